From an optimization exercise on the open Yosys and OpenROAD flow, aimed at small area; shortcuts taken in it are not production practice.
Where RTL was checked, it was by simulation tests only, not by an equivalence proof against the original.
Runs are listed by start time; runs that overlapped did not see each other's results, and the first one shown may already differ from the original design.
Some runs may be left out. An edit can pass the tests and still lose a function that they never use.
The RTL of run 2 was laid out without a check of its function.

**config.mk**
```make
export PLATFORM = sky130hd
export DESIGN_NAME = fps_top
export DESIGN_NICKNAME = fps_top
export VERILOG_FILES = /design/flow/design.v
export SDC_FILE = /design/flow/constraint.sdc
export NUM_CORES = 4
export LEC_CHECK = 0
export CAP_MARGIN = 20
export CORE_MARGIN = 2
export CORE_UTILIZATION = 40
export PLACE_DENSITY = 0.6
export SLEW_MARGIN = 20
```
**constraint.sdc**
```tcl
create_clock -name core_clock -period 8.0 [get_ports {clk}]
set_input_delay 1.6000 -clock core_clock [delete_from_list [all_inputs] [get_ports {clk}]]
set_output_delay 1.6000 -clock core_clock [all_outputs]
set_load 0.01 [all_outputs]
```
**design.v**
```verilog
module fps_top (
    input             clk,
    input             rst,           
    input             reg_we,
    input      [4:0]  reg_addr,
    input      [31:0] reg_wdata,
    output reg [31:0] reg_rdata,
    output     [8:0]  ibuf_addr,
    input      [7:0]  ibuf_rdata,
    output reg        obuf_we,
    output     [8:0]  obuf_addr,
    output reg [7:0]  obuf_wdata,
    output reg        fdesc_we,
    output     [7:0]  fdesc_addr,
    output     [31:0] fdesc_wdata,
    output            irq
);
    localparam [2:0] OP_CHECKSUM = 3'd0, OP_ENCODE = 3'd1, OP_DECODE_RSP = 3'd2,
                     OP_EXTRACT  = 3'd3, OP_DECODE_FRAME = 3'd4, OP_BAD = 3'd7;
    localparam [2:0] R_OK = 3'd1, R_NOT_FOUND = 3'd2, R_INCOMPLETE = 3'd3,
                     R_ENC_ERR = 3'd4, R_MALFORMED = 3'd5, R_BAD_OP = 3'd6,
                     R_BAD_RANGE = 3'd7;
    localparam [2:0] S_IDLE = 3'd0, S_CHECK = 3'd1, S_HDR = 3'd2, S_FETCH = 3'd3,
                     S_USE = 3'd4, S_POST = 3'd5;
    localparam [2:0] P_SEARCH = 3'd0, P_ST = 3'd1, P_CMD = 3'd2, P_LEN = 3'd3,
                     P_PAY = 3'd4, P_RCV = 3'd5;
    localparam [2:0] P_SEEK1 = 3'd0, P_SEEK = 3'd1, P_END = 3'd2;
    reg        irq_en;
    reg [3:0]  op;
    reg [15:0] in_off, in_len;
    reg [7:0]  arg;
    reg        done;
    reg [2:0]  result;
    reg [2:0]  state;
    reg [2:0]  op_l;
    reg [2:0]  phase;
    reg        prev;       
    reg [8:0]  p;          
    reg [9:0]  j;          
    reg [9:0]  r;          
    reg [7:0]  acc;        
    reg [7:0]  k;          
    reg [7:0]  tb;         
    reg [15:0] w [0:7];    
    wire [7:0] b     = ibuf_rdata;
    wire       busy  = (state != S_IDLE);
    wire       start = reg_we && reg_addr == 5'd0 && reg_wdata[0] && !busy;
    wire       r0    = (r == 10'd0);
    assign ibuf_addr   = p;
    assign obuf_addr   = j[8:0];
    assign fdesc_addr  = k;
    assign fdesc_wdata = {7'd0, j[8:0], 7'd0, w[7][8:0]};
    assign irq         = done & irq_en;
    wire ok      = (result == R_OK);
    wire v_chk   = ok && (op_l == OP_CHECKSUM || op_l == OP_ENCODE);
    wire v_enc   = ok && op_l == OP_ENCODE;
    wire v_rsp   = ok && op_l == OP_DECODE_RSP;
    wire v_off   = (result == R_OK || result == R_INCOMPLETE) && op_l == OP_DECODE_RSP;
    wire v_ext   = ok && op_l == OP_EXTRACT;
    wire v_frm   = ok && op_l == OP_DECODE_FRAME;
    wire chk_ok  = v_rsp && (acc == k);
    wire [2:0]  wsel = reg_addr[4] ? reg_addr[2:0] : (reg_addr[1:0] == 2'd3 && !reg_addr[3]) ? 3'd7 : 3'd6;
    wire [15:0] wr_q = w[wsel];
    reg  [15:0] wmask;
    always @(*) begin
        case (reg_addr)
            5'd7:  wmask = {16{v_rsp}};
            5'd9:  wmask = {7'd0, {9{v_off}}};
            5'd11: wmask = {6'd0, {10{v_ext}}};
            5'd16, 5'd17, 5'd18, 5'd19, 5'd20, 5'd21, 5'd22, 5'd23:
                   wmask = {16{v_frm}};
            default: wmask = 16'd0;
        endcase
    end
    always @(*) begin
        case (reg_addr)
            5'd0:  reg_rdata = {24'd0, op, 2'b00, irq_en, 1'b0};
            5'd1:  reg_rdata = {23'd0, chk_ok, 1'b0, result, 2'b00, done, busy};
            5'd2:  reg_rdata = {16'd0, in_off};
            5'd3:  reg_rdata = {16'd0, in_len};
            5'd4:  reg_rdata = {24'd0, arg};
            5'd5:  reg_rdata = v_enc ? {23'd0, j[8:0]} : v_rsp ? {24'd0, tb} : 32'd0;
            5'd6:  reg_rdata = {24'd0, v_chk ? acc : 8'd0};
            5'd7:  reg_rdata = {8'd0, v_rsp ? tb : 8'd0, 16'd0};
            5'd8:  reg_rdata = v_rsp ? {16'd0, acc, k} : 32'd0;
            5'd10: reg_rdata = {24'd0, v_ext ? k : 8'd0};
            5'd12: reg_rdata = {24'd0, v_frm ? tb : 8'd0};
            default: reg_rdata = 32'd0;
        endcase
        reg_rdata[15:0] = reg_rdata[15:0] | (wr_q & wmask);
    end
    wire use_st = (state == S_USE);
    wire is_enc = (op_l == OP_ENCODE);
    wire is_rsp = (op_l == OP_DECODE_RSP);
    wire is_ext = (op_l == OP_EXTRACT);
    wire is_frm = (op_l == OP_DECODE_FRAME);
    always @(*) begin
        obuf_we    = 1'b0;
        obuf_wdata = b;
        if (state == S_HDR) begin
            obuf_we = 1'b1;
            case (j[1:0])
                2'd0: obuf_wdata = 8'h55;
                2'd1: obuf_wdata = 8'hAA;
                2'd2: obuf_wdata = acc;
                default: obuf_wdata = r[7:0];
            endcase
        end else if (state == S_FETCH && is_enc && r0) begin
            obuf_we    = 1'b1;
            obuf_wdata = acc;
        end else if (use_st && (is_enc || (is_rsp && phase == P_PAY)))
            obuf_we = 1'b1;
    end
    always @(*) begin
        fdesc_we = use_st && is_ext && phase == P_END && b == 8'h7C;
    end
    integer i;
    reg        push, load7;
    reg [15:0] wdin;
    always @(*) begin
        push  = 1'b0;
        load7 = 1'b0;
        wdin  = {b, acc};
        if (state == S_CHECK && is_ext) begin
            load7 = 1'b1;                        
            wdin  = {6'd0, j};
        end else if (state == S_POST && is_ext) begin
            load7 = 1'b1;                        
            wdin  = {6'd0, j};
        end else if (state == S_FETCH && r0) begin
            if (is_ext && phase == P_SEEK1) push = 1'b1;
            if (is_rsp && (phase == P_ST || phase == P_CMD)) push = 1'b1;
        end else if (use_st) begin
            if (is_rsp) begin
                if (phase == P_SEARCH && b == 8'h55) begin
                    load7 = 1'b1;                
                    wdin  = {6'd0, j};
                end
                if (phase == P_CMD) push = 1'b1;  
            end
            if (is_ext && b == 8'h7A && phase != P_END) begin
                wdin = {6'd0, j};                
                if (phase == P_SEEK1) push = 1'b1; else load7 = 1'b1;
            end
            if (is_frm && j[0] == 1'b0 && j >= 10'd4) push = 1'b1;
        end
    end
    always @(posedge clk) begin
        if (push) begin
            for (i = 0; i < 7; i = i + 1) w[i] <= w[i + 1];
        end
        if (push || load7) w[7] <= wdin;
    end
    wire bad_range = (|in_off[15:10]) || (|in_len[15:10]) ||
                     ({1'b0, in_off[9:0]} + {1'b0, in_len[9:0]} > 11'd512);
    task finish(input [2:0] code);
        begin
            done   <= 1'b1;
            result <= code;
            state  <= S_IDLE;
        end
    endtask
    always @(posedge clk) begin
        if (rst) begin
            irq_en <= 1'b0; op <= 4'd0; in_off <= 16'd0; in_len <= 16'd0; arg <= 8'd0;
            done <= 1'b0; result <= 3'd0;
            state <= S_IDLE;
        end else begin
            if (reg_we) begin
                case (reg_addr)
                    5'd0: begin irq_en <= reg_wdata[1]; op <= reg_wdata[7:4]; end
                    5'd1: if (reg_wdata[1]) done <= 1'b0;
                    5'd2: in_off <= reg_wdata[15:0];
                    5'd3: in_len <= reg_wdata[15:0];
                    5'd4: arg <= reg_wdata[7:0];
                    default: ;
                endcase
            end
            case (state)
                S_IDLE: if (start) begin
                    op_l  <= (reg_wdata[7] || (reg_wdata[6] && reg_wdata[5:4] != 2'd0))
                             ? OP_BAD : reg_wdata[6:4];
                    p     <= in_off[8:0];
                    r     <= in_len[9:0];
                    j     <= 10'd0;
                    k     <= 8'd0;
                    acc   <= (reg_wdata[7:4] == 4'd1) ? arg : 8'd0;
                    phase <= 3'd0;
                    prev  <= 1'b0;
                    done  <= 1'b0;
                    state <= S_CHECK;
                end
                S_CHECK: begin
                    if (op_l == OP_BAD)
                        finish(R_BAD_OP);
                    else if (bad_range)
                        finish(R_BAD_RANGE);
                    else if (is_enc)
                        if (r[9:8] != 2'd0) finish(R_ENC_ERR);
                        else state <= S_HDR;
                    else if (is_frm && r != 10'd20)
                        finish(R_MALFORMED);
                    else
                        state <= S_FETCH;
                end
                S_HDR: begin                     
                    j <= j + 10'd1;
                    if (j[1:0] == 2'd3) begin
                        acc   <= acc ^ r[7:0];
                        state <= S_FETCH;
                    end
                end
                S_FETCH: begin
                    state <= S_USE;
                    if (r0) begin
                        if (is_rsp && phase == P_PAY)
                            phase <= P_RCV;
                        else if (is_enc) begin   
                            j <= j + 10'd1;
                            finish(R_OK);
                        end else if (is_rsp)
                            finish(phase == P_SEARCH ? R_NOT_FOUND : R_INCOMPLETE);
                        else
                            finish(R_OK);        
                    end
                end
                S_POST: begin
                    state <= S_FETCH;
                    if (is_rsp) begin
                        if (r > {2'd0, tb}) begin
                            r     <= {2'd0, tb};
                            j     <= 10'd0;
                            phase <= P_PAY;
                        end else
                            finish(R_INCOMPLETE);
                    end else
                        phase <= P_SEEK1;        
                end
                default: begin  
                    state <= S_FETCH;
                    p <= p + 9'd1;
                    j <= j + 10'd1;
                    r <= r - 10'd1;
                    case (op_l)
                        OP_CHECKSUM, OP_ENCODE:
                            acc <= acc ^ b;
                        OP_DECODE_RSP: case (phase)
                            P_SEARCH: begin
                                if (prev && b == 8'hAB)
                                    phase <= P_ST;
                                prev <= (b == 8'h55);
                            end
                            P_ST:  begin acc <= acc ^ b; phase <= P_CMD; end
                            P_CMD: begin acc <= acc ^ b; phase <= P_LEN; end
                            P_LEN: begin
                                acc   <= acc ^ b;
                                tb    <= b;
                                state <= S_POST;
                            end
                            P_PAY: acc <= acc ^ b;
                            default: begin       
                                k <= b;
                                finish(R_OK);
                            end
                        endcase
                        OP_EXTRACT: begin
                            if (phase == P_END) begin
                                if (b == 8'h7C) begin
                                    k     <= k + 8'd1;
                                    state <= S_POST;
                                end
                            end else if (prev && b == 8'h7B) begin
                                phase <= P_END;
                                prev  <= 1'b0;
                            end else begin
                                prev <= (b == 8'h7A);
                                if (b == 8'h7A) phase <= P_SEEK;
                            end
                        end
                        default: begin           
                            if ((j == 10'd0 && b != 8'h7A) || (j == 10'd1 && b != 8'h7B))
                                finish(R_MALFORMED);
                            else if (j == 10'd2)
                                tb <= b;
                            else if (j == 10'd19)
                                finish(b == 8'h7C ? R_OK : R_MALFORMED);
                            else if (j[0])
                                acc <= b;
                        end
                    endcase
                end
            endcase
        end
    end
endmodule
```
**run.sh**
```bash
#!/bin/bash
# synth_recipe.tcl (not shown) runs the flow's synth.tcl, then flattens the netlist and writes it again
# the make line also repeats each setting of config.mk as NAME=value (left out here)
make -C /OpenROAD-flow-scripts/flow DESIGN_CONFIG=/design/flow/config.mk WORK_HOME=/design/flow/orfs CLKGATE_MAP_FILE= SYNTH_SCRIPT=/design/flow/synth_recipe.tcl finish
```
==> notes.md, run 1 <==
# TYPE chip_impl_metric gauge
chip_impl_metric{name="timing.clock.skew",unit="ns"} 0.0144
chip_impl_metric{name="hpwlAfterDp",unit="um"} 30300
chip_impl_metric{name="antennaDiodeCount",unit=""} 0
chip_impl_metric{name="n_fill_cell",unit=""} 3167
chip_impl_metric{name="io_pins",unit=""} 149
chip_impl_metric{name="rrSetupSlack",unit="ns"} 4.68
chip_impl_metric{name="global_route.usage.total",unit="%"} 23.8
chip_impl_metric{name="drc_errors",unit=""} 0
chip_impl_metric{name="dpl_worst_slack",unit="ns"} 1.49
chip_impl_metric{name="antenna_violations_before_repair",unit=""} 1
chip_impl_metric{name="cts_made_buffers",unit=""} 27
chip_impl_info{name="crit_type",value="input port to output pin"} 1
chip_impl_metric{name="num_rows",unit=""} 67
chip_impl_metric{name="syn-instance-count",unit=""} 1359
chip_impl_metric{name="detailed_place.area",unit="um2"} 14600
chip_impl_metric{name="grt_start_max_net_pins",unit=""} 71
chip_impl_info{name="netlist_top_cells_area",value="edfxtp_1 (42%), dfxtp_1 (7.7%), nand2_1 (5.3%), a21oi_1 (4.0%), buf_4 (2.8%)"} 1
chip_impl_info{name="status",value="complete, no violations"} 1
chip_impl_info{name="cts_tree",value="done"} 1
chip_impl_info{name="kind_of_start_point_of_the_critical_path",value="input port"} 1
chip_impl_metric{name="h_tree_levels",unit=""} 1
chip_impl_metric{name="globalRouteMet1Util",unit="%"} 33.4
chip_impl_info{name="ys_dominant_reg_cell",value="edfxtp_1"} 1
chip_impl_metric{name="yosysSeqAreaShare",unit="%"} 49.7
chip_impl_metric{name="setup_tns",unit="ns"} 0
chip_impl_info{name="post-synth-top-area-cell",value="edfxtp_1"} 1
chip_impl_metric{name="grt_pass1_vias",unit=""} 10300
chip_impl_info{name="timing.critical_path.to",value="reg_rdata[14]"} 1
chip_impl_metric{name="postRouteWirelength",unit="um"} 43000
chip_impl_info{name="commonest_non_fill_non_tap_cell_in_the_layout",value="nand2_1"} 1
chip_impl_info{name="setup.worst_path.start",value="reg_addr[1]"} 1
chip_impl_metric{name="groute.layer.met2.usage",unit="%"} 37.2
chip_impl_metric{name="final_min_period_over_clock_period",unit="%"} 83.2
chip_impl_metric{name="worst_ep_required_time",unit="ns"} 6.40
chip_impl_metric{name="postCtsSetupRepairBufs",unit=""} 0
chip_impl_info{name="most-common-layout-cells",value="nand2_1 (189), edfxtp_1 (188), clkdlybuf4s50_1 (109)"} 1
chip_impl_metric{name="crit_fanout",unit=""} 12
chip_impl_metric{name="syn2layout_area_growth",unit="%"} 16.3
chip_impl_info{name="setup.worst_path.end_class",value="output pin"} 1
chip_impl_metric{name="initial_utilization",unit="%"} 40.3
chip_impl_metric{name="timing.final.ws_setup",unit="ns"} 1.34
chip_impl_metric{name="synth-edff-count",unit=""} 188
chip_impl_metric{name="timing.final.max_slew_violations",unit=""} 0
chip_impl_metric{name="grt_pass1_wl",unit="um"} 64400
chip_impl_metric{name="clk-insertion-delay-late",unit="ns"} 0.56
chip_impl_metric{name="die-width",unit="um"} 187
chip_impl_info{name="grt_most_used_layer",value="met2"} 1
chip_impl_metric{name="drive_above_1_share",unit="%"} 8.43
chip_impl_metric{name="portBuffers",unit=""} 110
chip_impl_metric{name="synth.cell_area",unit="um2"} 13500
chip_impl_metric{name="max_cap_viols",unit=""} 0
chip_impl_metric{name="finalWeightedCongestion",unit=""} 0.942
chip_impl_metric{name="final-setup-viol-count",unit=""} 0
chip_impl_metric{name="detailedRoute.firstPassIterationCount",unit=""} 7
chip_impl_metric{name="post_layout_min_period",unit="ns"} 6.66
chip_impl_metric{name="multiInputGateArea",unit="um2"} 5960
chip_impl_metric{name="avgSynthCellArea",unit="um2"} 9.90
chip_impl_info{name="r2r_end",value="w[7][8]"} 1
chip_impl_info{name="cts.root.buffer_cell",value="clkbuf_16"} 1
chip_impl_metric{name="worst-r2r-cell-count",unit=""} 6
chip_impl_metric{name="timing.slew.headroom",unit="%"} 35.2
chip_impl_metric{name="async_flop_share",unit="%"} 0
chip_impl_metric{name="fp.dieH",unit="um"} 187
chip_impl_metric{name="cts.hold.buffers_added",unit=""} 0
chip_impl_metric{name="area.sequential",unit="um2"} 6690
chip_impl_metric{name="synth.ff_latch_count",unit=""} 240
chip_impl_metric{name="coreArea",unit="um2"} 33400
chip_impl_metric{name="detailedRoute.firstIterationViolations",unit=""} 1405
chip_impl_metric{name="clock_tree.buffer_depth",unit=""} 3
chip_impl_metric{name="postLayoutCellArea",unit="um2"} 15600
chip_impl_metric{name="fp.dieArea",unit="um2"} 35100
chip_impl_metric{name="final_report_hold_violation_count",unit=""} 0
chip_impl_metric{name="gr-total-overflow",unit=""} 0
chip_impl_metric{name="route.detailed.vias_per_inst",unit=""} 5.94
chip_impl_info{name="r2r_start",value="op_l[2]"} 1
chip_impl_info{name="hold_path_class",value="flip-flop to flip-flop"} 1
chip_impl_metric{name="post-synth-top-area-fraction",unit="%"} 42.0
chip_impl_metric{name="met3_routing_resource_usage_after_global_routing",unit="%"} 3.86
chip_impl_metric{name="fmaxAchievable",unit="MHz"} 150
chip_impl_metric{name="wire_per_inst",unit="um"} 23.0
chip_impl_metric{name="routed-via-count",unit=""} 11100
chip_impl_metric{name="arrival",unit="ns"} 5.06
chip_impl_metric{name="post_cts.resized_instances",unit=""} 0
chip_impl_metric{name="clkSlewWorstSetupHoldPaths",unit="ns"} 0.07
chip_impl_metric{name="synth_cell_types",unit=""} 87
chip_impl_metric{name="drt.antenna.violating_nets",unit=""} 0
chip_impl_metric{name="synthesis.yosys.warnings",unit=""} 2
chip_impl_info{name="setup_repair_after_global_routing_missed_its_margin",value="false"} 1
chip_impl_metric{name="finish.net_count",unit=""} 1477
chip_impl_metric{name="tritoncts_num_sinks",unit=""} 240
chip_impl_metric{name="worst_tran_pin_value",unit="ns"} 0.968
-- state kept, by name, indices dropped and copies added, names as in the netlist, 3 cells and up --
register and cells:
op 4, in_len 16, arg 8, tb 8
p 9, r 10, acc 8, state 3
phase 3, result 3, op_l 3, j 10
k 8, w 128, in_off 16
-- critical path: stages --
cell	delay, ns
clkdlybuf4s50_1	0.71
buf_4	0.30
nand2_1	0.21
nor2_1	0.75
buf_4	0.28
a32o_1	0.13
a211oi_1	0.04
o21ai_0	0.39
clkdlybuf4s50_1	0.62
-- metal layers --
metal / part of all wire, % / vias to the layer above
met3: 8.2 / 92
li1: - / 5078
met1: 43 / 5414
met5: 0 / -
met2: 45 / 534
met4: 3.7 / 0
-- logic make-up (layout without fill, tap and decap cells) --
kind of cell               count (synthesis)  in the layout  share of synthesized area [%]
AOI/OAI and AO/OA                        346            346                           17.4
xor gates and xnor gates                  57             57                           3.71
adders and majority gates                 27             27                           2.57
buffers and inverters                    184            227                           6.78
DFF                                      240            240                           49.7
muxes                                     27             27                           2.24
other                                      1             22                         0.0279
and+or+nand+nor                          477            477                           17.5
-- how the worst min path moves through the flow --
| stage | start | to | slack, ns | cells past startpoint |
|---|---|---|---|---|
| after floorplan | w[3][14] | w[2][14] | 0.42 | 0 |
| after global placement | w[5][7] | w[4][7] | 0.43 | 0 |
| after detailed placement | w[5][2] | w[4][2] | 0.44 | 0 |
| after CTS | w[4][7] | w[3][7] | 0.45 | 0 |
| after global routing | w[3][3] | w[2][3] | 0.46 | 0 |
| final | w[6][14] | w[5][14] | 0.45 | 0 |
-- through the flow --
stage / cells / hold slack [ns] / utilization, %
2_1_floorplan: 1380 / 0.420 / -
3_3_place_gp: 1820 / 0.427 / 43.9
3_5_place_dp: 1820 / 0.436 / 43.9
4_1_cts: 1870 / 0.450 / 46.8
5_1_grt: 1871 / 0.456 / 46.9
6_report: 1871 / 0.450 / 46.9
-- synth_stat cells (4+ instances only) --
master,n
and2_1,6
a21oi_1,107
or4_1,4
nor3_2,5
a22oi_1,37
xor2_1,27
nor4b_1,4
o22ai_1,20
o221ai_1,9
clkbuf_1,65
nor2_1,86
and3_1,12
o21a_1,4
nor3b_1,8
nor3_1,21
buf_4,51
edfxtp_1,188
mux2i_1,14
o21ai_0,52
a32oi_1,4
nor2b_1,29
inv_1,41
nor4_1,13
xnor2_1,30
nand4_1,25
a31oi_1,7
nand2_1,189
o211ai_1,10
a211oi_1,18
mux2_2,8
dfxtp_1,52
ha_1,26
o21ai_1,8
nand2b_1,10
a222oi_1,23
a221oi_1,4
buf_2,18
or3_1,7
a21o_1,8
nand3_1,35
buf_1,8
-- area by class of cell --
type	instances	share of cell area [%]
clock buffers	29	4.49
clock inverters	21	1.83
inverters	41	0.984
multi-input cells	956	38.1
flip-flops and latches	240	42.7
well taps	448	3.58
repair buffers	136	8.25
Power of run 1 is not shown: the default activity estimate is doubtful for this run.
==> run 2: changes to the inputs <==
--- a/design.v
+++ b/design.v
@@ -21,10 +21,10 @@
                      R_ENC_ERR = 3'd4, R_MALFORMED = 3'd5, R_BAD_OP = 3'd6,
                      R_BAD_RANGE = 3'd7;
     localparam [2:0] S_IDLE = 3'd0, S_CHECK = 3'd1, S_HDR = 3'd2, S_FETCH = 3'd3,
-                     S_USE = 3'd4, S_POST = 3'd5;
+                     S_USE = 3'd4, S_POST = 3'd5, S_PUSHC = 3'd6;
     localparam [2:0] P_SEARCH = 3'd0, P_ST = 3'd1, P_CMD = 3'd2, P_LEN = 3'd3,
                      P_PAY = 3'd4, P_RCV = 3'd5;
-    localparam [2:0] P_SEEK1 = 3'd0, P_SEEK = 3'd1, P_END = 3'd2;
+    localparam [2:0] P_SEEK = 3'd0, P_END = 3'd1;
     reg        irq_en;
     reg [3:0]  op;
     reg [15:0] in_off, in_len;
@@ -41,26 +41,33 @@
     reg [7:0]  acc;        
     reg [7:0]  k;          
     reg [7:0]  tb;         
-    reg [15:0] w [0:7];    
+    reg [2:0]  c;          
+    reg [15:0] q [0:7];    
+    wire [9:0] cand = {acc[1:0], tb};
     wire [7:0] b     = ibuf_rdata;
     wire       busy  = (state != S_IDLE);
     wire       start = reg_we && reg_addr == 5'd0 && reg_wdata[0] && !busy;
     wire       r0    = (r == 10'd0);
+    wire is_enc = (op_l == OP_ENCODE);
+    wire is_rsp = (op_l == OP_DECODE_RSP);
+    wire is_ext = (op_l == OP_EXTRACT);
+    wire is_frm = (op_l == OP_DECODE_FRAME);
     assign ibuf_addr   = p;
     assign obuf_addr   = j[8:0];
     assign fdesc_addr  = k;
-    assign fdesc_wdata = {7'd0, j[8:0], 7'd0, w[7][8:0]};
+    assign fdesc_wdata = {7'd0, j[8:0], 7'd0, cand[8:0]};
     assign irq         = done & irq_en;
     wire ok      = (result == R_OK);
     wire v_chk   = ok && (op_l == OP_CHECKSUM || op_l == OP_ENCODE);
-    wire v_enc   = ok && op_l == OP_ENCODE;
-    wire v_rsp   = ok && op_l == OP_DECODE_RSP;
-    wire v_off   = (result == R_OK || result == R_INCOMPLETE) && op_l == OP_DECODE_RSP;
-    wire v_ext   = ok && op_l == OP_EXTRACT;
-    wire v_frm   = ok && op_l == OP_DECODE_FRAME;
+    wire v_enc   = ok && is_enc;
+    wire v_rsp   = ok && is_rsp;
+    wire v_off   = (result == R_OK || result == R_INCOMPLETE) && is_rsp;
+    wire v_ext   = ok && is_ext;
+    wire v_frm   = ok && is_frm;
     wire chk_ok  = v_rsp && (acc == k);
-    wire [2:0]  wsel = reg_addr[4] ? reg_addr[2:0] : (reg_addr[1:0] == 2'd3 && !reg_addr[3]) ? 3'd7 : 3'd6;
-    wire [15:0] wr_q = w[wsel];
+    wire [2:0]  wsel = reg_addr[4] ? reg_addr[2:0] : (reg_addr[3:0] == 4'd9) ? 3'd6 : 3'd7;
+    wire [2:0]  wpos = wsel + c;
+    wire [15:0] wr_q = q[wpos];
     reg  [15:0] wmask;
     always @(*) begin
         case (reg_addr)
@@ -90,10 +97,22 @@
         reg_rdata[15:0] = reg_rdata[15:0] | (wr_q & wmask);
     end
     wire use_st = (state == S_USE);
-    wire is_enc = (op_l == OP_ENCODE);
-    wire is_rsp = (op_l == OP_DECODE_RSP);
-    wire is_ext = (op_l == OP_EXTRACT);
-    wire is_frm = (op_l == OP_DECODE_FRAME);
+    wire fin_in = (state == S_FETCH) && r0;      
+    wire push_cand = (state == S_PUSHC) ||
+                     (use_st && is_rsp && phase == P_SEARCH && prev && b == 8'hAB);
+    wire need_push = push_cand ||
+                     (use_st && is_rsp && phase == P_CMD) ||
+                     (use_st && is_frm && j[0] == 1'b0 && j >= 10'd4) ||
+                     (fin_in && is_rsp && (phase == P_ST || phase == P_CMD));
+    wire stall = need_push && (c != 3'd0);
+    wire push  = need_push && (c == 3'd0);
+    wire [15:0] wdin = push_cand ? {6'd0, cand} : {b, acc};
+    integer i;
+    always @(posedge clk) begin
+        for (i = 0; i < 7; i = i + 1) q[i] <= q[i + 1];
+        q[7] <= push ? wdin : q[0];
+        if (!push) c <= c - 3'd1;
+    end
     always @(*) begin
         obuf_we    = 1'b0;
         obuf_wdata = b;
@@ -105,7 +124,7 @@
                 2'd2: obuf_wdata = acc;
                 default: obuf_wdata = r[7:0];
             endcase
-        end else if (state == S_FETCH && is_enc && r0) begin
+        end else if (fin_in && is_enc) begin
             obuf_we    = 1'b1;
             obuf_wdata = acc;
         end else if (use_st && (is_enc || (is_rsp && phase == P_PAY)))
@@ -113,43 +132,6 @@
     end
     always @(*) begin
         fdesc_we = use_st && is_ext && phase == P_END && b == 8'h7C;
-    end
-    integer i;
-    reg        push, load7;
-    reg [15:0] wdin;
-    always @(*) begin
-        push  = 1'b0;
-        load7 = 1'b0;
-        wdin  = {b, acc};
-        if (state == S_CHECK && is_ext) begin
-            load7 = 1'b1;                        
-            wdin  = {6'd0, j};
-        end else if (state == S_POST && is_ext) begin
-            load7 = 1'b1;                        
-            wdin  = {6'd0, j};
-        end else if (state == S_FETCH && r0) begin
-            if (is_ext && phase == P_SEEK1) push = 1'b1;
-            if (is_rsp && (phase == P_ST || phase == P_CMD)) push = 1'b1;
-        end else if (use_st) begin
-            if (is_rsp) begin
-                if (phase == P_SEARCH && b == 8'h55) begin
-                    load7 = 1'b1;                
-                    wdin  = {6'd0, j};
-                end
-                if (phase == P_CMD) push = 1'b1;  
-            end
-            if (is_ext && b == 8'h7A && phase != P_END) begin
-                wdin = {6'd0, j};                
-                if (phase == P_SEEK1) push = 1'b1; else load7 = 1'b1;
-            end
-            if (is_frm && j[0] == 1'b0 && j >= 10'd4) push = 1'b1;
-        end
-    end
-    always @(posedge clk) begin
-        if (push) begin
-            for (i = 0; i < 7; i = i + 1) w[i] <= w[i + 1];
-        end
-        if (push || load7) w[7] <= wdin;
     end
     wire bad_range = (|in_off[15:10]) || (|in_len[15:10]) ||
                      ({1'b0, in_off[9:0]} + {1'b0, in_len[9:0]} > 11'd512);
@@ -158,6 +140,12 @@
             done   <= 1'b1;
             result <= code;
             state  <= S_IDLE;
+        end
+    endtask
+    task load_cand;
+        begin
+            tb       <= j[7:0];
+            acc[1:0] <= j[9:8];
         end
     endtask
     always @(posedge clk) begin
@@ -176,7 +164,7 @@
                     default: ;
                 endcase
             end
-            case (state)
+            if (!stall) case (state)
                 S_IDLE: if (start) begin
                     op_l  <= (reg_wdata[7] || (reg_wdata[6] && reg_wdata[5:4] != 2'd0))
                              ? OP_BAD : reg_wdata[6:4];
@@ -200,6 +188,8 @@
                         else state <= S_HDR;
                     else if (is_frm && r != 10'd20)
                         finish(R_MALFORMED);
+                    else if (is_ext)
+                        state <= S_POST;         
                     else
                         state <= S_FETCH;
                 end
@@ -225,17 +215,20 @@
                     end
                 end
                 S_POST: begin
-                    state <= S_FETCH;
                     if (is_rsp) begin
+                        state <= S_FETCH;
                         if (r > {2'd0, tb}) begin
                             r     <= {2'd0, tb};
                             j     <= 10'd0;
                             phase <= P_PAY;
                         end else
                             finish(R_INCOMPLETE);
-                    end else
-                        phase <= P_SEEK1;        
-                end
+                    end else begin
+                        load_cand;               
+                        state <= S_PUSHC;
+                    end
+                end
+                S_PUSHC: state <= S_FETCH;
                 default: begin  
                     state <= S_FETCH;
                     p <= p + 9'd1;
@@ -248,9 +241,11 @@
                             P_SEARCH: begin
                                 if (prev && b == 8'hAB)
                                     phase <= P_ST;
+                                if (b == 8'h55)
+                                    load_cand;
                                 prev <= (b == 8'h55);
                             end
-                            P_ST:  begin acc <= acc ^ b; phase <= P_CMD; end
+                            P_ST:  begin acc <= b; phase <= P_CMD; end
                             P_CMD: begin acc <= acc ^ b; phase <= P_LEN; end
                             P_LEN: begin
                                 acc   <= acc ^ b;
@@ -267,6 +262,7 @@
                             if (phase == P_END) begin
                                 if (b == 8'h7C) begin
                                     k     <= k + 8'd1;
+                                    phase <= P_SEEK;
                                     state <= S_POST;
                                 end
                             end else if (prev && b == 8'h7B) begin
@@ -274,7 +270,7 @@
                                 prev  <= 1'b0;
                             end else begin
                                 prev <= (b == 8'h7A);
-                                if (b == 8'h7A) phase <= P_SEEK;
+                                if (b == 8'h7A) load_cand;
                             end
                         end
                         default: begin           
==> run 2 against run 1 <==
Still clean. Die area down 5.4%. Clock skew increased by 0.0030 ns. Fmax down 10%. Via count rose by 1.1%. Global-route usage up 1.1 points. Non-clock buffer count grew 1. Setup slack got worse by 0.75 ns. Sequential share of layout area down 5.8 points. Count of clock-buffer cells in the layout grew 9. Highest routed layer unchanged.
==> notes.md, run 2 <==
# TYPE chip_impl_metric gauge
chip_impl_info{name="status",value="complete, no violations"} 1
chip_impl_info{name="setup_repair_after_global_routing_missed_its_margin",value="false"} 1
chip_impl_metric{name="initial_utilization",unit="%"} 40.5
chip_impl_metric{name="detailedRoute.firstIterationViolations",unit=""} 1506
chip_impl_info{name="cts.root.buffer_cell",value="clkbuf_16"} 1
chip_impl_info{name="post-synth-top-area-cell",value="dfxtp_1"} 1
chip_impl_metric{name="post_layout_min_period",unit="ns"} 7.41
chip_impl_metric{name="placed_cells_incl_taps",unit=""} 1849
chip_impl_metric{name="die-width",unit="um"} 182
chip_impl_metric{name="postLayoutCellArea",unit="um2"} 14900
chip_impl_metric{name="cts.hold.buffers_added",unit=""} 0
chip_impl_metric{name="synth.cell_area",unit="um2"} 12700
chip_impl_metric{name="final_min_period_over_clock_period",unit="%"} 92.6
chip_impl_metric{name="syn-instance-count",unit=""} 1431
chip_impl_metric{name="synthesis.yosys.warnings",unit=""} 2
chip_impl_metric{name="area.sequential",unit="um2"} 5500
chip_impl_metric{name="antenna_violations_before_repair",unit=""} 0
chip_impl_metric{name="crit_fanout",unit=""} 37
chip_impl_metric{name="detailed_place.area",unit="um2"} 13900
chip_impl_info{name="most-common-layout-cells",value="nand2_1 (191), dfxtp_1 (180), a21oi_1 (123)"} 1
chip_impl_metric{name="grt_pass1_wl",unit="um"} 63800
chip_impl_info{name="top_reg_by_flops",value="q"} 1
chip_impl_metric{name="final-setup-viol-count",unit=""} 0
chip_impl_metric{name="timing.slew.headroom",unit="%"} 29.2
chip_impl_metric{name="h_tree_levels",unit=""} 1
chip_impl_metric{name="coreArea",unit="um2"} 31400
chip_impl_info{name="kind_of_start_point_of_the_critical_path",value="input port"} 1
chip_impl_info{name="hold_path_class",value="flip-flop to flip-flop"} 1
chip_impl_metric{name="grt_pass1_vias",unit=""} 10300
chip_impl_metric{name="yosysSeqAreaShare",unit="%"} 43.2
chip_impl_metric{name="wire_per_inst",unit="um"} 22.3
chip_impl_metric{name="gr-total-overflow",unit=""} 0
chip_impl_metric{name="postRouteWirelength",unit="um"} 42300
chip_impl_metric{name="final_report_hold_violation_count",unit=""} 0
chip_impl_metric{name="tritoncts_num_sinks",unit=""} 243
chip_impl_metric{name="num_rows",unit=""} 65
chip_impl_metric{name="utilization",unit="%"} 47.4
chip_impl_metric{name="setup_tns",unit="ns"} 0
chip_impl_metric{name="async_flop_share",unit="%"} 0
chip_impl_metric{name="arrival",unit="ns"} 5.81
chip_impl_info{name="cts_tree",value="done"} 1
chip_impl_info{name="commonest_non_fill_non_tap_cell_in_the_layout",value="nand2_1"} 1
chip_impl_metric{name="post_cts.resized_instances",unit=""} 0
chip_impl_metric{name="grt_start_max_net_pins",unit=""} 58
chip_impl_metric{name="fp.dieArea",unit="um2"} 33200
chip_impl_metric{name="drive_above_1_share",unit="%"} 8.23
chip_impl_info{name="ys_dominant_reg_cell",value="dfxtp_1"} 1
chip_impl_info{name="netlist_top_cells_area",value="dfxtp_1 (28%), edfxtp_1 (15%), nand2_1 (5.6%), a21oi_1 (4.8%), nor2_1 (3.5%)"} 1
chip_impl_metric{name="flip_flop_count_of_the_largest_register_after_layout",unit=""} 128
chip_impl_metric{name="fmaxAchievable",unit="MHz"} 135
chip_impl_metric{name="fp.dieH",unit="um"} 182
chip_impl_metric{name="finalWeightedCongestion",unit=""} 0.959
chip_impl_metric{name="synth-edff-count",unit=""} 63
chip_impl_metric{name="drc_errors",unit=""} 0
chip_impl_metric{name="final-instance-count-excl-fill",unit=""} 1897
chip_impl_metric{name="timing.clock.skew",unit="ns"} 0.0173
chip_impl_metric{name="synth.ff_latch_count",unit=""} 243
chip_impl_info{name="synth_common_cells",value="nand2_1 (191), dfxtp_1 (180), a21oi_1 (123), nor2_1 (117), clkbuf_1 (93)"} 1
chip_impl_metric{name="timing.final.max_slew_violations",unit=""} 0
chip_impl_metric{name="drt.antenna.violating_nets",unit=""} 0
chip_impl_metric{name="portBuffers",unit=""} 110
chip_impl_metric{name="global_route.usage.total",unit="%"} 24.9
chip_impl_metric{name="clkSlewWorstSetupHoldPaths",unit="ns"} 0.06
chip_impl_metric{name="syn2layout_area_growth",unit="%"} 17.2
chip_impl_metric{name="n_fill_cell",unit=""} 3001
chip_impl_metric{name="hpwlAfterDp",unit="um"} 30700
chip_impl_info{name="largestRegisters",value="q (128), in_len (16), in_off (16)"} 1
chip_impl_metric{name="route.detailed.vias_per_inst",unit=""} 5.92
chip_impl_metric{name="multiInputGateArea",unit="um2"} 6500
chip_impl_metric{name="postCtsSetupRepairBufs",unit=""} 0
chip_impl_metric{name="post-synth-top-area-fraction",unit="%"} 28.4
chip_impl_metric{name="detailedRoute.firstPassIterationCount",unit=""} 9
chip_impl_metric{name="synth_cell_types",unit=""} 84
chip_impl_metric{name="worst_ep_required_time",unit="ns"} 6.40
chip_impl_metric{name="antennaDiodeCount",unit=""} 0
chip_impl_metric{name="clk-insertion-delay-late",unit="ns"} 0.55
chip_impl_info{name="crit_type",value="input port to output pin"} 1
chip_impl_metric{name="max_cap_viols",unit=""} 0
chip_impl_metric{name="avgSynthCellArea",unit="um2"} 8.88
chip_impl_metric{name="clock_tree.buffer_depth",unit=""} 3
chip_impl_info{name="yosysMostFrequentCell",value="nand2_1"} 1
chip_impl_metric{name="cts_made_buffers",unit=""} 26
chip_impl_metric{name="finish.net_count",unit=""} 1554
chip_impl_metric{name="routed-via-count",unit=""} 11200
chip_impl_metric{name="io_pins",unit=""} 149
chip_impl_metric{name="worst_tran_pin_value",unit="ns"} 1.05
chip_impl_info{name="setup.worst_path.end_class",value="output pin"} 1
[run 2: cell count changes after synthesis, moves of 12 or more]
cell and change:
nor2_1 +31, nand4_1 -12, clkbuf_1 +28, edfxtp_1 -125, dfxtp_1 +128, o31ai_1 +15
a22oi_1 -17, o21ai_0 +19, a21oi_1 +16, o22ai_1 -14, a211oi_1 +25, buf_2 -13
[run 2: cell type report]
| type | instances | share of cell area, % |
|---|---|---|
| clock inverters | 10 | 0.773 |
| inverters | 33 | 0.832 |
| flip-flops and latches | 243 | 36.9 |
| clock buffers | 38 | 5.56 |
| multi-input cells | 1034 | 43.7 |
| well taps | 402 | 3.38 |
| repair buffers | 137 | 8.89 |
[run 2: metrics by stage]
stage                     setup slack (ns)  hold WS (ns)
after floorplan                       1.67         0.323
after global placement               0.687         0.327
after detailed placement             0.625         0.331
after CTS                            0.626         0.344
after global routing                 0.330         0.350
final                                0.592         0.338
[run 2: layer usage]
layer / share of wire, % / vias to the layer above / GRT usage (%) / wire [um]
met1: 45 / 5367 / 36.1 / 19100
li1: - / 5230 / - / -
met5: 0 / - / 0 / 0
met2: 43 / 552 / 37.5 / 18000
met4: 3.3 / 0 / 8.19 / 1390
met3: 8.8 / 86 / 4.23 / 3720
[run 2: worst paths after layout]
check / slack, ns / depth (start not counted) / endpoint / start
worst max-delay path: 0.59 / 14 / reg_rdata[0] / reg_addr[0]
worst min-delay path: 0.34 / 0 / q[0][1] / q[1][1]
worst max register to register: 3.84 / 9 / k[6] / op_l[1]
worst min register to register: 0.34 / 0 / q[0][1] / q[1][1]
[run 2: kinds of logic after synthesis]
kind of cell / count (synthesis) / share of synthesized area, %
flops: 243 / 43.2
xor+xnor: 59 / 4.07
compound gates: 385 / 20.0
mux: 40 / 4.44
buf+inv: 175 / 6.43
other cells: 1 / 0.0295
simple gates: 497 / 18.6
fa+ha+maj: 31 / 3.17
[run 2: worst max-delay path: stages]
cell             delay [ns]
clkdlybuf4s50_1        0.63
nand2b_1               0.28
nor4_1                 0.09
a21oi_1                0.29
ha_1                   0.21
inv_1                  0.05
fa_2                   0.82
buf_12                 0.27
mux2_2                 0.35
a221oi_1               0.31
a21oi_1                0.08
o22ai_1                0.12
o21ai_0                0.15
clkdlybuf4s50_1        0.53
Power of run 2 is not shown: the default activity estimate is doubtful for this run.
==> run 3: changes to the inputs <==
--- a/design.v
+++ b/design.v
@@ -67,18 +67,18 @@
     wire chk_ok  = v_rsp && (acc == k);
     wire [2:0]  wsel = reg_addr[4] ? reg_addr[2:0] : (reg_addr[3:0] == 4'd9) ? 3'd6 : 3'd7;
     wire [2:0]  wpos = wsel + c;
-    wire [15:0] wr_q = q[wpos];
-    reg  [15:0] wmask;
-    always @(*) begin
-        case (reg_addr)
-            5'd7:  wmask = {16{v_rsp}};
-            5'd9:  wmask = {7'd0, {9{v_off}}};
-            5'd11: wmask = {6'd0, {10{v_ext}}};
-            5'd16, 5'd17, 5'd18, 5'd19, 5'd20, 5'd21, 5'd22, 5'd23:
-                   wmask = {16{v_frm}};
-            default: wmask = 16'd0;
-        endcase
-    end
+    wire rd_full = (reg_addr[4:3] == 2'b10 && v_frm) || (reg_addr == 5'd7 && v_rsp);
+    wire rd_9    = (reg_addr == 5'd9) && v_off;
+    wire rd_11   = (reg_addr == 5'd11) && v_ext;
+    wire rd_en   = rd_full || rd_9 || rd_11;
+    reg  [15:0] wr_q;
+    integer m;
+    always @(*) begin
+        wr_q = 16'd0;
+        for (m = 0; m < 8; m = m + 1)
+            wr_q = wr_q | (q[m] & {16{rd_en && wpos == m}});
+    end
+    wire [15:0] wmask = {{6{rd_full}}, rd_full || rd_11, 9'h1FF};
     always @(*) begin
         case (reg_addr)
             5'd0:  reg_rdata = {24'd0, op, 2'b00, irq_en, 1'b0};
@@ -111,7 +111,8 @@
     always @(posedge clk) begin
         for (i = 0; i < 7; i = i + 1) q[i] <= q[i + 1];
         q[7] <= push ? wdin : q[0];
-        if (!push) c <= c - 3'd1;
+        if (rst) c <= 3'd0;
+        else if (!push) c <= c - 3'd1;
     end
     always @(*) begin
         obuf_we    = 1'b0;
==> flow/run.sh (new file) <==
#!/bin/bash
# Own layout flow: the standard flow (standard.sh) with these changes:
#  - after the standard synthesis, its combinational logic is re-mapped by
#    ABC for area (flow/reabc.ys, flow/area.abc); the registers are kept
#  - port buffers are sky130_fd_sc_hd__buf_1
#  - clock tree: small clock buffers, no dummy loads
# Every tool's output goes to a log file in this folder.
set -euo pipefail
W=$PWD
R=$W/orfs/results/${FLOW_PLATFORM:-sky130hd}/fps_top/base
YOSYS=$(command -v yosys || echo "$FLOW_HOME/../tools/install/yosys/bin/yosys")
LIB=$FLOW_HOME/platforms/sky130hd/lib/sky130_fd_sc_hd__tt_025C_1v80.lib
KNOBS=(
  "BUFFER_PORTS_ARGS=-buffer_cell sky130_fd_sc_hd__buf_1"
  "CTS_ARGS=-sink_clustering_enable -repair_clock_nets -dont_use_dummy_load -buf_list sky130_fd_sc_hd__clkbuf_4 -root_buf sky130_fd_sc_hd__clkbuf_4 -sink_clustering_size 10 -sink_clustering_max_diameter 50"
)
bash standard.sh "${KNOBS[@]}" "$R/1_2_yosys.v" > std_synth.log 2>&1
cp "$R/1_2_yosys.v" "$R/1_2_yosys_std.v"
sed -e "s#@LIB@#$LIB#g; s#@IN@#$R/1_2_yosys_std.v#; s#@OUT@#$R/1_2_yosys.v#; s#@ABC@#$W/flow/area.abc#" flow/reabc.ys > reabc_run.ys
"$YOSYS" -s reabc_run.ys > reabc.log 2>&1
bash standard.sh "${KNOBS[@]}" finish > std_finish.log 2>&1
==> flow/area.abc (new file) <==
strash
&get -n
&deepsyn -T 60
&put
dch -f
amap
strash
dch -f
map -a
topo
==> flow/reabc.ys (new file) <==
# Re-map the combinational logic of the standard synthesis for area.
# The registers (their cells, instance names and output nets) are kept as
# they are: the flip-flop cells stay unflattened instances.
read_liberty -ignore_miss_func @LIB@
read_verilog @IN@
hierarchy -top fps_top
setattr -mod -set keep_hierarchy 1 sky130_fd_sc_hd__dfxtp_1 sky130_fd_sc_hd__edfxtp_1 sky130_fd_sc_hd__conb_1
flatten
delete t:$scopeinfo
rename -hide w:*.*
opt -purge
abc -script @ABC@ -liberty @LIB@ -dont_use *probe* -dont_use *lpflow*
opt_clean -purge
hilomap -singleton -hicell sky130_fd_sc_hd__conb_1 HI -locell sky130_fd_sc_hd__conb_1 LO
insbuf -buf sky130_fd_sc_hd__buf_4 A X
opt_clean -purge
stat -liberty @LIB@
setattr -mod -set blackbox 1 sky130_fd_sc_hd__dfxtp_1 sky130_fd_sc_hd__edfxtp_1 sky130_fd_sc_hd__conb_1
write_verilog -noattr -noexpr -nohex -nodec @OUT@
==> standard.sh (new file) <==
#!/bin/bash
# synth_recipe.tcl (not shown) runs the flow's synth.tcl, then flattens the netlist and writes it again
# the make line also repeats each setting of config.mk as NAME=value (left out here)
make -C /OpenROAD-flow-scripts/flow DESIGN_CONFIG=/design/flow/config.mk WORK_HOME=/design/flow/orfs CLKGATE_MAP_FILE= SYNTH_SCRIPT=/design/flow/synth_recipe.tcl "${@:-finish}"
removed: run.sh
==> run 3 against run 2 <==
Critical path depth grew 5. Fmax grew 5.2%. Setup slack gained 0.37 ns. Non-clock buffer count shrank 12. First-iteration DRC count shrank 18%. Largest cell class is now flip-flops and latches. Highest routed layer unchanged.
==> notes.md, run 3 <==
# TYPE chip_impl_metric gauge
chip_impl_metric{name="drive_above_1_share",unit="%"} 4.12
chip_impl_metric{name="synth.cell_area",unit="um2"} 10800
chip_impl_info{name="cp_slowest_cell",value="nor2_1"} 1
chip_impl_metric{name="h_tree_levels",unit=""} 2
chip_impl_metric{name="grt_pass1_vias",unit=""} 10000
chip_impl_metric{name="postCtsSetupRepairBufs",unit=""} 0
chip_impl_metric{name="wire_per_inst",unit="um"} 22.8
chip_impl_info{name="cts_tree",value="done"} 1
chip_impl_metric{name="fp.dieArea",unit="um2"} 28400
chip_impl_info{name="largestRegisters",value="q (128), in_len (16), in_off (16)"} 1
chip_impl_metric{name="post_layout_min_period",unit="ns"} 7.04
chip_impl_metric{name="syn-instance-count",unit=""} 1314
chip_impl_metric{name="finalWeightedCongestion",unit=""} 1.02
chip_impl_info{name="hold_path_class",value="flip-flop to flip-flop"} 1
chip_impl_info{name="top_reg_by_flops",value="q"} 1
chip_impl_metric{name="post_cts.resized_instances",unit=""} 0
chip_impl_metric{name="fmaxAchievable",unit="MHz"} 142
chip_impl_info{name="most-common-layout-cells",value="clkinv_1 (220), dfxtp_1 (183), nor2_1 (171)"} 1
chip_impl_info{name="crit_top_cell",value="nand2_1"} 1
chip_impl_metric{name="drt.antenna.violating_nets",unit=""} 0
chip_impl_metric{name="setup_tns",unit="ns"} 0
chip_impl_metric{name="drc_errors",unit=""} 0
chip_impl_metric{name="initial_utilization",unit="%"} 40.4
chip_impl_metric{name="timing.final.max_slew_violations",unit=""} 0
chip_impl_info{name="cts.root.buffer_cell",value="clkbuf_4"} 1
chip_impl_info{name="status",value="complete, no violations"} 1
chip_impl_metric{name="antenna_violations_before_repair",unit=""} 1
chip_impl_metric{name="tritoncts_num_sinks",unit=""} 243
chip_impl_metric{name="postRouteWirelength",unit="um"} 40900
chip_impl_metric{name="max_cap_viols",unit=""} 0
chip_impl_metric{name="hold_ws",unit="ns"} 0.315
chip_impl_metric{name="worstPathBufferInverterCount",unit=""} 5
chip_impl_metric{name="avgSynthCellArea",unit="um2"} 8.24
chip_impl_metric{name="coreArea",unit="um2"} 26800
chip_impl_metric{name="fp.dieH",unit="um"} 169
chip_impl_info{name="setup_repair_after_global_routing_missed_its_margin",value="false"} 1
chip_impl_metric{name="num_rows",unit=""} 60
chip_impl_metric{name="portBuffers",unit=""} 110
chip_impl_metric{name="worst_ep_required_time",unit="ns"} 6.40
chip_impl_metric{name="detailedRoute.firstIterationViolations",unit=""} 1228
chip_impl_metric{name="timing.final.ws_setup",unit="ns"} 0.959
chip_impl_metric{name="hpwlAfterDp",unit="um"} 30900
chip_impl_metric{name="crit_fanout",unit=""} 8
chip_impl_metric{name="dpl_worst_slack",unit="ns"} 1.01
chip_impl_metric{name="clock_tree.buffer_depth",unit=""} 3
chip_impl_metric{name="global_route.usage.total",unit="%"} 28.4
chip_impl_metric{name="syn2layout_area_growth",unit="%"} 9.26
chip_impl_info{name="setup.worst_path.end_class",value="output pin"} 1
chip_impl_metric{name="clk-insertion-delay-late",unit="ns"} 0.67
chip_impl_info{name="cpLargestDelayFamily",value="simple AND/OR/NAND/NOR gates"} 1
chip_impl_metric{name="die-width",unit="um"} 169
chip_impl_metric{name="cts.hold.buffers_added",unit=""} 0
chip_impl_metric{name="final_report_hold_violation_count",unit=""} 0
chip_impl_info{name="commonest_non_fill_non_tap_cell_in_the_layout",value="clkinv_1"} 1
chip_impl_info{name="crit_type",value="input port to output pin"} 1
chip_impl_metric{name="final-setup-viol-count",unit=""} 0
chip_impl_metric{name="worst_tran_pin_value",unit="ns"} 1.17
chip_impl_metric{name="detailedRoute.firstPassIterationCount",unit=""} 6
chip_impl_metric{name="clkSlewWorstSetupHoldPaths",unit="ns"} 0.11
chip_impl_metric{name="routed-via-count",unit=""} 10600
chip_impl_metric{name="gr-total-overflow",unit=""} 0
chip_impl_metric{name="timing.slew.headroom",unit="%"} 21.9
chip_impl_metric{name="cp_slowest_stage_delay",unit="ns"} 0.62
chip_impl_metric{name="grt_start_max_net_pins",unit=""} 23
chip_impl_metric{name="arrival",unit="ns"} 5.44
chip_impl_metric{name="cts_made_buffers",unit=""} 36
chip_impl_metric{name="route.detailed.vias_per_inst",unit=""} 5.90
chip_impl_metric{name="timing.clock.skew",unit="ns"} 0.0971
chip_impl_metric{name="finish.net_count",unit=""} 1505
chip_impl_metric{name="io_pins",unit=""} 149
chip_impl_info{name="kind_of_start_point_of_the_critical_path",value="input port"} 1
chip_impl_metric{name="flip_flop_count_of_the_largest_register_after_layout",unit=""} 128
chip_impl_metric{name="synthesis.yosys.warnings",unit=""} 2
chip_impl_metric{name="final_min_period_over_clock_period",unit="%"} 88.0
chip_impl_metric{name="grt_pass1_wl",unit="um"} 60900
chip_impl_info{name="worstPathCellList",value="buf_1 > clkinv_1 > nor2_1 > o21ai_0 > nand2_1 > nand2_1 > o21ai_0 > a21oi_1 > or2_2 > nand2_1 > clkinv_1 > nor2_1 > clkinv_1 > nor2_1 > nand2_1 > nand3_1 > a21oi_1 > o21ai_0 > buf_1"} 1
==> run 3: layer usage <==
metal | track usage [%] | part of all wire [%]
met1 | 37.6 | 42
met2 | 44.6 | 45
met3 | 5.00 | 8.6
met4 | 15.1 | 5.3
met5 | 0 | 0
==> run 3: cell type report <==
class	instances	area, um2
clock buffer	36	270
fill	2747	15000
antenna	1	2.50
timing repair buffer	125	526
inverter	220	826
multi-input combinational	831	4320
sequential	243	5470
tap	341	427
==> run 3: path summary, 6_finish.rpt <==
check	slack, ns	endpoint	start	depth (start not counted)
worst max-delay path	0.96	reg_rdata[9]	reg_addr[1]	19
worst min-delay path	0.31	q[1][13]	q[2][13]	0
worst max register to register	2.23	q[7][9]	op_l[2]	15
worst min register to register	0.31	q[1][13]	q[2][13]	0
==> run 3: through the flow <==
| step | instance area (um2) | cells | util [%] |
|---|---|---|---|
| 2_1_floorplan | 10900 | 1335 | - |
| 3_3_place_gp | 11600 | 1760 | 43.1 |
| 3_5_place_dp | 11600 | 1760 | 43.1 |
| 4_1_cts | 11800 | 1796 | 44.1 |
| 5_1_grt | 11800 | 1797 | 44.2 |
| 6_report | 11800 | 1797 | 44.2 |
==> run 3: worst reg2reg max path, cell delays in order, from the launching register on <==
cell and delay, ns:
edfxtp_1 0.56, nor2_1 0.34, clkinv_1 0.22, nor2_1 0.13, buf_4 0.21, clkinv_1 0.29
nor3_1 0.79, nand4_1 0.13, or4_2 0.64, nand2_1 0.13, o21ai_0 0.09, o22ai_1 0.52
nand2_1 0.63, nor2_1 0.73, nand2_1 0.17, o211ai_1 0.14
Power of run 3 is not shown: the default activity estimate is doubtful for this run.
==> run 4: changes to the inputs <==
--- a/design.v
+++ b/design.v
@@ -10,7 +10,7 @@
     output reg        obuf_we,
     output     [8:0]  obuf_addr,
     output reg [7:0]  obuf_wdata,
-    output reg        fdesc_we,
+    output            fdesc_we,
     output     [7:0]  fdesc_addr,
     output     [31:0] fdesc_wdata,
     output            irq
@@ -20,18 +20,19 @@
     localparam [2:0] R_OK = 3'd1, R_NOT_FOUND = 3'd2, R_INCOMPLETE = 3'd3,
                      R_ENC_ERR = 3'd4, R_MALFORMED = 3'd5, R_BAD_OP = 3'd6,
                      R_BAD_RANGE = 3'd7;
-    localparam [2:0] S_IDLE = 3'd0, S_CHECK = 3'd1, S_HDR = 3'd2, S_FETCH = 3'd3,
-                     S_USE = 3'd4, S_POST = 3'd5, S_PUSHC = 3'd6;
+    localparam [3:0] S_IDLE = 4'd0, S_CHECK = 4'd1, S_HDR = 4'd2, S_FETCH = 4'd3,
+                     S_USE = 4'd4, S_POST = 4'd5, S_FD = 4'd6, S_LDC = 4'd7,
+                     S_CUR = 4'd8;
     localparam [2:0] P_SEARCH = 3'd0, P_ST = 3'd1, P_CMD = 3'd2, P_LEN = 3'd3,
                      P_PAY = 3'd4, P_RCV = 3'd5;
-    localparam [2:0] P_SEEK = 3'd0, P_END = 3'd1;
+    localparam [2:0] P_SEEK = 3'd0, P_END = 3'd1, P_INIT = 3'd2;
     reg        irq_en;
     reg [3:0]  op;
     reg [15:0] in_off, in_len;
     reg [7:0]  arg;
     reg        done;
     reg [2:0]  result;
-    reg [2:0]  state;
+    reg [3:0]  state;
     reg [2:0]  op_l;
     reg [2:0]  phase;
     reg        prev;       
@@ -39,7 +40,6 @@
     reg [9:0]  j;          
     reg [9:0]  r;          
     reg [7:0]  acc;        
-    reg [7:0]  k;          
     reg [7:0]  tb;         
     reg [2:0]  c;          
     reg [15:0] q [0:7];    
@@ -52,9 +52,62 @@
     wire is_rsp = (op_l == OP_DECODE_RSP);
     wire is_ext = (op_l == OP_EXTRACT);
     wire is_frm = (op_l == OP_DECODE_FRAME);
+    wire use_st = (state == S_USE);
+    reg        wr_req;
+    reg  [2:0] wr_tgt;
+    reg  [15:0] wr_data;
+    always @(*) begin
+        wr_req  = 1'b0;
+        wr_tgt  = 3'd5;
+        wr_data = {b, acc};
+        case (state)
+            S_FD: begin                          
+                wr_req  = 1'b1;
+                wr_data = (phase == P_INIT) ? {6'd0, cand}
+                                            : {q[0][15:8], q[0][7:0] + 8'd1};
+            end
+            S_CUR: begin                         
+                wr_req  = 1'b1;
+                wr_tgt  = 3'd7;
+                wr_data = {6'd0, cand};
+            end
+            S_USE: begin
+                if (is_rsp) begin
+                    if (phase == P_SEARCH && prev && b == 8'hAB) begin
+                        wr_req  = 1'b1;          
+                        wr_tgt  = 3'd6;
+                        wr_data = {6'd0, cand};
+                    end
+                    if (phase == P_CMD) begin
+                        wr_req = 1'b1;           
+                        wr_tgt = 3'd7;
+                    end
+                    if (phase == P_RCV) begin
+                        wr_req  = 1'b1;          
+                        wr_data = {acc, b};
+                    end
+                end
+                if (is_frm && j[0] == 1'b0 && j >= 10'd4) begin
+                    wr_req = 1'b1;               
+                    wr_tgt = j[3:1] - 3'd2;
+                end
+            end
+            default: ;
+        endcase
+    end
+    wire at_head = (c + wr_tgt == 3'd0);
+    wire stall   = wr_req && !at_head;
+    wire wr_go   = wr_req && at_head;
+    integer i;
+    always @(posedge clk) begin
+        for (i = 0; i < 7; i = i + 1) q[i] <= q[i + 1];
+        q[7] <= wr_go ? wr_data : q[0];
+        c <= rst ? 3'd0 : c - 3'd1;
+    end
     assign ibuf_addr   = p;
     assign obuf_addr   = j[8:0];
-    assign fdesc_addr  = k;
+    assign fdesc_we    = (state == S_FD) && phase != P_INIT && at_head;
+    assign fdesc_addr  = q[0][7:0];
     assign fdesc_wdata = {7'd0, j[8:0], 7'd0, cand[8:0]};
     assign irq         = done & irq_en;
     wire ok      = (result == R_OK);
@@ -64,21 +117,31 @@
     wire v_off   = (result == R_OK || result == R_INCOMPLETE) && is_rsp;
     wire v_ext   = ok && is_ext;
     wire v_frm   = ok && is_frm;
-    wire chk_ok  = v_rsp && (acc == k);
-    wire [2:0]  wsel = reg_addr[4] ? reg_addr[2:0] : (reg_addr[3:0] == 4'd9) ? 3'd6 : 3'd7;
+    reg  [2:0]  wsel;
+    always @(*) begin
+        case (reg_addr[3:0])
+            4'd7, 4'd11: wsel = 3'd7;
+            4'd9:        wsel = 3'd6;
+            default:     wsel = 3'd5;
+        endcase
+        if (reg_addr[4]) wsel = reg_addr[2:0];
+    end
     wire [2:0]  wpos = wsel + c;
-    wire rd_full = (reg_addr[4:3] == 2'b10 && v_frm) || (reg_addr == 5'd7 && v_rsp);
+    wire rd_full = (reg_addr[4:3] == 2'b10 && v_frm) ||
+                   ((reg_addr == 5'd7 || reg_addr == 5'd8) && v_rsp);
     wire rd_9    = (reg_addr == 5'd9) && v_off;
+    wire rd_10   = (reg_addr == 5'd10) && v_ext;
     wire rd_11   = (reg_addr == 5'd11) && v_ext;
-    wire rd_en   = rd_full || rd_9 || rd_11;
+    wire rd_en   = rd_full || rd_9 || rd_10 || rd_11;
     reg  [15:0] wr_q;
     integer m;
     always @(*) begin
         wr_q = 16'd0;
         for (m = 0; m < 8; m = m + 1)
-            wr_q = wr_q | (q[m] & {16{rd_en && wpos == m}});
+            wr_q = wr_q | (q[m] & {16{wpos == m}});
     end
-    wire [15:0] wmask = {{6{rd_full}}, rd_full || rd_11, 9'h1FF};
+    wire [15:0] wmask = {{6{rd_full}}, rd_full || rd_11, rd_full || rd_9 || rd_11, {8{rd_en}}};
+    wire chk_ok = v_rsp && (wr_q[15:8] == wr_q[7:0]);
     always @(*) begin
         case (reg_addr)
             5'd0:  reg_rdata = {24'd0, op, 2'b00, irq_en, 1'b0};
@@ -89,31 +152,12 @@
             5'd5:  reg_rdata = v_enc ? {23'd0, j[8:0]} : v_rsp ? {24'd0, tb} : 32'd0;
             5'd6:  reg_rdata = {24'd0, v_chk ? acc : 8'd0};
             5'd7:  reg_rdata = {8'd0, v_rsp ? tb : 8'd0, 16'd0};
-            5'd8:  reg_rdata = v_rsp ? {16'd0, acc, k} : 32'd0;
-            5'd10: reg_rdata = {24'd0, v_ext ? k : 8'd0};
             5'd12: reg_rdata = {24'd0, v_frm ? tb : 8'd0};
             default: reg_rdata = 32'd0;
         endcase
         reg_rdata[15:0] = reg_rdata[15:0] | (wr_q & wmask);
     end
-    wire use_st = (state == S_USE);
     wire fin_in = (state == S_FETCH) && r0;      
-    wire push_cand = (state == S_PUSHC) ||
-                     (use_st && is_rsp && phase == P_SEARCH && prev && b == 8'hAB);
-    wire need_push = push_cand ||
-                     (use_st && is_rsp && phase == P_CMD) ||
-                     (use_st && is_frm && j[0] == 1'b0 && j >= 10'd4) ||
-                     (fin_in && is_rsp && (phase == P_ST || phase == P_CMD));
-    wire stall = need_push && (c != 3'd0);
-    wire push  = need_push && (c == 3'd0);
-    wire [15:0] wdin = push_cand ? {6'd0, cand} : {b, acc};
-    integer i;
-    always @(posedge clk) begin
-        for (i = 0; i < 7; i = i + 1) q[i] <= q[i + 1];
-        q[7] <= push ? wdin : q[0];
-        if (rst) c <= 3'd0;
-        else if (!push) c <= c - 3'd1;
-    end
     always @(*) begin
         obuf_we    = 1'b0;
         obuf_wdata = b;
@@ -131,9 +175,6 @@
         end else if (use_st && (is_enc || (is_rsp && phase == P_PAY)))
             obuf_we = 1'b1;
     end
-    always @(*) begin
-        fdesc_we = use_st && is_ext && phase == P_END && b == 8'h7C;
-    end
     wire bad_range = (|in_off[15:10]) || (|in_len[15:10]) ||
                      ({1'b0, in_off[9:0]} + {1'b0, in_len[9:0]} > 11'd512);
     task finish(input [2:0] code);
@@ -149,6 +190,13 @@
             acc[1:0] <= j[9:8];
         end
     endtask
+    task advance;
+        begin
+            p <= p + 9'd1;
+            j <= j + 10'd1;
+            r <= r - 10'd1;
+        end
+    endtask
     always @(posedge clk) begin
         if (rst) begin
             irq_en <= 1'b0; op <= 4'd0; in_off <= 16'd0; in_len <= 16'd0; arg <= 8'd0;
@@ -172,7 +220,6 @@
                     p     <= in_off[8:0];
                     r     <= in_len[9:0];
                     j     <= 10'd0;
-                    k     <= 8'd0;
                     acc   <= (reg_wdata[7:4] == 4'd1) ? arg : 8'd0;
                     phase <= 3'd0;
                     prev  <= 1'b0;
@@ -189,9 +236,11 @@
                         else state <= S_HDR;
                     else if (is_frm && r != 10'd20)
                         finish(R_MALFORMED);
-                    else if (is_ext)
-                        state <= S_POST;         
-                    else
+                    else if (is_ext) begin
+                        load_cand;               
+                        phase <= P_INIT;
+                        state <= S_FD;
+                    end else
                         state <= S_FETCH;
                 end
                 S_HDR: begin                     
@@ -215,26 +264,30 @@
                             finish(R_OK);        
                     end
                 end
-                S_POST: begin
-                    if (is_rsp) begin
-                        state <= S_FETCH;
-                        if (r > {2'd0, tb}) begin
-                            r     <= {2'd0, tb};
-                            j     <= 10'd0;
-                            phase <= P_PAY;
-                        end else
-                            finish(R_INCOMPLETE);
-                    end else begin
-                        load_cand;               
-                        state <= S_PUSHC;
-                    end
+                S_POST: begin                    
+                    state <= S_FETCH;
+                    if (r > {2'd0, tb}) begin
+                        r     <= {2'd0, tb};
+                        j     <= 10'd0;
+                        phase <= P_PAY;
+                    end else
+                        finish(R_INCOMPLETE);
+                end
+                S_FD: begin                      
+                    if (phase != P_INIT) advance;
+                    state <= S_LDC;
+                end
+                S_LDC: begin
+                    load_cand;                   
+                    state <= S_CUR;
+                end
+                S_CUR: begin
+                    phase <= P_SEEK;
+                    state <= S_FETCH;
                 end
-                S_PUSHC: state <= S_FETCH;
                 default: begin  
                     state <= S_FETCH;
-                    p <= p + 9'd1;
-                    j <= j + 10'd1;
-                    r <= r - 10'd1;
+                    advance;
                     case (op_l)
                         OP_CHECKSUM, OP_ENCODE:
                             acc <= acc ^ b;
@@ -254,17 +307,13 @@
                                 state <= S_POST;
                             end
                             P_PAY: acc <= acc ^ b;
-                            default: begin       
-                                k <= b;
-                                finish(R_OK);
-                            end
+                            default: finish(R_OK);  
                         endcase
                         OP_EXTRACT: begin
                             if (phase == P_END) begin
                                 if (b == 8'h7C) begin
-                                    k     <= k + 8'd1;
-                                    phase <= P_SEEK;
-                                    state <= S_POST;
+                                    p <= p; j <= j; r <= r;
+                                    state <= S_FD;
                                 end
                             end else if (prev && b == 8'h7B) begin
                                 phase <= P_END;
==> run 4 against run 3 <==
Worst hold slack better by 0.024 ns. Area after synthesis about the same. Cell area down 0.53%. Setup slack worse by 0.49 ns. Register-to-register slack better by 0.30 ns. Wire length down 3.1%. Critical path type unchanged.
==> notes.md, run 4 <==
# TYPE chip_impl_metric gauge
chip_impl_metric{name="portBuffers",unit=""} 110
chip_impl_metric{name="timing.slew.headroom",unit="%"} 28.1
chip_impl_metric{name="die-width",unit="um"} 169
chip_impl_metric{name="io_pins",unit=""} 149
chip_impl_metric{name="fp.dieArea",unit="um2"} 28400
chip_impl_metric{name="timing.final.max_slew_violations",unit=""} 0
chip_impl_metric{name="max_cap_viols",unit=""} 0
chip_impl_metric{name="detailedRoute.firstIterationViolations",unit=""} 1111
chip_impl_metric{name="routed-via-count",unit=""} 10300
chip_impl_metric{name="finish.net_count",unit=""} 1503
chip_impl_metric{name="syn2layout_area_growth",unit="%"} 8.70
chip_impl_metric{name="worst_tran_pin_value",unit="ns"} 1.07
chip_impl_info{name="cts_tree",value="done"} 1
chip_impl_metric{name="worst_ep_required_time",unit="ns"} 6.40
chip_impl_info{name="commonest_non_fill_non_tap_cell_in_the_layout",value="clkinv_1"} 1
chip_impl_metric{name="fp.dieH",unit="um"} 169
chip_impl_metric{name="drive_above_1_share",unit="%"} 4.13
chip_impl_metric{name="post_cts.resized_instances",unit=""} 0
chip_impl_metric{name="crit_fanout",unit=""} 7
chip_impl_info{name="setup_repair_after_global_routing_missed_its_margin",value="false"} 1
chip_impl_info{name="crit_type",value="input port to output pin"} 1
chip_impl_metric{name="fmaxAchievable",unit="MHz"} 133
chip_impl_metric{name="final_report_hold_violation_count",unit=""} 0
chip_impl_metric{name="num_rows",unit=""} 60
chip_impl_metric{name="detailed_place.area",unit="um2"} 11500
chip_impl_metric{name="clkSlewWorstSetupHoldPaths",unit="ns"} 0.10
chip_impl_metric{name="setup_tns",unit="ns"} 0
chip_impl_metric{name="finalWeightedCongestion",unit=""} 0.992
chip_impl_metric{name="synthesis.yosys.warnings",unit=""} 2
chip_impl_metric{name="gr-total-overflow",unit=""} 0
chip_impl_metric{name="h_tree_levels",unit=""} 1
chip_impl_metric{name="syn-instance-count",unit=""} 1320
chip_impl_metric{name="detailedRoute.firstPassIterationCount",unit=""} 5
chip_impl_info{name="kind_of_start_point_of_the_critical_path",value="input port"} 1
chip_impl_metric{name="hpwlAfterDp",unit="um"} 30800
chip_impl_metric{name="final-setup-viol-count",unit=""} 0
chip_impl_metric{name="cp_slowest_stage_delay",unit="ns"} 0.51
chip_impl_metric{name="clk-insertion-delay-late",unit="ns"} 0.72
chip_impl_metric{name="avgSynthCellArea",unit="um2"} 8.20
chip_impl_info{name="setup.worst_path.end_class",value="output pin"} 1
chip_impl_info{name="hold_path_class",value="flip-flop to flip-flop"} 1
chip_impl_metric{name="initial_utilization",unit="%"} 40.4
chip_impl_info{name="top_reg_by_flops",value="q"} 1
chip_impl_metric{name="grt_pass1_wl",unit="um"} 59200
chip_impl_metric{name="post_layout_min_period",unit="ns"} 7.53
chip_impl_metric{name="arrival",unit="ns"} 5.93
chip_impl_metric{name="final_min_period_over_clock_period",unit="%"} 94.1
chip_impl_metric{name="drt.antenna.violating_nets",unit=""} 0
chip_impl_metric{name="route.detailed.vias_per_inst",unit=""} 5.73
chip_impl_info{name="status",value="complete, no violations"} 1
chip_impl_info{name="most-common-layout-cells",value="clkinv_1 (225), dfxtp_1 (184), nor2_1 (169)"} 1
chip_impl_info{name="cts.root.buffer_cell",value="clkbuf_4"} 1
chip_impl_metric{name="tritoncts_num_sinks",unit=""} 236
chip_impl_metric{name="postRouteWirelength",unit="um"} 39700
chip_impl_metric{name="timing.clock.skew",unit="ns"} 0.0439
chip_impl_info{name="cp_slowest_cell",value="a2111oi_0"} 1
chip_impl_metric{name="synth.cell_area",unit="um2"} 10800
chip_impl_metric{name="grt_pass1_vias",unit=""} 9597
chip_impl_metric{name="postLayoutCellArea",unit="um2"} 11800
chip_impl_metric{name="postCtsSetupRepairBufs",unit=""} 0
chip_impl_metric{name="cts_made_buffers",unit=""} 31
chip_impl_metric{name="grt_start_max_net_pins",unit=""} 21
chip_impl_metric{name="global_route.usage.total",unit="%"} 27.4
chip_impl_info{name="largestRegisters",value="q (128), in_len (16), in_off (16)"} 1
chip_impl_metric{name="antenna_violations_before_repair",unit=""} 1
chip_impl_metric{name="clock_tree.buffer_depth",unit=""} 3
chip_impl_metric{name="flip_flop_count_of_the_largest_register_after_layout",unit=""} 128
chip_impl_info{name="crit_top_cell",value="clkinv_1"} 1
chip_impl_metric{name="drc_errors",unit=""} 0
chip_impl_metric{name="cts.hold.buffers_added",unit=""} 0
chip_impl_metric{name="wire_per_inst",unit="um"} 22.1
chip_impl_metric{name="coreArea",unit="um2"} 26800
==> run 4: final timing paths <==
| kind | cells after the start | start | slack (ns) | endpoint |
|---|---|---|---|---|
| max reg2reg | 20 | state[2] | 2.53 | r[1] |
| min reg2reg | 0 | q[4][11] | 0.34 | q[3][11] |
| max | 25 | reg_addr[0] | 0.47 | reg_rdata[8] |
| min | 0 | q[4][11] | 0.34 | q[3][11] |
==> run 4: area by class of cell <==
type                       count  area (um2)
fill                        2828       15000
sequential                   236        5250
multi-input combinational    831        4450
inverter                     225         845
timing repair buffer         130         563
tap                          341         427
clock buffer                  31         233
antenna                        2        5.00
==> run 4: worst max-delay path, delay by kind of cell <==
kind | cells | cell delay (ns)
AND/OR/NAND/NOR | 9 | 1.18
AO/OA/AOI/OAI | 7 | 1.62
buffers and inverters | 9 | 1.53
==> run 4: metrics by stage <==
step | worst slack, ns | instances | hold WS, ns | utilization, %
detailed placement | 0.562 | 1763 | 0.336 | 43.0
floorplan | 1.40 | 1341 | 0.327 | -
CTS | 0.528 | 1794 | 0.335 | 43.9
global placement | 0.613 | 1763 | 0.333 | 43.0
global route | 0.186 | 1796 | 0.343 | 43.9
finish | 0.472 | 1796 | 0.339 | 43.9
==> run 4: metal layers <==
layer	up-vias	wire length, um	global-route usage (%)
met5	-	0	0
met2	423	18300	44.0
li1	4886	-	-
met4	0	1580	10.5
met3	89	2470	3.74
met1	4885	17400	37.5
Power of run 4 is not shown: the default activity estimate is doubtful for this run.
==> run 5: changes to the inputs <==
==> flow/run.sh (replaced) <==
#!/bin/bash
# Own layout flow: the standard flow (standard.sh) with these changes:
#  - after the standard synthesis, its combinational logic is re-mapped by
#    ABC for area (flow/reabc.ys, flow/area.abc), three runs with different
#    seeds; the smallest result that yosys proves equivalent to the standard
#    synthesis is used (else the standard synthesis). Registers are kept.
#  - port buffers are sky130_fd_sc_hd__buf_1
#  - one tie cell for all constant outputs
#  - clock tree: small clock buffers, no dummy loads
# Every tool's output goes to a log file in this folder.
set -euo pipefail
W=$PWD
R=$W/orfs/results/${FLOW_PLATFORM:-sky130hd}/fps_top/base
YOSYS=$(command -v yosys || echo "$FLOW_HOME/../tools/install/yosys/bin/yosys")
LIB=$FLOW_HOME/platforms/sky130hd/lib/sky130_fd_sc_hd__tt_025C_1v80.lib
KNOBS=(
  "BUFFER_PORTS_ARGS=-buffer_cell sky130_fd_sc_hd__buf_1"
  "SKIP_REPAIR_TIE_FANOUT=1"
  "CTS_ARGS=-sink_clustering_enable -repair_clock_nets -dont_use_dummy_load -buf_list sky130_fd_sc_hd__clkbuf_4 -root_buf sky130_fd_sc_hd__clkbuf_4 -sink_clustering_size 9 -sink_clustering_max_diameter 45"
)
bash standard.sh "${KNOBS[@]}" "$R/1_2_yosys.v" > std_synth.log 2>&1
cp "$R/1_2_yosys.v" "$R/1_2_yosys_std.v"

for S in 1 2 3; do
  sed -e "s/@SEED@/$S/" flow/area.abc > "area_$S.abc"
  sed -e "s#@LIB@#$LIB#g; s#@IN@#$R/1_2_yosys_std.v#; s#@OUT@#$W/remap_$S.v#; s#@ABC@#$W/area_$S.abc#" flow/reabc.ys > "reabc_$S.ys"
  "$YOSYS" -s "reabc_$S.ys" > "reabc_$S.log" 2>&1 &
done
wait || true

best=""
for f in $(for S in 1 2 3; do
             a=$(grep "Chip area for module '.fps_top'" "reabc_$S.log" 2>/dev/null | awk '{print $NF}')
             [[ -n "$a" && -s "remap_$S.v" ]] && echo "$a $S"
           done | sort -g | awk '{print $2}'); do
  sed -e "s#@LIB@#$LIB#g; s#@GOLD@#$R/1_2_yosys_std.v#; s#@GATE@#$W/remap_$f.v#" flow/equiv.ys > "equiv_$f.ys"
  if "$YOSYS" -s "equiv_$f.ys" > "equiv_$f.log" 2>&1; then best=$f; break; fi
done
echo "chosen re-map: ${best:-none (standard synthesis kept)}" > remap_choice.log
if [[ -n "$best" ]]; then
  cp "remap_$best.v" "$R/1_2_yosys.v"
fi

bash standard.sh "${KNOBS[@]}" finish > std_finish.log 2>&1
==> flow/area.abc (replaced) <==
strash
&get -n
&deepsyn -T 60 -S @SEED@
&dch -f
&nf -a -p -R 1000 -F 8 -A 8
&put
topo
==> flow/equiv.ys (new file) <==
# Equivalence of the re-mapped netlist with the standard synthesis: the
# registers are matched by name, then proven equal by induction.
read_liberty -ignore_miss_func @LIB@
read_verilog @GOLD@
rename fps_top gold
read_verilog @GATE@
rename fps_top gate
hierarchy -check
flatten gold gate
delete t:$scopeinfo
opt_clean
equiv_make gold gate eq
hierarchy -top eq
equiv_simple -undef
equiv_induct -undef
equiv_status -assert
==> run 5 against run 4 <==
Clock skew rose by 0.037 ns. Area after synthesis fell by 3.2%. Critical path type unchanged. Critical path depth fell by 8. Die area fell by 3.1%. First-iteration DRC count rose by 27%. Cell count fell by 15%. Highest routed layer unchanged. Largest cell class unchanged. Still clean. Cell area fell by 2.9%. Sequential share of layout area rose by 1.3 points. Global-route usage fell by 1.0 points. Via count fell by 5.0%. Count of clock-buffer cells in the layout rose by 4. Critical endpoint unchanged.
==> notes.md, run 5 <==
# TYPE chip_impl_metric gauge
chip_impl_metric{name="wire_per_inst",unit="um"} 24.3
chip_impl_metric{name="timing.slew.headroom",unit="%"} 26.0
chip_impl_metric{name="drt.antenna.violating_nets",unit=""} 0
chip_impl_metric{name="syn2layout_area_growth",unit="%"} 8.98
chip_impl_metric{name="finalWeightedCongestion",unit=""} 0.957
chip_impl_info{name="most-common-layout-cells",value="dfxtp_1 (184), nand2_1 (113), buf_1 (110)"} 1
chip_impl_metric{name="io_pins",unit=""} 149
chip_impl_metric{name="cp_slowest_stage_delay",unit="ns"} 0.41
chip_impl_metric{name="drive_above_1_share",unit="%"} 5.43
chip_impl_info{name="kind_of_start_point_of_the_critical_path",value="input port"} 1
chip_impl_metric{name="postRouteWirelength",unit="um"} 37300
chip_impl_info{name="top_reg_by_flops",value="q"} 1
chip_impl_metric{name="grt_start_max_net_pins",unit=""} 35
chip_impl_info{name="cts.root.buffer_cell",value="clkbuf_4"} 1
chip_impl_info{name="crit_type",value="input port to output pin"} 1
chip_impl_metric{name="whs_path_depth",unit=""} 0
chip_impl_info{name="cp_slowest_cell",value="nor3_1"} 1
chip_impl_metric{name="crit_fanout",unit=""} 17
chip_impl_metric{name="flip_flop_count_of_the_largest_register_after_layout",unit=""} 128
chip_impl_metric{name="num_rows",unit=""} 59
chip_impl_metric{name="die-width",unit="um"} 166
chip_impl_metric{name="clkSlewWorstSetupHoldPaths",unit="ns"} 0.09
chip_impl_metric{name="tritoncts_num_sinks",unit=""} 236
chip_impl_metric{name="fmaxAchievable",unit="MHz"} 139
chip_impl_metric{name="detailedRoute.firstPassIterationCount",unit=""} 9
chip_impl_metric{name="area.sequential",unit="um2"} 5250
chip_impl_metric{name="detailedRoute.firstIterationViolations",unit=""} 1414
chip_impl_metric{name="fp.dieArea",unit="um2"} 27500
chip_impl_metric{name="clk-insertion-delay-late",unit="ns"} 0.65
chip_impl_metric{name="worst_ep_required_time",unit="ns"} 6.40
chip_impl_metric{name="coreArea",unit="um2"} 25900
chip_impl_metric{name="fp.dieH",unit="um"} 166
chip_impl_info{name="status",value="complete, no violations"} 1
chip_impl_metric{name="final_report_hold_violation_count",unit=""} 0
chip_impl_metric{name="n_fill_cell",unit=""} 2522
chip_impl_metric{name="arrival",unit="ns"} 5.59
chip_impl_metric{name="synth.cell_area",unit="um2"} 10500
chip_impl_metric{name="worst_tran_pin_value",unit="ns"} 1.10
chip_impl_metric{name="grt_pass1_vias",unit=""} 9164
chip_impl_metric{name="final_min_period_over_clock_period",unit="%"} 89.9
chip_impl_metric{name="finish.net_count",unit=""} 1248
chip_impl_metric{name="timing.final.max_slew_violations",unit=""} 0
chip_impl_metric{name="multiInputGateArea",unit="um2"} 4820
chip_impl_metric{name="hpwlAfterDp",unit="um"} 26700
chip_impl_metric{name="setup_tns",unit="ns"} 0
chip_impl_info{name="setup.worst_path.end_class",value="output pin"} 1
chip_impl_metric{name="final-setup-viol-count",unit=""} 0
chip_impl_info{name="largestRegisters",value="q (128), in_len (16), in_off (16)"} 1
chip_impl_metric{name="h_tree_levels",unit=""} 2
chip_impl_info{name="cts_tree",value="done"} 1
chip_impl_metric{name="global_route.usage.total",unit="%"} 26.3
chip_impl_metric{name="syn-instance-count",unit=""} 1079
chip_impl_metric{name="gr-total-overflow",unit=""} 0
chip_impl_metric{name="cts.hold.buffers_added",unit=""} 0
chip_impl_info{name="setup_repair_after_global_routing_missed_its_margin",value="false"} 1
chip_impl_info{name="worstPathCellList",value="buf_1 > nand2b_1 > mux2i_1 > nor3_1 > a22oi_1 > mux2i_1 > buf_4 > a21oi_1 > buf_4 > a222oi_1 > nand3_1 > xnor2_1 > o21ai_0 > a2111oi_0 > nand3_1 > nand3_1 > buf_1"} 1
chip_impl_metric{name="synthesis.yosys.warnings",unit=""} 2
chip_impl_metric{name="post_cts.resized_instances",unit=""} 0
chip_impl_metric{name="cts_made_buffers",unit=""} 35
chip_impl_metric{name="avgSynthCellArea",unit="um2"} 9.72
chip_impl_metric{name="route.detailed.vias_per_inst",unit=""} 6.37
chip_impl_info{name="commonest_non_fill_non_tap_cell_in_the_layout",value="dfxtp_1"} 1
chip_impl_metric{name="drc_errors",unit=""} 0
chip_impl_metric{name="clock_tree.buffer_depth",unit=""} 3
chip_impl_metric{name="portBuffers",unit=""} 110
chip_impl_metric{name="timing.clock.skew",unit="ns"} 0.0807
chip_impl_metric{name="antenna_violations_before_repair",unit=""} 2
chip_impl_info{name="hold_path_class",value="flip-flop to flip-flop"} 1
chip_impl_info{name="crit_top_cell",value="nand3_1"} 1
chip_impl_metric{name="initial_utilization",unit="%"} 40.5
chip_impl_metric{name="post_layout_min_period",unit="ns"} 7.19
chip_impl_metric{name="postCtsSetupRepairBufs",unit=""} 0
chip_impl_metric{name="worst-r2r-cell-count",unit=""} 14
chip_impl_metric{name="max_cap_viols",unit=""} 0
chip_impl_metric{name="grt_pass1_wl",unit="um"} 56400
chip_impl_metric{name="routed-via-count",unit=""} 9769
## run 5: cell count changes in the layout (fill, tap and decap cells not counted), moves of 13 or more
cell / delta
o22ai_1: -39
xnor2_1: +13
a22oi_1: -21
a22o_1: +47
nor2_1: -76
conb_1: -21
o221ai_1: -17
o21ai_0: -36
xor2_1: +14
nand2_1: -32
clkinv_1: -201
a222oi_1: +48
## run 5: final timing paths
| kind | startpoint | end | slack (ns) |
|---|---|---|---|
| max | reg_addr[1] | reg_rdata[8] | 0.81 |
| min | q[2][8] | q[1][8] | 0.29 |
| max reg2reg | op_l[2] | r[1] | 2.53 |
| min reg2reg | q[2][8] | q[1][8] | 0.29 |
## run 5: worst max-delay path, delay by kind of cell
kind | cells | cell delay (ns)
AOI/OAI and AO/OA | 5 | 1.07
xor gates and xnor gates | 1 | 0.23
buffers and inverters | 4 | 0.88
muxes | 2 | 0.43
and+or+nand+nor | 5 | 1.37
## run 5: metrics by stage
| stage | instances | worst slack, ns | utilization, % | hold slack (ns) | instance area, um2 |
|---|---|---|---|---|---|
| 4_1_cts | 1533 | 0.935 | 44.0 | 0.290 | 11400 |
| 2_1_floorplan | 1079 | 1.23 | - | 0.330 | 10500 |
| 6_report | 1534 | 0.809 | 44.1 | 0.294 | 11400 |
| 3_3_place_gp | 1498 | 0.987 | 43.0 | 0.332 | 11100 |
| 5_1_grt | 1534 | 0.525 | 44.1 | 0.306 | 11400 |
| 3_5_place_dp | 1498 | 0.981 | 43.0 | 0.337 | 11100 |
## run 5: final cells by class
type / count / share of cell area, %
Tap cell: 335 / 3.67
Timing Repair Buffer: 133 / 5.12
Clock buffer: 35 / 2.30
Antenna cell: 1 / 0.0219
Multi-Input combinational cell: 770 / 42.2
Sequential cell: 236 / 45.9
Inverter: 24 / 0.788
## run 5: per-layer routing
metal	track usage, %	wire, um	vias up
met4	10.4	1580	0
met5	0	0	-
li1	-	-	4383
met1	36.3	15300	4644
met2	40.8	16400	621
met3	5.15	4060	121
Power of run 5 is not shown: the default activity estimate is doubtful for this run.
==> run 6: changes to the inputs <==
--- a/design.v
+++ b/design.v
@@ -64,7 +64,7 @@
             S_FD: begin                          
                 wr_req  = 1'b1;
                 wr_data = (phase == P_INIT) ? {6'd0, cand}
-                                            : {q[0][15:8], q[0][7:0] + 8'd1};
+                                            : {6'd0, acc[1:0], q[0][7:0] + 8'd1};
             end
             S_CUR: begin                         
                 wr_req  = 1'b1;
@@ -82,10 +82,6 @@
                         wr_req = 1'b1;           
                         wr_tgt = 3'd7;
                     end
-                    if (phase == P_RCV) begin
-                        wr_req  = 1'b1;          
-                        wr_data = {acc, b};
-                    end
                 end
                 if (is_frm && j[0] == 1'b0 && j >= 10'd4) begin
                     wr_req = 1'b1;               
@@ -122,13 +118,13 @@
         case (reg_addr[3:0])
             4'd7, 4'd11: wsel = 3'd7;
             4'd9:        wsel = 3'd6;
-            default:     wsel = 3'd5;
+            default:     wsel = 3'd5;    
         endcase
         if (reg_addr[4]) wsel = reg_addr[2:0];
     end
     wire [2:0]  wpos = wsel + c;
     wire rd_full = (reg_addr[4:3] == 2'b10 && v_frm) ||
-                   ((reg_addr == 5'd7 || reg_addr == 5'd8) && v_rsp);
+                   (reg_addr == 5'd7 && v_rsp);
     wire rd_9    = (reg_addr == 5'd9) && v_off;
     wire rd_10   = (reg_addr == 5'd10) && v_ext;
     wire rd_11   = (reg_addr == 5'd11) && v_ext;
@@ -141,7 +137,7 @@
             wr_q = wr_q | (q[m] & {16{wpos == m}});
     end
     wire [15:0] wmask = {{6{rd_full}}, rd_full || rd_11, rd_full || rd_9 || rd_11, {8{rd_en}}};
-    wire chk_ok = v_rsp && (wr_q[15:8] == wr_q[7:0]);
+    wire chk_ok = v_rsp && (acc == r[7:0]);
     always @(*) begin
         case (reg_addr)
             5'd0:  reg_rdata = {24'd0, op, 2'b00, irq_en, 1'b0};
@@ -152,6 +148,7 @@
             5'd5:  reg_rdata = v_enc ? {23'd0, j[8:0]} : v_rsp ? {24'd0, tb} : 32'd0;
             5'd6:  reg_rdata = {24'd0, v_chk ? acc : 8'd0};
             5'd7:  reg_rdata = {8'd0, v_rsp ? tb : 8'd0, 16'd0};
+            5'd8:  reg_rdata = {16'd0, v_rsp ? {acc, r[7:0]} : 16'd0};
             5'd12: reg_rdata = {24'd0, v_frm ? tb : 8'd0};
             default: reg_rdata = 32'd0;
         endcase
@@ -176,7 +173,7 @@
             obuf_we = 1'b1;
     end
     wire bad_range = (|in_off[15:10]) || (|in_len[15:10]) ||
-                     ({1'b0, in_off[9:0]} + {1'b0, in_len[9:0]} > 11'd512);
+                     (({2'b0, in_off[9:0]} + {2'b0, in_len[9:0]} + 12'd511) >= 12'd1024);
     task finish(input [2:0] code);
         begin
             done   <= 1'b1;
@@ -307,7 +304,10 @@
                                 state <= S_POST;
                             end
                             P_PAY: acc <= acc ^ b;
-                            default: finish(R_OK);  
+                            default: begin       
+                                r <= {2'd0, b};
+                                finish(R_OK);
+                            end
                         endcase
                         OP_EXTRACT: begin
                             if (phase == P_END) begin
==> run 6 against run 5 <==
Still clean. Count of clock-buffer cells in the layout rose by 4. Die area fell by 1.2%. Core utilization rose by 0.58 points. Flip-flop and latch count did not move. Global-route usage rose by 0.51 points. Area after synthesis fell by 1.3%. Worst hold slack improved by 0.017 ns. Largest cell class unchanged.
==> notes.md, run 6 <==
# TYPE chip_impl_metric gauge
chip_impl_info{name="status",value="complete, no violations"} 1
chip_impl_info{name="crit_type",value="input port to output pin"} 1
chip_impl_metric{name="worst_ep_required_time",unit="ns"} 6.40
chip_impl_metric{name="routed-via-count",unit=""} 9362
chip_impl_metric{name="syn2layout_area_growth",unit="%"} 9.30
chip_impl_metric{name="fp.dieArea",unit="um2"} 27200
chip_impl_info{name="cts.root.buffer_cell",value="clkbuf_4"} 1
chip_impl_metric{name="clk-insertion-delay-late",unit="ns"} 0.68
chip_impl_info{name="hold_path_class",value="flip-flop to flip-flop"} 1
chip_impl_metric{name="finish.net_count",unit=""} 1215
chip_impl_metric{name="detailedRoute.firstIterationViolations",unit=""} 1428
chip_impl_metric{name="synth.cell_area",unit="um2"} 10400
chip_impl_info{name="setup.worst_path.end_class",value="output pin"} 1
chip_impl_metric{name="coreArea",unit="um2"} 25300
chip_impl_metric{name="max_cap_viols",unit=""} 0
chip_impl_info{name="most-common-layout-cells",value="dfxtp_1 (184), nand2_1 (126), buf_1 (110)"} 1
chip_impl_metric{name="antenna_violations_before_repair",unit=""} 1
chip_impl_metric{name="route.detailed.vias_per_inst",unit=""} 6.25
chip_impl_info{name="largestRegisters",value="q (128), in_len (16), in_off (16)"} 1
chip_impl_metric{name="postRouteWirelength",unit="um"} 37000
chip_impl_metric{name="timing.final.max_slew_violations",unit=""} 0
chip_impl_metric{name="global_route.usage.total",unit="%"} 26.8
chip_impl_metric{name="worst_tran_pin_value",unit="ns"} 1.14
chip_impl_metric{name="fmaxAchievable",unit="MHz"} 149
chip_impl_metric{name="h_tree_levels",unit=""} 2
chip_impl_info{name="cts_tree",value="done"} 1
chip_impl_metric{name="drive_above_1_share",unit="%"} 5.92
chip_impl_metric{name="syn-instance-count",unit=""} 1043
chip_impl_metric{name="grt_pass1_wl",unit="um"} 54300
chip_impl_metric{name="drc_errors",unit=""} 0
chip_impl_metric{name="post_cts.resized_instances",unit=""} 0
chip_impl_metric{name="grt_pass1_vias",unit=""} 8787
chip_impl_metric{name="final_report_hold_violation_count",unit=""} 0
chip_impl_metric{name="finalWeightedCongestion",unit=""} 0.976
chip_impl_metric{name="arrival",unit="ns"} 5.10
chip_impl_metric{name="initial_utilization",unit="%"} 40.9
chip_impl_metric{name="io_pins",unit=""} 149
chip_impl_metric{name="cts_made_buffers",unit=""} 39
chip_impl_metric{name="hpwlAfterDp",unit="um"} 26600
chip_impl_info{name="kind_of_start_point_of_the_critical_path",value="input port"} 1
chip_impl_metric{name="avgSynthCellArea",unit="um2"} 9.93
chip_impl_metric{name="fp.dieH",unit="um"} 165
chip_impl_metric{name="wire_per_inst",unit="um"} 24.7
chip_impl_metric{name="post_layout_min_period",unit="ns"} 6.70
chip_impl_info{name="setup_repair_after_global_routing_missed_its_margin",value="false"} 1
chip_impl_metric{name="die-width",unit="um"} 165
chip_impl_metric{name="synthesis.yosys.warnings",unit=""} 2
chip_impl_metric{name="portBuffers",unit=""} 110
chip_impl_metric{name="postCtsSetupRepairBufs",unit=""} 0
chip_impl_metric{name="setup_tns",unit="ns"} 0
chip_impl_metric{name="tritoncts_num_sinks",unit=""} 236
chip_impl_metric{name="clock_tree.buffer_depth",unit=""} 3
chip_impl_info{name="top_reg_by_flops",value="q"} 1
chip_impl_metric{name="timing.slew.headroom",unit="%"} 23.1
chip_impl_metric{name="cts.hold.buffers_added",unit=""} 0
chip_impl_metric{name="gr-total-overflow",unit=""} 0
chip_impl_metric{name="flip_flop_count_of_the_largest_register_after_layout",unit=""} 128
chip_impl_metric{name="final_min_period_over_clock_period",unit="%"} 83.7
chip_impl_metric{name="drt.antenna.violating_nets",unit=""} 0
chip_impl_metric{name="grt_start_max_net_pins",unit=""} 35
chip_impl_metric{name="detailedRoute.firstPassIterationCount",unit=""} 14
chip_impl_info{name="commonest_non_fill_non_tap_cell_in_the_layout",value="dfxtp_1"} 1
chip_impl_metric{name="crit_fanout",unit=""} 16
chip_impl_metric{name="num_rows",unit=""} 58
chip_impl_metric{name="clkSlewWorstSetupHoldPaths",unit="ns"} 0.10
chip_impl_metric{name="timing.clock.skew",unit="ns"} 0.0751
chip_impl_metric{name="final-setup-viol-count",unit=""} 0
==> run 6: worst max-delay path, stage by stage <==
cell	delay [ns]
buf_1	0.35
nand2b_1	0.22
mux2i_1	0.26
a21oi_1	0.21
maj3_1	0.43
xnor2_1	0.30
nor2_1	0.08
buf_4	0.23
a222oi_1	0.37
nand3_1	0.21
a222oi_1	0.41
nand4_1	0.23
buf_1	0.18
==> run 6: stage by stage <==
stage	utilization (%)	cell area (um2)	instances	hold WS (ns)	setup slack [ns]
global route	44.7	11300	1499	0.317	1.01
global placement	43.4	11000	1455	0.331	1.44
detailed placement	43.4	11000	1456	0.336	1.41
finish	44.7	11300	1499	0.311	1.30
CTS	44.6	11300	1495	0.311	1.40
floorplan	-	10400	1043	0.330	2.43
==> run 6: final timing paths <==
path | start | endpoint | cells after the start | slack (ns)
max | reg_addr[1] | reg_rdata[4] | 13 | 1.30
min | q[5][8] | q[4][8] | 0 | 0.31
max reg2reg | op_l[2] | r[4] | 11 | 3.04
min reg2reg | q[5][8] | q[4][8] | 0 | 0.31
==> run 6: layout make-up <==
cell class	count	area [um2]
Fill cell	2527	14000
Sequential cell	236	5250
Multi-Input combinational cell	743	4720
Timing Repair Buffer	132	578
Tap cell	330	413
Clock buffer	39	293
Inverter	15	56.3
Antenna cell	4	10.0
==> run 6: metal layers <==
metal / global-route usage (%) / share of wire, % / wire, um / up-vias
li1: - / - / - / 4253
met1: 37.7 / 43 / 16100 / 4478
met2: 40.1 / 43 / 15900 / 535
met3: 5.80 / 9.8 / 3640 / 96
met4: 10.8 / 3.8 / 1420 / 0
met5: 0 / 0 / 0 / -
Power of run 6 is not shown: the default activity estimate is doubtful for this run.
==> run 7: changes to the inputs <==
--- a/config.mk
+++ b/config.mk
@@ -7,6 +7,6 @@
 export LEC_CHECK = 0
 export CAP_MARGIN = 20
 export CORE_MARGIN = 2
-export CORE_UTILIZATION = 40
-export PLACE_DENSITY = 0.6
+export CORE_UTILIZATION = 55
+export PLACE_DENSITY = 0.7
 export SLEW_MARGIN = 20
==> run 7 against run 6 <==
Setup slack improved by 0.043 ns. Still clean on timing, DRC and antenna. Via count rose by 1.7%. Global-route usage rose by 7.3 points. Die area fell by 27%. Sequential share of layout area rose by 0.66 points. Cell count fell by 7.0%. Flip-flop and latch count did not move. Clock skew rose by 0.011 ns. Non-clock buffer count fell by 2. Largest cell class unchanged. Count of clock-buffer cells in the layout fell by 4. Core utilization rose by 15 points.
==> notes.md, run 7 <==
# TYPE chip_impl_metric gauge
chip_impl_metric{name="portBuffers",unit=""} 110
chip_impl_metric{name="grt_start_max_net_pins",unit=""} 35
chip_impl_metric{name="clk-insertion-delay-late",unit="ns"} 0.63
chip_impl_metric{name="initial_utilization",unit="%"} 55.7
chip_impl_metric{name="drc_errors",unit=""} 0
chip_impl_metric{name="fp.dieArea",unit="um2"} 19900
chip_impl_metric{name="clkSlewWorstSetupHoldPaths",unit="ns"} 0.10
chip_impl_metric{name="max_cap_viols",unit=""} 0
chip_impl_metric{name="post_layout_min_period",unit="ns"} 6.66
chip_impl_metric{name="timing.final.max_slew_violations",unit=""} 0
chip_impl_metric{name="worst_ep_required_time",unit="ns"} 6.40
chip_impl_metric{name="setup_tns",unit="ns"} 0
chip_impl_metric{name="fmaxAchievable",unit="MHz"} 150
chip_impl_metric{name="tritoncts_num_sinks",unit=""} 236
chip_impl_metric{name="io_pins",unit=""} 149
chip_impl_metric{name="avgSynthCellArea",unit="um2"} 9.93
chip_impl_info{name="status",value="complete, no violations"} 1
chip_impl_metric{name="finalWeightedCongestion",unit=""} 1.00
chip_impl_metric{name="crit_fanout",unit=""} 11
chip_impl_metric{name="gr-total-overflow",unit=""} 0
chip_impl_metric{name="worst_tran_pin_value",unit="ns"} 1.08
chip_impl_info{name="cts_tree",value="done"} 1
chip_impl_metric{name="wire_per_inst",unit="um"} 25.1
chip_impl_metric{name="flip_flop_count_of_the_largest_register_after_layout",unit=""} 128
chip_impl_metric{name="route.detailed.vias_per_inst",unit=""} 6.83
chip_impl_info{name="cts.root.buffer_cell",value="clkbuf_4"} 1
chip_impl_info{name="commonest_non_fill_non_tap_cell_in_the_layout",value="dfxtp_1"} 1
chip_impl_metric{name="final_report_hold_violation_count",unit=""} 0
chip_impl_metric{name="syn-instance-count",unit=""} 1043
chip_impl_info{name="kind_of_start_point_of_the_critical_path",value="input port"} 1
chip_impl_metric{name="postCtsSetupRepairBufs",unit=""} 0
chip_impl_info{name="setup_repair_after_global_routing_missed_its_margin",value="false"} 1
chip_impl_metric{name="detailedRoute.firstPassIterationCount",unit=""} 12
chip_impl_metric{name="coreArea",unit="um2"} 18600
chip_impl_metric{name="num_rows",unit=""} 50
chip_impl_metric{name="die-width",unit="um"} 141
chip_impl_info{name="setup.worst_path.end_class",value="output pin"} 1
chip_impl_metric{name="antenna_violations_before_repair",unit=""} 1
chip_impl_metric{name="cts.hold.buffers_added",unit=""} 0
chip_impl_metric{name="syn2layout_area_growth",unit="%"} 7.76
chip_impl_metric{name="fp.dieH",unit="um"} 141
chip_impl_metric{name="drive_above_1_share",unit="%"} 5.44
chip_impl_metric{name="global_route.usage.total",unit="%"} 34.2
chip_impl_info{name="top_reg_by_flops",value="q"} 1
chip_impl_metric{name="h_tree_levels",unit=""} 2
chip_impl_metric{name="grt_pass1_vias",unit=""} 8636
chip_impl_metric{name="timing.slew.headroom",unit="%"} 28.0
chip_impl_metric{name="clock_tree.buffer_depth",unit=""} 3
chip_impl_metric{name="final_min_period_over_clock_period",unit="%"} 83.2
chip_impl_info{name="largestRegisters",value="q (128), in_len (16), in_off (16)"} 1
chip_impl_info{name="hold_path_class",value="flip-flop to flip-flop"} 1
chip_impl_metric{name="timing.clock.skew",unit="ns"} 0.0861
chip_impl_metric{name="grt_pass1_wl",unit="um"} 52100
chip_impl_metric{name="arrival",unit="ns"} 5.06
chip_impl_metric{name="post_cts.resized_instances",unit=""} 0
chip_impl_metric{name="hpwlAfterDp",unit="um"} 25000
chip_impl_metric{name="synthesis.yosys.warnings",unit=""} 2
chip_impl_metric{name="synth.cell_area",unit="um2"} 10400
chip_impl_info{name="crit_type",value="input port to output pin"} 1
chip_impl_metric{name="detailedRoute.firstIterationViolations",unit=""} 1440
chip_impl_metric{name="drt.antenna.violating_nets",unit=""} 0
chip_impl_metric{name="routed-via-count",unit=""} 9521
chip_impl_metric{name="postRouteWirelength",unit="um"} 35000
chip_impl_metric{name="n_fill_cell",unit=""} 1644
chip_impl_metric{name="final-setup-viol-count",unit=""} 0
chip_impl_metric{name="finish.net_count",unit=""} 1209
chip_impl_metric{name="cts_made_buffers",unit=""} 35
chip_impl_info{name="most-common-layout-cells",value="dfxtp_1 (184), nand2_1 (126), buf_1 (110)"} 1
## run 7: metal layers
layer	share of wire, %	global-route usage, %	vias to the layer above	wire (um)
met2	42	50.6	669	14900
li1	-	-	4240	-
met5	0	0	-	0
met3	11	6.39	135	3960
met1	42	49.0	4477	14500
met4	4.6	14.6	0	1620
## run 7: layout make-up
class	count	area (um2)	area share (%)
Sequential cell	236	5250	47.0
Multi-Input combinational cell	743	4730	42.4
Timing Repair Buffer	130	567	5.08
Tap cell	234	293	2.62
Clock buffer	35	263	2.35
Inverter	15	56.3	0.505
Antenna cell	1	2.50	0.0224
## run 7: path summary, 6_finish.rpt
| kind | slack (ns) | end | start | depth (start not counted) |
|---|---|---|---|---|
| setup / recovery | 1.34 | reg_rdata[10] | reg_addr[1] | 13 |
| setup reg to reg | 2.99 | r[4] | op_l[2] | 11 |
| hold / removal | 0.32 | q[6][7] | q[7][7] | 0 |
| hold reg to reg | 0.32 | q[6][7] | q[7][7] | 0 |
## run 7: through the flow
stage	cell area (um2)	setup WS, ns	instances	hold WS, ns	util, %
after floorplan	10400	2.43	1043	0.330	-
after global placement	10900	1.49	1357	0.331	58.4
after detailed placement	10900	1.46	1358	0.335	58.5
after CTS	11100	1.48	1393	0.310	59.9
after global routing	11200	1.09	1394	0.324	60.1
final	11200	1.34	1394	0.316	60.1
## run 7: worst max-delay path, cell delays in order
cell and delay (ns):
buf_1 0.33, nand2b_1 0.23, mux2i_1 0.31, a21oi_1 0.20
maj3_1 0.41, xnor2_1 0.32, nor2_1 0.30, buf_4 0.25
a222oi_1 0.32, nand3_1 0.15, a222oi_1 0.37, nand2_1 0.11
buf_1 0.14
Power of run 7 is not shown: the default activity estimate is doubtful for this run.
==> run 8: changes to the inputs <==
--- a/flow/run.sh
+++ b/flow/run.sh
@@ -7,6 +7,9 @@
 #  - port buffers are sky130_fd_sc_hd__buf_1
 #  - one tie cell for all constant outputs
 #  - clock tree: small clock buffers, no dummy loads
+#  - after synthesis, buffers above buf_2 and delay cells are not used
+#    (the platform's don't-use list plus those), so that repairs use small
+#    buffers
 # Every tool's output goes to a log file in this folder.
 set -euo pipefail
 W=$PWD
@@ -41,4 +44,6 @@
   cp "remap_$best.v" "$R/1_2_yosys.v"
 fi
 
-bash standard.sh "${KNOBS[@]}" finish > std_finish.log 2>&1
+DONT_USE="sky130_fd_sc_hd__probe_p_8 sky130_fd_sc_hd__probec_p_8 sky130_fd_sc_hd__lpflow_bleeder_1 sky130_fd_sc_hd__lpflow_clkbufkapwr_1 sky130_fd_sc_hd__lpflow_clkbufkapwr_16 sky130_fd_sc_hd__lpflow_clkbufkapwr_2 sky130_fd_sc_hd__lpflow_clkbufkapwr_4 sky130_fd_sc_hd__lpflow_clkbufkapwr_8 sky130_fd_sc_hd__lpflow_clkinvkapwr_1 sky130_fd_sc_hd__lpflow_clkinvkapwr_16 sky130_fd_sc_hd__lpflow_clkinvkapwr_2 sky130_fd_sc_hd__lpflow_clkinvkapwr_4 sky130_fd_sc_hd__lpflow_clkinvkapwr_8 sky130_fd_sc_hd__lpflow_decapkapwr_12 sky130_fd_sc_hd__lpflow_decapkapwr_3 sky130_fd_sc_hd__lpflow_decapkapwr_4 sky130_fd_sc_hd__lpflow_decapkapwr_6 sky130_fd_sc_hd__lpflow_decapkapwr_8 sky130_fd_sc_hd__lpflow_inputiso0n_1 sky130_fd_sc_hd__lpflow_inputiso0p_1 sky130_fd_sc_hd__lpflow_inputiso1n_1 sky130_fd_sc_hd__lpflow_inputiso1p_1 sky130_fd_sc_hd__lpflow_inputisolatch_1 sky130_fd_sc_hd__lpflow_isobufsrc_1 sky130_fd_sc_hd__lpflow_isobufsrc_16 sky130_fd_sc_hd__lpflow_isobufsrc_2 sky130_fd_sc_hd__lpflow_isobufsrc_4 sky130_fd_sc_hd__lpflow_isobufsrc_8 sky130_fd_sc_hd__lpflow_isobufsrckapwr_16 sky130_fd_sc_hd__lpflow_lsbuf_lh_hl_isowell_tap_1 sky130_fd_sc_hd__lpflow_lsbuf_lh_hl_isowell_tap_2 sky130_fd_sc_hd__lpflow_lsbuf_lh_hl_isowell_tap_4 sky130_fd_sc_hd__lpflow_lsbuf_lh_isowell_4 sky130_fd_sc_hd__lpflow_lsbuf_lh_isowell_tap_1 sky130_fd_sc_hd__lpflow_lsbuf_lh_isowell_tap_2 sky130_fd_sc_hd__lpflow_lsbuf_lh_isowell_tap_4"
+DONT_USE="$DONT_USE sky130_fd_sc_hd__buf_4 sky130_fd_sc_hd__buf_6 sky130_fd_sc_hd__buf_8 sky130_fd_sc_hd__buf_12 sky130_fd_sc_hd__buf_16 sky130_fd_sc_hd__clkdlybuf4s50_1 sky130_fd_sc_hd__clkdlybuf4s50_2 sky130_fd_sc_hd__clkdlybuf4s25_1 sky130_fd_sc_hd__clkdlybuf4s25_2 sky130_fd_sc_hd__clkdlybuf4s15_1 sky130_fd_sc_hd__clkdlybuf4s15_2 sky130_fd_sc_hd__clkdlybuf4s18_1 sky130_fd_sc_hd__clkdlybuf4s18_2 sky130_fd_sc_hd__dlygate4sd1_1 sky130_fd_sc_hd__dlygate4sd2_1 sky130_fd_sc_hd__dlygate4sd3_1 sky130_fd_sc_hd__dlymetal6s2s_1 sky130_fd_sc_hd__dlymetal6s4s_1 sky130_fd_sc_hd__dlymetal6s6s_1"
+bash standard.sh "${KNOBS[@]}" "DONT_USE_CELLS=$DONT_USE" finish > std_finish.log 2>&1
==> run 8 against run 7 <==
Fmax is 6.7% lower. Flip-flop and latch count stayed put. Core utilization is 0.20 points lower. Wire length is 0.81% higher. Synthesized cell count stayed put. Non-clock buffer count is 2 higher. Sequential share of layout area is 0.16 points higher. Still clean. Via count hardly changed. Cell count is 0.29% higher. Highest routed layer unchanged. Cell area is 0.34% lower.
==> notes.md, run 8 <==
# TYPE chip_impl_metric gauge
chip_impl_metric{name="syn2layout_area_growth",unit="%"} 7.39
chip_impl_metric{name="final_min_period_over_clock_period",unit="%"} 89.2
chip_impl_metric{name="timing.final.max_slew_violations",unit=""} 0
chip_impl_metric{name="postRouteWirelength",unit="um"} 35300
chip_impl_metric{name="post_cts.resized_instances",unit=""} 0
chip_impl_metric{name="hpwlAfterDp",unit="um"} 25700
chip_impl_metric{name="coreArea",unit="um2"} 18600
chip_impl_metric{name="drt.antenna.violating_nets",unit=""} 0
chip_impl_metric{name="post_layout_min_period",unit="ns"} 7.13
chip_impl_metric{name="clk-insertion-delay-late",unit="ns"} 0.65
chip_impl_metric{name="fp.dieH",unit="um"} 141
chip_impl_metric{name="n_fill_cell",unit=""} 1677
chip_impl_metric{name="finish.net_count",unit=""} 1213
chip_impl_info{name="crit_type",value="input port to output pin"} 1
chip_impl_metric{name="detailedRoute.firstIterationViolations",unit=""} 1588
chip_impl_metric{name="arrival",unit="ns"} 5.53
chip_impl_metric{name="die-width",unit="um"} 141
chip_impl_metric{name="cts.hold.buffers_added",unit=""} 0
chip_impl_metric{name="worst_tran_pin_value",unit="ns"} 1.22
chip_impl_metric{name="finalWeightedCongestion",unit=""} 1.05
chip_impl_info{name="hold_path_class",value="flip-flop to flip-flop"} 1
chip_impl_metric{name="gr-total-overflow",unit=""} 0
chip_impl_metric{name="synth.cell_area",unit="um2"} 10400
chip_impl_metric{name="drc_errors",unit=""} 0
chip_impl_info{name="cpLargestDelayFamily",value="compound AO/OA/AOI/OAI gates"} 1
chip_impl_metric{name="fp.dieArea",unit="um2"} 19900
chip_impl_metric{name="clock_tree.buffer_depth",unit=""} 3
chip_impl_metric{name="global_route.usage.total",unit="%"} 34.5
chip_impl_metric{name="cp_slowest_stage_delay",unit="ns"} 0.45
chip_impl_metric{name="grt_start_max_net_pins",unit=""} 35
chip_impl_metric{name="tritoncts_num_sinks",unit=""} 236
chip_impl_info{name="setup.worst_path.end_class",value="output pin"} 1
chip_impl_metric{name="detailedRoute.firstPassIterationCount",unit=""} 9
chip_impl_info{name="worstPathCellList",value="buf_1 > nand2b_1 > mux2i_1 > a21oi_1 > maj3_1 > xnor2_1 > nor2_1 > buf_1 > a222oi_1 > nand3_1 > a222oi_1 > nand4_1 > buf_1"} 1
chip_impl_metric{name="synthesis.yosys.warnings",unit=""} 2
chip_impl_info{name="cts.root.buffer_cell",value="clkbuf_4"} 1
chip_impl_info{name="most-common-layout-cells",value="dfxtp_1 (184), nand2_1 (126), buf_1 (125)"} 1
chip_impl_metric{name="worst_ep_required_time",unit="ns"} 6.40
chip_impl_metric{name="portBuffers",unit=""} 110
chip_impl_metric{name="grt_pass1_vias",unit=""} 8728
chip_impl_metric{name="grt_pass1_wl",unit="um"} 52300
chip_impl_metric{name="worstPathBufferInverterCount",unit=""} 3
chip_impl_metric{name="io_pins",unit=""} 149
chip_impl_metric{name="timing.slew.headroom",unit="%"} 18.0
chip_impl_metric{name="avgSynthCellArea",unit="um2"} 9.93
chip_impl_metric{name="postCtsSetupRepairBufs",unit=""} 0
chip_impl_info{name="kind_of_start_point_of_the_critical_path",value="input port"} 1
chip_impl_metric{name="h_tree_levels",unit=""} 2
chip_impl_metric{name="timing.clock.skew",unit="ns"} 0.0918
chip_impl_metric{name="crit_fanout",unit=""} 16
chip_impl_info{name="commonest_non_fill_non_tap_cell_in_the_layout",value="dfxtp_1"} 1
chip_impl_metric{name="clkSlewWorstSetupHoldPaths",unit="ns"} 0.09
chip_impl_metric{name="syn-instance-count",unit=""} 1043
chip_impl_metric{name="routed-via-count",unit=""} 9515
chip_impl_info{name="setup_repair_after_global_routing_missed_its_margin",value="false"} 1
chip_impl_metric{name="flip_flop_count_of_the_largest_register_after_layout",unit=""} 128
chip_impl_metric{name="antenna_violations_before_repair",unit=""} 1
chip_impl_metric{name="num_rows",unit=""} 50
chip_impl_metric{name="route.detailed.vias_per_inst",unit=""} 6.81
chip_impl_metric{name="fmaxAchievable",unit="MHz"} 140
chip_impl_info{name="largestRegisters",value="q (128), in_len (16), in_off (16)"} 1
chip_impl_metric{name="area.sequential",unit="um2"} 5250
chip_impl_metric{name="wire_per_inst",unit="um"} 25.2
chip_impl_metric{name="initial_utilization",unit="%"} 55.7
chip_impl_info{name="cts_tree",value="done"} 1
chip_impl_metric{name="setup_tns",unit="ns"} 0
chip_impl_metric{name="drive_above_1_share",unit="%"} 4.56
chip_impl_info{name="top_reg_by_flops",value="q"} 1
chip_impl_metric{name="multiInputGateArea",unit="um2"} 4740
chip_impl_info{name="cp_slowest_cell",value="a222oi_1"} 1
chip_impl_metric{name="final-setup-viol-count",unit=""} 0
chip_impl_info{name="status",value="complete, no violations"} 1
chip_impl_info{name="crit_top_cell",value="buf_1"} 1
chip_impl_metric{name="cts_made_buffers",unit=""} 37
chip_impl_metric{name="max_cap_viols",unit=""} 0
chip_impl_metric{name="final_report_hold_violation_count",unit=""} 0
chip_impl_metric{name="rrSetupSlack",unit="ns"} 3.22
[run 8: layer usage]
| metal | wire [um] | GRT usage [%] |
|---|---|---|
| met2 | 15100 | 51.5 |
| met3 | 4320 | 6.22 |
| met5 | 0 | 0 |
| met4 | 1520 | 14.6 |
| met1 | 14300 | 49.4 |
[run 8: through the flow]
| step | setup slack [ns] | hold slack, ns | cells | instance area [um2] | util [%] |
|---|---|---|---|---|---|
| after detailed placement | 1.11 | 0.335 | 1360 | 10800 | 58.2 |
| after floorplan | 2.43 | 0.330 | 1043 | 10400 | - |
| final | 0.865 | 0.323 | 1398 | 11100 | 59.9 |
| after CTS | 1.08 | 0.319 | 1397 | 11100 | 59.7 |
| after global placement | 1.21 | 0.332 | 1359 | 10800 | 58.1 |
| after global routing | 0.684 | 0.322 | 1398 | 11100 | 59.9 |
[run 8: layout make-up]
class,count,area share [%]
diodes,1,0.0225
repair buffers,132,4.53
multi-input cells,743,42.6
well taps,234,2.63
inverters,15,0.506
clock buffers,37,2.50
flip-flops and latches,236,47.2
[run 8: path summary, 6_finish.rpt]
kind | depth (start not counted) | endpoint | from
worst max-delay path | 13 | reg_rdata[4] | reg_addr[1]
worst min-delay path | 0 | q[6][4] | q[7][4]
worst max register to register | 11 | r[8] | op_l[2]
worst min register to register | 0 | q[6][4] | q[7][4]
[run 8: worst reg2reg max path, cell delays in order (launching register included)]
cell	delay, ns
edfxtp_1	0.65
nand2b_1	0.42
or3_1	0.52
o31ai_1	0.37
nand3_1	0.20
o21ai_0	0.15
xor2_1	0.17
nand3_1	0.22
a21oi_1	0.45
o21ai_0	0.22
or2_0	0.29
nor2_1	0.76
Power of run 8 is not shown: the default activity estimate is doubtful for this run.
==> run 9: changes to the inputs <==
--- a/design.v
+++ b/design.v
@@ -20,9 +20,8 @@
     localparam [2:0] R_OK = 3'd1, R_NOT_FOUND = 3'd2, R_INCOMPLETE = 3'd3,
                      R_ENC_ERR = 3'd4, R_MALFORMED = 3'd5, R_BAD_OP = 3'd6,
                      R_BAD_RANGE = 3'd7;
-    localparam [3:0] S_IDLE = 4'd0, S_CHECK = 4'd1, S_HDR = 4'd2, S_FETCH = 4'd3,
-                     S_USE = 4'd4, S_POST = 4'd5, S_FD = 4'd6, S_LDC = 4'd7,
-                     S_CUR = 4'd8;
+    localparam [2:0] S_IDLE = 3'd0, S_CHECK = 3'd1, S_HDR = 3'd2, S_FETCH = 3'd3,
+                     S_USE = 3'd4, S_POST = 3'd5, S_FD = 3'd6, S_CUR = 3'd7;
     localparam [2:0] P_SEARCH = 3'd0, P_ST = 3'd1, P_CMD = 3'd2, P_LEN = 3'd3,
                      P_PAY = 3'd4, P_RCV = 3'd5;
     localparam [2:0] P_SEEK = 3'd0, P_END = 3'd1, P_INIT = 3'd2;
@@ -32,7 +31,7 @@
     reg [7:0]  arg;
     reg        done;
     reg [2:0]  result;
-    reg [3:0]  state;
+    reg [2:0]  state;
     reg [2:0]  op_l;
     reg [2:0]  phase;
     reg        prev;       
@@ -43,7 +42,7 @@
     reg [7:0]  tb;         
     reg [2:0]  c;          
     reg [15:0] q [0:7];    
-    wire [9:0] cand = {acc[1:0], tb};
+    wire [9:0] cand = {1'b0, acc[0], tb};
     wire [7:0] b     = ibuf_rdata;
     wire       busy  = (state != S_IDLE);
     wire       start = reg_we && reg_addr == 5'd0 && reg_wdata[0] && !busy;
@@ -63,19 +62,20 @@
         case (state)
             S_FD: begin                          
                 wr_req  = 1'b1;
-                wr_data = (phase == P_INIT) ? {6'd0, cand}
-                                            : {6'd0, acc[1:0], q[0][7:0] + 8'd1};
+                wr_tgt  = 3'd2;
+                wr_data = (phase == P_INIT) ? {6'd0, j}
+                                            : {6'd0, j[9:8], q[0][7:0] + 8'd1};
             end
             S_CUR: begin                         
                 wr_req  = 1'b1;
-                wr_tgt  = 3'd7;
-                wr_data = {6'd0, cand};
+                wr_tgt  = 3'd3;
+                wr_data = {6'd0, j};
             end
             S_USE: begin
                 if (is_rsp) begin
                     if (phase == P_SEARCH && prev && b == 8'hAB) begin
                         wr_req  = 1'b1;          
-                        wr_tgt  = 3'd6;
+                        wr_tgt  = 3'd1;
                         wr_data = {6'd0, cand};
                     end
                     if (phase == P_CMD) begin
@@ -113,16 +113,7 @@
     wire v_off   = (result == R_OK || result == R_INCOMPLETE) && is_rsp;
     wire v_ext   = ok && is_ext;
     wire v_frm   = ok && is_frm;
-    reg  [2:0]  wsel;
-    always @(*) begin
-        case (reg_addr[3:0])
-            4'd7, 4'd11: wsel = 3'd7;
-            4'd9:        wsel = 3'd6;
-            default:     wsel = 3'd5;    
-        endcase
-        if (reg_addr[4]) wsel = reg_addr[2:0];
-    end
-    wire [2:0]  wpos = wsel + c;
+    wire [2:0]  wpos = reg_addr[2:0] + c;
     wire rd_full = (reg_addr[4:3] == 2'b10 && v_frm) ||
                    (reg_addr == 5'd7 && v_rsp);
     wire rd_9    = (reg_addr == 5'd9) && v_off;
@@ -145,7 +136,7 @@
             5'd2:  reg_rdata = {16'd0, in_off};
             5'd3:  reg_rdata = {16'd0, in_len};
             5'd4:  reg_rdata = {24'd0, arg};
-            5'd5:  reg_rdata = v_enc ? {23'd0, j[8:0]} : v_rsp ? {24'd0, tb} : 32'd0;
+            5'd5:  reg_rdata = (v_enc || v_rsp) ? {23'd0, j[8:0]} : 32'd0;
             5'd6:  reg_rdata = {24'd0, v_chk ? acc : 8'd0};
             5'd7:  reg_rdata = {8'd0, v_rsp ? tb : 8'd0, 16'd0};
             5'd8:  reg_rdata = {16'd0, v_rsp ? {acc, r[7:0]} : 16'd0};
@@ -183,8 +174,8 @@
     endtask
     task load_cand;
         begin
-            tb       <= j[7:0];
-            acc[1:0] <= j[9:8];
+            tb     <= j[7:0];
+            acc[0] <= j[8];
         end
     endtask
     task advance;
@@ -234,8 +225,7 @@
                     else if (is_frm && r != 10'd20)
                         finish(R_MALFORMED);
                     else if (is_ext) begin
-                        load_cand;               
-                        phase <= P_INIT;
+                        phase <= P_INIT;         
                         state <= S_FD;
                     end else
                         state <= S_FETCH;
@@ -272,10 +262,6 @@
                 end
                 S_FD: begin                      
                     if (phase != P_INIT) advance;
-                    state <= S_LDC;
-                end
-                S_LDC: begin
-                    load_cand;                   
                     state <= S_CUR;
                 end
                 S_CUR: begin
@@ -306,6 +292,7 @@
                             P_PAY: acc <= acc ^ b;
                             default: begin       
                                 r <= {2'd0, b};
+                                j <= j;          
                                 finish(R_OK);
                             end
                         endcase
--- a/flow/run.sh
+++ b/flow/run.sh
@@ -1,7 +1,7 @@
 #!/bin/bash
 # Own layout flow: the standard flow (standard.sh) with these changes:
 #  - after the standard synthesis, its combinational logic is re-mapped by
-#    ABC for area (flow/reabc.ys, flow/area.abc), three runs with different
+#    ABC for area (flow/reabc.ys, flow/area.abc), four runs with different
 #    seeds; the smallest result that yosys proves equivalent to the standard
 #    synthesis is used (else the standard synthesis). Registers are kept.
 #  - port buffers are sky130_fd_sc_hd__buf_1
@@ -24,7 +24,7 @@
 bash standard.sh "${KNOBS[@]}" "$R/1_2_yosys.v" > std_synth.log 2>&1
 cp "$R/1_2_yosys.v" "$R/1_2_yosys_std.v"
 
-for S in 1 2 3; do
+for S in 1 2 3 4; do
   sed -e "s/@SEED@/$S/" flow/area.abc > "area_$S.abc"
   sed -e "s#@LIB@#$LIB#g; s#@IN@#$R/1_2_yosys_std.v#; s#@OUT@#$W/remap_$S.v#; s#@ABC@#$W/area_$S.abc#" flow/reabc.ys > "reabc_$S.ys"
   "$YOSYS" -s "reabc_$S.ys" > "reabc_$S.log" 2>&1 &
@@ -32,7 +32,7 @@
 wait || true
 
 best=""
-for f in $(for S in 1 2 3; do
+for f in $(for S in 1 2 3 4; do
              a=$(grep "Chip area for module '.fps_top'" "reabc_$S.log" 2>/dev/null | awk '{print $NF}')
              [[ -n "$a" && -s "remap_$S.v" ]] && echo "$a $S"
            done | sort -g | awk '{print $2}'); do
==> run 9 against run 8 <==
Die area fell by 1.4%. Clock skew down 0.015 ns. Largest cell class unchanged. First-iteration DRC count grew 1.3%. Critical path depth shrank 2. Fmax grew 9.7%. Register-to-register slack worse by 0.30 ns. Worst hold slack gained 0.011 ns. Synthesized cell count shrank 0.48%. Cell area is 1.6% lower. Via count is 0.56% lower. Setup slack improved by 0.63 ns.
==> notes.md, run 9 <==
# TYPE chip_impl_metric gauge
chip_impl_info{name="status",value="complete, no violations"} 1
chip_impl_metric{name="setup_tns",unit="ns"} 0
chip_impl_metric{name="coreArea",unit="um2"} 18100
chip_impl_metric{name="grt_start_max_net_pins",unit=""} 23
chip_impl_metric{name="timing.clock.skew",unit="ns"} 0.0770
chip_impl_info{name="hold_path_class",value="flip-flop to flip-flop"} 1
chip_impl_metric{name="postLayoutCellArea",unit="um2"} 10900
chip_impl_metric{name="timing.slew.headroom",unit="%"} 24.7
chip_impl_metric{name="n_fill_cell",unit=""} 1637
chip_impl_metric{name="post_layout_min_period",unit="ns"} 6.50
chip_impl_info{name="r2r_start",value="op_l[2]"} 1
chip_impl_metric{name="detailedRoute.firstIterationViolations",unit=""} 1608
chip_impl_metric{name="worst_ep_required_time",unit="ns"} 6.40
chip_impl_metric{name="fp.dieH",unit="um"} 140
chip_impl_metric{name="grt_pass1_vias",unit=""} 8777
chip_impl_metric{name="postCtsSetupRepairBufs",unit=""} 0
chip_impl_metric{name="worst-r2r-cell-count",unit=""} 14
chip_impl_info{name="cts.root.buffer_cell",value="clkbuf_4"} 1
chip_impl_metric{name="route.detailed.vias_per_inst",unit=""} 6.81
chip_impl_info{name="cp_slowest_cell",value="buf_1"} 1
chip_impl_info{name="kind_of_start_point_of_the_critical_path",value="input port"} 1
chip_impl_metric{name="grt_pass1_wl",unit="um"} 51900
chip_impl_metric{name="final_min_period_over_clock_period",unit="%"} 81.3
chip_impl_metric{name="worst_tran_pin_value",unit="ns"} 1.12
chip_impl_metric{name="post_cts.resized_instances",unit=""} 0
chip_impl_metric{name="drc_errors",unit=""} 0
chip_impl_metric{name="detailedRoute.firstPassIterationCount",unit=""} 15
chip_impl_metric{name="clkSlewWorstSetupHoldPaths",unit="ns"} 0.09
chip_impl_metric{name="finalWeightedCongestion",unit=""} 1.04
chip_impl_metric{name="final-setup-viol-count",unit=""} 0
chip_impl_metric{name="fmaxAchievable",unit="MHz"} 154
chip_impl_metric{name="syn2layout_area_growth",unit="%"} 7.25
chip_impl_metric{name="timing.final.ws_setup",unit="ns"} 1.50
chip_impl_metric{name="cp_slowest_stage_delay",unit="ns"} 0.54
chip_impl_metric{name="clock_tree.buffer_depth",unit=""} 3
chip_impl_metric{name="synthesis.yosys.warnings",unit=""} 2
chip_impl_metric{name="antenna_violations_before_repair",unit=""} 5
chip_impl_info{name="holdPathEnd",value="q[3][1]"} 1
chip_impl_info{name="r2r_end",value="r[4]"} 1
chip_impl_metric{name="rrSetupSlack",unit="ns"} 2.92
chip_impl_metric{name="whs_path_depth",unit=""} 0
chip_impl_metric{name="worstPathBufferInverterCount",unit=""} 2
chip_impl_metric{name="arrival",unit="ns"} 4.90
chip_impl_metric{name="clk-insertion-delay-late",unit="ns"} 0.67
chip_impl_metric{name="global_route.usage.total",unit="%"} 34.4
chip_impl_info{name="largestRegisters",value="q (128), in_len (16), in_off (16)"} 1
chip_impl_metric{name="wire_per_inst",unit="um"} 24.9
chip_impl_metric{name="routed-via-count",unit=""} 9462
chip_impl_metric{name="portBuffers",unit=""} 110
chip_impl_metric{name="tritoncts_num_sinks",unit=""} 235
chip_impl_info{name="most-common-layout-cells",value="dfxtp_1 (183), buf_1 (131), nand2_1 (111)"} 1
chip_impl_metric{name="drive_above_1_share",unit="%"} 4.15
chip_impl_metric{name="syn-instance-count",unit=""} 1038
chip_impl_metric{name="io_pins",unit=""} 149
chip_impl_metric{name="crit_fanout",unit=""} 11
chip_impl_metric{name="timing.final.max_slew_violations",unit=""} 0
chip_impl_metric{name="final_report_hold_violation_count",unit=""} 0
chip_impl_info{name="top_reg_by_flops",value="q"} 1
chip_impl_info{name="cpLargestDelayFamily",value="simple AND/OR/NAND/NOR gates"} 1
chip_impl_info{name="commonest_non_fill_non_tap_cell_in_the_layout",value="dfxtp_1"} 1
chip_impl_metric{name="avgSynthCellArea",unit="um2"} 9.83
chip_impl_metric{name="dpl_worst_slack",unit="ns"} 1.69
chip_impl_info{name="worstPathCellList",value="buf_1 > nand2_1 > nor3_1 > a21oi_1 > nor2_1 > a31oi_1 > o31ai_1 > a21oi_1 > a31oi_1 > or3b_1 > buf_1"} 1
chip_impl_info{name="setup.worst_path.end_class",value="output pin"} 1
chip_impl_metric{name="h_tree_levels",unit=""} 2
chip_impl_metric{name="num_rows",unit=""} 49
chip_impl_metric{name="cts.hold.buffers_added",unit=""} 0
chip_impl_metric{name="hpwlAfterDp",unit="um"} 24700
chip_impl_metric{name="die-width",unit="um"} 140
chip_impl_metric{name="cts_made_buffers",unit=""} 35
chip_impl_info{name="setup_repair_after_global_routing_missed_its_margin",value="false"} 1
chip_impl_metric{name="synth.cell_area",unit="um2"} 10200
chip_impl_metric{name="finish.net_count",unit=""} 1207
chip_impl_info{name="timing.hold.worst.start",value="q[4][1]"} 1
chip_impl_metric{name="max_cap_viols",unit=""} 0
chip_impl_metric{name="detailed_place.area",unit="um2"} 10700
chip_impl_metric{name="flip_flop_count_of_the_largest_register_after_layout",unit=""} 128
chip_impl_metric{name="gr-total-overflow",unit=""} 0
chip_impl_metric{name="drt.antenna.violating_nets",unit=""} 0
chip_impl_metric{name="initial_utilization",unit="%"} 56.4
chip_impl_info{name="cts_tree",value="done"} 1
chip_impl_metric{name="postRouteWirelength",unit="um"} 34600
chip_impl_metric{name="fp.dieArea",unit="um2"} 19700
chip_impl_info{name="crit_type",value="input port to output pin"} 1
[run 9: worst register-to-register path, cell delays in order (launching register included)]
cell and delay, ns:
edfxtp_1 0.62, nor2b_1 0.44, nand2b_1 0.35, nor4_1 0.48
nor3_1 0.18, a21boi_0 0.18, xnor2_1 0.22, nor2b_1 0.09
nor3_1 0.17, a21boi_0 0.17, nand2_1 0.17, nand2_1 0.12
a21oi_1 0.37, nand2_1 0.22, a21oi_1 0.89
[run 9: final cells by class]
cell class                 instances  area (um2)  area share, %
clock buffer                      35         263           2.40
inverter                          17        63.8          0.583
timing repair buffer             133         502           4.58
antenna                            3        7.51         0.0686
tap                              229         287           2.62
sequential                       235        5230           47.7
multi-input combinational        737        4600           42.0
[run 9: how the worst max path moves through the flow]
stage | end | slack [ns] | depth (start not counted) | from
floorplan | reg_rdata[0] | 2.76 | 4 | reg_addr[2]
finish | reg_rdata[6] | 1.50 | 11 | reg_addr[0]
global route | reg_rdata[6] | 1.34 | 11 | reg_addr[0]
global placement | reg_rdata[4] | 1.75 | 10 | reg_addr[1]
detailed placement | reg_rdata[6] | 1.69 | 10 | reg_addr[1]
CTS | reg_rdata[6] | 1.69 | 10 | reg_addr[1]
[run 9: stage by stage]
| stage | utilization, % | cells | hold WS, ns |
|---|---|---|---|
| final | 60.5 | 1389 | 0.334 |
| after global routing | 60.5 | 1387 | 0.334 |
| after CTS | 60.4 | 1386 | 0.335 |
| after global placement | 58.9 | 1351 | 0.332 |
| after detailed placement | 58.9 | 1351 | 0.336 |
| after floorplan | - | 1038 | 0.330 |
[run 9: per-layer routing]
layer | share of wire (%) | track usage (%) | up-vias
met5 | 0 | 0 | -
met4 | 5.0 | 16.8 | 0
met3 | 13 | 8.89 | 142
met2 | 42 | 50.4 | 671
met1 | 40 | 47.4 | 4410
li1 | - | - | 4239
Power of run 9 is not shown: the default activity estimate is doubtful for this run.
==> run 10: changes to the inputs <==
--- a/design.v
+++ b/design.v
@@ -64,7 +64,7 @@
                 wr_req  = 1'b1;
                 wr_tgt  = 3'd2;
                 wr_data = (phase == P_INIT) ? {6'd0, j}
-                                            : {6'd0, j[9:8], q[0][7:0] + 8'd1};
+                                            : {8'd0, q[0][7:0] + 8'd1};
             end
             S_CUR: begin                         
                 wr_req  = 1'b1;
@@ -127,7 +127,7 @@
         for (m = 0; m < 8; m = m + 1)
             wr_q = wr_q | (q[m] & {16{wpos == m}});
     end
-    wire [15:0] wmask = {{6{rd_full}}, rd_full || rd_11, rd_full || rd_9 || rd_11, {8{rd_en}}};
+    wire [15:0] wmask = {16{rd_en}};
     wire chk_ok = v_rsp && (acc == r[7:0]);
     always @(*) begin
         case (reg_addr)
==> run 10 against run 9 <==
Sequential share of layout area up 0.39 points. Cell count down 1.0%. Wire length down 0.23%. Critical path type is now flip-flop to output pin. Core utilization down 0.29 points. Worst hold slack worse by 0.0090 ns.
==> notes.md, run 10 <==
# TYPE chip_impl_metric gauge
chip_impl_info{name="status",value="complete, no violations"} 1
chip_impl_metric{name="num_rows",unit=""} 49
chip_impl_metric{name="synthesis.yosys.warnings",unit=""} 2
chip_impl_metric{name="whs_path_depth",unit=""} 0
chip_impl_metric{name="post_cts.resized_instances",unit=""} 0
chip_impl_metric{name="dpl_worst_slack",unit="ns"} 1.96
chip_impl_metric{name="detailedRoute.firstPassIterationCount",unit=""} 12
chip_impl_metric{name="crit_fanout",unit=""} 9
chip_impl_metric{name="initial_utilization",unit="%"} 56.1
chip_impl_info{name="timing.hold.worst.start",value="q[7][8]"} 1
chip_impl_metric{name="fp.dieArea",unit="um2"} 19500
chip_impl_info{name="kind_of_start_point_of_the_critical_path",value="flip-flop"} 1
chip_impl_metric{name="cts.hold.buffers_added",unit=""} 0
chip_impl_metric{name="tritoncts_num_sinks",unit=""} 235
chip_impl_metric{name="utilization",unit="%"} 60.2
chip_impl_metric{name="clock_tree.buffer_depth",unit=""} 3
chip_impl_metric{name="worst_tran_pin_value",unit="ns"} 1.29
chip_impl_metric{name="routed-via-count",unit=""} 9540
chip_impl_metric{name="grt_start_max_net_pins",unit=""} 34
chip_impl_info{name="largestRegisters",value="q (128), in_len (16), in_off (16)"} 1
chip_impl_metric{name="fmaxAchievable",unit="MHz"} 154
chip_impl_metric{name="finalWeightedCongestion",unit=""} 0.997
chip_impl_metric{name="coreArea",unit="um2"} 18000
chip_impl_metric{name="avgSynthCellArea",unit="um2"} 9.94
chip_impl_metric{name="finish.net_count",unit=""} 1195
chip_impl_info{name="hold_path_class",value="flip-flop to flip-flop"} 1
chip_impl_metric{name="grt_pass1_wl",unit="um"} 51500
chip_impl_metric{name="arrival",unit="ns"} 4.91
chip_impl_metric{name="timing.slew.headroom",unit="%"} 13.1
chip_impl_metric{name="flip_flop_count_of_the_largest_register_after_layout",unit=""} 128
chip_impl_metric{name="wire_per_inst",unit="um"} 25.1
chip_impl_info{name="setup.worst_path.end_class",value="output pin"} 1
chip_impl_metric{name="grt_pass1_vias",unit=""} 8678
chip_impl_metric{name="cts_made_buffers",unit=""} 35
chip_impl_metric{name="final_min_period_over_clock_period",unit="%"} 81.3
chip_impl_metric{name="drc_errors",unit=""} 0
chip_impl_info{name="setup_repair_after_global_routing_missed_its_margin",value="false"} 1
chip_impl_metric{name="postRouteWirelength",unit="um"} 34600
chip_impl_metric{name="postLayoutCellArea",unit="um2"} 10900
chip_impl_metric{name="final-setup-viol-count",unit=""} 0
chip_impl_metric{name="fp.dieH",unit="um"} 140
chip_impl_metric{name="detailed_place.area",unit="um2"} 10600
chip_impl_metric{name="gr-total-overflow",unit=""} 0
chip_impl_info{name="setup.worst_path.start",value="r[1]"} 1
chip_impl_metric{name="io_pins",unit=""} 149
chip_impl_metric{name="die-width",unit="um"} 140
chip_impl_metric{name="timing.final.max_slew_violations",unit=""} 0
chip_impl_metric{name="route.detailed.vias_per_inst",unit=""} 6.94
chip_impl_metric{name="syn2layout_area_growth",unit="%"} 7.42
chip_impl_info{name="commonest_non_fill_non_tap_cell_in_the_layout",value="dfxtp_1"} 1
chip_impl_metric{name="synth.cell_area",unit="um2"} 10100
chip_impl_metric{name="antenna_violations_before_repair",unit=""} 2
chip_impl_metric{name="global_route.usage.total",unit="%"} 34.2
chip_impl_metric{name="drive_above_1_share",unit="%"} 4.19
chip_impl_metric{name="final_report_hold_violation_count",unit=""} 0
chip_impl_metric{name="setup_tns",unit="ns"} 0
chip_impl_metric{name="worst-r2r-cell-count",unit=""} 15
chip_impl_metric{name="h_tree_levels",unit=""} 2
chip_impl_metric{name="timing.final.ws_setup",unit="ns"} 1.49
chip_impl_info{name="top_reg_by_flops",value="q"} 1
chip_impl_metric{name="detailedRoute.firstIterationViolations",unit=""} 1591
chip_impl_info{name="r2r_start",value="op_l[1]"} 1
chip_impl_info{name="crit_type",value="flip-flop to output pin"} 1
chip_impl_metric{name="clk-insertion-delay-late",unit="ns"} 0.64
chip_impl_info{name="most-common-layout-cells",value="dfxtp_1 (183), buf_1 (135), nand2_1 (92), nor2_1 (92), o21ai_0 (69)"} 1
chip_impl_metric{name="post_layout_min_period",unit="ns"} 6.51
chip_impl_metric{name="max_cap_viols",unit=""} 0
chip_impl_metric{name="portBuffers",unit=""} 110
chip_impl_info{name="cts.root.buffer_cell",value="clkbuf_4"} 1
chip_impl_metric{name="timing.clock.skew",unit="ns"} 0.0670
chip_impl_metric{name="postCtsSetupRepairBufs",unit=""} 0
chip_impl_info{name="cts_tree",value="done"} 1
chip_impl_metric{name="hpwlAfterDp",unit="um"} 25100
chip_impl_metric{name="drt.antenna.violating_nets",unit=""} 0
chip_impl_metric{name="clkSlewWorstSetupHoldPaths",unit="ns"} 0.10
chip_impl_metric{name="worst_ep_required_time",unit="ns"} 6.40
chip_impl_metric{name="syn-instance-count",unit=""} 1017
run 10: metal layers:
metal,up-vias,share of wire [%],global-route usage [%]
met4,2,5.2,16.2
met1,4449,41,48.5
met3,146,12,7.23
li1,4215,-,-
met5,-,0.038,0
met2,728,42,50.2
run 10: worst paths after layout:
kind	to	slack [ns]
hold / removal	q[6][8]	0.33
setup reg to reg	r[7]	2.77
setup / recovery	obuf_wdata[7]	1.49
hold reg to reg	q[6][8]	0.33
run 10: worst max-delay path, stage by stage (launching register included):
cell      delay (ns)
edfxtp_1        0.56
nor3_1          0.40
nand2_1         0.19
nor4_1          0.56
nand2_1         0.23
nor3_1          0.56
nand2_1         0.13
a21oi_1         0.66
o21ai_0         0.39
o21ai_0         0.39
buf_1           0.19
run 10: final cells by class:
| class | instances | area, um2 |
|---|---|---|
| antenna | 1 | 2.50 |
| clock buffer | 35 | 263 |
| fill | 1639 | 7170 |
| inverter | 23 | 86.3 |
| multi-input combinational | 710 | 4450 |
| sequential | 235 | 5230 |
| tap | 229 | 287 |
| timing repair buffer | 142 | 542 |
run 10: metrics by stage:
stage | hold slack, ns | instances
2_1_floorplan | 0.330 | 1017
3_3_place_gp | 0.331 | 1338
3_5_place_dp | 0.338 | 1339
4_1_cts | 0.306 | 1374
5_1_grt | 0.308 | 1375
6_report | 0.325 | 1375
Power of run 10 is not shown: the default activity estimate is doubtful for this run.
==> run 11: changes to the inputs <==
--- a/flow/run.sh
+++ b/flow/run.sh
@@ -19,7 +19,7 @@
 KNOBS=(
   "BUFFER_PORTS_ARGS=-buffer_cell sky130_fd_sc_hd__buf_1"
   "SKIP_REPAIR_TIE_FANOUT=1"
-  "CTS_ARGS=-sink_clustering_enable -repair_clock_nets -dont_use_dummy_load -buf_list sky130_fd_sc_hd__clkbuf_4 -root_buf sky130_fd_sc_hd__clkbuf_4 -sink_clustering_size 9 -sink_clustering_max_diameter 45"
+  "CTS_ARGS=-sink_clustering_enable -repair_clock_nets -dont_use_dummy_load -buf_list sky130_fd_sc_hd__clkbuf_4 -root_buf sky130_fd_sc_hd__clkbuf_4 -sink_clustering_size 10 -sink_clustering_max_diameter 50"
 )
 bash standard.sh "${KNOBS[@]}" "$R/1_2_yosys.v" > std_synth.log 2>&1
 cp "$R/1_2_yosys.v" "$R/1_2_yosys_std.v"
==> run 11 against run 10 <==
Clock skew increased by 0.024 ns. Count of clock-buffer cells in the layout decreased by 6. Critical path depth increased by 3. Register-to-register slack improved by 0.03 ns. Cell count about the same. First-iteration DRC count decreased by 13%. Via count increased by 0.79%. Core utilization about the same.
==> notes.md, run 11 <==
# TYPE chip_impl_metric gauge
chip_impl_info{name="status",value="complete, no violations"} 1
chip_impl_metric{name="grt_start_max_net_pins",unit=""} 28
chip_impl_metric{name="timing.clock.skew",unit="ns"} 0.0909
chip_impl_metric{name="arrival",unit="ns"} 4.83
chip_impl_metric{name="num_rows",unit=""} 49
chip_impl_metric{name="fmaxAchievable",unit="MHz"} 156
chip_impl_metric{name="whs_path_depth",unit=""} 0
chip_impl_metric{name="detailedRoute.firstPassIterationCount",unit=""} 25
chip_impl_metric{name="grt_pass1_vias",unit=""} 8752
chip_impl_metric{name="clock_tree.buffer_depth",unit=""} 3
chip_impl_metric{name="avgSynthCellArea",unit="um2"} 9.91
chip_impl_metric{name="grt_pass1_wl",unit="um"} 51800
chip_impl_metric{name="timing.slew.headroom",unit="%"} 20.8
chip_impl_metric{name="antenna_violations_before_repair",unit=""} 1
chip_impl_metric{name="clkSlewWorstSetupHoldPaths",unit="ns"} 0.12
chip_impl_metric{name="syn-instance-count",unit=""} 1028
chip_impl_info{name="kind_of_start_point_of_the_critical_path",value="input port"} 1
chip_impl_metric{name="syn2layout_area_growth",unit="%"} 6.83
chip_impl_metric{name="fp.dieArea",unit="um2"} 19600
chip_impl_metric{name="timing.final.max_slew_violations",unit=""} 0
chip_impl_metric{name="drt.antenna.violating_nets",unit=""} 0
chip_impl_metric{name="utilization",unit="%"} 60.2
chip_impl_metric{name="portBuffers",unit=""} 110
chip_impl_metric{name="rrSetupSlack",unit="ns"} 2.80
chip_impl_metric{name="routedLengthMet1",unit="um"} 13700
chip_impl_metric{name="postCtsSetupRepairBufs",unit=""} 0
chip_impl_metric{name="wire_per_inst",unit="um"} 24.8
chip_impl_metric{name="route.detailed.vias_per_inst",unit=""} 7.00
chip_impl_metric{name="worst_tran_pin_value",unit="ns"} 1.18
chip_impl_metric{name="global_route.usage.total",unit="%"} 34.0
chip_impl_metric{name="postRouteWirelength",unit="um"} 34100
chip_impl_metric{name="die-width",unit="um"} 140
chip_impl_metric{name="setup_tns",unit="ns"} 0
chip_impl_metric{name="drc_errors",unit=""} 0
chip_impl_info{name="cts_tree",value="done"} 1
chip_impl_metric{name="routed-via-count",unit=""} 9615
chip_impl_metric{name="detailedRoute.firstIterationViolations",unit=""} 1387
chip_impl_metric{name="worst_ep_required_time",unit="ns"} 6.40
chip_impl_metric{name="drive_above_1_share",unit="%"} 3.67
chip_impl_metric{name="final_min_period_over_clock_period",unit="%"} 80.3
chip_impl_metric{name="flip_flop_count_of_the_largest_register_after_layout",unit=""} 128
chip_impl_metric{name="cts.hold.buffers_added",unit=""} 0
chip_impl_metric{name="coreArea",unit="um2"} 18100
chip_impl_metric{name="post_cts.resized_instances",unit=""} 0
chip_impl_info{name="most-common-layout-cells",value="dfxtp_1 (183), buf_1 (130), nand2_1 (92)"} 1
chip_impl_info{name="hold_path_class",value="flip-flop to flip-flop"} 1
chip_impl_metric{name="max_cap_viols",unit=""} 0
chip_impl_info{name="commonest_non_fill_non_tap_cell_in_the_layout",value="dfxtp_1"} 1
chip_impl_metric{name="clk-insertion-delay-late",unit="ns"} 0.72
chip_impl_metric{name="finalWeightedCongestion",unit=""} 1.03
chip_impl_metric{name="post_layout_min_period",unit="ns"} 6.43
chip_impl_metric{name="worst-r2r-cell-count",unit=""} 14
chip_impl_metric{name="gr-total-overflow",unit=""} 0
chip_impl_metric{name="finish.net_count",unit=""} 1194
chip_impl_info{name="setup.worst_path.end_class",value="output pin"} 1
chip_impl_metric{name="detailed_place.area",unit="um2"} 10600
chip_impl_info{name="cts.root.buffer_cell",value="clkbuf_4"} 1
chip_impl_info{name="setup_repair_after_global_routing_missed_its_margin",value="false"} 1
chip_impl_metric{name="postLayoutCellArea",unit="um2"} 10900
chip_impl_metric{name="hpwlAfterDp",unit="um"} 24600
chip_impl_metric{name="h_tree_levels",unit=""} 1
chip_impl_metric{name="wl_met3",unit="um"} 4110
chip_impl_metric{name="io_pins",unit=""} 149
chip_impl_metric{name="synthesis.yosys.warnings",unit=""} 2
chip_impl_metric{name="final_report_hold_violation_count",unit=""} 0
chip_impl_metric{name="tritoncts_num_sinks",unit=""} 235
chip_impl_metric{name="synth.cell_area",unit="um2"} 10200
chip_impl_metric{name="fp.dieH",unit="um"} 140
chip_impl_metric{name="final-setup-viol-count",unit=""} 0
chip_impl_metric{name="cts_made_buffers",unit=""} 29
chip_impl_metric{name="initial_utilization",unit="%"} 56.3
chip_impl_info{name="largestRegisters",value="q (128), in_len (16), in_off (16)"} 1
chip_impl_metric{name="crit_fanout",unit=""} 8
chip_impl_info{name="routed.top_layer",value="met4"} 1
chip_impl_info{name="crit_type",value="input port to output pin"} 1
chip_impl_info{name="top_reg_by_flops",value="q"} 1
chip_impl_metric{name="wl_met2",unit="um"} 14700
-- run 11: area by class of cell --
class	instances	area, um2
Sequential cell	235	5230
Clock buffer	29	218
Multi-Input combinational cell	728	4560
Antenna cell	1	2.50
Fill cell	1646	7200
Timing Repair Buffer	136	529
Tap cell	229	287
Inverter	16	60.1
-- run 11: per-stage QoR --
stage	setup WS [ns]	hold WS (ns)	std cells
2_1_floorplan	2.59	0.330	1028
3_3_place_gp	1.74	0.333	1341
3_5_place_dp	1.67	0.336	1342
4_1_cts	1.64	0.339	1371
5_1_grt	1.35	0.347	1374
6_report	1.57	0.331	1374
-- run 11: worst paths after layout --
| path | from | endpoint |
|---|---|---|
| min reg2reg | q[5][7] | q[4][7] |
| max reg2reg | op_l[1] | acc[7] |
| max | ibuf_rdata[7] | fdesc_we |
| min | q[5][7] | q[4][7] |
-- run 11: routing by layer --
layer  vias up  track usage, %
met2       695            51.5
li1       4236               -
met5         -               0
met1      4526            47.2
met3       158            7.79
met4         0            14.7
-- run 11: worst max-delay path, cell delays in order --
cell and delay (ns):
buf_1 0.53, nor4b_1 0.37, nand3_1 0.14, nor3_1 0.58, a22oi_1 0.17, o21ai_0 0.14
xnor2_1 0.12, or3_1 0.37, a21oi_1 0.13, a31oi_1 0.07, or2_0 0.27, nor2_1 0.14
buf_1 0.18
Power of run 11 is not shown: the default activity estimate is doubtful for this run.
==> run 12: changes to the inputs <==
--- a/config.mk
+++ b/config.mk
@@ -7,6 +7,6 @@
 export LEC_CHECK = 0
 export CAP_MARGIN = 20
 export CORE_MARGIN = 2
-export CORE_UTILIZATION = 55
-export PLACE_DENSITY = 0.7
+export CORE_UTILIZATION = 65
+export PLACE_DENSITY = 0.8
 export SLEW_MARGIN = 20
==> run 12 against run 11 <==
Critical path depth shrank 2. Flip-flop and latch count did not move. Highest routed layer unchanged. Register-to-register slack improved by 0.06 ns. Clock skew fell by 0.048 ns. Die area shrank 15%. Wire length is 0.59% higher.
==> notes.md, run 12 <==
# TYPE chip_impl_metric gauge
chip_impl_metric{name="global_route.usage.total",unit="%"} 40.2
chip_impl_info{name="status",value="complete, no violations"} 1
chip_impl_info{name="cts.root.buffer_cell",value="clkbuf_4"} 1
chip_impl_metric{name="synthesis.yosys.warnings",unit=""} 2
chip_impl_metric{name="detailedRoute.firstPassIterationCount",unit=""} 10
chip_impl_metric{name="fmaxAchievable",unit="MHz"} 157
chip_impl_metric{name="timing.final.max_slew_violations",unit=""} 0
chip_impl_metric{name="crit_fanout",unit=""} 12
chip_impl_metric{name="final_min_period_over_clock_period",unit="%"} 79.6
chip_impl_metric{name="drc_errors",unit=""} 0
chip_impl_metric{name="postRouteWirelength",unit="um"} 34300
chip_impl_metric{name="post_layout_min_period",unit="ns"} 6.37
chip_impl_info{name="setup_repair_after_global_routing_missed_its_margin",value="false"} 1
chip_impl_metric{name="grt_start_max_net_pins",unit=""} 23
chip_impl_metric{name="finalWeightedCongestion",unit=""} 1.05
chip_impl_metric{name="cp_slowest_stage_delay",unit="ns"} 0.86
chip_impl_info{name="commonest_non_fill_non_tap_cell_in_the_layout",value="dfxtp_1"} 1
chip_impl_metric{name="die-width",unit="um"} 129
chip_impl_metric{name="syn2layout_area_growth",unit="%"} 6.77
chip_impl_metric{name="timing.slew.headroom",unit="%"} 25.4
chip_impl_info{name="worstPathCellList",value="buf_1 > nor2_1 > o21ai_0 > nand2_1 > nor2_1 > a222oi_1 > nand3_1 > a21oi_1 > o21ai_0 > a211o_1 > buf_1"} 1
chip_impl_metric{name="grt_pass1_vias",unit=""} 8821
chip_impl_metric{name="initial_utilization",unit="%"} 66.8
chip_impl_metric{name="final-setup-viol-count",unit=""} 0
chip_impl_metric{name="drive_above_1_share",unit="%"} 3.43
chip_impl_info{name="cp_slowest_cell",value="nor2_1"} 1
chip_impl_metric{name="cts.hold.buffers_added",unit=""} 0
chip_impl_metric{name="routed-via-count",unit=""} 9781
chip_impl_metric{name="avgSynthCellArea",unit="um2"} 9.76
chip_impl_info{name="setup.worst_path.end_class",value="output pin"} 1
chip_impl_info{name="crit_type",value="input port to output pin"} 1
chip_impl_metric{name="postCtsSetupRepairBufs",unit=""} 0
chip_impl_metric{name="fp.dieArea",unit="um2"} 16700
chip_impl_metric{name="gr-total-overflow",unit=""} 0
chip_impl_metric{name="finish.net_count",unit=""} 1216
chip_impl_metric{name="arrival",unit="ns"} 4.77
chip_impl_info{name="most-common-layout-cells",value="dfxtp_1 (183), buf_1 (139), nand2_1 (113)"} 1
chip_impl_info{name="top_reg_by_flops",value="q"} 1
chip_impl_metric{name="drt.antenna.violating_nets",unit=""} 0
chip_impl_metric{name="detailedRoute.firstIterationViolations",unit=""} 1595
chip_impl_metric{name="tritoncts_num_sinks",unit=""} 235
chip_impl_metric{name="io_pins",unit=""} 149
chip_impl_metric{name="grt_pass1_wl",unit="um"} 51200
chip_impl_metric{name="clkSlewWorstSetupHoldPaths",unit="ns"} 0.12
chip_impl_metric{name="clk-insertion-delay-late",unit="ns"} 0.70
chip_impl_metric{name="hpwlAfterDp",unit="um"} 24700
chip_impl_info{name="largestRegisters",value="q (128), in_len (16), in_off (16)"} 1
chip_impl_metric{name="post_cts.resized_instances",unit=""} 0
chip_impl_metric{name="num_rows",unit=""} 45
chip_impl_metric{name="clock_tree.buffer_depth",unit=""} 3
chip_impl_metric{name="flip_flop_count_of_the_largest_register_after_layout",unit=""} 128
chip_impl_metric{name="antenna_violations_before_repair",unit=""} 0
chip_impl_info{name="kind_of_start_point_of_the_critical_path",value="input port"} 1
chip_impl_metric{name="fp.dieH",unit="um"} 129
chip_impl_metric{name="syn-instance-count",unit=""} 1045
chip_impl_metric{name="setup_tns",unit="ns"} 0
chip_impl_metric{name="h_tree_levels",unit=""} 1
chip_impl_metric{name="synth.cell_area",unit="um2"} 10200
chip_impl_metric{name="final_report_hold_violation_count",unit=""} 0
chip_impl_metric{name="coreArea",unit="um2"} 15300
chip_impl_metric{name="portBuffers",unit=""} 110
chip_impl_metric{name="wire_per_inst",unit="um"} 24.9
chip_impl_metric{name="max_cap_viols",unit=""} 0
chip_impl_metric{name="route.detailed.vias_per_inst",unit=""} 7.10
chip_impl_metric{name="worst_tran_pin_value",unit="ns"} 1.12
chip_impl_metric{name="cts_made_buffers",unit=""} 29
chip_impl_metric{name="worst_ep_required_time",unit="ns"} 6.40
chip_impl_info{name="cts_tree",value="done"} 1
chip_impl_info{name="hold_path_class",value="flip-flop to flip-flop"} 1
chip_impl_metric{name="timing.clock.skew",unit="ns"} 0.0428
run 12: changes by cell type in the layout (fill, tap and decap cells not counted), moves of 10 or more:
cell,change
a22oi_1,-10
nand2_1,+21
a221oi_1,-10
nand3_1,+11
and3_1,-10
run 12: path summary, 6_finish.rpt:
kind	start	end	slack (ns)	cells after the start
worst max-delay path	reg_addr[1]	reg_rdata[6]	1.63	11
worst min-delay path	q[7][5]	q[6][5]	0.32	0
worst max register to register	op_l[1]	j[1]	2.86	15
worst min register to register	q[7][5]	q[6][5]	0.32	0
run 12: worst max-delay path: cells and delay by family:
kind / cells / cell delay [ns]
AO/OA/AOI/OAI: 5 / 1.17
buffers and inverters: 2 / 0.63
AND/OR/NAND/NOR: 4 / 1.35
run 12: final cells by class:
type,instances,area (um2)
clock buffer,29,218
timing repair buffer,141,532
tap,211,264
fill,1238,4370
antenna,1,2.50
inverter,20,75.1
sequential,235,5230
multi-input combinational,741,4570
run 12: per-stage QoR:
step | hold WS (ns) | setup slack (ns) | utilization (%) | instances | instance area (um2)
after floorplan | 0.330 | 2.64 | - | 1045 | 10200
after global placement | 0.332 | 1.80 | 69.8 | 1348 | 10700
after detailed placement | 0.335 | 1.67 | 69.8 | 1348 | 10700
after CTS | 0.330 | 1.67 | 71.2 | 1377 | 10900
after global routing | 0.341 | 1.49 | 71.3 | 1377 | 10900
final | 0.321 | 1.63 | 71.4 | 1378 | 10900
run 12: routing by layer:
| layer | routed length (um) | GRT usage [%] |
|---|---|---|
| met2 | 14700 | 60.9 |
| met5 | 0 | 0 |
| met4 | 2120 | 18.6 |
| met1 | 13200 | 55.9 |
| met3 | 4290 | 7.93 |
Power of run 12 is not shown: the default activity estimate is doubtful for this run.

[what the ideal ports hide]
The results above use ideal ports. As a check the final layouts listed here were re-extracted and re-timed, cells and wires unchanged. Step 1, drivers: a clkbuf_16 drives clk and a buf_2 each remaining input, both assumed. Step 2 also shifts input and output timing later by t, the mid clock arrival at the registers, as if the neighbouring blocks saw the same clock. a / b / c = ideal ports / drivers / drivers and shift; a / b = the first two.
run	t, ns	setup WS [ns]	worst setup path after step 2	worst data-port slew with drivers (ns)	cell pins on the clock port's net
run 1	0.602	1.343 / 1.311 / 1.311	input to output	0.09	1
run 2	0.591	0.592 / 0.571 / 0.571	input to output	0.06	1
run 3	0.661	0.959 / 0.901 / 0.901	input to output	0.06	1
run 4	0.742	0.472 / 0.448 / 0.448	input to output	0.06	1
run 5	0.654	0.809 / 0.749 / 0.749	input to output	0.08	1
run 6	0.690	1.300 / 1.253 / 1.253	input to output	0.04	1
run 7	0.636	1.344 / 1.298 / 1.298	input to output	0.04	1
run 8	0.649	0.865 / 0.842 / 0.842	input to output	0.04	1
run 9	0.670	1.497 / 1.471 / 1.471	input to output	0.04	1
run 10	0.651	1.493 / 1.454 / 1.734	input to output	0.04	1
run 11	0.716	1.573 / 1.547 / 1.547	input to output	0.03	1
run 12	0.714	1.632 / 1.606 / 1.606	input to output	0.03	1
After both steps setup and hold are still met in every run listed. The setup slack of run 5, which loses most, moves by -0.060 ns with the drivers and by -0.060 ns with both steps.
